Context: an optimization exercise on an open-source flow, tuned for small area, a short achievable clock period and few clock cycles. The choices shown serve that exercise and are no tape-out recipe.
RTL that was checked went through simulation tests only; none was proved equivalent to the original.
Runs are listed by start time; runs that overlapped did not see each other's results, and the first one shown may already differ from the original design.
Not every run is shown, and edits may drop behaviour that the tests do not exercise.
Only the layout flow was run in runs 5 to 8, 13, 15, 16 and 18 to 20; the RTL was not checked for function there.
Power and IR drop assume default switching activity.

**design/flow/config.mk**
```make
export PLATFORM = sky130hd
export DESIGN_NAME = rune512_codec
export DESIGN_NICKNAME = rune512_codec
export VERILOG_FILES = /design/flow/design.v
export SDC_FILE = /design/flow/constraint.sdc
export NUM_CORES = 4
export LEC_CHECK = 0
export CAP_MARGIN = 20
export CORE_MARGIN = 2
export CORE_UTILIZATION = 40
export PLACE_DENSITY = 0.6
export SLEW_MARGIN = 20
```
**design/flow/constraint.sdc**
```tcl
create_clock -name core_clock -period 8.0 [get_ports {clk}]
set_input_delay 1.6000 -clock core_clock [delete_from_list [all_inputs] [get_ports {clk}]]
set_output_delay 1.6000 -clock core_clock [all_outputs]
set_load 0.01 [all_outputs]
```
**design/flow/design.v**
```verilog
module rune512_codec #(
    parameter P = 64,    
    parameter S = 59     
) (
    input  wire        clk,
    input  wire        rst,
    input  wire        cmd_valid,
    output wire        cmd_ready,
    input  wire [2:0]  cmd_op,
    input  wire        cmd_pfx,
    input  wire        cmd_emptyok,
    input  wire        in_valid,
    output wire        in_ready,
    input  wire [11:0] in_data,
    output wire        out_valid,
    input  wire        out_ready,
    output wire [9:0]  out_data,
    output wire        done,
    output reg  [3:0]  err,
    output reg         shortsub,
    output reg  [15:0] result,
    output reg  [7:0]  consumed,
    output reg  [7:0]  outlen
);
    localparam C = 16;
    localparam OP_ENCODE   = 3'd0;
    localparam OP_DECODE   = 3'd1;
    localparam OP_CHECKSUM = 3'd2;
    localparam ERR_NONE     = 4'd0;
    localparam ERR_EMPTY    = 4'd1;
    localparam ERR_PREFIX   = 4'd2;
    localparam ERR_SHORT    = 4'd3;
    localparam ERR_PADDING  = 4'd4;
    localparam ERR_MISMATCH = 4'd5;
    localparam ERR_ILLEGAL  = 4'd6;
    localparam ERR_CAPACITY = 4'd8;
    localparam [3:0] ST_IDLE     = 4'd0,
                     ST_RECV_B   = 4'd1,    
                     ST_RECV_T   = 4'd2,    
                     ST_TOKBITS  = 4'd3,    
                     ST_DEC_EVAL = 4'd4,    
                     ST_CRC      = 4'd5,    
                     ST_CRC_END  = 4'd6,
                     ST_ENC_PFX  = 4'd7,    
                     ST_ENC_SYM  = 4'd8,    
                     ST_ENC_OUT  = 4'd9,    
                     ST_DEC_OUT  = 4'd10,   
                     ST_DONE     = 4'd11;
    reg [3:0] state;
    reg [2:0] op;
    reg       pfx;
    reg       emptyok;
    reg [7:0] buf_mem [0:P-1];
    reg [6:0] nbytes;         
    reg       over;           
    reg [3:0] nmod9;          
    reg [15:0] crc;
    reg [6:0]  crc_idx;
    reg [2:0]  crc_bit;
    reg        tok_seen;
    reg        pfx_bad;
    reg        stopped;
    reg        cap;
    reg [5:0]  nsym;
    reg [8:0]  tokval;
    reg [3:0]  tokbit;
    reg [9:0]  bitpos;        
    reg [16:0] hdr;
    reg [7:0]  asmb;
    reg [9:0]  kpos;          
    reg [8:0]  symsr;
    reg [3:0]  symbit;
    reg [5:0]  symcnt;
    reg [6:0]  optr;
    wire in_fire  = in_valid & in_ready;
    wire out_fire = out_valid & out_ready;
    assign cmd_ready = (state == ST_IDLE);
    assign in_ready  = (state == ST_RECV_B) || (state == ST_RECV_T);
    assign out_valid = (state == ST_ENC_PFX) || (state == ST_ENC_OUT) || (state == ST_DEC_OUT);
    assign out_data  = (state == ST_ENC_PFX) ? 10'h200 :
                       (state == ST_ENC_OUT) ? {1'b0, symsr} :
                                               {2'b00, buf_mem[optr[5:0]]};
    assign done      = (state == ST_DONE);
    wire       t_end   = in_data[11];
    wire       t_sent  = in_data[10];
    wire       t_valid = in_data[9];
    wire [8:0] t_value = in_data[8:0];
    wire [9:0] pbp     = bitpos - 10'd17;                    
    wire [3:0] padbits = (pbp[2:0] == 3'd0 && hdr[16]) ? 4'd8 : {1'b0, pbp[2:0]};
    wire [9:0] paybits = pbp - {6'd0, padbits};
    wire [9:0] dpos    = bitpos - 10'd17;
    wire        parity = (nmod9 == 4'd7);
    wire [9:0]  epos   = kpos - 10'd17;
    wire [10:0] paylen = {1'b0, nbytes, 3'b000};
    reg         ebit;
    always @(*) begin
        if (kpos == 10'd0)
            ebit = parity;
        else if (kpos < 10'd17)
            ebit = crc[5'd16 - kpos[4:0]];
        else if ({1'b0, epos} < paylen)
            ebit = buf_mem[epos[8:3]][3'd7 - epos[2:0]];
        else
            ebit = 1'b0;
    end
    wire crc_in = buf_mem[crc_idx[5:0]][3'd7 - crc_bit];
    wire crc_fb = crc[15] ^ crc_in;
    always @(posedge clk) begin
        if (rst) begin
            state    <= ST_IDLE;
            err      <= 4'd0;
            shortsub <= 1'b0;
            result   <= 16'd0;
            consumed <= 8'd0;
            outlen   <= 8'd0;
        end else begin
            case (state)
            ST_IDLE: begin
                if (cmd_valid) begin
                    op       <= cmd_op;
                    pfx      <= cmd_pfx;
                    emptyok  <= cmd_emptyok;
                    err      <= ERR_NONE;
                    shortsub <= 1'b0;
                    result   <= 16'd0;
                    consumed <= 8'd0;
                    outlen   <= 8'd0;
                    nbytes   <= 7'd0;
                    nmod9    <= 4'd0;
                    over     <= 1'b0;
                    crc      <= 16'd0;
                    crc_idx  <= 7'd0;
                    crc_bit  <= 3'd0;
                    tok_seen <= 1'b0;
                    pfx_bad  <= 1'b0;
                    stopped  <= 1'b0;
                    cap      <= 1'b0;
                    nsym     <= 6'd0;
                    bitpos   <= 10'd0;
                    hdr      <= 17'd0;
                    kpos     <= 10'd0;
                    symcnt   <= 6'd0;
                    optr     <= 7'd0;
                    case (cmd_op)
                    OP_ENCODE, OP_CHECKSUM: state <= ST_RECV_B;
                    OP_DECODE:              state <= ST_RECV_T;
                    default: begin
                        err   <= ERR_ILLEGAL;
                        state <= ST_DONE;
                    end
                    endcase
                end
            end
            ST_RECV_B: begin
                if (in_fire) begin
                    if (in_data[8]) begin
                        if (over) begin
                            err   <= ERR_CAPACITY;
                            state <= ST_DONE;
                        end else if (nbytes == 7'd0) begin
                            state <= ST_CRC_END;
                        end else begin
                            state <= ST_CRC;
                        end
                    end else if (nbytes == P) begin
                        over <= 1'b1;
                    end else begin
                        buf_mem[nbytes[5:0]] <= in_data[7:0];
                        nbytes <= nbytes + 7'd1;
                        nmod9  <= (nmod9 == 4'd8) ? 4'd0 : nmod9 + 4'd1;
                    end
                end
            end
            ST_RECV_T: begin
                if (in_fire) begin
                    if (t_end) begin
                        state <= ST_DEC_EVAL;
                    end else begin
                        tok_seen <= 1'b1;
                        if (!tok_seen && pfx) begin
                            if (!t_sent)
                                pfx_bad <= 1'b1;
                        end else if (pfx_bad || stopped || cap) begin
                        end else if (!t_valid) begin
                            stopped <= 1'b1;
                        end else if (nsym == S) begin
                            cap <= 1'b1;
                        end else begin
                            nsym   <= nsym + 6'd1;
                            tokval <= t_value;
                            tokbit <= 4'd0;
                            state  <= ST_TOKBITS;
                        end
                    end
                end
            end
            ST_TOKBITS: begin
                if (bitpos < 10'd17) begin
                    hdr <= {hdr[15:0], tokval[8]};
                end else begin
                    asmb <= {asmb[6:0], tokval[8]};
                    if (dpos[2:0] == 3'd7 && dpos[9:3] < P)
                        buf_mem[dpos[8:3]] <= {asmb[6:0], tokval[8]};
                end
                tokval <= {tokval[7:0], 1'b0};
                bitpos <= bitpos + 10'd1;
                tokbit <= tokbit + 4'd1;
                if (tokbit == 4'd8)
                    state <= ST_RECV_T;
            end
            ST_DEC_EVAL: begin
                if (!tok_seen) begin
                    if (!pfx && emptyok)
                        state <= ST_DONE;
                    else begin
                        err   <= ERR_EMPTY;
                        state <= ST_DONE;
                    end
                end else if (pfx_bad) begin
                    err   <= ERR_PREFIX;
                    state <= ST_DONE;
                end else if (cap) begin
                    err   <= ERR_CAPACITY;
                    state <= ST_DONE;
                end else if (nsym == 6'd0) begin
                    err      <= ERR_SHORT;
                    shortsub <= 1'b1;
                    state    <= ST_DONE;
                end else if (bitpos < 10'd17) begin
                    err   <= ERR_SHORT;
                    state <= ST_DONE;
                end else if (pbp < {6'd0, padbits}) begin
                    err   <= ERR_PADDING;
                    state <= ST_DONE;
                end else begin
                    nbytes <= paybits[9:3];
                    if (paybits[9:3] == 7'd0)
                        state <= ST_CRC_END;
                    else
                        state <= ST_CRC;
                end
            end
            ST_CRC: begin
                crc <= crc_fb ? ({crc[14:0], 1'b0} ^ 16'h1021) : {crc[14:0], 1'b0};
                crc_bit <= crc_bit + 3'd1;
                if (crc_bit == 3'd7) begin
                    crc_idx <= crc_idx + 7'd1;
                    if (crc_idx + 7'd1 == nbytes)
                        state <= ST_CRC_END;
                end
            end
            ST_CRC_END: begin
                case (op)
                OP_CHECKSUM: begin
                    result <= crc;
                    state  <= ST_DONE;
                end
                OP_ENCODE: begin
                    result <= crc;
                    state  <= pfx ? ST_ENC_PFX : ST_ENC_SYM;
                    symbit <= 4'd0;
                end
                default: begin   
                    if (crc != hdr[15:0]) begin
                        err   <= ERR_MISMATCH;
                        state <= ST_DONE;
                    end else if (nbytes == 7'd0) begin
                        result   <= hdr[15:0];
                        consumed <= {2'b00, nsym} + {7'd0, pfx};
                        state    <= ST_DONE;
                    end else begin
                        state <= ST_DEC_OUT;
                    end
                end
                endcase
            end
            ST_ENC_PFX: begin
                if (out_fire)
                    state <= ST_ENC_SYM;
            end
            ST_ENC_SYM: begin
                symsr  <= {symsr[7:0], ebit};
                kpos   <= kpos + 10'd1;
                symbit <= symbit + 4'd1;
                if (symbit == 4'd8)
                    state <= ST_ENC_OUT;
            end
            ST_ENC_OUT: begin
                if (out_fire) begin
                    symcnt <= symcnt + 6'd1;
                    symbit <= 4'd0;
                    if ({1'b0, kpos} < paylen + 11'd17) begin
                        state <= ST_ENC_SYM;
                    end else begin
                        outlen <= {2'b00, symcnt} + 8'd1 + {7'd0, pfx};
                        state  <= ST_DONE;
                    end
                end
            end
            ST_DEC_OUT: begin
                if (out_fire) begin
                    optr <= optr + 7'd1;
                    if (optr + 7'd1 == nbytes) begin
                        result   <= hdr[15:0];
                        consumed <= {2'b00, nsym} + {7'd0, pfx};
                        outlen   <= {1'b0, nbytes};
                        state    <= ST_DONE;
                    end
                end
            end
            ST_DONE: begin
                state <= ST_IDLE;
            end
            default: state <= ST_IDLE;
            endcase
        end
    end
endmodule
```
**design/flow/run.sh**
```bash
#!/bin/bash
# synth_recipe.tcl (not shown) runs the flow's synth.tcl, then flattens the netlist and writes it again
# the make line also repeats each setting of config.mk as NAME=value (left out here)
make -C /OpenROAD-flow-scripts/flow DESIGN_CONFIG=/design/flow/config.mk WORK_HOME=/design/flow/orfs CLKGATE_MAP_FILE= SYNTH_SCRIPT=/design/flow/synth_recipe.tcl finish
```
==> reports/results.txt, run 1 <==
Status: timing/DRC/antenna clean
Worst path slowest cell: dfxtp_4
Final Critical Period: 6.12 ns
Fin worst setup slack: 1.88 ns
Simple logic cell fraction of the synthesized area: 0.0694
Avg Inst Size Synth: 15.9 µm²
Post_cts resized: 0
Yosys warnings: 1
Worst hold stages: 0
Share of post-route cells with drive strength above 1: 0.290
Clock network power share: 0.254
Detailed placement HPWL: 81.7 mm
Arrival time worst endpoint: 4.52 ns
# clock sinks: 699
Post-synth cell types: 77
CP bufs+invs: 2
Clock root buffer: clkbuf_16
Storage cell area: 20,500 µm²
Hold Crit Class: flop to flop
Initial antenna violation count: 9
Synthesized cell area: 38,700 µm²
Critical-path cell list: buf_12 > mux4_2 > mux4_2 > mux4_2 > nand2_1 > a21oi_1 > clkdlybuf4s50_1
Routability cong.: 0.966
First-pass GRT wire length: 173 mm
Num rows: 114
Initial Util: 0.401
Adder-cell share of the synthesized area: 0.0132
Gate Count Post-Synth: 2,433
Reg clk slew, reported paths: 0.06 ns
Crit path max fanout: 39
Setup tns final: 0 ns
Via count: 24,400
Core box area: 96,300 µm²
Worst-Skew Late Latency: 0.65 ns
Die Ht: 315 µm
CP startpoint kind: flop
Via density per instance: 6.39
Reported net switching power: 5.46 mW
Place WS: 2.04 ns
Synth async-reset ratio: 0
TritonCTS clock tree: built
CTS Buf Count: 81
Number of synthesized flops with an enable pin: 648
Setup Crit Path Kind: flop to output port
Xor and xnor area share after synthesis: 0.0263
Fillers: 8,334
Area of the multi-input gates: 17,500 µm²
Pins Over Slew Limit: 0
RSZ-0062 raised after global routing: no
Area grow syn2layout: 12.9%
Max Fclk: 0.163 GHz
Average routed wire per standard cell: 30.9 µm
Required time worst endpoint: 6.40 ns
# hold bufs at CTS: 0
ANT nets after route: 0
Postcts setup bufs: 0
Post-synthesis compound-gate area fraction: 0.0426
Crit path depth: 7
Depth of the CTS H-tree: 3
Worst slew pin tran: 1.15 ns
VDD IR max: 0.226 mV
I/O pins: 73
Seq/Total Area, Yosys: 0.530
Pre-antenna DRT Iters: 5
Switching Fraction: 0.369
Power per cell area: 339 nW/µm²
Vias in the first global route: 24,500
Slowest cell delay on critical path: 0.88 ns
Ys flop type: edfxtp_1
CTS max path bufs: 3
DIE AREA: 99,100 µm²
Hold WS: 0.429 ns
Crit share post-route: 0.765
Pwr Total: 14.8 mW
Most used cell along the critical path: mux4_2
Pin count of the biggest net entering global routing: 100
Post-synthesis register bit count: 699
Commonest non-fill, non-tap cell in the layout: edfxtp_1
Largest family of logic cells by synthesized area: multiplexers
Layout Skew: 0.0321 ns
R2R setup slack: 1.96 ns
Nets: 2,529
CP endpoint kind: output port
Slew margin rel.: 0.226
Grt ovf: 0
Most frequent cells in the layout: 648 x edfxtp_1, 469 x mux4_2, 186 x nor2_1, 139 x nand2_1, 83 x clkbuf_16
Chip Width: 315 µm
Total of max-cap violations: 0
Int Power: 9.33 mW
Sequential share of power: 0.326
Total GRT Usage: 0.240
DR iter-0 viols: 2,998
Leakage: 13.7 nW
Port Buf Inserts: 70
Cells on worst reg2reg path: 8
Residual DRC count: 0
Final wirelength: 118 mm
CP top delay family: multiplexers
Mux cell area share after synthesis: 0.293
Comb power frac: 0.420
Final setup fails: 0
Final hold violation count: 0
## state kept, by name (all words and copies together), names as in the netlist, 9 cells and up, named ones only
| register | flops |
|---|---|
| bitpos | 10 |
| tokval | 9 |
| result | 16 |
| crc | 16 |
| buf_mem | 512 |
| symsr | 9 |
| hdr | 17 |
| kpos | 10 |
## cell usage after synthesis (8+ instances only)
library cell | instances | share of area
mux2_2 | 22 | 0.0064
o21ai_0 | 29 | 0.0038
ha_1 | 40 | 0.013
nor2_1 | 188 | 0.018
xor2_1 | 36 | 0.0082
dfxtp_1 | 51 | 0.026
nor4_1 | 22 | 0.0036
buf_2 | 22 | 0.0028
o211ai_1 | 13 | 0.0025
buf_1 | 29 | 0.0028
nand3_1 | 70 | 0.0091
and3_1 | 19 | 0.0031
inv_1 | 41 | 0.0040
a211oi_1 | 34 | 0.0066
a21oi_1 | 49 | 0.0063
and2_1 | 43 | 0.0070
clkbuf_1 | 107 | 0.010
o21a_1 | 13 | 0.0025
mux4_2 | 469 | 0.27
mux2i_1 | 51 | 0.013
edfxtp_1 | 648 | 0.50
buf_4 | 16 | 0.0031
a31oi_1 | 10 | 0.0016
o22ai_1 | 14 | 0.0023
nand2_1 | 139 | 0.013
nor3_1 | 26 | 0.0034
nand2b_1 | 8 | 0.0013
xnor2_1 | 73 | 0.017
a22oi_1 | 17 | 0.0033
nand4_1 | 17 | 0.0028
## worst paths after layout
check,from,end
max reg2reg,state[1],buf_mem[44][3]
max,flop,out_data[5]
min reg2reg,symsr[4],symsr[5]
min,symsr[4],symsr[5]
## power groups by stage
stage | Clock [mW] | Combinational [mW] | Sequential [mW]
floorplan | 0 | 4.24 | 4.53
global placement | 0 | 6.09 | 4.88
detailed placement | 0 | 6.14 | 4.90
CTS | 3.80 | 6.16 | 4.83
global route | 3.93 | 6.50 | 4.88
finish | 3.75 | 6.22 | 4.82
## final cells by class
cell class	count	area share
diodes	4	0.000229
inverters	47	0.00404
flip-flops and latches	699	0.470
clock inverters	53	0.0121
multi-input cells	1508	0.400
well taps	1276	0.0366
clock buffers	96	0.0492
repair buffers	130	0.0276
## cells by family (layout without fill, tap and decap cells)
kind of cell	Yosys count	count (layout)
flip-flops	699	699
AND/OR/NAND/NOR	572	572
multiplexers	542	542
AO/OA/AOI/OAI	239	239
buffers and inverters	227	326
XOR/XNOR	112	112
adder cells (fa/ha/maj)	41	41
other	1	6
## layer usage
metal / GRT usage / wire, µm
met5: 0 / 38
met1: 0.311 / 44200
met2: 0.384 / 56100
met3: 0.0500 / 10800
met4: 0.122 / 6700
## stage by stage
stage,util,instance area (µm²),std cells
floorplan,-,38700,2434
global placement,0.424,40800,3656
detailed placement,0.425,40900,3657
CTS,0.452,43600,3806
global route,0.453,43600,3809
finish,0.453,43600,3813
Testbench counts, summed over its fixed seeds: cycles 102,379.
==> inputs of run 2 (changes only) <==
==> design/flow/design.v (replaced) <==
module rune512_codec #(
    parameter P = 64,    
    parameter S = 59     
) (
    input  wire        clk,
    input  wire        rst,
    input  wire        cmd_valid,
    output wire        cmd_ready,
    input  wire [2:0]  cmd_op,
    input  wire        cmd_pfx,
    input  wire        cmd_emptyok,
    input  wire        in_valid,
    output wire        in_ready,
    input  wire [11:0] in_data,
    output wire        out_valid,
    input  wire        out_ready,
    output wire [9:0]  out_data,
    output wire        done,
    output reg  [3:0]  err,
    output reg         shortsub,
    output wire [15:0] result,
    output wire [7:0]  consumed,
    output wire [7:0]  outlen
);
    localparam [2:0] ST_IDLE = 3'd0,
                     ST_BIN  = 3'd1,    
                     ST_TIN  = 3'd2,    
                     ST_OUT  = 3'd3,    
                     ST_FIN  = 3'd4;    
    reg [2:0]  state;
    reg        cmd_ready_r;
    reg        done_r;
    reg        op_enc, op_dec, pfx, emptyok;
    reg        in_ready_r;
    reg [5:0]  lag;
    reg        iv;
    reg [11:0] id;
    reg [575:0] ring;
    reg [15:0] crc;           
    reg [15:0] spec;          
    reg [6:0]  nb;            
    reg        over;
    reg [7:0]  acc;           
    reg [3:0]  lo;            
    reg        p0;            
    reg        tok_seen, pfx_bad, stopped, cap;
    reg [5:0]  vcnt;          
    reg [16:0] hdr;
    reg [6:0]  mb;            
    reg [5:0]  cons;
    reg        ov, last_r;
    reg [9:0]  od;
    reg [6:0]  rem;           
    reg [6:0]  oln;
    reg [1:0]  ost;           
    reg [8:0]  rd;            
    reg [5:0]  tap;           
    reg [2:0]  hm;            
    reg [7:0]  bb;            
    reg [3:0]  bn;            
    assign cmd_ready = cmd_ready_r;
    assign in_ready  = in_ready_r;
    assign out_valid = ov;
    assign out_data  = od;
    assign done      = done_r;
    assign result    = crc;
    assign consumed  = {2'b00, cons};
    assign outlen    = {1'b0, oln};
    wire cmd_fire = cmd_valid & cmd_ready_r;
    wire in_move  = in_valid & in_ready_r;
    wire in_end   = op_dec ? in_data[11] : in_data[8];
    wire legal    = (cmd_op == 3'd0) | (cmd_op == 3'd1) | (cmd_op == 3'd2);
    wire        v1   = (vcnt == 6'd1);
    wire [8:0]  cin  = op_dec ? (v1 ? {8'd0, id[0]} : id[8:0]) : {id[7:0], 1'b0};
    wire [15:0] ch [0:9];
    assign ch[0] = crc;
    genvar g;
    generate
        for (g = 0; g < 9; g = g + 1) begin : g_chain
            wire fb = ch[g][15] ^ cin[8-g];
            assign ch[g+1] = {ch[g][14:0], 1'b0} ^ (fb ? 16'h1021 : 16'h0000);
        end
    endgenerate
    wire [2:0]  vm     = vcnt[2:0];
    wire        parity_d = hdr[16];
    reg  [15:0] spec_n;
    always @(*) begin
        case (vm)
        3'd0: spec_n = parity_d ? ch[1] : ch[9];
        3'd1: spec_n = ch[8];
        3'd2: spec_n = ch[7];
        3'd3: spec_n = ch[6];
        3'd4: spec_n = ch[5];
        3'd5: spec_n = ch[4];
        3'd6: spec_n = ch[3];
        default: spec_n = ch[2];
        endcase
    end
    wire [7:0]  ibyte = id[8] ? 8'd0 : id[7:0];
    wire [15:0] comb  = {acc, ibyte};
    reg  [8:0]  sym;
    always @(*) begin
        case (lo)
        4'd1: sym = comb[8:0];
        4'd2: sym = comb[9:1];
        4'd3: sym = comb[10:2];
        4'd4: sym = comb[11:3];
        4'd5: sym = comb[12:4];
        4'd6: sym = comb[13:5];
        4'd7: sym = comb[14:6];
        default: sym = comb[15:7];
        endcase
    end
    wire t_end   = id[11];
    wire t_sent  = id[10];
    wire t_valid = id[9];
    wire run_tok = iv & op_dec & ~t_end & ~(~tok_seen & pfx) &
                   ~(pfx_bad | stopped | cap) & t_valid & (vcnt != S);
    wire       wr    = op_dec ? run_tok : iv;
    wire [8:0] wdata = op_dec ? id[8:0] : sym;
    wire [8:0] rtap  = ring[tap*9 +: 9];
    wire eval     = iv & (op_dec ? t_end : id[8]);
    wire enc_go   = ~op_dec & op_enc & ~over;
    wire [6:0] enc_tot_m1 = rem + {6'd0, lo != 4'd0};    
    wire dec_err1 = ~tok_seen & ~(~pfx & emptyok);
    wire dec_crc_ok = (spec == hdr[15:0]);
    wire dec_ok   = ~tok_seen ? 1'b0 :
                    (~pfx_bad & ~cap & (vcnt > 6'd1) & dec_crc_ok);
    wire dec_adj  = (vm == 3'd1) & parity_d;
    wire dec_m0   = (mb == 7'd0);
    wire [6:0] dec_m_m1 = mb - 7'd1 - {6'd0, dec_adj};
    wire go       = eval & (op_dec ? (dec_ok & ~dec_m0) : enc_go);
    wire in_out   = (state == ST_OUT);
    wire rem_nz   = (rem != 7'd0);
    wire ld       = (in_out ? rem_nz : go) & (~ov | out_ready);
    wire [16:0] c17 = {bb, rd};
    reg  [7:0]  dbyte;
    always @(*) begin
        case (bn)
        4'd0: dbyte = c17[8:1];
        4'd1: dbyte = c17[9:2];
        4'd2: dbyte = c17[10:3];
        4'd3: dbyte = c17[11:4];
        4'd4: dbyte = c17[12:5];
        4'd5: dbyte = c17[13:6];
        4'd6: dbyte = c17[14:7];
        4'd7: dbyte = c17[15:8];
        default: dbyte = c17[16:9];
        endcase
    end
    wire parity_e = (lo == 4'd1);
    reg  [9:0] enext;
    always @(*) begin
        case (ost)
        2'd0: enext = 10'h200;
        2'd1: enext = {1'b0, parity_e, crc[15:8]};
        2'd2: enext = {1'b0, crc[7:0], p0};
        default: enext = {1'b0, rd};
        endcase
    end
    wire [9:0] onext   = op_dec ? {2'b00, dbyte} : enext;
    wire       consume = ld & (op_dec ? (bn != 4'd8) : (ost == 2'd3));
    integer k;
    always @(posedge clk) begin
        id   <= in_data;
        ring <= {ring[566:0], (wr ? wdata : ring[575:567])};
        if (rst) begin
            state       <= ST_IDLE;
            cmd_ready_r <= 1'b1;
            done_r      <= 1'b0;
            in_ready_r  <= 1'b0;
            iv          <= 1'b0;
            ov          <= 1'b0;
        end else begin
            iv <= in_move;
            if (cmd_fire) begin
                in_ready_r <= legal;
                lag        <= 6'd0;
            end else if (in_move) begin
                in_ready_r <= ~in_end;
                lag        <= 6'd0;
            end else begin
                in_ready_r <= ~in_ready_r & (state == ST_BIN || state == ST_TIN) & (lag == 6'd63);
                lag        <= lag + 6'd1;
            end
            if (ld) begin
                ov <= 1'b1;
                od <= onext;
            end else if (out_ready) begin
                ov <= 1'b0;
            end
            case (state)
            ST_IDLE: begin
                if (cmd_fire) begin
                    cmd_ready_r <= 1'b0;
                    op_enc   <= (cmd_op == 3'd0);
                    op_dec   <= (cmd_op == 3'd1);
                    pfx      <= cmd_pfx;
                    emptyok  <= cmd_emptyok;
                    err      <= legal ? 4'd0 : 4'd6;
                    shortsub <= 1'b0;
                    crc      <= 16'd0;
                    spec     <= 16'd0;
                    nb       <= 7'd0;
                    over     <= 1'b0;
                    lo       <= 4'd0;
                    p0       <= 1'b0;
                    tok_seen <= 1'b0;
                    pfx_bad  <= 1'b0;
                    stopped  <= 1'b0;
                    cap      <= 1'b0;
                    vcnt     <= 6'd0;
                    mb       <= 7'd0;
                    cons     <= 6'd0;
                    rem      <= {6'd0, cmd_pfx} + 7'd1;
                    oln      <= 7'd0;
                    ost      <= cmd_pfx ? 2'd0 : 2'd1;
                    hm       <= 3'd2;
                    tap      <= (cmd_op == 3'd1) ? (6'd59 - {5'd0, cmd_pfx}) : 6'd60;
                    if (cmd_op == 3'd1)      state <= ST_TIN;
                    else if (legal)          state <= ST_BIN;
                    else begin
                        state  <= ST_FIN;
                        done_r <= 1'b1;
                    end
                end
            end
            ST_BIN, ST_TIN: begin
                tap <= tap + 6'd1;
                if (iv && !op_dec) begin
                    if (id[8]) begin
                        if (over) begin
                            err    <= 4'd8;
                            state  <= ST_FIN;
                            done_r <= 1'b1;
                        end else if (!op_enc) begin
                            state  <= ST_FIN;
                            done_r <= 1'b1;
                        end else begin
                            state <= ST_OUT;
                            rem   <= enc_tot_m1;
                            last_r <= 1'b0;
                            if (nb == 7'd1) rd <= sym;
                        end
                    end else if (nb == P) begin
                        over <= 1'b1;
                        crc  <= 16'd0;
                    end else begin
                        nb  <= nb + 7'd1;
                        crc <= ch[8];
                        acc <= id[7:0];
                        if (nb == 7'd0) begin
                            lo <= 4'd7;
                            p0 <= id[7];
                        end else begin
                            if (nb == 7'd1) rd <= sym;
                            if (lo == 4'd0) lo <= 4'd8;
                            else begin
                                lo  <= lo - 4'd1;
                                rem <= rem + 7'd1;
                            end
                        end
                    end
                end
                if (iv && op_dec) begin
                    if (t_end) begin
                        if (!tok_seen) begin
                            err   <= dec_err1 ? 4'd1 : 4'd0;
                            state <= ST_FIN; done_r <= 1'b1;
                        end else if (pfx_bad) begin
                            err   <= 4'd2;
                            state <= ST_FIN; done_r <= 1'b1;
                        end else if (cap) begin
                            err   <= 4'd8;
                            state <= ST_FIN; done_r <= 1'b1;
                        end else if (vcnt == 6'd0) begin
                            err      <= 4'd3;
                            shortsub <= 1'b1;
                            state <= ST_FIN; done_r <= 1'b1;
                        end else if (vcnt == 6'd1) begin
                            err   <= 4'd3;
                            state <= ST_FIN; done_r <= 1'b1;
                        end else if (!dec_crc_ok) begin
                            err   <= 4'd5;
                            state <= ST_FIN; done_r <= 1'b1;
                        end else begin
                            crc  <= hdr[15:0];
                            cons <= vcnt + {5'd0, pfx};
                            if (dec_m0) begin
                                state <= ST_FIN; done_r <= 1'b1;
                            end else begin
                                state  <= ST_OUT;
                                rem    <= dec_m_m1;
                                last_r <= 1'b0;
                            end
                        end
                        if (!dec_ok) crc <= 16'd0;
                    end else begin
                        tok_seen <= 1'b1;
                        if (!tok_seen && pfx) begin
                            pfx_bad <= ~t_sent;
                        end else if (pfx_bad || stopped || cap) begin
                        end else if (!t_valid) begin
                            stopped <= 1'b1;
                        end else if (vcnt == S) begin
                            cap <= 1'b1;
                        end else begin
                            vcnt <= vcnt + 6'd1;
                            if (vcnt == 6'd0) hdr[16:8] <= id[8:0];
                            if (vcnt == 6'd1) begin
                                hdr[7:0] <= id[8:1];
                                bb       <= id[7:0];
                                bn       <= 4'd1;
                                mb       <= 7'd0;
                            end
                            if (vcnt >= 6'd1) begin
                                crc  <= ch[9];
                                spec <= spec_n;
                            end
                            if (vcnt >= 6'd2)
                                mb <= mb + ((vm == 3'd0) ? 7'd2 : 7'd1);
                            if (vcnt == 6'd2) rd <= id[8:0];
                        end
                    end
                end
            end
            ST_OUT: begin
                if (ov && out_ready && last_r) begin
                    state  <= ST_FIN;
                    done_r <= 1'b1;
                end
            end
            ST_FIN: begin
                done_r      <= 1'b0;
                cmd_ready_r <= 1'b1;
                state       <= ST_IDLE;
            end
            default: state <= ST_IDLE;
            endcase
            if (state == ST_OUT || ((state == ST_BIN || state == ST_TIN) && go)) begin
                if (state == ST_OUT) tap <= tap + 6'd1;
                if (ld) begin
                    oln <= oln + 7'd1;
                    if (state == ST_OUT) begin
                        rem    <= rem - 7'd1;
                        last_r <= (rem == 7'd1);
                    end else begin
                        last_r <= op_dec ? (dec_m_m1 == 7'd0) : 1'b0;
                    end
                    if (!op_dec && ost != 2'd3) ost <= ost + 2'd1;
                    if (op_dec) begin
                        if (bn == 4'd8) bn <= 4'd0;
                        else begin
                            bb <= rd[7:0];
                            bn <= bn + 4'd1;
                        end
                    end
                end
                if (consume) begin
                    rd <= rtap;
                    if (!op_dec && hm == 3'd7) begin
                        hm  <= 3'd0;
                        tap <= tap - 6'd1;     
                    end else begin
                        hm  <= hm + 3'd1;
                        tap <= tap;            
                    end
                end
            end
        end
    end
endmodule
==> run 2 against run 1 <==
  * Global-route usage decreased by 4.8 points
  * Routed wire length decreased by 39%
  * Non-clock buffer count fell by 30
  * Largest power group is now sequential cells
  * Highest routed layer is now met4
==> reports/results.txt, run 2 <==
VDD IR max: 0.154 mV
Final Instance Area: 33,400 µm²
Setup Crit Path Kind: flop to flop
Hold Crit Class: flop to flop
Port Buf Inserts: 69
Layout Skew: 0.0344 ns
Nets: 2,347
Synth async-reset ratio: 0
Non-Filler Instances: 3,311
Vias in the first global route: 19,100
Worst reg2reg path startpoint: op_dec
Post-synth top cells: 596 x dfxtp_1, 189 x mux4_2, 165 x edfxtp_1
Main area contributors after synthesis: dfxtp_1 41%, edfxtp_1 17%, mux4_2 15%
DR iter-0 viols: 1,777
Reg clk slew, reported paths: 0.07 ns
Depth of the CTS H-tree: 3
Placed inst area: 30,700 µm²
# clock sinks: 761
Reported net switching power: 2.14 mW
Grt ovf: 0
Inst Count DP: 3,171
Max Fclk: 0.238 GHz
Area grow syn2layout: 14.4%
CP startpoint kind: flop
Leakage: 11.9 nW
Commonest non-fill, non-tap cell in the layout: dfxtp_1
Clock network power share: 0.425
Post-synthesis register bit count: 761
Share of post-route cells with drive strength above 1: 0.170
Switching Fraction: 0.247
Clock root buffer: clkbuf_16
Chip Width: 274 µm
Die Ht: 274 µm
Max reg flops: 576
I/O pins: 73
Ys flop type: dfxtp_1
Comb power frac: 0.096
Initial Util: 0.402
Gate Count Post-Synth: 2,269
Fillers: 6,542
First-pass GRT wire length: 113 mm
Arrival time worst endpoint: 4.63 ns
CTS max path bufs: 3
Via density per instance: 5.72
Count leader, synth: dfxtp_1
CP endpoint kind: flop
Int Power: 6.51 mW
R2R setup slack: 3.80 ns
Worst slew pin tran: 1.08 ns
Routability cong.: 0.980
Area of the multi-input gates: 11,600 µm²
R2r endpoint: spec[12]
Seq/Total Area, Yosys: 0.579
DIE AREA: 75,100 µm²
ANT nets after route: 0
Power per cell area: 259 nW/µm²
Avg Inst Size Synth: 12.9 µm²
Setup tns final: 0 ns
Final wirelength: 71.6 mm
Storage cell area: 16,900 µm²
Crit path max fanout: 37
Post_cts resized: 0
CTS Buf Count: 76
Total of max-cap violations: 0
Worst hold stages: 0
Postcts setup bufs: 0
Final hold violation count: 0
Detailed placement HPWL: 46.4 mm
Number of synthesized flops with an enable pin: 165
Min-delay src: ring[468]
Cells on worst reg2reg path: 9
Hold endpoint: ring[477]
ANT cells: 0
Num rows: 99
Yosys warnings: 1
Final setup fails: 0
Total GRT Usage: 0.192
# hold bufs at CTS: 0
Sequential share of power: 0.479
Most frequent cells in the layout: 596 x dfxtp_1, 189 x mux4_2, 165 x edfxtp_1, 142 x nor2_1, 115 x nand2_1
Average routed wire per standard cell: 21.6 µm
TritonCTS clock tree: built
Synth area leader: dfxtp_1
Worst-Skew Late Latency: 0.63 ns
Required time worst endpoint: 8.43 ns
Pins Over Slew Limit: 0
Residual DRC count: 0
Status: timing/DRC/antenna clean
Crit share post-route: 0.525
Pin count of the biggest net entering global routing: 97
RSZ-0062 raised after global routing: no
Final Critical Period: 4.20 ns
Pwr Total: 8.65 mW
Pre-antenna DRT Iters: 8
Top cell type's share of synthesized area: 0.409
Synthesized cell area: 29,200 µm²
Post-synth cell types: 84
Hold WS: 0.332 ns
Slew margin rel.: 0.282
Initial antenna violation count: 0
Via count: 18,900
Core box area: 72,600 µm²
==> run 2: final cells by class <==
type / instances / share of cell area
clock inverters: 33 / 0.0131
repair buffers: 100 / 0.0281
clock buffers: 107 / 0.0663
inverters: 40 / 0.00450
well taps: 959 / 0.0359
flip-flops and latches: 761 / 0.506
multi-input cells: 1311 / 0.346
==> run 2: how the worst max path moves through the flow <==
stage	end	from	slack (ns)
after floorplan	spec[0]	cmd_valid	3.45
after global placement	mb[4]	cmd_valid	3.50
after detailed placement	mb[4]	cmd_valid	3.47
after CTS	spec[12]	op_dec	3.88
after global routing	spec[12]	op_dec	3.57
final	spec[12]	op_dec	3.80
==> run 2: per-layer routing <==
layer | track usage | share of wire
met1 | 0.260 | 0.44
met2 | 0.304 | 0.47
met3 | 0.0329 | 0.059
met4 | 0.0801 | 0.040
met5 | 0 | 0
==> run 2: logic make-up after synthesis <==
logic type,after synthesis,share of synthesized area
fa+ha+maj,35,0.0153
compound gates,464,0.106
mux,246,0.166
buf+inv,199,0.0268
simple gates,472,0.0772
flops,761,0.579
other cells,1,0.000128
xor+xnor,91,0.0298
==> run 2: power by group through the flow <==
stage	Clock (mW)	Combinational [mW]	Sequential, mW
after floorplan	0	0.611	4.16
after CTS	3.76	0.829	4.14
after detailed placement	0	0.825	4.22
after global placement	0	0.822	4.22
after global routing	3.92	0.900	4.15
final	3.68	0.832	4.14
==> run 2: critical path, stage by stage, from the launching register on <==
cell,delay (ns)
edfxtp_1,0.98
buf_4,0.54
mux2_2,0.25
o21ai_1,0.12
xnor2_1,0.54
xor2_2,0.47
xor2_1,0.37
a222oi_1,0.19
and4_1,0.27
a221oi_1,0.25
==> run 2: per-stage QoR <==
| step | setup slack [ns] | util |
|---|---|---|
| after CTS | 3.88 | 0.460 |
| after floorplan | 3.45 | - |
| after global routing | 3.57 | 0.460 |
| after global placement | 3.50 | 0.423 |
| after detailed placement | 3.47 | 0.423 |
| final | 3.80 | 0.460 |
Testbench counts for the RTL of run 2, summed over its fixed seeds: cycles 11,683.
==> inputs of run 3 (changes only) <==
--- a/design/flow/config.mk
+++ b/design/flow/config.mk
@@ -9,4 +9,5 @@
 export CORE_MARGIN = 2
 export CORE_UTILIZATION = 40
 export PLACE_DENSITY = 0.6
+export SETUP_SLACK_MARGIN = 5
 export SLEW_MARGIN = 20
==> run 3 against run 2 <==
  * Non-clock buffer count up 135
  * Sequential cell count unchanged
  * Synthesized cell count unchanged
  * First-iteration DRC count up 16%
  * Critical endpoint is now spec[13]
==> reports/results.txt, run 3 <==
Status: timing/DRC/antenna clean
DIE AREA: 75,100 µm²
Post-synth top cells: 596 x dfxtp_1, 189 x mux4_2, 165 x edfxtp_1
Most frequent cells in the layout: 591 x dfxtp_1, 189 x mux4_2, 165 x edfxtp_1, 133 x nor2_1, 126 x buf_4
Pins Over Slew Limit: 0
Max reg flops: 576
CP endpoint kind: flop
Worst path slowest cell: or4_4
Vias in the first global route: 19,600
# clock sinks: 761
CTS Buf Count: 78
CP bufs+invs: 1
Depth of the CTS H-tree: 3
Critical-path cell list: or4_4 > o21ai_4 > buf_12 > xnor2_4 > xnor3_2 > xor2_2 > a21oi_2 > nand4_1 > o221a_1
Crit share post-route: 0.390
Commonest non-fill, non-tap cell in the layout: dfxtp_1
Grt ovf: 0
Crit path to: spec[13]
Xor and xnor area share after synthesis: 0.0298
Power per cell area: 253 nW/µm²
Mux cell area share after synthesis: 0.166
Num rows: 99
Final Instance Area: 35,700 µm²
Post-synthesis register bit count: 761
Worst hold stages: 0
DR iter-0 viols: 2,054
Ys flop type: dfxtp_1
CP startpoint kind: flop
TritonCTS clock tree: built
CTS max path bufs: 3
Die Ht: 274 µm
Cells on worst reg2reg path: 9
Adder-cell share of the synthesized area: 0.0153
Worst-Skew Late Latency: 0.63 ns
Setup tns final: 0 ns
Chip Width: 274 µm
Slowest cell delay on critical path: 0.68 ns
Placed inst area: 30,800 µm²
Via count: 19,900
Yosys warnings: 1
Fin worst setup slack: 4.88 ns
Seq/Total Area, Yosys: 0.579
Initial Util: 0.402
Top cell type's share of synthesized area: 0.409
Area grow syn2layout: 22.3%
Post-synth cell types: 84
CP top delay family: simple AND/OR/NAND/NOR gates
Via density per instance: 5.75
Pwr Total: 9.02 mW
R2r endpoint: spec[13]
Pin count of the biggest net entering global routing: 150
Port Buf Inserts: 69
Util after Layout: 0.492
ANT nets after route: 0
Post-synthesis compound-gate area fraction: 0.106
Final hold violation count: 0
Worst reg2reg path startpoint: vcnt[5]
Synth async-reset ratio: 0
Leakage: 13.1 nW
Hold Crit Class: flop to flop
Place WS: 3.50 ns
First-pass GRT wire length: 120 mm
Fillers: 6,241
Slew margin rel.: 0.260
Residual DRC count: 0
Crit path max fanout: 7
Clock root buffer: clkbuf_16
Simple logic cell fraction of the synthesized area: 0.0772
CP startpoint: vcnt[5]
Number of synthesized flops with an enable pin: 165
Crit path depth: 9
Gate Count Post-Synth: 2,269
Routability cong.: 0.918
Total of max-cap violations: 0
Final setup fails: 0
Arrival time worst endpoint: 3.46 ns
VDD IR max: 0.149 mV
Reg clk slew, reported paths: 0.07 ns
Count leader, synth: dfxtp_1
Main area contributors after synthesis: dfxtp_1 41%, edfxtp_1 17%, mux4_2 15%
Nets: 2,489
Layout Skew: 0.0366 ns
R2R setup slack: 4.88 ns
Max Fclk: 0.321 GHz
Avg Inst Size Synth: 12.9 µm²
Average routed wire per standard cell: 22.9 µm
Worst slew pin tran: 1.11 ns
Core box area: 72,600 µm²
Synthesized cell area: 29,200 µm²
Final Critical Period: 3.12 ns
I/O pins: 73
Detailed placement HPWL: 48.4 mm
Final wirelength: 79.1 mm
ANT cells: 0
# hold bufs at CTS: 0
Share of post-route cells with drive strength above 1: 0.261
Required time worst endpoint: 8.34 ns
Initial antenna violation count: 0
Pre-antenna DRT Iters: 9
Total GRT Usage: 0.206
Setup Crit Path Kind: flop to flop
RSZ-0062 raised after global routing: yes
Synth area leader: dfxtp_1
Largest family of logic cells by synthesized area: multiplexers
==> run 3: cell counts after synthesis <==
Identical to the previous run, type by type.
==> run 3: repair_timing <==
item / CTS / global route
pin swaps: 30 / 32
setup buffers: 89 / 36
endpoints found under the setup margin: 297 / 76
cloned: 10 / 6
gates resized for setup: 165 / 79
hold endpoints to repair: 0 / 0
==> run 3: cells by family (layout without fill, tap and decap cells) <==
group,Yosys count,after routing
AO/OA/AOI/OAI,464,464
multiplexers,246,246
flip-flops,761,761
adder cells (fa/ha/maj),35,35
AND/OR/NAND/NOR,472,475
XOR/XNOR,91,91
buffers and inverters,199,422
other,1,3
==> run 3: worst reg2reg max path, cell delays in order, from the launching register on <==
cell,delay [ns]
edfxtp_1,0.42
or4_4,0.68
o21ai_4,0.30
buf_12,0.15
xnor2_4,0.14
xnor3_2,0.38
xor2_2,0.22
a21oi_2,0.16
nand4_1,0.14
o221a_1,0.26
==> run 3: cell type report <==
cell class,count,area (µm²),share of cell area
inverters,40,164,0.00459
flip-flops and latches,761,16900,0.473
multi-input cells,1314,12400,0.347
well taps,959,1200,0.0336
clock buffers,120,2360,0.0663
repair buffers,235,2330,0.0652
repair inverters,2,12.5,0.000351
clock inverters,25,352,0.00985
==> run 3: metrics by stage <==
step                hold slack (ns)  instances
floorplan                     0.326       2271
global placement              0.330       3170
detailed placement            0.331       3170
CTS                           0.328       3414
global route                  0.330       3456
finish                        0.331       3456
==> run 3: worst min path at each step <==
| stage | from | end | slack (ns) |
|---|---|---|---|
| 2_1_floorplan | ring[91] | ring[100] | 0.33 |
| 3_3_place_gp | ring[488] | ring[497] | 0.33 |
| 3_5_place_dp | ring[168] | ring[177] | 0.33 |
| 4_1_cts | ring[416] | ring[425] | 0.33 |
| 5_1_grt | ring[416] | ring[425] | 0.33 |
| 6_report | ring[416] | ring[425] | 0.33 |
==> run 3: metal layers <==
layer,vias up,wire [µm],global-route usage
met5,-,0,0
met4,0,2620,0.0772
met3,170,5770,0.0410
met2,798,36200,0.320
met1,10000,34500,0.285
li1,8884,-,-
==> run 3: power by group <==
| group | switching (mW) | total [mW] | internal (mW) | leakage, nW |
|---|---|---|---|---|
| registers | 0.0913 | 4.12 | 4.02 | 6.39 |
| logic | 0.649 | 1.16 | 0.515 | 5.35 |
| clock network | 1.55 | 3.74 | 2.20 | 1.33 |
| total | 2.29 | 9.02 | 6.74 | 13.1 |
==> inputs of run 4 (changes only) <==
--- a/design/flow/config.mk
+++ b/design/flow/config.mk
@@ -5,6 +5,7 @@
 export SDC_FILE = /design/flow/constraint.sdc
 export NUM_CORES = 4
 export LEC_CHECK = 0
+export ABC_CLOCK_PERIOD_IN_PS = 3000
 export CAP_MARGIN = 20
 export CORE_MARGIN = 2
 export CORE_UTILIZATION = 40
==> run 4 against run 3 <==
  * Non-clock buffer count stayed put
  * Sequential power barely moved
  * First-iteration DRC count unchanged
  * Cell area did not move
==> reports/results.txt, run 4 <==
CP endpoint kind: flop
Port Buf Inserts: 69
Total GRT Usage: 0.206
Residual DRC count: 0
Final Instance Area: 35,700 µm²
Via density per instance: 5.75
Synth area leader: dfxtp_1
CTS Buf Count: 78
RSZ-0062 raised after global routing: yes
Final setup fails: 0
I/O pins: 73
ANT nets after route: 0
Setup Crit Path Kind: flop to flop
Required time worst endpoint: 8.34 ns
Crit share post-route: 0.390
Number of synthesized flops with an enable pin: 165
Storage cell area: 16,900 µm²
Post-synth top cells: 596 x dfxtp_1, 189 x mux4_2, 165 x edfxtp_1
Commonest non-fill, non-tap cell in the layout: dfxtp_1
ANT cells: 0
DIE AREA: 75,100 µm²
Initial antenna violation count: 0
Yosys warnings: 1
Avg Inst Size Synth: 12.9 µm²
Share of post-route cells with drive strength above 1: 0.261
Met2 Use GR: 0.320
Synthesized cell area: 29,200 µm²
Pin count of the biggest net entering global routing: 150
Arrival time worst endpoint: 3.46 ns
TritonCTS clock tree: built
Post-synthesis register bit count: 761
Ys flop type: dfxtp_1
First-pass GRT wire length: 120 mm
CTS max path bufs: 3
Clock root buffer: clkbuf_16
CP startpoint kind: flop
Area of the multi-input gates: 12,400 µm²
Nets: 2,489
Routability cong.: 0.918
Max Fclk: 0.321 GHz
Met1 Usage GRT: 0.285
Top cell type's share of synthesized area: 0.409
Detailed placement HPWL: 48.4 mm
Num rows: 99
Vias in the first global route: 19,600
Slew margin rel.: 0.260
Gr busiest metal: met2
Total of max-cap violations: 0
Count leader, synth: dfxtp_1
Fillers: 6,241
Final hold violation count: 0
Pins Over Slew Limit: 0
Main area contributors after synthesis: dfxtp_1 41%, edfxtp_1 17%, mux4_2 15%
Grt ovf: 0
Setup tns final: 0 ns
Post-synth cell types: 84
Pre-antenna DRT Iters: 9
GR Util met3: 0.0410
Worst slew pin tran: 1.11 ns
Reg clk slew, reported paths: 0.07 ns
Depth of the CTS H-tree: 3
Worst-Skew Late Latency: 0.63 ns
VDD IR max: 0.149 mV
Synth async-reset ratio: 0
Hold Crit Class: flop to flop
Most frequent cells in the layout: 591 x dfxtp_1, 189 x mux4_2, 165 x edfxtp_1, 133 x nor2_1, 126 x buf_4
Die Ht: 274 µm
Leakage: 13.1 nW
Gate Count Post-Synth: 2,269
Chip Width: 274 µm
Via count: 19,900
Final Critical Period: 3.12 ns
Max reg flops: 576
Average routed wire per standard cell: 22.9 µm
Crit path max fanout: 7
DR iter-0 viols: 2,054
Power per cell area: 253 nW/µm²
Status: timing/DRC/antenna clean
# hold bufs at CTS: 0
Initial Util: 0.402
Util after Layout: 0.492
Placed inst area: 30,800 µm²
Area grow syn2layout: 22.3%
Core box area: 72,600 µm²
Layout Skew: 0.0366 ns
Final wirelength: 79.1 mm
Seq/Total Area, Yosys: 0.579
# clock sinks: 761
[run 4: cell counts after synthesis]
Identical to the previous run, type by type.
[run 4: area by class of cell]
class                           instances  area share
Timing Repair Buffer                  235      0.0652
Sequential cell                       761       0.473
Multi-Input combinational cell       1314       0.347
Clock inverter                         25     0.00985
Clock buffer                          120      0.0663
Timing Repair inverter                  2    0.000351
Inverter                               40     0.00459
Tap cell                              959      0.0336
[run 4: cell families after synthesis]
kind of cell / synth area share
AO/OA/AOI/OAI: 0.106
XOR/XNOR: 0.0298
other: 0.000128
buffers and inverters: 0.0268
flip-flops: 0.579
adder cells (fa/ha/maj): 0.0153
multiplexers: 0.166
AND/OR/NAND/NOR: 0.0772
[run 4: routing by layer]
layer	up-vias	share of wire
li1	8884	-
met2	798	0.46
met5	-	0
met1	10000	0.44
met4	0	0.033
met3	170	0.073
[run 4: through the flow]
| stage | instances | total power [mW] | worst slack [ns] | hold WS, ns |
|---|---|---|---|---|
| global placement | 3170 | 5.06 | 3.58 | 0.330 |
| floorplan | 2271 | 4.78 | 4.73 | 0.326 |
| finish | 3456 | 9.02 | 4.88 | 0.331 |
| global route | 3456 | 9.33 | 4.85 | 0.330 |
| CTS | 3414 | 8.97 | 4.95 | 0.328 |
| detailed placement | 3170 | 5.07 | 3.50 | 0.331 |
[run 4: worst max-delay path, stage by stage, from the launching register on]
cell,delay [ns]
edfxtp_1,0.42
or4_4,0.68
o21ai_4,0.29
buf_12,0.15
xnor2_4,0.14
xnor3_2,0.38
xor2_2,0.22
a21oi_2,0.16
nand4_1,0.14
o221a_1,0.26
[run 4: repair_timing]
action | CTS | global route
endpoints found under the setup margin | 297 | 76
setup buffers | 89 | 36
pin swaps | 30 | 32
cloned | 10 | 6
gates resized for setup | 165 | 79
[run 4: path summary, 6_finish.rpt]
| check | from | end | slack (ns) | depth (start not counted) |
|---|---|---|---|---|
| hold / removal | ring[416] | ring[425] | 0.33 | 0 |
| setup / recovery | vcnt[5] | spec[13] | 4.88 | 9 |
| hold reg to reg | ring[416] | ring[425] | 0.33 | 0 |
| setup reg to reg | vcnt[5] | spec[13] | 4.88 | 9 |
[run 4: report_power, final]
group	internal [mW]	switching, mW	leakage (nW)	total, mW
sequential	4.02	0.0913	6.39	4.12
clock	2.20	1.55	1.33	3.74
combinational	0.515	0.649	5.35	1.16
total	6.74	2.29	13.1	9.02
==> inputs of run 5 (changes only) <==
==> design/flow/design.v (replaced) <==
module rune512_codec #(
    parameter P = 64,    
    parameter S = 59     
) (
    input  wire        clk,
    input  wire        rst,
    input  wire        cmd_valid,
    output wire        cmd_ready,
    input  wire [2:0]  cmd_op,
    input  wire        cmd_pfx,
    input  wire        cmd_emptyok,
    input  wire        in_valid,
    output wire        in_ready,
    input  wire [11:0] in_data,
    output wire        out_valid,
    input  wire        out_ready,
    output wire [9:0]  out_data,
    output wire        done,
    output reg  [3:0]  err,
    output reg         shortsub,
    output wire [15:0] result,
    output wire [7:0]  consumed,
    output wire [7:0]  outlen
);
    localparam [2:0] ST_IDLE = 3'd0,
                     ST_BIN  = 3'd1,    
                     ST_TIN  = 3'd2,    
                     ST_OUT  = 3'd3,    
                     ST_FIN  = 3'd4;    
    reg [2:0]  state;
    reg        cmd_ready_r;
    reg        done_r;
    reg        op_enc, op_dec, pfx, emptyok;
    reg        in_ready_r;
    reg [5:0]  lag;           
    reg        iv;
    reg [11:0] id;
    reg [575:0] ring;
    reg [15:0] crc;           
    reg [15:0] spec;          
    reg [6:0]  cnt;           
    reg [6:0]  rem;           
    reg [2:0]  m3;            
    reg [3:0]  lo;            
    reg [7:0]  acc;           
    reg        over, p0;
    reg        tok_seen, pfx_bad, stopped, cap;
    reg [16:0] hdr;
    reg        ov, last_r;
    reg [9:0]  od;
    reg [6:0]  oln;
    reg [1:0]  ost;           
    reg [8:0]  rd;            
    reg [5:0]  tap;           
    assign cmd_ready = cmd_ready_r;
    assign in_ready  = in_ready_r;
    assign out_valid = ov;
    assign out_data  = od;
    assign done      = done_r;
    assign result    = crc;
    assign consumed  = {1'b0, cnt};
    assign outlen    = {1'b0, oln};
    wire cmd_fire = cmd_valid & cmd_ready_r;
    wire in_move  = in_valid & in_ready_r;
    wire in_end   = op_dec ? in_data[11] : in_data[8];
    wire legal    = (cmd_op == 3'd0) | (cmd_op == 3'd1) | (cmd_op == 3'd2);
    wire in_phase = (state == ST_BIN) | (state == ST_TIN);
    wire in_out   = (state == ST_OUT);
    wire        v1   = (cnt == 7'd1);
    wire [8:0]  cin  = op_dec ? (v1 ? {8'd0, id[0]} : id[8:0]) : {id[7:0], 1'b0};
    wire [15:0] ch [0:9];
    assign ch[0] = crc;
    genvar g;
    generate
        for (g = 0; g < 9; g = g + 1) begin : g_chain
            wire fb = ch[g][15] ^ cin[8-g];
            assign ch[g+1] = {ch[g][14:0], 1'b0} ^ (fb ? 16'h1021 : 16'h0000);
        end
    endgenerate
    wire        parity_d = hdr[16];
    reg  [15:0] spec_n;
    always @(*) begin
        case (m3)
        3'd0: spec_n = parity_d ? ch[1] : ch[9];
        3'd1: spec_n = ch[8];
        3'd2: spec_n = ch[7];
        3'd3: spec_n = ch[6];
        3'd4: spec_n = ch[5];
        3'd5: spec_n = ch[4];
        3'd6: spec_n = ch[3];
        default: spec_n = ch[2];
        endcase
    end
    wire [7:0]  ibyte = id[8] ? 8'd0 : id[7:0];
    wire [15:0] comb  = {acc, ibyte};
    reg  [8:0]  sym;
    always @(*) begin
        case (lo)
        4'd1: sym = comb[8:0];
        4'd2: sym = comb[9:1];
        4'd3: sym = comb[10:2];
        4'd4: sym = comb[11:3];
        4'd5: sym = comb[12:4];
        4'd6: sym = comb[13:5];
        4'd7: sym = comb[14:6];
        default: sym = comb[15:7];
        endcase
    end
    wire t_end   = id[11];
    wire t_sent  = id[10];
    wire t_valid = id[9];
    wire run_tok = iv & op_dec & ~t_end & ~(~tok_seen & pfx) &
                   ~(pfx_bad | stopped | cap) & t_valid & (cnt != S);
    wire       wr    = op_dec ? run_tok : iv;
    wire [8:0] wdata = op_dec ? id[8:0] : sym;
    wire [8:0] rtap  = ring[tap*9 +: 9];
    wire eval       = iv & (op_dec ? t_end : id[8]);
    wire enc_go     = op_enc & ~over;
    wire dec_crc_ok = (spec == hdr[15:0]);
    wire dec_ok     = tok_seen & ~pfx_bad & ~cap & (cnt > 7'd1) & dec_crc_ok;
    wire dec_adj    = (m3 == 3'd1) & parity_d;
    wire dec_m0     = (rem == 7'd0);
    wire [6:0] dec_m_m1 = rem - 7'd1 - {6'd0, dec_adj};
    wire go         = eval & (op_dec ? (dec_ok & ~dec_m0) : enc_go);
    wire rem_nz = (rem != 7'd0);
    wire ld     = (in_out ? rem_nz : go) & (~ov | out_ready);
    wire [16:0] c17 = {acc, rd};
    reg  [7:0]  dbyte;
    always @(*) begin
        case (lo)
        4'd0: dbyte = c17[8:1];
        4'd1: dbyte = c17[9:2];
        4'd2: dbyte = c17[10:3];
        4'd3: dbyte = c17[11:4];
        4'd4: dbyte = c17[12:5];
        4'd5: dbyte = c17[13:6];
        4'd6: dbyte = c17[14:7];
        4'd7: dbyte = c17[15:8];
        default: dbyte = c17[16:9];
        endcase
    end
    wire parity_e = (lo == 4'd1);
    reg  [9:0] enext;
    always @(*) begin
        case (ost)
        2'd0: enext = 10'h200;
        2'd1: enext = {1'b0, parity_e, crc[15:8]};
        2'd2: enext = {1'b0, crc[7:0], p0};
        default: enext = {1'b0, rd};
        endcase
    end
    wire [9:0] onext   = op_dec ? {2'b00, dbyte} : enext;
    wire       consume = ld & (op_dec ? (lo != 4'd8) : (ost == 2'd3));
    always @(posedge clk) begin
        id   <= in_data;
        ring <= {ring[566:0], (wr ? wdata : ring[575:567])};
        if (rst) begin
            state       <= ST_IDLE;
            cmd_ready_r <= 1'b1;
            done_r      <= 1'b0;
            in_ready_r  <= 1'b0;
            iv          <= 1'b0;
            ov          <= 1'b0;
        end else begin
            iv <= in_move;
            if (cmd_fire) begin
                in_ready_r <= legal;
                lag        <= 6'd0;
            end else if (in_move) begin
                in_ready_r <= ~in_end;
                lag        <= 6'd0;
            end else begin
                in_ready_r <= ~in_ready_r & in_phase & (lag == 6'd63);
                lag        <= lag + 6'd1;
            end
            if (ld) begin
                ov <= 1'b1;
                od <= onext;
            end else if (out_ready) begin
                ov <= 1'b0;
            end
            case (state)
            ST_IDLE: begin
                if (cmd_fire) begin
                    cmd_ready_r <= 1'b0;
                    op_enc   <= (cmd_op == 3'd0);
                    op_dec   <= (cmd_op == 3'd1);
                    pfx      <= cmd_pfx;
                    emptyok  <= cmd_emptyok;
                    err      <= legal ? 4'd0 : 4'd6;
                    shortsub <= 1'b0;
                    crc      <= 16'd0;
                    spec     <= 16'd0;
                    cnt      <= 7'd0;
                    over     <= 1'b0;
                    lo       <= 4'd0;
                    p0       <= 1'b0;
                    tok_seen <= 1'b0;
                    pfx_bad  <= 1'b0;
                    stopped  <= 1'b0;
                    cap      <= 1'b0;
                    rem      <= {6'd0, cmd_pfx} + 7'd1;
                    oln      <= 7'd0;
                    ost      <= cmd_pfx ? 2'd0 : 2'd1;
                    m3       <= (cmd_op == 3'd1) ? 3'd0 : 3'd2;
                    tap      <= (cmd_op == 3'd1) ? (6'd59 - {5'd0, cmd_pfx}) : 6'd60;
                    if (cmd_op == 3'd1)      state <= ST_TIN;
                    else if (legal)          state <= ST_BIN;
                    else begin
                        state  <= ST_FIN;
                        done_r <= 1'b1;
                    end
                end
            end
            ST_BIN: begin
                tap <= tap + 6'd1;
                if (iv) begin
                    if (id[8]) begin
                        cnt <= 7'd0;
                        if (cnt == 7'd1) rd <= sym;
                        if (over) begin
                            err    <= 4'd8;
                            state  <= ST_FIN;
                            done_r <= 1'b1;
                        end else if (!op_enc) begin
                            state  <= ST_FIN;
                            done_r <= 1'b1;
                        end else begin
                            state  <= ST_OUT;
                            rem    <= rem + {6'd0, lo != 4'd0};
                            last_r <= 1'b0;
                        end
                    end else if (cnt == P) begin
                        over <= 1'b1;
                        crc  <= 16'd0;
                    end else begin
                        cnt <= cnt + 7'd1;
                        crc <= ch[8];
                        acc <= id[7:0];
                        if (cnt == 7'd0) begin
                            lo <= 4'd7;
                            p0 <= id[7];
                        end else begin
                            if (cnt == 7'd1) rd <= sym;
                            if (lo == 4'd0) lo <= 4'd8;
                            else begin
                                lo  <= lo - 4'd1;
                                rem <= rem + 7'd1;
                            end
                        end
                    end
                end
            end
            ST_TIN: begin
                tap <= tap + 6'd1;
                if (iv) begin
                    if (t_end) begin
                        if (!tok_seen) begin
                            err   <= (~pfx & emptyok) ? 4'd0 : 4'd1;
                        end else if (pfx_bad) begin
                            err   <= 4'd2;
                        end else if (cap) begin
                            err   <= 4'd8;
                        end else if (cnt == 7'd0) begin
                            err      <= 4'd3;
                            shortsub <= 1'b1;
                        end else if (cnt == 7'd1) begin
                            err   <= 4'd3;
                        end else if (!dec_crc_ok) begin
                            err   <= 4'd5;
                        end
                        if (dec_ok) begin
                            crc <= hdr[15:0];
                            cnt <= cnt + {6'd0, pfx};
                        end else begin
                            crc <= 16'd0;
                            cnt <= 7'd0;
                        end
                        if (go) begin
                            state  <= ST_OUT;
                            rem    <= dec_m_m1;
                            last_r <= (dec_m_m1 == 7'd0);
                        end else begin
                            state  <= ST_FIN;
                            done_r <= 1'b1;
                        end
                    end else begin
                        tok_seen <= 1'b1;
                        if (!tok_seen && pfx) begin
                            pfx_bad <= ~t_sent;
                        end else if (pfx_bad || stopped || cap) begin
                        end else if (!t_valid) begin
                            stopped <= 1'b1;
                        end else if (cnt == S) begin
                            cap <= 1'b1;
                        end else begin
                            cnt <= cnt + 7'd1;
                            m3  <= m3 + 3'd1;
                            if (cnt == 7'd0) hdr[16:8] <= id[8:0];
                            if (cnt == 7'd1) begin
                                hdr[7:0] <= id[8:1];
                                acc      <= id[7:0];
                                lo       <= 4'd1;
                                rem      <= 7'd0;
                            end
                            if (cnt != 7'd0) begin
                                crc  <= ch[9];
                                spec <= spec_n;
                            end
                            if (cnt[6:1] != 6'd0)
                                rem <= rem + ((m3 == 3'd0) ? 7'd2 : 7'd1);
                            if (cnt == 7'd2) rd <= id[8:0];
                        end
                    end
                end
            end
            ST_OUT: begin
                if (ov && out_ready && last_r) begin
                    state  <= ST_FIN;
                    done_r <= 1'b1;
                end
            end
            ST_FIN: begin
                done_r      <= 1'b0;
                cmd_ready_r <= 1'b1;
                state       <= ST_IDLE;
            end
            default: state <= ST_IDLE;
            endcase
            if (in_out || go) begin
                if (in_out) tap <= tap + 6'd1;
                if (ld) begin
                    oln <= oln + 7'd1;
                    if (in_out) begin
                        rem    <= rem - 7'd1;
                        last_r <= (rem == 7'd1);
                    end
                    if (!op_dec && ost != 2'd3) ost <= ost + 2'd1;
                    if (op_dec) begin
                        if (lo == 4'd8) lo <= 4'd0;
                        else begin
                            acc <= rd[7:0];
                            lo  <= lo + 4'd1;
                        end
                    end
                end
                if (consume) begin
                    rd <= rtap;
                    if (!op_dec && m3 == 3'd7) begin
                        m3  <= 3'd0;
                        tap <= tap - 6'd1;     
                    end else begin
                        m3  <= m3 + 3'd1;
                        tap <= tap;            
                    end
                end
            end
        end
    end
endmodule
--- a/design/flow/config.mk
+++ b/design/flow/config.mk
@@ -5,7 +5,6 @@
 export SDC_FILE = /design/flow/constraint.sdc
 export NUM_CORES = 4
 export LEC_CHECK = 0
-export ABC_CLOCK_PERIOD_IN_PS = 3000
 export CAP_MARGIN = 20
 export CORE_MARGIN = 2
 export CORE_UTILIZATION = 40
==> run 5 against run 4 <==
  * Still clean
  * Cell count decreased by 3.2%
  * Total power grew 1.9%
  * Worst setup slack improved by 0.057 ns
  * Sequential share of layout area shrank 1.1 points
  * Non-clock buffer count shrank 3
  * Synthesized cell count fell by 3.4%
  * Clock-buffer cell count fell by 18
  * Critical path depth grew 1
  * Via count is 2.1% lower
==> reports/results.txt, run 5 <==
Seq/Total Area, Yosys: 0.564
Grt ovf: 0
Share of post-route cells with drive strength above 1: 0.271
Depth of the CTS H-tree: 3
Average routed wire per standard cell: 23.2 µm
DIE AREA: 72,900 µm²
Final setup fails: 0
Yosys warnings: 1
Num rows: 97
Synthesized cell area: 28,300 µm²
DR iter-0 viols: 1,932
Final wirelength: 77.5 mm
CP startpoint kind: flop
Most frequent cells in the layout: 588 x dfxtp_1, 189 x mux4_2, 134 x edfxtp_1, 128 x nand2_1, 127 x buf_4
Via count: 19,400
Placed inst area: 29,900 µm²
Slowest cell delay on critical path: 0.59 ns
Most used cell along the critical path: buf_12
Slew margin rel.: 0.298
Arrival time worst endpoint: 3.47 ns
Required time worst endpoint: 8.41 ns
ANT nets after route: 0
Place WS: 3.62 ns
Area grow syn2layout: 22.0%
Power per cell area: 266 nW/µm²
Status: timing/DRC/antenna clean
Max reg flops: 576
TritonCTS clock tree: built
Core box area: 70,000 µm²
Commonest non-fill, non-tap cell in the layout: dfxtp_1
CP bufs+invs: 3
Die Ht: 270 µm
Final Instance Area: 34,500 µm²
Final Critical Period: 3.06 ns
Pwr Total: 9.19 mW
Detailed placement HPWL: 47.1 mm
Worst path slowest cell: or4_4
I/O pins: 73
Total GRT Usage: 0.208
Post-synth cell types: 92
Worst slew pin tran: 1.04 ns
Synth async-reset ratio: 0
CP endpoint kind: flop
Leakage: 12.9 nW
Fillers: 6,056
Main area contributors after synthesis: dfxtp_1 42%, mux4_2 15%, edfxtp_1 14%
Clock root buffer: clkbuf_16
Layout Skew: 0.0235 ns
Initial Util: 0.404
Pre-antenna DRT Iters: 8
Total of max-cap violations: 0
Hold Crit Class: flop to flop
Top cell type's share of synthesized area: 0.421
First-pass GRT wire length: 119 mm
Setup tns final: 0 ns
Final hold violation count: 0
CP top delay family: XOR/XNOR gates
CTS Buf Count: 75
Residual DRC count: 0
Post-synthesis register bit count: 730
Pins Over Slew Limit: 0
Crit share post-route: 0.383
Avg Inst Size Synth: 12.9 µm²
Chip Width: 270 µm
Initial antenna violation count: 2
Via density per instance: 5.81
RSZ-0062 raised after global routing: yes
Fin worst setup slack: 4.94 ns
Routability cong.: 0.949
Reg clk slew, reported paths: 0.06 ns
CTS max path bufs: 3
Synth area leader: dfxtp_1
Count leader, synth: dfxtp_1
VDD IR max: 0.148 mV
Vias in the first global route: 19,900
Ys flop type: dfxtp_1
Number of synthesized flops with an enable pin: 134
Worst-Skew Late Latency: 0.62 ns
Nets: 2,403
Area of the multi-input gates: 12,500 µm²
Post-synth top cells: 596 x dfxtp_1, 189 x mux4_2, 136 x nand2_1
# clock sinks: 730
Max Fclk: 0.327 GHz
Crit path max fanout: 5
Port Buf Inserts: 70
Setup Crit Path Kind: flop to flop
Storage cell area: 16,000 µm²
ANT cells: 0
Gate Count Post-Synth: 2,192
Pin count of the biggest net entering global routing: 78
Critical-path cell list: buf_6 > or4_4 > buf_12 > o21ai_4 > xor3_2 > buf_12 > xor2_4 > xor2_2 > a22oi_2 > a221oi_2
[run 5: cell count changes after synthesis, moves of 10 or more]
cell / previous run / this run
nor2_1: 145 / 104
edfxtp_1: 165 / 134
o21ai_0: 100 / 76
nand2_1: 115 / 136
buf_2: 4 / 22
xnor2_1: 55 / 38
o22ai_1: 25 / 11
nand2b_1: 21 / 9
buf_1: 26 / 16
[run 5: through the flow]
step,hold WS (ns),utilization,cells
2_1_floorplan,0.326,-,2193
3_3_place_gp,0.331,0.426,3071
3_5_place_dp,0.333,0.426,3072
4_1_cts,0.343,0.481,3284
5_1_grt,0.346,0.493,3344
6_report,0.343,0.493,3344
[run 5: what timing repair did]
item                                    4_1_cts  5_1_grt
pin swaps                                    27       34
endpoints found under the hold margin         0        0
resized for setup                           215       85
cloned                                        2        5
endpoints found under the setup margin      214      131
hold buffers                                  0        0
setup buffers                                75       54
[run 5: cell type report]
class,instances,share of cell area
Sequential cell,730,0.462
Timing Repair Buffer,232,0.0635
Clock inverter,33,0.0124
Tap cell,940,0.0341
Clock buffer,102,0.0617
Inverter,40,0.00478
Multi-Input combinational cell,1267,0.361
[run 5: logic make-up (layout without fill, tap and decap cells)]
| kind of cell | Yosys count | in the layout | share of synthesized area |
|---|---|---|---|
| xor+xnor | 85 | 85 | 0.0328 |
| buf+inv | 198 | 407 | 0.0278 |
| simple gates | 427 | 428 | 0.0737 |
| mux | 236 | 236 | 0.167 |
| fa+ha+maj | 36 | 36 | 0.0161 |
| flops | 730 | 730 | 0.564 |
| other cells | 1 | 2 | 0.000132 |
| compound gates | 479 | 480 | 0.118 |
[run 5: worst paths after layout]
kind	startpoint	endpoint	slack (ns)	depth (start not counted)
worst max register to register	cnt[4]	spec[13]	4.94	10
worst max-delay path	cnt[4]	spec[13]	4.94	10
worst min-delay path	ring[200]	ring[209]	0.34	0
worst min register to register	ring[200]	ring[209]	0.34	0
[run 5: layer usage]
layer / global-route usage / vias up / share of wire
met3: 0.0419 / 209 / 0.066
met2: 0.334 / 809 / 0.47
li1: - / 8688 / -
met4: 0.100 / 2 / 0.049
met5: 0 / - / 0.00015
met1: 0.269 / 9735 / 0.41
[run 5: report_power, final]
part	switching, mW	internal, mW	total [mW]	leakage [nW]
Sequential	0.130	3.87	4.00	6.10
Combinational	0.898	0.695	1.59	5.54
Clock	1.45	2.14	3.60	1.26
Total	2.48	6.71	9.19	12.9
==> inputs of run 6 (changes only) <==
--- a/design/flow/config.mk
+++ b/design/flow/config.mk
@@ -8,6 +8,7 @@
 export CAP_MARGIN = 20
 export CORE_MARGIN = 2
 export CORE_UTILIZATION = 40
+export CTS_BUF_LIST = sky130_fd_sc_hd__clkbuf_4 sky130_fd_sc_hd__clkbuf_8
 export PLACE_DENSITY = 0.6
 export SETUP_SLACK_MARGIN = 5
 export SLEW_MARGIN = 20
==> run 6 against run 5 <==
  * Cell area increased by 0.12%
  * Critical path type unchanged
  * Cell count grew 2.5%
  * Worst hold slack lost 0.016 ns
  * Largest power group unchanged
  * Clock skew up 0.0065 ns
  * Worst setup slack got worse by 0.0016 ns
  * Highest routed layer unchanged
  * Critical path depth down 2
  * Die area unchanged
==> reports/results.txt, run 6 <==
Status: timing/DRC/antenna clean
Largest family of logic cells by synthesized area: multiplexers
Vias in the first global route: 20,300
Pre-antenna DRT Iters: 7
Final Critical Period: 3.06 ns
Most frequent cells in the layout: 587 x dfxtp_1, 189 x mux4_2, 146 x clkbuf_8, 135 x buf_4, 134 x edfxtp_1
Synthesized cell area: 28,300 µm²
Post-synth top cells: 596 x dfxtp_1, 189 x mux4_2, 136 x nand2_1
Adder-cell share of the synthesized area: 0.0161
Crit path max fanout: 8
Area grow syn2layout: 22.1%
Crit share post-route: 0.383
I/O pins: 73
Final hold violation count: 0
Seq/Total Area, Yosys: 0.564
Clock root buffer: clkbuf_8
Setup tns final: 0 ns
VDD IR max: 0.133 mV
CP endpoint kind: flop
DR iter-0 viols: 1,774
Layout Skew: 0.0300 ns
Power per cell area: 262 nW/µm²
Worst-Skew Late Latency: 0.74 ns
# clock sinks: 730
Post-synthesis compound-gate area fraction: 0.118
Slew margin rel.: 0.268
Number of synthesized flops with an enable pin: 134
Core box area: 70,000 µm²
TritonCTS clock tree: built
Reg clk slew, reported paths: 0.06 ns
Total GRT Usage: 0.209
First-pass GRT wire length: 120 mm
Worst path slowest cell: or4_4
Slowest cell delay on critical path: 0.60 ns
Pwr Total: 9.04 mW
Mux cell area share after synthesis: 0.167
Pins Over Slew Limit: 0
Hold WS: 0.327 ns
Top cell type's share of synthesized area: 0.421
Port Buf Inserts: 70
Routability cong.: 0.949
Main area contributors after synthesis: dfxtp_1 42%, mux4_2 15%, edfxtp_1 14%
Total of max-cap violations: 0
CP startpoint kind: flop
Non-Filler Instances: 3,426
Num rows: 97
Chip Width: 270 µm
ANT nets after route: 0
Commonest non-fill, non-tap cell in the layout: dfxtp_1
RSZ-0062 raised after global routing: yes
DIE AREA: 72,900 µm²
Ys flop type: dfxtp_1
Via density per instance: 5.78
Required time worst endpoint: 8.47 ns
Die Ht: 270 µm
Synth area leader: dfxtp_1
Initial Util: 0.404
Hold Crit Class: flop to flop
CTS Buf Count: 112
Setup Crit Path Kind: flop to flop
Gate Count Post-Synth: 2,192
Via count: 19,800
Arrival time worst endpoint: 3.53 ns
Post-synthesis register bit count: 730
Final wirelength: 78.1 mm
Worst slew pin tran: 1.09 ns
Nets: 2,444
Synth async-reset ratio: 0
Yosys warnings: 1
Final setup fails: 0
Post-synth cell types: 92
Inst Count DP: 3,072
Avg Inst Size Synth: 12.9 µm²
Detailed placement HPWL: 47.1 mm
Grt ovf: 0
Util after Layout: 0.494
Leakage: 13.0 nW
Simple logic cell fraction of the synthesized area: 0.0737
Critical-path cell list: buf_6 > or4_4 > or2_4 > or4_4 > a21oi_4 > buf_12 > mux2i_2 > a21oi_1
Depth of the CTS H-tree: 3
Residual DRC count: 0
Average routed wire per standard cell: 22.8 µm
Pin count of the biggest net entering global routing: 78
Share of post-route cells with drive strength above 1: 0.314
Xor and xnor area share after synthesis: 0.0328
Max Fclk: 0.327 GHz
# hold bufs at CTS: 0
CTS max path bufs: 3
Initial antenna violation count: 5
Most used cell along the critical path: or4_4
Count leader, synth: dfxtp_1
Max reg flops: 576
[run 6: repair_timing]
| action | in CTS | in global routing |
|---|---|---|
| pin swaps | 32 | 37 |
| setup endpoints to repair | 206 | 138 |
| gates resized for setup | 325 | 75 |
| gates cloned | 3 | 5 |
| setup buffers | 86 | 46 |
[run 6: final timing paths]
path                   from         to  slack (ns)  cells past startpoint
setup / recovery     cnt[3]     acc[1]        4.94                      8
hold / removal    ring[334]  ring[343]        0.33                      0
setup reg to reg     cnt[3]     acc[1]        4.94                      8
hold reg to reg   ring[334]  ring[343]        0.33                      0
[run 6: critical path, delay by kind of cell (launching register included)]
family,cells,cell delay [ns]
simple gates,3,1.44
buf+inv,2,0.35
flops,1,0.51
compound gates,2,0.27
mux,1,0.21
[run 6: cell type report]
type                       count  area (µm²)
antenna                        2        5.00
clock buffer                 189        2330
clock inverter                22         236
fill                        6079       35500
inverter                      40         165
multi-input combinational   1268       12600
sequential                   730       16000
tap                          940        1180
timing repair buffer         235        2120
[run 6: per-layer routing]
metal,global-route usage,part of all wire,routed length [µm]
met5,0,0.00032,25
met4,0.104,0.050,3920
met3,0.0461,0.069,5390
met2,0.337,0.47,36900
met1,0.267,0.41,31900
[run 6: logic make-up after synthesis]
group / count (synthesis)
buffers and inverters: 198
XOR/XNOR: 85
adder cells (fa/ha/maj): 36
multiplexers: 236
AND/OR/NAND/NOR: 427
AO/OA/AOI/OAI: 479
flip-flops: 730
other: 1
[run 6: per-stage QoR]
step	instance area, µm²	setup WS (ns)
2_1_floorplan	28400	4.74
3_3_place_gp	29800	3.69
3_5_place_dp	29900	3.62
4_1_cts	33800	4.93
5_1_grt	34600	4.87
6_report	34600	4.94
[run 6: where the power goes]
group          leakage [nW]  total [mW]  switching, mW  internal (mW)
Sequential             6.10        4.01          0.132           3.87
Clock                  1.37        3.41           1.47           1.95
Combinational          5.53        1.62          0.912          0.711
==> inputs of run 7 (changes only) <==
--- a/design/flow/design.v
+++ b/design/flow/design.v
@@ -34,7 +34,9 @@
     reg        in_ready_r;
     reg [5:0]  lag;           
     reg        iv;
-    reg [11:0] id;
+    reg [11:9] id;            
+    reg        id_end;        
+    reg [8:0]  ida;           
     reg [575:0] ring;
     reg [15:0] crc;           
     reg [15:0] spec;          
@@ -66,8 +68,7 @@
     wire legal    = (cmd_op == 3'd0) | (cmd_op == 3'd1) | (cmd_op == 3'd2);
     wire in_phase = (state == ST_BIN) | (state == ST_TIN);
     wire in_out   = (state == ST_OUT);
-    wire        v1   = (cnt == 7'd1);
-    wire [8:0]  cin  = op_dec ? (v1 ? {8'd0, id[0]} : id[8:0]) : {id[7:0], 1'b0};
+    wire [8:0]  cin  = ida;
     wire [15:0] ch [0:9];
     assign ch[0] = crc;
     genvar g;
@@ -91,7 +92,7 @@
         default: spec_n = ch[2];
         endcase
     end
-    wire [7:0]  ibyte = id[8] ? 8'd0 : id[7:0];
+    wire [7:0]  ibyte = id_end ? 8'd0 : ida[8:1];
     wire [15:0] comb  = {acc, ibyte};
     reg  [8:0]  sym;
     always @(*) begin
@@ -112,9 +113,9 @@
     wire run_tok = iv & op_dec & ~t_end & ~(~tok_seen & pfx) &
                    ~(pfx_bad | stopped | cap) & t_valid & (cnt != S);
     wire       wr    = op_dec ? run_tok : iv;
-    wire [8:0] wdata = op_dec ? id[8:0] : sym;
+    wire [8:0] wdata = op_dec ? ida : sym;
     wire [8:0] rtap  = ring[tap*9 +: 9];
-    wire eval       = iv & (op_dec ? t_end : id[8]);
+    wire eval       = iv & (op_dec ? t_end : id_end);
     wire enc_go     = op_enc & ~over;
     wire dec_crc_ok = (spec == hdr[15:0]);
     wire dec_ok     = tok_seen & ~pfx_bad & ~cap & (cnt > 7'd1) & dec_crc_ok;
@@ -152,16 +153,11 @@
     wire [9:0] onext   = op_dec ? {2'b00, dbyte} : enext;
     wire       consume = ld & (op_dec ? (lo != 4'd8) : (ost == 2'd3));
     always @(posedge clk) begin
-        id   <= in_data;
+        id   <= in_data[11:9];
+        id_end <= in_data[8];
+        ida  <= op_dec ? in_data[8:0] : {in_data[7:0], 1'b0};
         ring <= {ring[566:0], (wr ? wdata : ring[575:567])};
-        if (rst) begin
-            state       <= ST_IDLE;
-            cmd_ready_r <= 1'b1;
-            done_r      <= 1'b0;
-            in_ready_r  <= 1'b0;
-            iv          <= 1'b0;
-            ov          <= 1'b0;
-        end else begin
+        begin
             iv <= in_move;
             if (cmd_fire) begin
                 in_ready_r <= legal;
@@ -215,7 +211,7 @@
             ST_BIN: begin
                 tap <= tap + 6'd1;
                 if (iv) begin
-                    if (id[8]) begin
+                    if (id_end) begin
                         cnt <= 7'd0;
                         if (cnt == 7'd1) rd <= sym;
                         if (over) begin
@@ -236,10 +232,10 @@
                     end else begin
                         cnt <= cnt + 7'd1;
                         crc <= ch[8];
-                        acc <= id[7:0];
+                        acc <= ida[8:1];
                         if (cnt == 7'd0) begin
                             lo <= 4'd7;
-                            p0 <= id[7];
+                            p0 <= ida[8];
                         end else begin
                             if (cnt == 7'd1) rd <= sym;
                             if (lo == 4'd0) lo <= 4'd8;
@@ -296,20 +292,21 @@
                         end else begin
                             cnt <= cnt + 7'd1;
                             m3  <= m3 + 3'd1;
-                            if (cnt == 7'd0) hdr[16:8] <= id[8:0];
+                            if (cnt == 7'd0) hdr[16:8] <= ida;
                             if (cnt == 7'd1) begin
-                                hdr[7:0] <= id[8:1];
-                                acc      <= id[7:0];
+                                hdr[7:0] <= ida[8:1];
+                                acc      <= ida[7:0];
                                 lo       <= 4'd1;
                                 rem      <= 7'd0;
+                                crc      <= ida[0] ? 16'h1021 : 16'h0000;
+                                spec     <= 16'd0;
                             end
-                            if (cnt != 7'd0) begin
+                            if (cnt[6:1] != 6'd0) begin
                                 crc  <= ch[9];
                                 spec <= spec_n;
+                                rem  <= rem + ((m3 == 3'd0) ? 7'd2 : 7'd1);
                             end
-                            if (cnt[6:1] != 6'd0)
-                                rem <= rem + ((m3 == 3'd0) ? 7'd2 : 7'd1);
-                            if (cnt == 7'd2) rd <= id[8:0];
+                            if (cnt == 7'd2) rd <= ida;
                         end
                     end
                 end
@@ -356,5 +353,13 @@
                 end
             end
         end
+        if (rst) begin
+            state       <= ST_IDLE;
+            cmd_ready_r <= 1'b1;
+            done_r      <= 1'b0;
+            in_ready_r  <= 1'b0;
+            iv          <= 1'b0;
+            ov          <= 1'b0;
+        end
     end
 endmodule
--- a/design/flow/config.mk
+++ b/design/flow/config.mk
@@ -8,7 +8,6 @@
 export CAP_MARGIN = 20
 export CORE_MARGIN = 2
 export CORE_UTILIZATION = 40
-export CTS_BUF_LIST = sky130_fd_sc_hd__clkbuf_4 sky130_fd_sc_hd__clkbuf_8
 export PLACE_DENSITY = 0.6
 export SETUP_SLACK_MARGIN = 5
 export SLEW_MARGIN = 20
==> run 7 against run 6 <==
  * Synthesized cell count up 9.3%
  * Non-clock buffer count down 31
  * Cell area down 4.1%
  * Global-route usage up 0.88 points
  * Worst hold slack worse by 0.0038 ns
  * Largest cell class unchanged
==> reports/results.txt, run 7 <==
Ys flop type: dfxtp_1
Reported net switching power: 3.41 mW
CP startpoint kind: flop
Synthesized cell area: 27,600 µm²
Core box area: 68,500 µm²
CTS Buf Count: 76
Max layer used: met4
Clock root buffer: clkbuf_16
Final wirelength: 79.6 mm
Leakage: 12.1 nW
Depth of the CTS H-tree: 3
DR iter-0 viols: 1,877
Required time worst endpoint: 8.38 ns
ANT cells: 0
Grt ovf: 0
Status: timing/DRC/antenna clean
Setup tns final: 0 ns
Vias in the first global route: 20,000
Post-synthesis register bit count: 731
Largest family of logic cells by synthesized area: compound AO/OA/AOI/OAI gates
Share of post-route cells with drive strength above 1: 0.185
Synth area leader: dfxtp_1
Met2 wire len: 37.4 mm
Setup Crit Path Kind: flop to flop
Residual DRC count: 0
Post-synth cell types: 97
CTS max path bufs: 3
# clock sinks: 731
Hold Crit Class: flop to flop
Pre-antenna DRT Iters: 9
Avg Inst Size Synth: 11.5 µm²
Final Critical Period: 3.00 ns
CP endpoint kind: flop
Area of the multi-input gates: 11,700 µm²
Place WS: 3.47 ns
Mux cell area share after synthesis: 0.121
Pins Over Slew Limit: 0
Max reg flops: 576
Nets: 2,564
Final hold violation count: 0
Max Fclk: 0.333 GHz
Met3 wire len: 5.71 mm
Area grow syn2layout: 20.2%
R2r endpoint: tap[4]
Simple logic cell fraction of the synthesized area: 0.0836
Power per cell area: 323 nW/µm²
TritonCTS clock tree: built
Num rows: 96
First-pass GRT wire length: 121 mm
Clock network power share: 0.352
Routability cong.: 0.944
Main area contributors after synthesis: dfxtp_1 47%, edfxtp_1 9.5%, mux4_2 6.0%
Yosys warnings: 1
I/O pins: 73
Most frequent cells in the layout: 631 x dfxtp_1, 151 x a21oi_1, 149 x mux2i_1, 138 x nand2_1, 122 x nor2_1
Fin worst setup slack: 5.00 ns
Util after Layout: 0.484
RSZ-0062 raised after global routing: yes
Total GRT Usage: 0.218
Pwr Total: 10.7 mW
Worst hold stages: 0
Cells on worst reg2reg path: 9
Via density per instance: 5.93
Slew margin rel.: 0.268
Gate Count Post-Synth: 2,395
Reg clk slew, reported paths: 0.06 ns
Int Power: 7.30 mW
Post-synth top cells: 644 x dfxtp_1, 155 x a21oi_1, 149 x mux2i_1
Average routed wire per standard cell: 23.1 µm
Storage cell area: 15,500 µm²
Xor and xnor area share after synthesis: 0.0246
Detailed placement HPWL: 48.6 mm
Arrival time worst endpoint: 3.38 ns
Layout Skew: 0.0339 ns
Via count: 20,500
Wl on met1: 34.2 mm
Number of synthesized flops with an enable pin: 87
Synth async-reset ratio: 0
Adder-cell share of the synthesized area: 0.0161
VDD IR max: 0.211 mV
Sequential share of power: 0.381
Post-synthesis compound-gate area fraction: 0.161
Initial antenna violation count: 0
Worst slew pin tran: 1.10 ns
Final setup fails: 0
ANT nets after route: 0
Seq/Total Area, Yosys: 0.562
Hold endpoint: ring[84]
Fillers: 5,993
Hold WS: 0.324 ns
Crit share post-route: 0.375
Pin count of the biggest net entering global routing: 65
Total of max-cap violations: 0
DIE AREA: 71,100 µm²
Chip Width: 267 µm
Initial Util: 0.403
Port Buf Inserts: 70
Commonest non-fill, non-tap cell in the layout: dfxtp_1
Comb power frac: 0.267
Worst-Skew Late Latency: 0.64 ns
Die Ht: 267 µm
Top cell type's share of synthesized area: 0.467
Min-delay src: ring[75]
Switching Fraction: 0.319
Crit path max fanout: 8
Count leader, synth: dfxtp_1
Worst reg2reg path startpoint: cnt[4]
R2R setup slack: 5.00 ns
[run 7: timing repair]
action | in CTS | in global routing
gates resized for setup | 142 | 50
hold buffers | 0 | 0
gates cloned | 6 | 2
setup buffers | 53 | 40
endpoints found under the setup margin | 210 | 102
pin swaps | 11 | 11
[run 7: power groups by stage]
| stage | Clock [mW] | Sequential [mW] | Combinational, mW |
|---|---|---|---|
| 3_3_place_gp | 0 | 4.19 | 2.51 |
| 5_1_grt | 3.99 | 4.09 | 3.04 |
| 4_1_cts | 3.84 | 4.07 | 2.73 |
| 6_report | 3.77 | 4.08 | 2.86 |
| 2_1_floorplan | 0 | 4.08 | 1.84 |
| 3_5_place_dp | 0 | 4.19 | 2.52 |
[run 7: per-stage QoR]
step,instance area (µm²),cells
2_1_floorplan,27700,2396
3_3_place_gp,29100,3211
3_5_place_dp,29100,3211
4_1_cts,32600,3409
5_1_grt,33200,3451
6_report,33200,3451
[run 7: how the worst max path moves through the flow]
stage	cells after the start	endpoint	startpoint	slack [ns]
5_1_grt	14	last_r	m3[1]	4.91
3_3_place_gp	8	tap[4]	out_ready	3.48
2_1_floorplan	8	lo[0]	out_ready	4.74
4_1_cts	10	tap[4]	cnt[3]	4.85
3_5_place_dp	8	tap[4]	out_ready	3.47
6_report	9	tap[4]	cnt[4]	5.00
[run 7: cells by family after synthesis]
| logic type | Yosys count |
|---|---|
| other | 1 |
| XOR/XNOR | 70 |
| buffers and inverters | 209 |
| multiplexers | 239 |
| flip-flops | 731 |
| AND/OR/NAND/NOR | 479 |
| AO/OA/AOI/OAI | 631 |
| adder cells (fa/ha/maj) | 35 |
[run 7: routing by layer]
metal	vias to the layer above	global-route usage
met5	-	0
met4	0	0.0762
met3	174	0.0404
met2	867	0.355
met1	10100	0.291
li1	9282	-
[run 7: cell type report]
cell class | instances | area share
clock buffers | 101 | 0.0651
clock inverters | 38 | 0.0176
inverters | 34 | 0.00502
multi-input cells | 1460 | 0.354
flip-flops and latches | 731 | 0.469
well taps | 882 | 0.0333
repair buffers | 204 | 0.0562
repair inverters | 1 | 0.000264
[run 7: worst max-delay path, cell delays in order, from the launching register on]
cell,delay (ns)
edfxtp_1,0.49
or4_4,0.63
or3_4,0.44
o211ai_4,0.21
buf_12,0.14
o32a_4,0.23
inv_12,0.07
nand2_8,0.11
mux2i_1,0.08
or3_1,0.36
==> inputs of run 8 (changes only) <==
--- a/design/flow/config.mk
+++ b/design/flow/config.mk
@@ -5,6 +5,7 @@
 export SDC_FILE = /design/flow/constraint.sdc
 export NUM_CORES = 4
 export LEC_CHECK = 0
+export ABC_AREA = 1
 export CAP_MARGIN = 20
 export CORE_MARGIN = 2
 export CORE_UTILIZATION = 40
==> run 8 against run 7 <==
  * Sequential cell count did not move
  * Largest power group unchanged
  * Worst setup slack better by 0.034 ns
  * Non-clock buffer count down 72
==> reports/results.txt, run 8 <==
Worst-Skew Late Latency: 0.63 ns
Port Buf Inserts: 70
Chip Width: 269 µm
Slowest cell delay on critical path: 0.41 ns
CP top delay family: flip-flops
Num rows: 97
Worst hold stages: 0
Setup tns final: 0 ns
Synth async-reset ratio: 0
Layout Skew: 0.0248 ns
Hold WS: 0.343 ns
Seq/Total Area, Yosys: 0.551
GR Util met3: 0.0378
Total GRT Usage: 0.221
DR iter-0 viols: 2,141
Number of synthesized flops with an enable pin: 87
Final wirelength: 83.1 mm
DIE AREA: 72,500 µm²
# clock sinks: 731
Depth of the CTS H-tree: 3
Crit path max fanout: 2
R2r endpoint: spec[14]
Reg clk slew, reported paths: 0.06 ns
Pins Over Slew Limit: 0
Commonest non-fill, non-tap cell in the layout: nand2_1
Initial Util: 0.403
Power per cell area: 362 nW/µm²
Met1 Usage GRT: 0.317
Routability cong.: 0.978
Post-synth top cells: 655 x nand2_1, 644 x dfxtp_1, 263 x nor2_1
Area grow syn2layout: 16.2%
Cells on worst reg2reg path: 17
Final setup fails: 0
Hold Crit Class: flop to flop
CP endpoint kind: output port
Worst reg2reg path startpoint: crc[13]
# hold bufs at CTS: 0
Worst path slowest cell: edfxtp_1
Residual DRC count: 0
Top cell type's share of synthesized area: 0.458
RSZ-0062 raised after global routing: yes
Simple logic cell fraction of the synthesized area: 0.163
Leakage: 12.7 nW
Max reg flops: 576
Via density per instance: 5.40
Final hold violation count: 0
ANT nets after route: 0
TritonCTS clock tree: built
Synth area leader: dfxtp_1
Met2 Use GR: 0.334
Detailed placement HPWL: 52.1 mm
Status: timing/DRC/antenna clean
Main area contributors after synthesis: dfxtp_1 46%, edfxtp_1 9.3%, nand2_1 8.7%
Min-delay src: ring[95]
Setup Crit Path Kind: flop to output port
Required time worst endpoint: 6.40 ns
Nets: 3,288
Critical-path cell list: dlygate4sd2_1
Gr busiest metal: met2
Clock root buffer: clkbuf_16
CTS max path bufs: 3
Avg Inst Size Synth: 8.85 µm²
Arrival time worst endpoint: 1.37 ns
Pwr Total: 11.8 mW
Post-synth cell types: 64
Share of post-route cells with drive strength above 1: 0.0900
Grt ovf: 0
Ys flop type: dfxtp_1
Pin count of the biggest net entering global routing: 105
Total of max-cap violations: 0
Average routed wire per standard cell: 19.6 µm
VDD IR max: 0.237 mV
Yosys warnings: 1
Via count: 22,800
CP startpoint: cnt[1]
Max Fclk: 0.337 GHz
Crit share post-route: 0.371
Synthesized cell area: 28,100 µm²
ANT cells: 0
R2R setup slack: 5.03 ns
I/O pins: 73
Count leader, synth: nand2_1
Most frequent cells in the layout: 645 x nand2_1, 634 x dfxtp_1, 256 x nor2_1, 247 x a21oi_1, 200 x inv_1
Pre-antenna DRT Iters: 8
Post-synthesis register bit count: 731
First-pass GRT wire length: 128 mm
Hold endpoint: ring[104]
Mux cell area share after synthesis: 0.0406
Initial antenna violation count: 0
Post-synthesis compound-gate area fraction: 0.162
CP bufs+invs: 1
Final Critical Period: 2.97 ns
Xor and xnor area share after synthesis: 0.0136
Largest family of logic cells by synthesized area: simple AND/OR/NAND/NOR gates
Vias in the first global route: 22,100
Die Ht: 269 µm
Adder-cell share of the synthesized area: 0.0154
Worst slew pin tran: 0.941 ns
Slew margin rel.: 0.367
Placed inst area: 29,600 µm²
Core box area: 69,800 µm²
Final Instance Area: 32,700 µm²
Gate Count Post-Synth: 3,177
CP startpoint kind: flop
CTS Buf Count: 75
-- run 8: layout make-up --
cell class              instances  area [µm²]
inverters                     233         915
repair buffers                132        1210
clock inverters                28         358
well taps                     940        1180
flip-flops and latches        731       15500
multi-input cells            2059       11300
clock buffers                 107        2190
fillers                      6668       37100
-- run 8: logic make-up after synthesis --
| logic type | after synthesis |
|---|---|
| other | 1 |
| adders and majority gates | 34 |
| and+or+nand+nor | 1107 |
| xor gates and xnor gates | 41 |
| muxes | 114 |
| buffers and inverters | 388 |
| DFF | 731 |
| AOI/OAI and AO/OA | 761 |
-- run 8: per-layer routing --
metal	routed length [µm]	up-vias
li1	-	11000
met1	39300	10800
met2	35400	855
met3	5660	175
met4	2630	0
met5	0	-
-- run 8: where the power goes --
part	switching (mW)	leakage, nW	internal [mW]
Sequential	0.310	6.06	4.07
Combinational	2.72	5.39	1.17
Clock	1.48	1.25	2.09
-- run 8: what timing repair did --
action / in CTS / in global routing
gates cloned: 1 / 1
setup endpoints to repair: 177 / 103
setup buffers: 30 / 9
pin swaps: 3 / 0
gates resized for setup: 95 / 40
-- run 8: worst max path at each step --
stage	to	slack, ns	cells past startpoint
floorplan	crc[0]	4.95	8
global placement	tap[0]	4.02	10
detailed placement	tap[0]	3.92	10
CTS	rd[6]	4.93	8
global route	spec[14]	4.95	17
finish	consumed[1]	5.03	1
-- run 8: metrics by stage --
| step | std cells | util | setup slack (ns) |
|---|---|---|---|
| floorplan | 3178 | - | 4.95 |
| global placement | 4054 | 0.424 | 4.02 |
| detailed placement | 4054 | 0.424 | 3.92 |
| CTS | 4220 | 0.465 | 4.93 |
| global route | 4230 | 0.468 | 4.95 |
| finish | 4230 | 0.468 | 5.03 |
==> inputs of run 9 (changes only) <==
--- a/design/flow/design.v
+++ b/design/flow/design.v
@@ -114,7 +114,19 @@
                    ~(pfx_bad | stopped | cap) & t_valid & (cnt != S);
     wire       wr    = op_dec ? run_tok : iv;
     wire [8:0] wdata = op_dec ? ida : sym;
-    wire [8:0] rtap  = ring[tap*9 +: 9];
+    wire [7:0] tap_l = 8'd1 << tap[2:0];
+    wire [7:0] tap_h = 8'd1 << tap[5:3];
+    reg  [8:0] rtap, rgrp;
+    integer gi, gj;
+    always @(*) begin
+        rtap = 9'd0;
+        for (gj = 0; gj < 8; gj = gj + 1) begin
+            rgrp = 9'd0;
+            for (gi = 0; gi < 8; gi = gi + 1)
+                rgrp = rgrp | (ring[(gj*8+gi)*9 +: 9] & {9{tap_l[gi]}});
+            rtap = rtap | (rgrp & {9{tap_h[gj]}});
+        end
+    end
     wire eval       = iv & (op_dec ? t_end : id_end);
     wire enc_go     = op_enc & ~over;
     wire dec_crc_ok = (spec == hdr[15:0]);
--- a/design/flow/config.mk
+++ b/design/flow/config.mk
@@ -5,7 +5,6 @@
 export SDC_FILE = /design/flow/constraint.sdc
 export NUM_CORES = 4
 export LEC_CHECK = 0
-export ABC_AREA = 1
 export CAP_MARGIN = 20
 export CORE_MARGIN = 2
 export CORE_UTILIZATION = 40
==> run 9 against run 8 <==
  * Clock power shrank 1%
  * Critical path depth up 6
  * Non-clock buffer count grew 65
  * Sequential power fell by 4%
  * Register-to-register slack lost 0.06 ns
  * Synthesized cell count decreased by 20%
  * Largest cell class unchanged
  * Critical endpoint is now ring[4]
  * Global-route usage rose by 1.0 points
  * Worst setup slack worse by 0.055 ns
  * First-iteration DRC count up 20%
==> reports/results.txt, run 9 <==
Placed inst area: 28,800 µm²
CTS Buf Count: 73
Share of post-route cells with drive strength above 1: 0.179
Power per cell area: 329 nW/µm²
Via density per instance: 6.07
Leakage: 12.3 nW
I/O pins: 73
Most used cell along the critical path: o21ai_0
Residual DRC count: 0
Reported net switching power: 3.67 mW
Sequential share of power: 0.394
Main area contributors after synthesis: dfxtp_1 47%, edfxtp_1 9.5%, mux2_2 4.6%
Final wirelength: 84.5 mm
Setup Crit Path Kind: flop to flop
Clock root buffer: clkbuf_16
Clock network power share: 0.329
Initial antenna violation count: 1
Most frequent cells in the layout: 631 x dfxtp_1, 200 x nand2_1, 146 x nor2_1, 123 x a22oi_1
Nets: 2,676
Die Ht: 266 µm
Arrival time worst endpoint: 3.51 ns
Port Buf Inserts: 70
Depth of the CTS H-tree: 3
Reg clk slew, reported paths: 0.06 ns
DR iter-0 viols: 2,566
Detailed placement HPWL: 51.2 mm
Switching Fraction: 0.343
Setup tns final: 0 ns
Num rows: 95
Gate Count Post-Synth: 2,537
Hold WS: 0.339 ns
Fillers: 6,080
ANT cells: 0
Max Fclk: 0.331 GHz
CP endpoint kind: flop
Required time worst endpoint: 8.48 ns
Initial Util: 0.406
RSZ-0062 raised after global routing: yes
Final setup fails: 0
Worst path slowest cell: nor3b_2
Seq/Total Area, Yosys: 0.566
Routability cong.: 0.946
Synth async-reset ratio: 0
Crit path max fanout: 16
VDD IR max: 0.161 mV
Total GRT Usage: 0.231
Avg Inst Size Synth: 10.8 µm²
Worst-Skew Late Latency: 0.63 ns
Critical-path cell list: inv_1 > ha_1 > nor3b_2 > a221oi_1 > o21ai_0 > mux2i_1 > o21ai_0
Slowest cell delay on critical path: 0.90 ns
CTS max path bufs: 3
# clock sinks: 731
Commonest non-fill, non-tap cell in the layout: dfxtp_1
TritonCTS clock tree: built
DIE AREA: 70,600 µm²
Vias in the first global route: 21,400
Synth area leader: dfxtp_1
Core box area: 67,500 µm²
Crit share post-route: 0.378
Final Critical Period: 3.02 ns
Int Power: 7.04 mW
Post-synth cell types: 102
Layout Skew: 0.0276 ns
Grt ovf: 0
Status: timing/DRC/antenna clean
Count leader, synth: dfxtp_1
Max reg flops: 576
Total of max-cap violations: 0
Comb power frac: 0.277
Average routed wire per standard cell: 23.8 µm
Non-Filler Instances: 3,545
ANT nets after route: 0
Ys flop type: dfxtp_1
First-pass GRT wire length: 128 mm
Via count: 21,500
Post-synthesis register bit count: 731
Final hold violation count: 0
Worst slew pin tran: 1.09 ns
Synthesized cell area: 27,400 µm²
Pre-antenna DRT Iters: 8
Util after Layout: 0.481
Area grow syn2layout: 18.7%
CP startpoint kind: flop
Inst Count DP: 3,326
Final Instance Area: 32,500 µm²
Slew margin rel.: 0.267
Number of synthesized flops with an enable pin: 87
Hold Crit Class: flop to flop
Top cell type's share of synthesized area: 0.471
Chip Width: 266 µm
Post-synth top cells: 644 x dfxtp_1, 202 x nand2_1, 150 x nor2_1
Pin count of the biggest net entering global routing: 57
Yosys warnings: 1
Pins Over Slew Limit: 0
-- run 9: changes by cell type after synthesis, sizes merged, moves of 112 or more --
cell,delta
nor2,-121
o22ai,-138
inv,-191
a21oi,-144
nand2,-465
a22oi,+113
mux2,+112
-- run 9: layout make-up --
cell class                      instances  area (µm²)  share of cell area
Timing Repair Buffer                  197        1840              0.0565
Clock inverter                         25         320             0.00986
Clock buffer                          107        2190              0.0673
Tap cell                              873        1090              0.0336
Multi-Input combinational cell       1570       11400               0.349
Sequential cell                       731       15500               0.478
Inverter                               42         178             0.00547
-- run 9: power groups by stage --
stage | Combinational, mW | Sequential, mW | Clock, mW
finish | 2.97 | 4.21 | 3.53
floorplan | 1.76 | 4.14 | 0
CTS | 2.82 | 4.19 | 3.58
global route | 3.13 | 4.23 | 3.73
global placement | 2.53 | 4.33 | 0
detailed placement | 2.54 | 4.33 | 0
-- run 9: through the flow --
step | total power, mW | setup slack, ns
2_1_floorplan | 5.90 | 4.87
3_3_place_gp | 6.86 | 3.42
3_5_place_dp | 6.87 | 3.36
4_1_cts | 10.6 | 4.98
5_1_grt | 11.1 | 4.94
6_report | 10.7 | 4.98
-- run 9: per-layer routing --
metal	track usage	vias to the layer above	share of wire	routed length, µm
li1	-	9649	-	-
met1	0.325	10600	0.44	37400
met2	0.352	1045	0.44	37500
met3	0.0411	191	0.082	6890
met4	0.0926	0	0.032	2720
met5	0	-	0	0
-- run 9: kinds of logic after synthesis --
| kind of cell | after synthesis | synth area share |
|---|---|---|
| muxes | 139 | 0.0568 |
| AOI/OAI and AO/OA | 731 | 0.192 |
| DFF | 731 | 0.566 |
| and+or+nand+nor | 579 | 0.101 |
| buffers and inverters | 239 | 0.0361 |
| xor gates and xnor gates | 77 | 0.0292 |
| adders and majority gates | 40 | 0.0185 |
| other | 1 | 0.000137 |
-- run 9: critical path: cells and delay by family, from the launching register on --
family	cells	cell delay, ns
multiplexers	1	0.26
AND/OR/NAND/NOR	1	0.90
adder cells (fa/ha/maj)	1	0.23
flip-flops	1	0.37
buffers and inverters	1	0.12
AO/OA/AOI/OAI	3	1.02
-- run 9: path summary, 6_finish.rpt --
check                           startpoint        end  slack (ns)  cells past startpoint
worst max-delay path                 lo[1]    ring[4]        4.98                      7
worst min-delay path             ring[121]  ring[130]        0.34                      0
worst max register to register       lo[1]    ring[4]        4.98                      7
worst min register to register   ring[121]  ring[130]        0.34                      0
-- run 9: timing repair --
item / CTS / global route
pin swaps: 11 / 13
setup buffers: 61 / 21
hold buffers: 0 / 0
setup endpoints to repair: 194 / 89
cloned: 3 / 2
gates resized for setup: 153 / 55
Testbench counts for the RTL of run 9, summed over its fixed seeds: cycles 11,683.
==> inputs of run 10 (changes only) <==
--- a/design/flow/config.mk
+++ b/design/flow/config.mk
@@ -8,6 +8,8 @@
 export CAP_MARGIN = 20
 export CORE_MARGIN = 2
 export CORE_UTILIZATION = 40
+export CTS_CLUSTER_DIAMETER = 100
+export CTS_CLUSTER_SIZE = 30
 export PLACE_DENSITY = 0.6
 export SETUP_SLACK_MARGIN = 5
 export SLEW_MARGIN = 20
==> run 10 against run 9 <==
  * Clock power shrank 48%
  * Area after synthesis is the same
  * Register-to-register slack hardly changed
  * Non-clock buffer count grew 2
  * Total power is 15% lower
  * Sequential cell count unchanged
  * Cell area decreased by 5.1%
  * Worst setup slack better by 0.014 ns
  * Combinational power is 2% higher
  * Critical path type is now input pin to flop
==> reports/results.txt, run 10 <==
# hold bufs at CTS: 0
Pins Over Slew Limit: 0
CP endpoint kind: flop
Via count: 21,000
Residual DRC count: 0
Leakage: 11.4 nW
Worst hold stages: 0
CP startpoint kind: input pin
Depth of the CTS H-tree: 1
Detailed placement HPWL: 51.2 mm
I/O pins: 73
Via density per instance: 6.09
Avg Inst Size Synth: 10.8 µm²
Count leader, synth: dfxtp_1
Slew margin rel.: 0.260
Final hold violation count: 0
Hold WS: 0.330 ns
Post-synth top cells: 644 x dfxtp_1, 202 x nand2_1, 150 x nor2_1
Gate Count Post-Synth: 2,537
Area grow syn2layout: 12.7%
Pre-antenna DRT Iters: 9
Crit path max fanout: 10
R2R setup slack: 4.99 ns
Crit share post-route: 0.376
Place WS: 3.36 ns
RSZ-0062 raised after global routing: yes
Top cell type's share of synthesized area: 0.471
Chip Width: 266 µm
CTS max path bufs: 3
Average routed wire per standard cell: 24.0 µm
Final Instance Area: 30,800 µm²
CTS Buf Count: 29
Initial Util: 0.406
Status: timing/DRC/antenna clean
Arrival time worst endpoint: 3.54 ns
Worst reg2reg path startpoint: lo[1]
Ys flop type: dfxtp_1
Fillers: 6,225
Setup tns final: 0 ns
Nets: 2,634
Max reg flops: 576
TritonCTS clock tree: built
Main area contributors after synthesis: dfxtp_1 47%, edfxtp_1 9.5%, mux2_2 4.6%
DR iter-0 viols: 2,417
Final setup fails: 0
Min-delay src: ring[79]
Power per cell area: 294 nW/µm²
Grt ovf: 0
Final Critical Period: 3.01 ns
DIE AREA: 70,600 µm²
Clock root buffer: clkbuf_16
# clock sinks: 731
Fin worst setup slack: 4.99 ns
Cells on worst reg2reg path: 7
Reg clk slew, reported paths: 0.12 ns
Seq/Total Area, Yosys: 0.566
Worst slew pin tran: 1.11 ns
Num rows: 95
Synth area leader: dfxtp_1
Post-synth cell types: 102
Inst Count DP: 3,326
Pwr Total: 9.07 mW
Post-synthesis register bit count: 731
ANT cells: 0
Commonest non-fill, non-tap cell in the layout: dfxtp_1
Die Ht: 266 µm
Total GRT Usage: 0.225
Routability cong.: 0.946
Synth async-reset ratio: 0
Non-Filler Instances: 3,453
Synthesized cell area: 27,400 µm²
First-pass GRT wire length: 126 mm
Placed inst area: 28,800 µm²
Yosys warnings: 1
Layout Skew: 0.0301 ns
ANT nets after route: 0
Required time worst endpoint: 8.53 ns
Most frequent cells in the layout: 627 x dfxtp_1, 200 x nand2_1, 146 x nor2_1, 123 x a22oi_1
Worst-Skew Late Latency: 0.65 ns
Hold Crit Class: flop to flop
Setup Crit Path Kind: input pin to flop
Final wirelength: 82.9 mm
VDD IR max: 0.167 mV
Util after Layout: 0.457
Total of max-cap violations: 0
Pin count of the biggest net entering global routing: 57
Port Buf Inserts: 70
Vias in the first global route: 20,800
CP startpoint: cmd_valid
Number of synthesized flops with an enable pin: 87
Max Fclk: 0.332 GHz
Initial antenna violation count: 0
Core box area: 67,500 µm²
Share of post-route cells with drive strength above 1: 0.161
## run 10: routing by layer
layer,global-route usage,up-vias,part of all wire
met5,0,-,0
met4,0.0673,0,0.030
met3,0.0302,148,0.079
met2,0.349,972,0.45
met1,0.326,10400,0.45
li1,-,9533,-
## run 10: path summary, 6_finish.rpt
| path | end |
|---|---|
| max | rem[4] |
| min | ring[88] |
| max reg2reg | ring[4] |
| min reg2reg | ring[88] |
## run 10: layout make-up
class	instances	area, µm²	area share
clock buffers	33	741	0.0240
repair buffers	199	1850	0.0599
inverters	42	184	0.00596
clock inverters	5	80.1	0.00260
well taps	873	1090	0.0354
flip-flops and latches	731	15500	0.504
multi-input cells	1570	11400	0.369
## run 10: cell families (layout without fill, tap and decap cells)
logic type | count (synthesis) | in the layout | synth area share
AO/OA/AOI/OAI | 731 | 732 | 0.192
flip-flops | 731 | 731 | 0.566
AND/OR/NAND/NOR | 579 | 580 | 0.101
buffers and inverters | 239 | 279 | 0.0361
multiplexers | 139 | 139 | 0.0568
XOR/XNOR | 77 | 77 | 0.0292
adder cells (fa/ha/maj) | 40 | 40 | 0.0185
other | 1 | 2 | 0.000137
## run 10: power by group
group | leakage, nW | internal, mW | switching [mW]
clock | 0.399 | 0.686 | 1.14
sequential | 6.04 | 3.93 | 0.278
combinational | 4.99 | 1.10 | 1.93
total | 11.4 | 5.72 | 3.34
## run 10: worst max-delay path, cell delays in order
cell	delay, ns
clkdlybuf4s50_1	0.51
and2_4	0.18
nand3b_1	0.12
buf_4	0.18
clkinvlp_4	0.08
buf_8	0.14
o22ai_2	0.09
o21ai_0	0.21
a21oi_1	0.08
a311o_1	0.35
## run 10: timing repair
action | CTS | global route
cloned | 2 | 3
setup buffers | 67 | 17
setup endpoints to repair | 195 | 99
pin swaps | 11 | 16
gates resized for setup | 182 | 70
==> inputs of run 11 (changes only) <==
--- a/design/flow/config.mk
+++ b/design/flow/config.mk
@@ -7,9 +7,9 @@
 export LEC_CHECK = 0
 export CAP_MARGIN = 20
 export CORE_MARGIN = 2
-export CORE_UTILIZATION = 40
+export CORE_UTILIZATION = 60
 export CTS_CLUSTER_DIAMETER = 100
 export CTS_CLUSTER_SIZE = 30
-export PLACE_DENSITY = 0.6
+export PLACE_DENSITY = 0.75
 export SETUP_SLACK_MARGIN = 5
 export SLEW_MARGIN = 20
==> run 11 against run 10 <==
  * Via count grew 1.7%
  * Sequential share of layout area grew 0.55 points
  * Register-to-register slack gained 0.04 ns
  * Routed wire length shrank 3.3%
  * Clock power shrank 2%
  * Worst hold slack lost 0.0016 ns
  * Global-route usage grew 10 points
  * Critical endpoint is now result[3]
  * Largest cell class unchanged
==> reports/results.txt, run 11 <==
Setup Crit Path Kind: flop to output port
Final Instance Area: 30,500 µm²
# hold bufs at CTS: 0
CTS Buf Count: 29
Min-delay src: ring[194]
Final Critical Period: 3.00 ns
Hold WS: 0.329 ns
Placed inst area: 28,400 µm²
Slowest cell delay on critical path: 0.50 ns
DIE AREA: 47,400 µm²
Layout Skew: 0.0427 ns
Gate Count Post-Synth: 2,537
Pins Over Slew Limit: 0
Leakage: 11.5 nW
Synthesized cell area: 27,400 µm²
CP startpoint kind: flop
Critical-path cell list: clkdlybuf4s15_1
Detailed placement HPWL: 48.7 mm
Initial Util: 0.606
Ys flop type: dfxtp_1
Average routed wire per standard cell: 25.2 µm
Max Fclk: 0.334 GHz
CTS max path bufs: 3
Worst-Skew Late Latency: 0.63 ns
Crit share post-route: 0.375
Area grow syn2layout: 11.5%
Yosys warnings: 1
Required time worst endpoint: 6.40 ns
Arrival time worst endpoint: 1.40 ns
Fillers: 3,411
Most frequent cells in the layout: 625 x dfxtp_1, 200 x nand2_1, 146 x nor2_1, 123 x a22oi_1, 113 x o21ai_0
Total of max-cap violations: 0
Number of synthesized flops with an enable pin: 87
Worst slew pin tran: 1.09 ns
DR iter-0 viols: 3,107
Power per cell area: 295 nW/µm²
Total GRT Usage: 0.326
Final wirelength: 80.2 mm
Via count: 21,400
Inst Count DP: 3,052
Port Buf Inserts: 70
CP bufs+invs: 1
Pin count of the biggest net entering global routing: 60
CP top delay family: flip-flops
Final setup fails: 0
Worst path slowest cell: edfxtp_1
Avg Inst Size Synth: 10.8 µm²
Post-synthesis register bit count: 731
Setup tns final: 0 ns
Top cell type's share of synthesized area: 0.471
Chip Width: 218 µm
Crit path max fanout: 2
Final hold violation count: 0
Die Ht: 218 µm
CP startpoint: crc[3]
Status: timing/DRC/antenna clean
Clock root buffer: clkbuf_16
# clock sinks: 731
Reg clk slew, reported paths: 0.11 ns
Residual DRC count: 0
Seq/Total Area, Yosys: 0.566
Via density per instance: 6.73
Pre-antenna DRT Iters: 10
Core box area: 45,200 µm²
Max reg flops: 576
Share of post-route cells with drive strength above 1: 0.153
I/O pins: 73
Initial antenna violation count: 1
Vias in the first global route: 21,000
Num rows: 78
Count leader, synth: dfxtp_1
First-pass GRT wire length: 121 mm
Nets: 2,635
Post-synth cell types: 102
TritonCTS clock tree: built
Post-synth top cells: 644 x dfxtp_1, 202 x nand2_1, 150 x nor2_1
Worst reg2reg path startpoint: crc[14]
RSZ-0062 raised after global routing: yes
Routability cong.: 0.951
ANT nets after route: 0
Main area contributors after synthesis: dfxtp_1 47%, edfxtp_1 9.5%, mux2_2 4.6%
Slew margin rel.: 0.273
VDD IR max: 0.232 mV
Hold Crit Class: flop to flop
ANT cells: 0
Non-Filler Instances: 3,180
Synth async-reset ratio: 0
Depth of the CTS H-tree: 1
Synth area leader: dfxtp_1
Grt ovf: 0
Commonest non-fill, non-tap cell in the layout: dfxtp_1
CP endpoint kind: output port
==> run 11: worst register-to-register path: cells and delay by family (launching register included) <==
family,cells,cell delay (ns)
xor gates and xnor gates,3,1.47
DFF,1,0.43
AOI/OAI and AO/OA,3,0.67
buffers and inverters,1,0.20
==> run 11: through the flow <==
| step | total power, mW | setup WS, ns | util |
|---|---|---|---|
| after floorplan | 5.90 | 4.87 | - |
| after global placement | 6.78 | 3.49 | 0.629 |
| after detailed placement | 6.81 | 3.41 | 0.629 |
| after CTS | 8.77 | 5.00 | 0.665 |
| after global routing | 9.31 | 4.98 | 0.676 |
| final | 9.02 | 5.00 | 0.676 |
==> run 11: final timing paths <==
check | slack (ns) | to | cells after the start
worst max register to register | 5.03 | spec[5] | 7
worst min-delay path | 0.33 | ring[203] | 0
worst max-delay path | 5.00 | result[3] | 1
worst min register to register | 0.33 | ring[203] | 0
==> run 11: where the power goes <==
part	internal (mW)	switching, mW	leakage (nW)
Sequential	3.93	0.282	6.04
Clock	0.675	1.11	0.391
Combinational	1.10	1.91	5.06
==> run 11: kinds of logic (layout without fill, tap and decap cells) <==
kind of cell / after synthesis / count (layout) / share of synthesized area
compound gates: 731 / 732 / 0.192
xor+xnor: 77 / 77 / 0.0292
fa+ha+maj: 40 / 40 / 0.0185
buf+inv: 239 / 280 / 0.0361
flops: 731 / 731 / 0.566
mux: 139 / 139 / 0.0568
other cells: 1 / 2 / 0.000137
simple gates: 579 / 579 / 0.101
==> run 11: final cells by class <==
type                    instances  area, µm²  share of cell area
flip-flops and latches        731      15500               0.509
multi-input cells            1569      11300               0.371
repair buffers                201       1930              0.0632
well taps                     600        751              0.0246
clock buffers                  32        737              0.0241
inverters                      42        183             0.00598
clock inverters                 5       63.8             0.00209
==> run 11: layer usage <==
metal	wire length, µm	up-vias	track usage	share of wire
met5	0	-	0	0
met4	2440	0	0.103	0.030
met1	34300	10400	0.472	0.43
met3	8470	187	0.0660	0.11
li1	-	9502	-	-
met2	35000	1280	0.490	0.44
==> run 11: repair_timing <==
item                                    CTS  global route
resized for setup                       151            67
setup buffers                            60            25
gates cloned                              3             3
endpoints found under the setup margin  181            85
pin swaps                                 8            16
==> inputs of run 12 (changes only) <==
--- a/design/flow/config.mk
+++ b/design/flow/config.mk
@@ -7,9 +7,9 @@
 export LEC_CHECK = 0
 export CAP_MARGIN = 20
 export CORE_MARGIN = 2
-export CORE_UTILIZATION = 60
-export CTS_CLUSTER_DIAMETER = 100
-export CTS_CLUSTER_SIZE = 30
-export PLACE_DENSITY = 0.75
+export CORE_UTILIZATION = 40
+export CTS_CLUSTER_DIAMETER = 60
+export CTS_CLUSTER_SIZE = 20
+export PLACE_DENSITY = 0.6
 export SETUP_SLACK_MARGIN = 5
 export SLEW_MARGIN = 20
==> run 12 against run 11 <==
  * Total power is 8.7% higher
  * Sequential power hardly changed
  * First-iteration DRC count fell by 21%
  * Worst setup slack lost 0.016 ns
  * Core utilization is 21 points lower
  * Sequential cell count is the same
  * Largest cell class unchanged
==> reports/results.txt, run 12 <==
Max reg flops: 576
Final setup fails: 0
Via count: 21,100
Final wirelength: 82.8 mm
Num rows: 95
Avg Inst Size Synth: 10.8 µm²
Die Ht: 266 µm
Initial antenna violation count: 1
Final hold violation count: 0
DR iter-0 viols: 2,444
Max Fclk: 0.332 GHz
Layout Skew: 0.0333 ns
Routability cong.: 0.946
Area grow syn2layout: 15.2%
TritonCTS clock tree: built
Vias in the first global route: 21,000
R2R setup slack: 4.99 ns
Number of synthesized flops with an enable pin: 87
Synth async-reset ratio: 0
# clock sinks: 731
CTS max path bufs: 3
Setup Crit Path Kind: flop to flop
Depth of the CTS H-tree: 2
Worst hold stages: 0
Hold WS: 0.339 ns
Final Critical Period: 3.01 ns
CP startpoint: m3[1]
First-pass GRT wire length: 127 mm
Cells on worst reg2reg path: 14
CTS Buf Count: 51
Grt ovf: 0
Commonest non-fill, non-tap cell in the layout: dfxtp_1
Via density per instance: 6.07
Slew margin rel.: 0.265
VDD IR max: 0.159 mV
Min-delay src: ring[193]
R2r endpoint: rem[6]
Total GRT Usage: 0.228
# hold bufs at CTS: 0
ANT cells: 0
RSZ-0062 raised after global routing: yes
Crit path max fanout: 11
Core box area: 67,500 µm²
Clock root buffer: clkbuf_16
CP startpoint kind: flop
Count leader, synth: dfxtp_1
Detailed placement HPWL: 51.2 mm
Most frequent cells in the layout: 631 x dfxtp_1, 200 x nand2_1, 146 x nor2_1, 123 x a22oi_1
Yosys warnings: 1
DIE AREA: 70,600 µm²
Main area contributors after synthesis: dfxtp_1 47%, edfxtp_1 9.5%, mux2_2 4.6%
Pin count of the biggest net entering global routing: 57
Pins Over Slew Limit: 0
Setup tns final: 0 ns
Leakage: 11.8 nW
ANT nets after route: 0
Reg clk slew, reported paths: 0.08 ns
Gate Count Post-Synth: 2,537
Post-synth cell types: 102
Required time worst endpoint: 8.49 ns
Ys flop type: dfxtp_1
Power per cell area: 311 nW/µm²
Initial Util: 0.406
Crit share post-route: 0.377
Top cell type's share of synthesized area: 0.471
Share of post-route cells with drive strength above 1: 0.165
Fillers: 6,187
Arrival time worst endpoint: 3.51 ns
Port Buf Inserts: 70
Synth area leader: dfxtp_1
Post-synth top cells: 644 x dfxtp_1, 202 x nand2_1, 150 x nor2_1
CP endpoint kind: flop
I/O pins: 73
Seq/Total Area, Yosys: 0.566
Worst reg2reg path startpoint: m3[1]
Synthesized cell area: 27,400 µm²
Worst-Skew Late Latency: 0.64 ns
Hold endpoint: ring[202]
Total of max-cap violations: 0
Hold Crit Class: flop to flop
Nets: 2,647
Residual DRC count: 0
Chip Width: 266 µm
Status: timing/DRC/antenna clean
Worst slew pin tran: 1.10 ns
Post-synthesis register bit count: 731
Pre-antenna DRT Iters: 6
Average routed wire per standard cell: 23.8 µm
==> run 12: cell counts after synthesis <==
No cell type changed its count.
==> run 12: cells by family (layout without fill, tap and decap cells) <==
logic type,Yosys count,count (layout),synth area share
xor gates and xnor gates,77,77,0.0292
DFF,731,731,0.566
muxes,139,139,0.0568
adders and majority gates,40,40,0.0185
and+or+nand+nor,579,580,0.101
buffers and inverters,239,306,0.0361
other,1,2,0.000137
AOI/OAI and AO/OA,731,732,0.192
==> run 12: what timing repair did <==
item	CTS	global route
setup endpoints to repair	195	90
pin swaps	8	10
cloned	3	1
setup buffers	62	14
resized for setup	156	64
==> run 12: critical path, stage by stage, from the launching register on <==
cell     delay (ns)
dfxtp_2        0.36
inv_2          0.10
ha_4           0.17
buf_12         0.14
nor2b_4        0.22
and2_4         0.22
ha_4           0.15
ha_2           0.21
o31ai_1        0.08
maj3_1         0.38
nor2_2         0.11
a31oi_2        0.07
o41a_1         0.36
nor3_1         0.20
o31ai_1        0.09
==> run 12: cell type report <==
class / instances / area (µm²) / share of cell area
clock buffers: 53 / 1330 / 0.0420
clock inverters: 21 / 305 / 0.00968
multi-input cells: 1570 / 11400 / 0.360
well taps: 873 / 1090 / 0.0346
flip-flops and latches: 731 / 15500 / 0.492
repair buffers: 190 / 1760 / 0.0557
inverters: 42 / 178 / 0.00563
==> run 12: layer usage <==
layer / part of all wire / vias to the layer above / global-route usage
met5: 0.00016 / - / 0
met4: 0.029 / 2 / 0.0705
met3: 0.079 / 173 / 0.0438
met2: 0.44 / 969 / 0.351
met1: 0.45 / 10400 / 0.323
li1: - / 9555 / -
==> run 12: how the worst max path moves through the flow <==
stage          endpoint  cells past startpoint
4_1_cts          rem[5]                     11
3_5_place_dp      m3[0]                      8
6_report         rem[6]                     14
5_1_grt          rem[6]                     14
2_1_floorplan    tap[5]                      8
3_3_place_gp      m3[0]                      8
==> run 12: through the flow <==
step	setup WS (ns)	instances	utilization	instance area [µm²]	total power, mW
6_report	4.99	3480	0.467	31600	9.80
5_1_grt	4.92	3480	0.467	31600	10.2
4_1_cts	4.98	3465	0.462	31200	9.72
3_5_place_dp	3.36	3326	0.426	28800	6.87
3_3_place_gp	3.42	3326	0.426	28800	6.86
2_1_floorplan	4.87	2538	-	27400	5.90
==> run 12: power by group <==
part	internal (mW)	switching [mW]	leakage, nW
clock network	1.27	1.38	0.802
logic	1.05	1.90	4.97
registers	3.93	0.274	6.03
total	6.25	3.55	11.8
==> inputs of run 13 (changes only) <==
==> design/flow/design.v (replaced) <==
module rune512_codec #(
    parameter P = 64,    
    parameter S = 59     
) (
    input  wire        clk,
    input  wire        rst,
    input  wire        cmd_valid,
    output wire        cmd_ready,
    input  wire [2:0]  cmd_op,
    input  wire        cmd_pfx,
    input  wire        cmd_emptyok,
    input  wire        in_valid,
    output wire        in_ready,
    input  wire [11:0] in_data,
    output wire        out_valid,
    input  wire        out_ready,
    output wire [9:0]  out_data,
    output wire        done,
    output reg  [3:0]  err,
    output reg         shortsub,
    output wire [15:0] result,
    output wire [7:0]  consumed,
    output wire [7:0]  outlen
);
    reg        cmd_ready_r;   
    reg        st_bin;        
    reg        st_tin;        
    reg        st_out;        
    reg        done_r;        
    reg        op_enc, op_dec, pfx, emptyok;
    reg        in_ready_r;
    reg [5:0]  lag;           
    reg        iv;
    reg [11:9] id;            
    reg        id_end;        
    reg [8:0]  ida;           
    reg [575:0] ring;
    reg [15:0] crc;           
    reg [15:0] spec;          
    reg [6:0]  cnt;           
    reg [6:0]  rem;           
    reg        rnz;           
    reg [2:0]  m3;            
    reg [3:0]  lo;            
    reg [7:0]  acc;           
    reg        over, p0;
    reg        tok_seen, pfx_bad, stopped, cap;
    reg [16:0] hdr;
    reg        ov, last_r;
    reg [9:0]  od;
    reg [6:0]  oln;
    reg [1:0]  ost;           
    reg [8:0]  rd;            
    reg [5:0]  tap;           
    assign cmd_ready = cmd_ready_r;
    assign in_ready  = in_ready_r;
    assign out_valid = ov;
    assign out_data  = od;
    assign done      = done_r;
    assign result    = crc;
    assign consumed  = {1'b0, cnt};
    assign outlen    = {1'b0, oln};
    wire cmd_fire = cmd_valid & cmd_ready_r;
    wire in_move  = in_valid & in_ready_r;
    wire in_end   = op_dec ? in_data[11] : in_data[8];
    wire legal    = (cmd_op == 3'd0) | (cmd_op == 3'd1) | (cmd_op == 3'd2);
    wire in_phase = st_bin | st_tin;
    wire [15:0] ch [0:9];
    assign ch[0] = crc;
    genvar g;
    generate
        for (g = 0; g < 9; g = g + 1) begin : g_chain
            wire fb = ch[g][15] ^ ida[8-g];
            assign ch[g+1] = {ch[g][14:0], 1'b0} ^ (fb ? 16'h1021 : 16'h0000);
        end
    endgenerate
    wire        parity_d = hdr[16];
    reg  [15:0] spec_n;
    always @(*) begin
        case (m3)
        3'd0: spec_n = parity_d ? ch[1] : ch[9];
        3'd1: spec_n = ch[8];
        3'd2: spec_n = ch[7];
        3'd3: spec_n = ch[6];
        3'd4: spec_n = ch[5];
        3'd5: spec_n = ch[4];
        3'd6: spec_n = ch[3];
        default: spec_n = ch[2];
        endcase
    end
    wire [7:0]  ibyte = id_end ? 8'd0 : ida[8:1];
    wire [16:0] x17   = {acc, (op_dec ? rd : {ibyte, 1'b0})};
    reg  [8:0]  win;
    always @(*) begin
        case (lo)
        4'd0: win = x17[8:0];
        4'd1: win = x17[9:1];
        4'd2: win = x17[10:2];
        4'd3: win = x17[11:3];
        4'd4: win = x17[12:4];
        4'd5: win = x17[13:5];
        4'd6: win = x17[14:6];
        4'd7: win = x17[15:7];
        default: win = x17[16:8];
        endcase
    end
    wire pbyte   = iv & ~op_dec & ~id_end;
    wire full    = (cnt == P);
    wire take    = pbyte & ~full;
    wire ovf     = pbyte & full;
    wire [15:0] crc_nx = ovf ? 16'd0 : (take ? ch[8] : crc);
    wire over_nx = over | ovf;
    wire c0      = (cnt == 7'd0);
    wire lo0     = (lo == 4'd0);
    wire [3:0] lo_nx = ~take ? lo : (c0 ? 4'd7 : (lo0 ? 4'd8 : lo - 4'd1));
    wire stor    = take & ~c0 & ~lo0;
    wire [6:0] rem_nx = rem + {6'd0, stor};
    wire bend    = in_move & st_bin & in_data[8];       
    wire enc_go  = bend & op_enc & ~over_nx;
    wire t_end   = id[11];
    wire t_sent  = id[10];
    wire t_valid = id[9];
    wire run_tok = iv & op_dec & ~t_end & ~(~tok_seen & pfx) &
                   ~(pfx_bad | stopped | cap) & t_valid & (cnt != S);
    wire deval   = iv & st_tin & t_end;
    wire dec_crc_ok = (spec == hdr[15:0]);
    wire dec_ok  = tok_seen & ~pfx_bad & ~cap & (cnt > 7'd1) & dec_crc_ok;
    wire dec_adj = (m3 == 3'd1) & parity_d;
    wire dec_m0  = (rem == 7'd0);
    wire [6:0] dec_m_m1 = rem - 7'd1 - {6'd0, dec_adj};
    wire dec_go  = deval & dec_ok & ~dec_m0;
    wire       wr    = op_dec ? run_tok : iv;
    wire [8:0] wdata = op_dec ? ida : win;
    wire [7:0] tap_l = 8'd1 << tap[2:0];
    wire [7:0] tap_h = 8'd1 << tap[5:3];
    reg  [8:0] rtap, rgrp;
    integer gi, gj;
    always @(*) begin
        rtap = 9'd0;
        for (gj = 0; gj < 8; gj = gj + 1) begin
            rgrp = 9'd0;
            for (gi = 0; gi < 8; gi = gi + 1)
                rgrp = rgrp | (ring[(gj*8+gi)*9 +: 9] & {9{tap_l[gi]}});
            rtap = rtap | (rgrp & {9{tap_h[gj]}});
        end
    end
    wire go  = enc_go | dec_go;
    wire ld  = (st_out ? rnz : go) & (~ov | out_ready);
    reg  [9:0] enext;
    always @(*) begin
        case (ost)
        2'd0: enext = 10'h200;
        2'd1: enext = {1'b0, (lo_nx == 4'd1), crc_nx[15:8]};
        2'd2: enext = {1'b0, crc[7:0], p0};
        default: enext = {1'b0, rd};
        endcase
    end
    wire [9:0] onext   = op_dec ? {2'b00, win[8:1]} : enext;
    wire       consume = ld & (op_dec ? (lo != 4'd8) : (ost == 2'd3));
    reg [6:0] rem_d;
    always @(*) begin
        rem_d = rem;
        if (cmd_ready_r)
            rem_d = {6'd0, cmd_pfx} + 7'd1;
        else if (st_bin)
            rem_d = bend ? (rem_nx + {6'd0, lo_nx != 4'd0}) : rem_nx;
        else if (st_tin) begin
            if (deval)
                rem_d = dec_m_m1;
            else if (run_tok && cnt == 7'd1)
                rem_d = 7'd0;
            else if (run_tok && cnt[6:1] != 6'd0)
                rem_d = rem + ((m3 == 3'd0) ? 7'd2 : 7'd1);
        end else if (st_out && ld)
            rem_d = rem - 7'd1;
    end
    always @(posedge clk) begin
        id     <= in_data[11:9];
        id_end <= in_data[8];
        ida    <= op_dec ? in_data[8:0] : {in_data[7:0], 1'b0};
        ring   <= {ring[566:0], (wr ? wdata : ring[575:567])};
        rem    <= rem_d;
        rnz    <= (rem_d != 7'd0);
        iv     <= in_move;
        if (cmd_fire) begin
            in_ready_r <= legal;
            lag        <= 6'd0;
        end else if (in_move) begin
            in_ready_r <= ~in_end;
            lag        <= 6'd0;
        end else begin
            in_ready_r <= ~in_ready_r & in_phase & (lag == 6'd63);
            lag        <= lag + 6'd1;
        end
        if (ld) begin
            ov <= 1'b1;
            od <= onext;
        end else if (out_ready) begin
            ov <= 1'b0;
        end
        if (done_r) begin
            done_r      <= 1'b0;
            cmd_ready_r <= 1'b1;
        end
        if (cmd_ready_r && cmd_fire) begin
            cmd_ready_r <= 1'b0;
            op_enc   <= (cmd_op == 3'd0);
            op_dec   <= (cmd_op == 3'd1);
            pfx      <= cmd_pfx;
            emptyok  <= cmd_emptyok;
            err      <= legal ? 4'd0 : 4'd6;
            shortsub <= 1'b0;
            crc      <= 16'd0;
            spec     <= 16'd0;
            cnt      <= 7'd0;
            over     <= 1'b0;
            lo       <= 4'd0;
            p0       <= 1'b0;
            tok_seen <= 1'b0;
            pfx_bad  <= 1'b0;
            stopped  <= 1'b0;
            cap      <= 1'b0;
            oln      <= 7'd0;
            ost      <= cmd_pfx ? 2'd0 : 2'd1;
            m3       <= (cmd_op == 3'd1) ? 3'd0 : 3'd2;
            tap      <= (cmd_op == 3'd1) ? (6'd59 - {5'd0, cmd_pfx}) : 6'd60;
            st_tin   <= (cmd_op == 3'd1);
            st_bin   <= (cmd_op == 3'd0) | (cmd_op == 3'd2);
            done_r   <= ~legal;
        end
        if (st_bin) begin
            tap  <= tap + 6'd1;
            crc  <= crc_nx;
            over <= over_nx;
            lo   <= lo_nx;
            cnt  <= cnt + {6'd0, take};
            if (take) begin
                acc <= ida[8:1];
                if (c0) p0 <= ida[8];
            end
            if (bend) begin
                st_bin <= 1'b0;
                if (enc_go) begin
                    st_out <= 1'b1;
                    last_r <= 1'b0;
                end else begin
                    done_r <= 1'b1;
                    cnt    <= 7'd0;
                    if (over_nx) err <= 4'd8;
                end
            end
        end
        if (iv && !op_dec && cnt == 7'd1 && (take || id_end))
            rd <= win;
        if (st_tin) begin
            tap <= tap + 6'd1;
            if (iv) begin
                if (t_end) begin
                    st_tin <= 1'b0;
                    if (!tok_seen) begin
                        err   <= (~pfx & emptyok) ? 4'd0 : 4'd1;
                    end else if (pfx_bad) begin
                        err   <= 4'd2;
                    end else if (cap) begin
                        err   <= 4'd8;
                    end else if (cnt == 7'd0) begin
                        err      <= 4'd3;
                        shortsub <= 1'b1;
                    end else if (cnt == 7'd1) begin
                        err   <= 4'd3;
                    end else if (!dec_crc_ok) begin
                        err   <= 4'd5;
                    end
                    if (dec_ok) begin
                        crc <= hdr[15:0];
                        cnt <= cnt + {6'd0, pfx};
                    end else begin
                        crc <= 16'd0;
                        cnt <= 7'd0;
                    end
                    if (dec_go) begin
                        st_out <= 1'b1;
                        last_r <= (dec_m_m1 == 7'd0);
                    end else begin
                        done_r <= 1'b1;
                    end
                end else begin
                    tok_seen <= 1'b1;
                    if (!tok_seen && pfx) begin
                        pfx_bad <= ~t_sent;
                    end else if (pfx_bad || stopped || cap) begin
                    end else if (!t_valid) begin
                        stopped <= 1'b1;
                    end else if (cnt == S) begin
                        cap <= 1'b1;
                    end else begin
                        cnt <= cnt + 7'd1;
                        m3  <= m3 + 3'd1;
                        if (cnt == 7'd0) hdr[16:8] <= ida;
                        if (cnt == 7'd1) begin
                            hdr[7:0] <= ida[8:1];
                            acc      <= ida[7:0];
                            lo       <= 4'd1;
                            crc      <= ida[0] ? 16'h1021 : 16'h0000;
                            spec     <= 16'd0;
                        end
                        if (cnt[6:1] != 6'd0) begin
                            crc  <= ch[9];
                            spec <= spec_n;
                        end
                        if (cnt == 7'd2) rd <= ida;
                    end
                end
            end
        end
        if (st_out) begin
            tap <= tap + 6'd1;
            if (!op_dec) cnt <= 7'd0;
            if (ov && out_ready && last_r) begin
                st_out <= 1'b0;
                done_r <= 1'b1;
            end
        end
        if (st_out || go) begin
            if (ld) begin
                oln <= oln + 7'd1;
                if (st_out) last_r <= (rem == 7'd1);
                if (!op_dec && ost != 2'd3) ost <= ost + 2'd1;
                if (op_dec) begin
                    if (lo == 4'd8) lo <= 4'd0;
                    else begin
                        acc <= rd[7:0];
                        lo  <= lo + 4'd1;
                    end
                end
            end
            if (consume) begin
                rd <= rtap;
                if (!op_dec && m3 == 3'd7) begin
                    m3  <= 3'd0;
                    tap <= tap - 6'd1;     
                end else begin
                    m3  <= m3 + 3'd1;
                    tap <= tap;            
                end
            end
        end
        if (rst) begin
            cmd_ready_r <= 1'b1;
            st_bin      <= 1'b0;
            st_tin      <= 1'b0;
            st_out      <= 1'b0;
            done_r      <= 1'b0;
            in_ready_r  <= 1'b0;
            iv          <= 1'b0;
            ov          <= 1'b0;
        end
    end
endmodule
==> run 13 against run 12 <==
  * Still clean
  * Via count up 1.6%
  * Worst setup slack worse by 0.43 ns
  * Cell area up 1.8%
  * Sequential share of layout area down 2.1 points
  * Non-clock buffer count up 4
  * Register-to-register slack worse by 0.43 ns
  * Largest power group unchanged
==> reports/results.txt, run 13 <==
Residual DRC count: 0
Number of synthesized flops with an enable pin: 38
RSZ-0062 raised after global routing: yes
Commonest non-fill, non-tap cell in the layout: dfxtp_1
ANT nets after route: 0
CP startpoint kind: flop
Power per cell area: 235 nW/µm²
Post-synthesis register bit count: 732
DR iter-0 viols: 2,199
Post-synth top cells: 694 x dfxtp_1, 201 x nand2_1, 148 x o21ai_0
Clock network power share: 0.350
Initial Util: 0.402
Slew margin rel.: 0.386
Final Critical Period: 3.44 ns
TritonCTS clock tree: built
Count leader, synth: dfxtp_1
Util after Layout: 0.470
DIE AREA: 70,900 µm²
Synth area leader: dfxtp_1
Int Power: 5.41 mW
Sequential share of power: 0.510
Grt ovf: 0
Pin count of the biggest net entering global routing: 68
Critical-path cell list: inv_1 > ha_2 > and3_2 > nor3_4 > ha_4 > ha_4 > xor2_2 > nand4_1 > xnor2_2 > a221oi_2 > or3_1 > or4_1
Hold endpoint: ring[500]
Most used cell along the critical path: ha_4
Routability cong.: 0.978
Clock root buffer: clkbuf_16
Worst-Skew Late Latency: 0.64 ns
Max Fclk: 0.290 GHz
CP endpoint kind: flop
Final hold violation count: 0
Pins Over Slew Limit: 0
I/O pins: 73
Total of max-cap violations: 0
Leakage: 12.2 nW
Worst slew pin tran: 0.919 ns
Inst Count DP: 3,402
Reported net switching power: 2.13 mW
Pre-antenna DRT Iters: 6
Pwr Total: 7.55 mW
Top cell type's share of synthesized area: 0.505
Port Buf Inserts: 70
Synth async-reset ratio: 0
Max reg flops: 576
Cells on worst reg2reg path: 12
CP top delay family: simple AND/OR/NAND/NOR gates
Ys flop type: dfxtp_1
# clock sinks: 732
Die Ht: 266 µm
Final setup fails: 0
CTS max path bufs: 3
Fillers: 6,220
Non-Filler Instances: 3,565
Area grow syn2layout: 16.8%
Crit share post-route: 0.430
Via density per instance: 6.03
Setup Crit Path Kind: flop to flop
Core box area: 68,300 µm²
Initial antenna violation count: 0
Gate Count Post-Synth: 2,603
Switching Fraction: 0.283
Detailed placement HPWL: 54.3 mm
Setup tns final: 0 ns
ANT cells: 0
Synthesized cell area: 27,500 µm²
Share of post-route cells with drive strength above 1: 0.193
Comb power frac: 0.139
Depth of the CTS H-tree: 2
Hold Crit Class: flop to flop
Worst reg2reg path startpoint: cnt[0]
Required time worst endpoint: 8.48 ns
Min-delay src: ring[491]
# hold bufs at CTS: 0
Main area contributors after synthesis: dfxtp_1 51%, mux2_2 6.0%, edfxtp_1 4.1%
Seq/Total Area, Yosys: 0.547
Worst hold stages: 0
Yosys warnings: 1
Average routed wire per standard cell: 24.6 µm
Layout Skew: 0.0447 ns
VDD IR max: 0.163 mV
Slowest cell delay on critical path: 0.46 ns
R2r endpoint: rnz
Status: timing/DRC/antenna clean
Chip Width: 266 µm
Crit path max fanout: 9
Nets: 2,721
Worst path slowest cell: or4_1
R2R setup slack: 4.56 ns
Total GRT Usage: 0.240
Most frequent cells in the layout: 656 x dfxtp_1, 193 x nand2_1, 147 x mux2_2, 141 x o21ai_0, 126 x nor2_1
Vias in the first global route: 21,700
Arrival time worst endpoint: 3.92 ns
CP bufs+invs: 1
CTS Buf Count: 52
Avg Inst Size Synth: 10.6 µm²
Post-synth cell types: 97
Reg clk slew, reported paths: 0.08 ns
First-pass GRT wire length: 132 mm
Num rows: 96
Final wirelength: 87.6 mm
Via count: 21,500
## run 13: cell count changes in the layout (fill, tap and decap cells not counted), sizes merged, moves of 12 or more
cell and delta:
a31oi -23, a211oi -12, a22oi -25, a21o -12
dfxtp +50, a221oi +22, dlygate4sd2 +14, nor2 -15
xnor2 +13, edfxtp -49, o21ai +24, mux2 +35
## run 13: through the flow
step / setup slack, ns / hold slack [ns] / instance area [µm²]
finish: 4.56 / 0.332 / 32100
CTS: 4.64 / 0.332 / 31800
detailed placement: 3.28 / 0.331 / 29000
floorplan: 4.76 / 0.326 / 27700
global placement: 3.33 / 0.328 / 29000
global route: 4.44 / 0.343 / 32100
## run 13: power by group through the flow
stage          Sequential, mW  Clock [mW]  Combinational, mW
6_report                 3.85        2.64               1.05
5_1_grt                  3.86        2.83               1.11
4_1_cts                  3.85        2.70               1.01
3_5_place_dp             3.95           0              0.885
3_3_place_gp             3.94           0              0.882
2_1_floorplan            3.88           0              0.601
## run 13: repair_timing
| action | CTS | global route |
|---|---|---|
| gates resized for setup | 206 | 46 |
| cloned | 8 | 3 |
| setup buffers | 61 | 12 |
| pin swaps | 19 | 19 |
| setup endpoints to repair | 166 | 78 |
## run 13: cell families (layout without fill, tap and decap cells)
family	after synthesis	after routing	share of synthesized area
DFF	732	732	0.547
muxes	187	187	0.0775
other	1	2	0.000136
and+or+nand+nor	608	609	0.108
buffers and inverters	240	317	0.0353
xor gates and xnor gates	91	91	0.0318
adders and majority gates	41	41	0.0189
AOI/OAI and AO/OA	703	704	0.181
## run 13: worst max-delay path by stage
stage	from	endpoint	depth (start not counted)
2_1_floorplan	in_valid	rnz	8
3_3_place_gp	cmd_valid	cnt[0]	9
3_5_place_dp	cmd_valid	cnt[3]	9
4_1_cts	op_dec	rnz	15
5_1_grt	op_dec	rnz	13
6_report	cnt[0]	rnz	12
## run 13: metal layers
layer	track usage	vias up	share of wire
met5	0	-	0
met4	0.102	0	0.045
met3	0.0387	217	0.066
met2	0.397	902	0.47
met1	0.309	10600	0.42
li1	-	9785	-
## run 13: layout make-up
cell class                      count  area (µm²)  share of cell area
Sequential cell                   732       15100               0.471
Inverter                           44         174             0.00542
Clock buffer                       56        1330              0.0413
Multi-Input combinational cell   1634       12100               0.376
Clock inverter                     23         309             0.00962
Tap cell                          882        1100              0.0344
Timing Repair Buffer              194        1970              0.0614
## run 13: worst reg2reg max path, cell delays in order, from the launching register on
cell      delay, ns
dfxtp_4        0.42
inv_1          0.11
ha_2           0.23
and3_2         0.27
nor3_4         0.29
ha_4           0.20
ha_4           0.15
xor2_2         0.20
nand4_1        0.25
xnor2_2        0.25
a221oi_2       0.09
or3_1          0.39
or4_1          0.46
==> inputs of run 14 (changes only) <==
--- a/design/flow/design.v
+++ b/design/flow/design.v
@@ -180,7 +180,12 @@
         ida    <= op_dec ? in_data[8:0] : {in_data[7:0], 1'b0};
         ring   <= {ring[566:0], (wr ? wdata : ring[575:567])};
         rem    <= rem_d;
-        rnz    <= (rem_d != 7'd0);
+        if (deval)
+            rnz <= (rem != (dec_adj ? 7'd2 : 7'd1));
+        else if (st_out && ld)
+            rnz <= (rem != 7'd1);
+        else if (!st_out)
+            rnz <= 1'b1;
         iv     <= in_move;
         if (cmd_fire) begin
             in_ready_r <= legal;
==> run 14 against run 13 <==
  * Still clean
  * Fmax grew 12%
  * Area after synthesis shrank 1.4%
  * Global-route usage shrank 0.41 points
  * Via count shrank 1.6%
  * Clock skew grew 0.0072 ns
  * Cell count shrank 2.2%
  * Sequential share of layout area grew 1.1 points
  * Die area shrank 1.3%
  * Core utilization is essentially flat
  * Total power shrank 0.18%
  * Clock power grew 2%
  * Highest routed layer unchanged
==> reports/results.txt, run 14 <==
Status: timing/DRC/antenna clean
Seq/Total Area, Yosys: 0.557
Leakage: 12.5 nW
Reg clk slew, reported paths: 0.08 ns
Total of max-cap violations: 0
Hold Crit Class: flop to flop
Adder-cell share of the synthesized area: 0.0192
Worst slew pin tran: 1.11 ns
Simple logic cell fraction of the synthesized area: 0.0881
TritonCTS clock tree: built
Power per cell area: 239 nW/µm²
Final Instance Area: 31,500 µm²
Slowest cell delay on critical path: 0.44 ns
CTS max path bufs: 3
Placed inst area: 28,500 µm²
Pins Over Slew Limit: 0
Final setup fails: 0
Initial Util: 0.404
Worst path slowest cell: edfxtp_1
Nets: 2,653
Largest family of logic cells by synthesized area: compound AO/OA/AOI/OAI gates
VDD IR max: 0.169 mV
Max Fclk: 0.326 GHz
Fillers: 6,131
Average routed wire per standard cell: 24.6 µm
Via count: 21,100
Chip Width: 264 µm
Post-synthesis register bit count: 732
Total GRT Usage: 0.236
Vias in the first global route: 20,800
Worst-Skew Late Latency: 0.65 ns
Inst Count DP: 3,335
Detailed placement HPWL: 53.3 mm
Crit path max fanout: 4
Area of the multi-input gates: 11,600 µm²
Pre-antenna DRT Iters: 8
Post-synthesis compound-gate area fraction: 0.196
Residual DRC count: 0
Xor and xnor area share after synthesis: 0.0334
Pin count of the biggest net entering global routing: 63
Cells on worst reg2reg path: 14
# clock sinks: 732
Ys flop type: dfxtp_1
Top cell type's share of synthesized area: 0.506
I/O pins: 73
Die Ht: 264 µm
Commonest non-fill, non-tap cell in the layout: dfxtp_1
Layout Skew: 0.0519 ns
Final Critical Period: 3.07 ns
CP endpoint kind: flop
Depth of the CTS H-tree: 2
CP startpoint: op_dec
Most used cell along the critical path: buf_6
RSZ-0062 raised after global routing: yes
Mux cell area share after synthesis: 0.0710
Number of synthesized flops with an enable pin: 46
Grt ovf: 0
Count leader, synth: dfxtp_1
Hold WS: 0.318 ns
Most frequent cells in the layout: 652 x dfxtp_1, 177 x nand2_1, 144 x o21ai_0, 144 x mux2i_1, 109 x nor2_1
Critical-path cell list: buf_12 > or3b_4 > a21oi_4 > buf_6 > buf_6 > nand2_2 > a21oi_2 > nand4_1 > ha_2 > ha_4 > nand2_4 > nor2_1 > xor2_1 > a221oi_1
R2r endpoint: rem[4]
Initial antenna violation count: 1
Max reg flops: 576
Main area contributors after synthesis: dfxtp_1 51%, mux2i_1 5.4%, edfxtp_1 5.1%
Synth async-reset ratio: 0
CP bufs+invs: 3
Num rows: 95
CTS Buf Count: 52
Gate Count Post-Synth: 2,538
Via density per instance: 6.06
Routability cong.: 0.953
ANT cells: 0
Crit share post-route: 0.384
Area grow syn2layout: 16.3%
DR iter-0 viols: 2,372
Required time worst endpoint: 8.44 ns
Share of post-route cells with drive strength above 1: 0.144
Synth area leader: dfxtp_1
Non-Filler Instances: 3,486
Final wirelength: 85.8 mm
Post-synth cell types: 93
Crit path to: rem[4]
Port Buf Inserts: 70
Yosys warnings: 1
ANT nets after route: 0
Post-synth top cells: 686 x dfxtp_1, 187 x nand2_1, 148 x o21ai_0
Final hold violation count: 0
Core box area: 67,200 µm²
Synthesized cell area: 27,100 µm²
Worst reg2reg path startpoint: op_dec
DIE AREA: 69,900 µm²
CP startpoint kind: flop
Slew margin rel.: 0.256
Avg Inst Size Synth: 10.7 µm²
Setup Crit Path Kind: flop to flop
First-pass GRT wire length: 129 mm
# hold bufs at CTS: 0
Storage cell area: 15,200 µm²
Crit path depth: 14
CP top delay family: simple AND/OR/NAND/NOR gates
Arrival time worst endpoint: 3.52 ns
Setup tns final: 0 ns
R2R setup slack: 4.93 ns
Clock root buffer: clkbuf_16
-- run 14: worst register-to-register path: stages, from the launching register on --
cell,delay [ns]
edfxtp_1,0.44
buf_12,0.16
or3b_4,0.40
a21oi_4,0.22
buf_6,0.13
buf_6,0.11
nand2_2,0.06
a21oi_2,0.17
nand4_1,0.21
ha_2,0.28
ha_4,0.18
nand2_4,0.08
nor2_1,0.05
xor2_1,0.15
a221oi_1,0.24
-- run 14: cell type report --
type / count / share of cell area
flip-flops and latches: 732 / 0.482
clock inverters: 21 / 0.0102
repair buffers: 181 / 0.0572
inverters: 46 / 0.00595
multi-input cells: 1576 / 0.367
clock buffers: 56 / 0.0427
well taps: 873 / 0.0346
repair inverters: 1 / 0.000198
-- run 14: worst min-delay path by stage --
| stage | start | endpoint | slack [ns] | cells past startpoint |
|---|---|---|---|---|
| floorplan | ring[121] | ring[130] | 0.33 | 0 |
| global placement | ring[472] | ring[481] | 0.33 | 0 |
| detailed placement | ring[348] | ring[357] | 0.33 | 0 |
| CTS | ring[17] | ring[26] | 0.31 | 0 |
| global route | ring[528] | ring[537] | 0.33 | 0 |
| finish | ring[17] | ring[26] | 0.32 | 0 |
-- run 14: report_power, final --
part	internal, mW	switching (mW)	total, mW	leakage (nW)
Combinational	0.355	0.657	1.01	5.72
Sequential	3.76	0.0874	3.84	6.01
Clock	1.27	1.40	2.68	0.810
Total	5.38	2.15	7.53	12.5
-- run 14: cell families after synthesis --
kind of cell / after synthesis
and+or+nand+nor: 512
AOI/OAI and AO/OA: 747
other: 1
muxes: 186
xor gates and xnor gates: 88
buffers and inverters: 231
adders and majority gates: 41
DFF: 732
-- run 14: per-layer routing --
layer,track usage,share of wire,routed length [µm],vias up
met2,0.374,0.45,38900,963
met4,0.0888,0.036,3110,0
li1,-,-,-,9538
met1,0.325,0.44,37800,10400
met3,0.0350,0.070,6030,201
met5,0,0,0,-
-- run 14: stage by stage --
stage               worst slack [ns]  utilization  power, mW
finish                          4.93        0.470       7.53
global route                    4.77        0.470       7.78
CTS                             4.89        0.461       7.52
detailed placement              3.58        0.424       4.82
global placement                3.65        0.424       4.82
floorplan                       5.00            -       4.48
-- run 14: repair_timing --
action	in CTS	in global routing
resized for setup	203	59
gates cloned	6	3
pin swaps	11	21
setup buffers	37	28
setup endpoints to repair	191	91
Testbench counts for the RTL of run 14, summed over its fixed seeds: cycles 11,571.
==> inputs of run 15 (changes only) <==
--- a/design/flow/design.v
+++ b/design/flow/design.v
@@ -44,6 +44,7 @@
     reg [3:0]  lo;            
     reg [7:0]  acc;           
     reg        over, p0;
+    reg        first;         
     reg        tok_seen, pfx_bad, stopped, cap;
     reg [16:0] hdr;
     reg        ov, last_r;
@@ -105,16 +106,16 @@
         endcase
     end
     wire pbyte   = iv & ~op_dec & ~id_end;
-    wire full    = (cnt == P);
+    wire full    = cnt[6];                              
     wire take    = pbyte & ~full;
     wire ovf     = pbyte & full;
     wire [15:0] crc_nx = ovf ? 16'd0 : (take ? ch[8] : crc);
     wire over_nx = over | ovf;
-    wire c0      = (cnt == 7'd0);
+    wire c0      = first;
     wire lo0     = (lo == 4'd0);
     wire [3:0] lo_nx = ~take ? lo : (c0 ? 4'd7 : (lo0 ? 4'd8 : lo - 4'd1));
     wire stor    = take & ~c0 & ~lo0;
-    wire [6:0] rem_nx = rem + {6'd0, stor};
+    wire part    = take ? (c0 | lo0 | (lo != 4'd1)) : ~lo0;    
     wire bend    = in_move & st_bin & in_data[8];       
     wire enc_go  = bend & op_enc & ~over_nx;
     wire t_end   = id[11];
@@ -163,7 +164,7 @@
         if (cmd_ready_r)
             rem_d = {6'd0, cmd_pfx} + 7'd1;
         else if (st_bin)
-            rem_d = bend ? (rem_nx + {6'd0, lo_nx != 4'd0}) : rem_nx;
+            rem_d = rem + {5'd0, stor & bend & part, stor ^ (bend & part)};
         else if (st_tin) begin
             if (deval)
                 rem_d = dec_m_m1;
@@ -218,6 +219,7 @@
             crc      <= 16'd0;
             spec     <= 16'd0;
             cnt      <= 7'd0;
+            first    <= 1'b1;
             over     <= 1'b0;
             lo       <= 4'd0;
             p0       <= 1'b0;
@@ -240,6 +242,7 @@
             lo   <= lo_nx;
             cnt  <= cnt + {6'd0, take};
             if (take) begin
+                first <= 1'b0;
                 acc <= ida[8:1];
                 if (c0) p0 <= ida[8];
             end
--- a/design/flow/config.mk
+++ b/design/flow/config.mk
@@ -7,9 +7,9 @@
 export LEC_CHECK = 0
 export CAP_MARGIN = 20
 export CORE_MARGIN = 2
-export CORE_UTILIZATION = 40
+export CORE_UTILIZATION = 65
 export CTS_CLUSTER_DIAMETER = 60
 export CTS_CLUSTER_SIZE = 20
-export PLACE_DENSITY = 0.6
+export PLACE_DENSITY = 0.8
 export SETUP_SLACK_MARGIN = 5
 export SLEW_MARGIN = 20
==> run 15 against run 14 <==
  * Still clean
  * Clock power fell by 9.7%
  * Cell area is 2.3% lower
  * Combinational power hardly changed
  * Sequential cell count up 1
  * Global-route usage increased by 12 points
  * Clock-buffer cell count up 1
  * Critical endpoint unchanged
==> reports/results.txt, run 15 <==
Crit path max fanout: 5
Fillers: 2,927
RSZ-0062 raised after global routing: yes
Synthesized cell area: 27,300 µm²
Hold Crit Class: flop to flop
Post-synthesis register bit count: 733
Reg clk slew, reported paths: 0.09 ns
Initial Util: 0.655
# clock sinks: 733
Vias in the first global route: 20,900
Die Ht: 209 µm
Count leader, synth: dfxtp_1
Main area contributors after synthesis: dfxtp_1 50%, edfxtp_1 5.1%, mux2_2 4.6%
Port Buf Inserts: 70
Final setup fails: 0
Pin count of the biggest net entering global routing: 123
Max Fclk: 0.322 GHz
Arrival time worst endpoint: 3.59 ns
Crit share post-route: 0.389
Setup Crit Path Kind: input pin to flop
Final hold violation count: 0
TritonCTS clock tree: built
CTS Buf Count: 47
Setup tns final: 0 ns
Util after Layout: 0.739
Top cell type's share of synthesized area: 0.504
Via density per instance: 6.85
Number of synthesized flops with an enable pin: 46
Max reg flops: 576
Slew margin rel.: 0.191
ANT nets after route: 0
Yosys warnings: 1
DR iter-0 viols: 3,190
Synth async-reset ratio: 0
Clock root buffer: clkbuf_16
Most frequent cells in the layout: 654 x dfxtp_1, 201 x nand2_1, 122 x a21oi_1, 113 x a22oi_1, 112 x mux2_2
Worst-Skew Late Latency: 0.62 ns
Share of post-route cells with drive strength above 1: 0.160
First-pass GRT wire length: 121 mm
Grt ovf: 0
DIE AREA: 43,600 µm²
Area grow syn2layout: 12.9%
Layout Skew: 0.0273 ns
CP endpoint kind: flop
Via count: 21,600
Cells on worst reg2reg path: 14
Detailed placement HPWL: 48.9 mm
Required time worst endpoint: 8.48 ns
Core box area: 41,700 µm²
Total of max-cap violations: 0
Synth area leader: dfxtp_1
Seq/Total Area, Yosys: 0.555
VDD IR max: 0.206 mV
Leakage: 11.9 nW
Post-synth cell types: 92
Routability cong.: 0.974
Pins Over Slew Limit: 0
Final Instance Area: 30,800 µm²
Worst hold stages: 0
Final wirelength: 80.0 mm
Pre-antenna DRT Iters: 6
Num rows: 75
CP startpoint kind: input pin
Average routed wire per standard cell: 25.4 µm
Residual DRC count: 0
ANT cells: 0
Depth of the CTS H-tree: 2
Worst slew pin tran: 1.20 ns
Chip Width: 209 µm
Avg Inst Size Synth: 10.6 µm²
Hold WS: 0.339 ns
Power per cell area: 234 nW/µm²
Status: timing/DRC/antenna clean
Total GRT Usage: 0.354
Placed inst area: 28,200 µm²
Commonest non-fill, non-tap cell in the layout: dfxtp_1
I/O pins: 73
Nets: 2,658
Gate Count Post-Synth: 2,563
Post-synth top cells: 687 x dfxtp_1, 207 x nand2_1, 142 x clkbuf_1
Ys flop type: dfxtp_1
CTS max path bufs: 3
Final Critical Period: 3.11 ns
Initial antenna violation count: 1
run 15: worst max-delay path: stages:
cell and delay (ns):
buf_12 0.09, nand4_1 0.20, nor2_2 0.22, a21oi_1 0.05, nor2_1 0.17, ha_2 0.23, inv_2 0.04, fa_2 0.40
nor2_2 0.12, xnor2_1 0.07, a221o_1 0.29, nor2_1 0.09
run 15: worst paths after layout:
path / startpoint / endpoint / slack (ns)
max reg2reg: lo[1] / rem[4] / 4.99
max: in_data[8] / rem[4] / 4.89
min: ring[372] / ring[381] / 0.34
min reg2reg: ring[372] / ring[381] / 0.34
run 15: per-stage QoR:
step	setup slack [ns]	power [mW]	instances
floorplan	4.74	4.43	2564
global placement	3.61	4.72	3015
detailed placement	3.49	4.73	3015
CTS	4.98	7.12	3116
global route	4.76	7.40	3153
finish	4.89	7.21	3153
run 15: layout make-up:
class	count	area, µm²	area share
clock buffers	57	1240	0.0404
inverters	49	204	0.00662
repair buffers	174	1720	0.0557
well taps	539	674	0.0219
clock inverters	12	174	0.00565
flip-flops and latches	733	15200	0.494
multi-input cells	1589	11600	0.375
run 15: report_power, final:
group	leakage, nW	internal [mW]	switching [mW]
sequential	6.00	3.74	0.0708
clock	0.688	1.14	1.28
combinational	5.18	0.349	0.640
total	11.9	5.23	1.99
run 15: cell families after synthesis:
| group | after synthesis | share of synthesized area |
|---|---|---|
| fa+ha+maj | 42 | 0.0198 |
| other cells | 1 | 0.000137 |
| xor+xnor | 96 | 0.0351 |
| mux | 173 | 0.0701 |
| simple gates | 561 | 0.0977 |
| buf+inv | 244 | 0.0365 |
| flops | 733 | 0.555 |
| compound gates | 713 | 0.186 |
run 15: what timing repair did:
action / CTS / global route
pin swaps: 10 / 16
endpoints found under the setup margin: 165 / 67
gates cloned: 4 / 3
hold buffers: 0 / 0
setup buffers: 28 / 34
resized for setup: 158 / 77
run 15: layer usage:
| layer | vias up | global-route usage | share of wire | wire length, µm |
|---|---|---|---|---|
| li1 | 9521 | - | - | - |
| met1 | 10600 | 0.505 | 0.43 | 34100 |
| met2 | 1274 | 0.533 | 0.44 | 35400 |
| met3 | 217 | 0.0682 | 0.097 | 7720 |
| met4 | 2 | 0.138 | 0.035 | 2800 |
| met5 | - | 0 | 0.00016 | 13 |
==> inputs of run 16 (changes only) <==
--- a/design/flow/config.mk
+++ b/design/flow/config.mk
@@ -7,9 +7,9 @@
 export LEC_CHECK = 0
 export CAP_MARGIN = 20
 export CORE_MARGIN = 2
-export CORE_UTILIZATION = 65
+export CORE_UTILIZATION = 55
 export CTS_CLUSTER_DIAMETER = 60
 export CTS_CLUSTER_SIZE = 20
-export PLACE_DENSITY = 0.8
+export PLACE_DENSITY = 0.7
 export SETUP_SLACK_MARGIN = 5
 export SLEW_MARGIN = 20
==> run 16 against run 15 <==
  * Worst setup slack better by 0.046 ns
  * Die area is 18% higher
  * Sequential share of layout area is 0.18 points higher
  * Still clean on timing, DRC and antenna
  * Routed wire length is 1.6% lower
  * Sequential power hardly changed
  * Via count is 2.4% lower
  * Core utilization is 11 points lower
  * Global-route usage is 5.3 points lower
  * Critical endpoint is now rd[2]
  * First-iteration DRC count is 24% lower
  * Combinational power is 2.3% lower
  * Clock skew is 0.0051 ns lower
  * Cell area is 0.31% lower
==> reports/results.txt, run 16 <==
RSZ-0062 raised after global routing: yes
Via count: 21,100
Residual DRC count: 0
Average routed wire per standard cell: 24.2 µm
Post-synthesis register bit count: 733
Nets: 2,633
Detailed placement HPWL: 48.3 mm
Initial antenna violation count: 0
DIE AREA: 51,400 µm²
Sequential share of power: 0.526
ANT cells: 0
Number of synthesized flops with an enable pin: 46
First-pass GRT wire length: 120 mm
Pwr Total: 7.25 mW
Seq/Total Area, Yosys: 0.555
CTS max path bufs: 3
Hold endpoint: ring[426]
Initial Util: 0.558
Final wirelength: 78.7 mm
# clock sinks: 733
Yosys warnings: 1
Synthesized cell area: 27,300 µm²
Synth area leader: dfxtp_1
CP startpoint kind: flop
Hold Crit Class: flop to flop
Commonest non-fill, non-tap cell in the layout: dfxtp_1
Setup tns final: 0 ns
Max reg flops: 576
Max Fclk: 0.326 GHz
Worst-Skew Late Latency: 0.62 ns
Clock network power share: 0.341
Util after Layout: 0.627
Reported net switching power: 2.02 mW
Total of max-cap violations: 0
Comb power frac: 0.133
R2r endpoint: rd[2]
Post-synth cell types: 92
DR iter-0 viols: 2,422
Pins Over Slew Limit: 0
I/O pins: 73
Via density per instance: 6.48
Setup Crit Path Kind: flop to flop
Port Buf Inserts: 70
Layout Skew: 0.0222 ns
Total GRT Usage: 0.301
Slew margin rel.: 0.226
Min-delay src: ring[417]
Avg Inst Size Synth: 10.6 µm²
Arrival time worst endpoint: 3.57 ns
Post-synth top cells: 687 x dfxtp_1, 207 x nand2_1, 142 x clkbuf_1
Ys flop type: dfxtp_1
Core box area: 49,000 µm²
Count leader, synth: dfxtp_1
Gate Count Post-Synth: 2,563
Place WS: 3.31 ns
Num rows: 81
R2R setup slack: 4.94 ns
Crit share post-route: 0.383
Routability cong.: 0.975
Worst reg2reg path startpoint: tap[1]
Chip Width: 227 µm
Final setup fails: 0
Status: timing/DRC/antenna clean
Clock root buffer: clkbuf_16
Worst slew pin tran: 1.16 ns
Die Ht: 227 µm
Leakage: 11.7 nW
ANT nets after route: 0
Power per cell area: 236 nW/µm²
Final hold violation count: 0
TritonCTS clock tree: built
Area grow syn2layout: 12.5%
Fin worst setup slack: 4.94 ns
Top cell type's share of synthesized area: 0.504
CTS Buf Count: 49
Synth async-reset ratio: 0
Switching Fraction: 0.278
Cells on worst reg2reg path: 11
Pre-antenna DRT Iters: 6
Crit path max fanout: 28
# hold bufs at CTS: 0
Worst hold stages: 0
Depth of the CTS H-tree: 2
Grt ovf: 0
Required time worst endpoint: 8.50 ns
Share of post-route cells with drive strength above 1: 0.155
Main area contributors after synthesis: dfxtp_1 50%, edfxtp_1 5.1%, mux2_2 4.6%
Pin count of the biggest net entering global routing: 69
Most frequent cells in the layout: 651 x dfxtp_1, 202 x nand2_1, 122 x a21oi_1, 113 x a22oi_1
Reg clk slew, reported paths: 0.08 ns
Vias in the first global route: 20,300
Final Critical Period: 3.06 ns
Fillers: 3,971
Int Power: 5.23 mW
CP endpoint kind: flop
VDD IR max: 0.172 mV
-- run 16: kinds of logic (layout without fill, tap and decap cells) --
kind of cell | Yosys count | count (layout) | share of synthesized area
buffers and inverters | 244 | 267 | 0.0365
AOI/OAI and AO/OA | 713 | 713 | 0.186
DFF | 733 | 733 | 0.555
other | 1 | 2 | 0.000137
muxes | 173 | 173 | 0.0701
and+or+nand+nor | 561 | 562 | 0.0977
adders and majority gates | 42 | 42 | 0.0198
xor gates and xnor gates | 96 | 96 | 0.0351
-- run 16: worst max path at each step --
stage              start      to  slack (ns)  depth (start not counted)
5_1_grt           tap[1]   rd[2]        4.83                         11
3_5_place_dp   cmd_valid  cnt[4]        3.31                         10
4_1_cts           tap[1]   rd[2]        4.86                         11
3_3_place_gp   cmd_valid  cnt[4]        3.36                         10
2_1_floorplan   in_valid  rem[4]        4.74                         12
6_report          tap[1]   rd[2]        4.94                         11
-- run 16: power by group through the flow --
stage	Sequential, mW	Combinational, mW	Clock [mW]
after detailed placement	3.91	0.831	0
final	3.81	0.965	2.47
after floorplan	3.86	0.571	0
after global placement	3.91	0.830	0
after CTS	3.81	0.911	2.50
after global routing	3.82	1.01	2.64
-- run 16: area by class of cell --
cell class | count | area, µm² | share of cell area
Tap cell | 664 | 831 | 0.0271
Clock inverter | 17 | 221 | 0.00721
Timing Repair inverter | 1 | 5.00 | 0.000163
Inverter | 49 | 211 | 0.00689
Timing Repair Buffer | 147 | 1390 | 0.0453
Sequential cell | 733 | 15200 | 0.496
Multi-Input combinational cell | 1588 | 11600 | 0.377
Clock buffer | 53 | 1250 | 0.0407
-- run 16: critical path: stages (launching register included) --
cell	delay (ns)
edfxtp_1	0.46
inv_1	0.14
ha_2	0.20
buf_6	0.19
and2_1	0.20
buf_4	0.25
a222oi_1	0.34
nand2_1	0.12
a2111oi_2	0.44
a311oi_1	0.12
a211oi_2	0.33
o32ai_2	0.13
-- run 16: metal layers --
layer,wire length (µm),part of all wire,global-route usage
met3,6980,0.089,0.0483
met1,34700,0.44,0.437
met5,0,0,0
met2,34700,0.44,0.457
met4,2290,0.029,0.0955
-- run 16: repair_timing --
action                                  in CTS  in global routing
endpoints found under the setup margin     163                 78
hold endpoints to repair                     0                  0
gates cloned                                 4                  0
setup buffers                               23                 19
pin swaps                                    9                  8
gates resized for setup                    172                 48
-- run 16: per-stage QoR --
stage | cells | area [µm²] | hold WS [ns]
2_1_floorplan | 2564 | 27300 | 0.326
3_3_place_gp | 3136 | 28300 | 0.327
3_5_place_dp | 3136 | 28300 | 0.331
4_1_cts | 3233 | 30400 | 0.343
5_1_grt | 3252 | 30700 | 0.346
6_report | 3252 | 30700 | 0.342
==> inputs of run 17 (changes only) <==
--- a/design/flow/design.v
+++ b/design/flow/design.v
@@ -44,7 +44,6 @@
     reg [3:0]  lo;            
     reg [7:0]  acc;           
     reg        over, p0;
-    reg        first;         
     reg        tok_seen, pfx_bad, stopped, cap;
     reg [16:0] hdr;
     reg        ov, last_r;
@@ -106,16 +105,16 @@
         endcase
     end
     wire pbyte   = iv & ~op_dec & ~id_end;
-    wire full    = cnt[6];                              
+    wire full    = (cnt == P);
     wire take    = pbyte & ~full;
     wire ovf     = pbyte & full;
     wire [15:0] crc_nx = ovf ? 16'd0 : (take ? ch[8] : crc);
     wire over_nx = over | ovf;
-    wire c0      = first;
+    wire c0      = (cnt == 7'd0);
     wire lo0     = (lo == 4'd0);
     wire [3:0] lo_nx = ~take ? lo : (c0 ? 4'd7 : (lo0 ? 4'd8 : lo - 4'd1));
     wire stor    = take & ~c0 & ~lo0;
-    wire part    = take ? (c0 | lo0 | (lo != 4'd1)) : ~lo0;    
+    wire [6:0] rem_nx = rem + {6'd0, stor};
     wire bend    = in_move & st_bin & in_data[8];       
     wire enc_go  = bend & op_enc & ~over_nx;
     wire t_end   = id[11];
@@ -164,7 +163,7 @@
         if (cmd_ready_r)
             rem_d = {6'd0, cmd_pfx} + 7'd1;
         else if (st_bin)
-            rem_d = rem + {5'd0, stor & bend & part, stor ^ (bend & part)};
+            rem_d = bend ? (rem_nx + {6'd0, lo_nx != 4'd0}) : rem_nx;
         else if (st_tin) begin
             if (deval)
                 rem_d = dec_m_m1;
@@ -219,7 +218,6 @@
             crc      <= 16'd0;
             spec     <= 16'd0;
             cnt      <= 7'd0;
-            first    <= 1'b1;
             over     <= 1'b0;
             lo       <= 4'd0;
             p0       <= 1'b0;
@@ -242,7 +240,6 @@
             lo   <= lo_nx;
             cnt  <= cnt + {6'd0, take};
             if (take) begin
-                first <= 1'b0;
                 acc <= ida[8:1];
                 if (c0) p0 <= ida[8];
             end
==> run 17 against run 16 <==
  * Still clean on timing, DRC and antenna
  * Combinational power increased by 6%
  * First-iteration DRC count increased by 4.9%
  * Core utilization increased by 0.53 points
  * Area after synthesis decreased by 0.63%
  * Cell area increased by 0.63%
  * Largest cell class unchanged
  * Largest power group unchanged
==> reports/results.txt, run 17 <==
Gate Count Post-Synth: 2,538
Grt ovf: 0
Placed inst area: 28,200 µm²
Critical-path cell list: ha_2 > nor2b_4 > and2_1 > ha_1 > ha_1 > nand2_1 > nor2_1 > nand3_1 > xor2_1 > nand2_1 > a221oi_2
RSZ-0062 raised after global routing: yes
Routability cong.: 0.942
Synth async-reset ratio: 0
Max reg flops: 576
Final Instance Area: 30,900 µm²
Depth of the CTS H-tree: 2
Share of post-route cells with drive strength above 1: 0.137
Worst slew pin tran: 0.967 ns
I/O pins: 73
Max Fclk: 0.334 GHz
Final Critical Period: 2.99 ns
Die Ht: 226 µm
R2R setup slack: 5.01 ns
Layout Skew: 0.0226 ns
Hold endpoint: ring[52]
Most frequent cells in the layout: 648 x dfxtp_1, 179 x nand2_1, 145 x mux2i_1, 144 x o21ai_0, 110 x nor2_1
Switching Fraction: 0.278
Worst path slowest cell: dfxtp_1
Residual DRC count: 0
VDD IR max: 0.233 mV
Leakage: 12.4 nW
Worst-Skew Late Latency: 0.62 ns
Final setup fails: 0
Power per cell area: 236 nW/µm²
Min-delay src: ring[43]
Nets: 2,649
Post-synth cell types: 93
# clock sinks: 732
Via density per instance: 6.46
Slowest cell delay on critical path: 0.43 ns
Top cell type's share of synthesized area: 0.506
Slew margin rel.: 0.351
Vias in the first global route: 20,500
Setup Crit Path Kind: flop to flop
ANT cells: 0
Synth area leader: dfxtp_1
Clock root buffer: clkbuf_16
CP bufs+invs: 0
CTS max path bufs: 3
Pwr Total: 7.28 mW
Main area contributors after synthesis: dfxtp_1 51%, mux2i_1 5.4%, edfxtp_1 5.1%
Fillers: 3,912
Synthesized cell area: 27,100 µm²
First-pass GRT wire length: 121 mm
CP top delay family: simple AND/OR/NAND/NOR gates
Avg Inst Size Synth: 10.7 µm²
DR iter-0 viols: 2,541
CP startpoint kind: flop
Post-synthesis register bit count: 732
Worst reg2reg path startpoint: m3[0]
Area of the multi-input gates: 11,500 µm²
CP endpoint kind: flop
Storage cell area: 15,200 µm²
Reported net switching power: 2.02 mW
Setup tns final: 0 ns
Count leader, synth: dfxtp_1
Core box area: 48,800 µm²
Util after Layout: 0.633
Number of synthesized flops with an enable pin: 46
Final hold violation count: 0
Worst hold stages: 0
Chip Width: 226 µm
Required time worst endpoint: 8.44 ns
Pin count of the biggest net entering global routing: 55
R2r endpoint: rem[6]
Cells on worst reg2reg path: 11
DIE AREA: 51,100 µm²
Post-synth top cells: 686 x dfxtp_1, 187 x nand2_1, 148 x o21ai_0
Pre-antenna DRT Iters: 8
Reg clk slew, reported paths: 0.08 ns
Hold Crit Class: flop to flop
Area grow syn2layout: 14.0%
Final wirelength: 79.8 mm
Num rows: 81
Comb power frac: 0.140
Int Power: 5.26 mW
Crit path max fanout: 7
Port Buf Inserts: 70
Initial antenna violation count: 0
Total GRT Usage: 0.305
Detailed placement HPWL: 49.0 mm
Via count: 21,100
Average routed wire per standard cell: 24.4 µm
Yosys warnings: 1
Pins Over Slew Limit: 0
Crit share post-route: 0.374
CTS Buf Count: 48
Ys flop type: dfxtp_1
Initial Util: 0.555
Status: timing/DRC/antenna clean
Total of max-cap violations: 0
ANT nets after route: 0
Clock network power share: 0.333
Hold WS: 0.347 ns
Arrival time worst endpoint: 3.43 ns
Seq/Total Area, Yosys: 0.557
TritonCTS clock tree: built
Sequential share of power: 0.527
Commonest non-fill, non-tap cell in the layout: dfxtp_1
==> run 17: changes by cell type after synthesis, moves of 14 or more <==
cell      delta
a21oi_1     -22
a22oi_1     -23
clkbuf_1    -14
mux2_2      -72
mux2i_1     +88
nand2_1     -20
nand3_1     -18
o21ai_0     +33
o22a_1      +14
o22ai_1     +20
==> run 17: cells by family (layout without fill, tap and decap cells) <==
group / after synthesis / in the layout / share of synthesized area
simple gates: 512 / 512 / 0.0881
flops: 732 / 732 / 0.557
buf+inv: 231 / 296 / 0.0346
compound gates: 747 / 747 / 0.196
fa+ha+maj: 41 / 41 / 0.0192
mux: 186 / 186 / 0.0710
xor+xnor: 88 / 88 / 0.0334
other cells: 1 / 2 / 0.000138
==> run 17: stage by stage <==
step | std cells | setup slack, ns
2_1_floorplan | 2539 | 5.00
3_3_place_gp | 3119 | 3.69
3_5_place_dp | 3119 | 3.65
4_1_cts | 3231 | 4.93
5_1_grt | 3268 | 4.84
6_report | 3268 | 5.01
==> run 17: worst register-to-register path: cells and delay by family, from the launching register on <==
kind	cells	cell delay, ns
DFF	1	0.43
AOI/OAI and AO/OA	1	0.24
xor gates and xnor gates	1	0.19
and+or+nand+nor	6	1.10
adders and majority gates	3	0.87
==> run 17: worst max-delay path by stage <==
stage | startpoint | to | slack (ns) | cells after the start
after detailed placement | cmd_valid | lo[3] | 3.65 | 9
after floorplan | cnt[0] | rem[6] | 5.00 | 15
final | m3[0] | rem[6] | 5.01 | 11
after global placement | cmd_valid | cnt[5] | 3.69 | 10
after CTS | m3[0] | rem[6] | 4.93 | 11
after global routing | m3[0] | last_r | 4.84 | 11
==> run 17: power by group through the flow <==
stage | Combinational [mW] | Sequential, mW | Clock (mW)
floorplan | 0.594 | 3.89 | 0
global placement | 0.849 | 3.93 | 0
detailed placement | 0.854 | 3.94 | 0
CTS | 0.959 | 3.84 | 2.46
global route | 1.07 | 3.85 | 2.59
finish | 1.02 | 3.84 | 2.43
==> run 17: routing by layer <==
| layer | routed length [µm] | track usage | vias to the layer above | share of wire |
|---|---|---|---|---|
| met5 | 0 | 0 | - | 0 |
| met4 | 2840 | 0.125 | 0 | 0.036 |
| met3 | 6350 | 0.0494 | 186 | 0.080 |
| met2 | 37000 | 0.491 | 1082 | 0.46 |
| met1 | 33600 | 0.412 | 10300 | 0.42 |
| li1 | - | - | 9507 | - |
==> run 17: cell type report <==
type | instances | area share
inverter | 46 | 0.00660
tap | 664 | 0.0269
clock inverter | 16 | 0.00684
timing repair inverter | 1 | 0.000283
timing repair buffer | 181 | 0.0553
multi-input combinational | 1576 | 0.372
sequential | 732 | 0.493
clock buffer | 52 | 0.0397
==> run 17: timing repair <==
action / CTS / global route
setup buffers: 41 / 35
cloned: 3 / 2
setup endpoints to repair: 175 / 96
hold buffers: 0 / 0
resized for setup: 178 / 52
pin swaps: 8 / 16
Testbench counts for the RTL of run 17, summed over its fixed seeds: cycles 11,571.
==> inputs of run 18 (changes only) <==
--- a/design/flow/design.v
+++ b/design/flow/design.v
@@ -44,6 +44,7 @@
     reg [3:0]  lo;            
     reg [7:0]  acc;           
     reg        over, p0;
+    reg        first;         
     reg        tok_seen, pfx_bad, stopped, cap;
     reg [16:0] hdr;
     reg        ov, last_r;
@@ -51,7 +52,7 @@
     reg [6:0]  oln;
     reg [1:0]  ost;           
     reg [8:0]  rd;            
-    reg [5:0]  tap;           
+    reg [7:0]  tl, th;        
     assign cmd_ready = cmd_ready_r;
     assign in_ready  = in_ready_r;
     assign out_valid = ov;
@@ -105,16 +106,18 @@
         endcase
     end
     wire pbyte   = iv & ~op_dec & ~id_end;
-    wire full    = (cnt == P);
+    wire full    = cnt[6];                              
     wire take    = pbyte & ~full;
     wire ovf     = pbyte & full;
     wire [15:0] crc_nx = ovf ? 16'd0 : (take ? ch[8] : crc);
     wire over_nx = over | ovf;
-    wire c0      = (cnt == 7'd0);
+    wire c0      = first;
     wire lo0     = (lo == 4'd0);
     wire [3:0] lo_nx = ~take ? lo : (c0 ? 4'd7 : (lo0 ? 4'd8 : lo - 4'd1));
     wire stor    = take & ~c0 & ~lo0;
-    wire [6:0] rem_nx = rem + {6'd0, stor};
+    wire part    = take ? (c0 | lo0 | (lo != 4'd1)) : ~lo0;    
+    wire [6:0] rem_a = rem + {6'd0, stor};
+    wire [6:0] rem_b = rem + {5'd0, stor & part, stor ^ part};
     wire bend    = in_move & st_bin & in_data[8];       
     wire enc_go  = bend & op_enc & ~over_nx;
     wire t_end   = id[11];
@@ -131,8 +134,12 @@
     wire dec_go  = deval & dec_ok & ~dec_m0;
     wire       wr    = op_dec ? run_tok : iv;
     wire [8:0] wdata = op_dec ? ida : win;
-    wire [7:0] tap_l = 8'd1 << tap[2:0];
-    wire [7:0] tap_h = 8'd1 << tap[5:3];
+    wire [7:0] tap_l = tl;
+    wire [7:0] tap_h = th;
+    wire [7:0] tl_inc = {tl[6:0], tl[7]};
+    wire [7:0] th_inc = tl[7] ? {th[6:0], th[7]} : th;
+    wire [7:0] tl_dec = {tl[0], tl[7:1]};
+    wire [7:0] th_dec = tl[0] ? {th[0], th[7:1]} : th;
     reg  [8:0] rtap, rgrp;
     integer gi, gj;
     always @(*) begin
@@ -163,7 +170,7 @@
         if (cmd_ready_r)
             rem_d = {6'd0, cmd_pfx} + 7'd1;
         else if (st_bin)
-            rem_d = bend ? (rem_nx + {6'd0, lo_nx != 4'd0}) : rem_nx;
+            rem_d = bend ? rem_b : rem_a;       
         else if (st_tin) begin
             if (deval)
                 rem_d = dec_m_m1;
@@ -218,6 +225,7 @@
             crc      <= 16'd0;
             spec     <= 16'd0;
             cnt      <= 7'd0;
+            first    <= 1'b1;
             over     <= 1'b0;
             lo       <= 4'd0;
             p0       <= 1'b0;
@@ -228,18 +236,21 @@
             oln      <= 7'd0;
             ost      <= cmd_pfx ? 2'd0 : 2'd1;
             m3       <= (cmd_op == 3'd1) ? 3'd0 : 3'd2;
-            tap      <= (cmd_op == 3'd1) ? (6'd59 - {5'd0, cmd_pfx}) : 6'd60;
+            th       <= 8'h80;
+            tl       <= (cmd_op != 3'd1) ? 8'h10 : (cmd_pfx ? 8'h04 : 8'h08);
             st_tin   <= (cmd_op == 3'd1);
             st_bin   <= (cmd_op == 3'd0) | (cmd_op == 3'd2);
             done_r   <= ~legal;
         end
         if (st_bin) begin
-            tap  <= tap + 6'd1;
+            tl  <= tl_inc;
+            th  <= th_inc;
             crc  <= crc_nx;
             over <= over_nx;
             lo   <= lo_nx;
             cnt  <= cnt + {6'd0, take};
             if (take) begin
+                first <= 1'b0;
                 acc <= ida[8:1];
                 if (c0) p0 <= ida[8];
             end
@@ -258,7 +269,8 @@
         if (iv && !op_dec && cnt == 7'd1 && (take || id_end))
             rd <= win;
         if (st_tin) begin
-            tap <= tap + 6'd1;
+            tl <= tl_inc;
+            th <= th_inc;
             if (iv) begin
                 if (t_end) begin
                     st_tin <= 1'b0;
@@ -319,7 +331,8 @@
             end
         end
         if (st_out) begin
-            tap <= tap + 6'd1;
+            tl <= tl_inc;
+            th <= th_inc;
             if (!op_dec) cnt <= 7'd0;
             if (ov && out_ready && last_r) begin
                 st_out <= 1'b0;
@@ -343,10 +356,12 @@
                 rd <= rtap;
                 if (!op_dec && m3 == 3'd7) begin
                     m3  <= 3'd0;
-                    tap <= tap - 6'd1;     
+                    tl  <= tl_dec;         
+                    th  <= th_dec;
                 end else begin
                     m3  <= m3 + 3'd1;
-                    tap <= tap;            
+                    tl  <= tl;             
+                    th  <= th;
                 end
             end
         end
==> run 18 against run 17 <==
  * Cell area shrank 2.1%
  * Sequential power grew 1%
  * Synthesized cell count shrank 2.5%
  * Worst setup slack lost 0.11 ns
  * Fmax shrank 3.6%
  * Global-route usage grew 0.43 points
  * Routed wire length grew 1.1%
  * Critical endpoint is now rem[2]
==> reports/results.txt, run 18 <==
Top cell type's share of synthesized area: 0.515
Final hold violation count: 0
Fillers: 3,810
Number of synthesized flops with an enable pin: 56
Commonest non-fill, non-tap cell in the layout: dfxtp_1
Area grow syn2layout: 13.3%
Slew margin rel.: 0.260
Status: timing/DRC/antenna clean
I/O pins: 73
Largest family of logic cells by synthesized area: compound AO/OA/AOI/OAI gates
Vias in the first global route: 20,300
Worst slew pin tran: 1.10 ns
Area of the multi-input gates: 10,700 µm²
Mux cell area share after synthesis: 0.0202
Core box area: 47,800 µm²
Die Ht: 224 µm
Post-synthesis register bit count: 743
Post-synthesis compound-gate area fraction: 0.217
Ys flop type: dfxtp_1
CP endpoint kind: flop
Avg Inst Size Synth: 10.8 µm²
Depth of the CTS H-tree: 2
Hold Crit Class: flop to flop
ANT nets after route: 0
Layout Skew: 0.0314 ns
Seq/Total Area, Yosys: 0.578
Nets: 2,568
TritonCTS clock tree: built
Synth async-reset ratio: 0
Storage cell area: 15,500 µm²
Gate Count Post-Synth: 2,475
CP startpoint kind: flop
Most frequent cells in the layout: 650 x dfxtp_1, 324 x a22oi_1, 140 x nand2_1, 95 x o21ai_0, 92 x a21oi_1
Count leader, synth: dfxtp_1
Via density per instance: 6.74
Via count: 21,200
# hold bufs at CTS: 0
Adder-cell share of the synthesized area: 0.0174
Power per cell area: 231 nW/µm²
Final Instance Area: 30,300 µm²
Arrival time worst endpoint: 3.49 ns
Clock root buffer: clkbuf_16
Routability cong.: 0.990
Synthesized cell area: 26,700 µm²
Pins Over Slew Limit: 0
Pre-antenna DRT Iters: 8
Leakage: 11.0 nW
First-pass GRT wire length: 121 mm
VDD IR max: 0.180 mV
Synth area leader: dfxtp_1
Initial antenna violation count: 2
Share of post-route cells with drive strength above 1: 0.136
DIE AREA: 50,300 µm²
Chip Width: 224 µm
Yosys warnings: 1
Final Critical Period: 3.10 ns
Final setup fails: 0
Max reg flops: 576
Crit path max fanout: 3
Post-synth top cells: 687 x dfxtp_1, 325 x a22oi_1, 144 x nand2_1
# clock sinks: 743
DR iter-0 viols: 2,271
Post-synth cell types: 90
Final wirelength: 80.7 mm
Crit share post-route: 0.388
Grt ovf: 0
Average routed wire per standard cell: 25.7 µm
Xor and xnor area share after synthesis: 0.0337
Max Fclk: 0.322 GHz
Detailed placement HPWL: 49.5 mm
Reg clk slew, reported paths: 0.08 ns
Worst-Skew Late Latency: 0.64 ns
Main area contributors after synthesis: dfxtp_1 52%, a22oi_1 9.1%, edfxtp_1 6.3%
Port Buf Inserts: 70
CTS max path bufs: 3
ANT cells: 0
Num rows: 80
Simple logic cell fraction of the synthesized area: 0.0981
RSZ-0062 raised after global routing: yes
Residual DRC count: 0
Placed inst area: 27,800 µm²
Setup Crit Path Kind: flop to flop
Total GRT Usage: 0.310
Initial Util: 0.558
Pin count of the biggest net entering global routing: 63
Required time worst endpoint: 8.38 ns
Setup tns final: 0 ns
CTS Buf Count: 49
Total of max-cap violations: 0
-- run 18: stage by stage --
step	hold slack (ns)	std cells	util	setup WS, ns	power (mW)
finish	0.338	3144	0.632	4.90	6.98
global route	0.351	3144	0.632	4.84	7.18
global placement	0.332	3011	0.581	3.45	4.50
CTS	0.343	3119	0.624	4.89	6.97
detailed placement	0.336	3011	0.581	3.34	4.51
floorplan	0.331	2476	-	4.56	4.29
-- run 18: final timing paths --
path                            slack, ns        end  depth (start not counted)       from
worst min register to register       0.34  ring[120]                          0  ring[111]
worst min-delay path                 0.34  ring[120]                          0  ring[111]
worst max-delay path                 4.90     rem[2]                         12     op_dec
worst max register to register       4.90     rem[2]                         12     op_dec
-- run 18: logic make-up (layout without fill, tap and decap cells) --
group                    after synthesis  after routing
buffers and inverters                242            291
flip-flops                           743            743
other                                  1              2
AND/OR/NAND/NOR                      513            515
AO/OA/AOI/OAI                        806            808
XOR/XNOR                              85             85
multiplexers                          49             49
adder cells (fa/ha/maj)               36             36
-- run 18: power by group --
group | switching [mW] | total (mW) | internal [mW]
logic | 0.404 | 0.588 | 0.184
registers | 0.0740 | 3.88 | 3.81
clock network | 1.33 | 2.51 | 1.18
-- run 18: area by class of cell --
type	instances	area share
Tap cell	615	0.0254
Sequential cell	743	0.514
Inverter	49	0.00657
Clock inverter	17	0.00728
Timing Repair Buffer	172	0.0505
Multi-Input combinational cell	1495	0.355
Clock buffer	53	0.0417
-- run 18: what timing repair did --
item,in CTS,in global routing
gates cloned,4,2
endpoints found under the setup margin,182,108
setup buffers,34,23
gates resized for setup,171,37
pin swaps,10,7
-- run 18: worst max-delay path: stages (launching register included) --
cell	delay [ns]
edfxtp_1	0.41
or4b_4	0.59
buf_6	0.14
a22oi_2	0.20
ha_1	0.27
mux2_4	0.28
ha_4	0.17
inv_2	0.05
fa_2	0.24
buf_4	0.13
xor2_2	0.15
a221oi_2	0.07
o41a_1	0.14
-- run 18: layer usage --
metal  routed length (µm)  share of wire  vias to the layer above  global-route usage
met2                35800           0.44                     1255               0.476
met4                 3680          0.046                        4               0.134
met5                   29        0.00036                        -                   0
met1                33600           0.42                    10300               0.427
met3                 7620          0.094                      244              0.0614
li1                     -              -                     9385                   -
==> inputs of run 19 (changes only) <==
--- a/design/flow/design.v
+++ b/design/flow/design.v
@@ -45,6 +45,7 @@
     reg [7:0]  acc;           
     reg        over, p0;
     reg        first;         
+    reg        f1, f2, fge2, fcap;    
     reg        tok_seen, pfx_bad, stopped, cap;
     reg [16:0] hdr;
     reg        ov, last_r;
@@ -116,21 +117,25 @@
     wire [3:0] lo_nx = ~take ? lo : (c0 ? 4'd7 : (lo0 ? 4'd8 : lo - 4'd1));
     wire stor    = take & ~c0 & ~lo0;
     wire part    = take ? (c0 | lo0 | (lo != 4'd1)) : ~lo0;    
-    wire [6:0] rem_a = rem + {6'd0, stor};
-    wire [6:0] rem_b = rem + {5'd0, stor & part, stor ^ part};
+    wire [6:0] rem_p1 = rem + 7'd1;
+    wire [6:0] rem_p2 = rem + 7'd2;
+    wire [6:0] rem_m1 = rem - 7'd1;
+    wire [6:0] rem_m2 = rem - 7'd2;
+    wire [6:0] rem_a = stor ? rem_p1 : rem;
+    wire [6:0] rem_b = (stor & part) ? rem_p2 : ((stor | part) ? rem_p1 : rem);
     wire bend    = in_move & st_bin & in_data[8];       
     wire enc_go  = bend & op_enc & ~over_nx;
     wire t_end   = id[11];
     wire t_sent  = id[10];
     wire t_valid = id[9];
     wire run_tok = iv & op_dec & ~t_end & ~(~tok_seen & pfx) &
-                   ~(pfx_bad | stopped | cap) & t_valid & (cnt != S);
+                   ~(pfx_bad | stopped | cap) & t_valid & ~fcap;
     wire deval   = iv & st_tin & t_end;
     wire dec_crc_ok = (spec == hdr[15:0]);
-    wire dec_ok  = tok_seen & ~pfx_bad & ~cap & (cnt > 7'd1) & dec_crc_ok;
+    wire dec_ok  = tok_seen & ~pfx_bad & ~cap & fge2 & dec_crc_ok;
     wire dec_adj = (m3 == 3'd1) & parity_d;
     wire dec_m0  = (rem == 7'd0);
-    wire [6:0] dec_m_m1 = rem - 7'd1 - {6'd0, dec_adj};
+    wire [6:0] dec_m_m1 = dec_adj ? rem_m2 : rem_m1;
     wire dec_go  = deval & dec_ok & ~dec_m0;
     wire       wr    = op_dec ? run_tok : iv;
     wire [8:0] wdata = op_dec ? ida : win;
@@ -174,12 +179,12 @@
         else if (st_tin) begin
             if (deval)
                 rem_d = dec_m_m1;
-            else if (run_tok && cnt == 7'd1)
+            else if (run_tok && f1)
                 rem_d = 7'd0;
-            else if (run_tok && cnt[6:1] != 6'd0)
-                rem_d = rem + ((m3 == 3'd0) ? 7'd2 : 7'd1);
+            else if (run_tok && fge2)
+                rem_d = (m3 == 3'd0) ? rem_p2 : rem_p1;
         end else if (st_out && ld)
-            rem_d = rem - 7'd1;
+            rem_d = rem_m1;
     end
     always @(posedge clk) begin
         id     <= in_data[11:9];
@@ -194,8 +199,8 @@
         else if (!st_out)
             rnz <= 1'b1;
         iv     <= in_move;
-        if (cmd_fire) begin
-            in_ready_r <= legal;
+        if (cmd_ready_r) begin
+            in_ready_r <= cmd_valid & legal;
             lag        <= 6'd0;
         end else if (in_move) begin
             in_ready_r <= ~in_end;
@@ -214,8 +219,7 @@
             done_r      <= 1'b0;
             cmd_ready_r <= 1'b1;
         end
-        if (cmd_ready_r && cmd_fire) begin
-            cmd_ready_r <= 1'b0;
+        if (cmd_ready_r) begin
             op_enc   <= (cmd_op == 3'd0);
             op_dec   <= (cmd_op == 3'd1);
             pfx      <= cmd_pfx;
@@ -226,6 +230,10 @@
             spec     <= 16'd0;
             cnt      <= 7'd0;
             first    <= 1'b1;
+            f1       <= 1'b0;
+            f2       <= 1'b0;
+            fge2     <= 1'b0;
+            fcap     <= 1'b0;
             over     <= 1'b0;
             lo       <= 4'd0;
             p0       <= 1'b0;
@@ -238,9 +246,12 @@
             m3       <= (cmd_op == 3'd1) ? 3'd0 : 3'd2;
             th       <= 8'h80;
             tl       <= (cmd_op != 3'd1) ? 8'h10 : (cmd_pfx ? 8'h04 : 8'h08);
-            st_tin   <= (cmd_op == 3'd1);
-            st_bin   <= (cmd_op == 3'd0) | (cmd_op == 3'd2);
-            done_r   <= ~legal;
+            if (cmd_valid) begin
+                cmd_ready_r <= 1'b0;
+                st_tin   <= (cmd_op == 3'd1);
+                st_bin   <= (cmd_op == 3'd0) | (cmd_op == 3'd2);
+                done_r   <= ~legal;
+            end
         end
         if (st_bin) begin
             tl  <= tl_inc;
@@ -266,7 +277,7 @@
                 end
             end
         end
-        if (iv && !op_dec && cnt == 7'd1 && (take || id_end))
+        if (iv && !op_dec && f1 && (take || id_end))
             rd <= win;
         if (st_tin) begin
             tl <= tl_inc;
@@ -280,10 +291,10 @@
                         err   <= 4'd2;
                     end else if (cap) begin
                         err   <= 4'd8;
-                    end else if (cnt == 7'd0) begin
+                    end else if (!f1 && !fge2) begin
                         err      <= 4'd3;
                         shortsub <= 1'b1;
-                    end else if (cnt == 7'd1) begin
+                    end else if (f1) begin
                         err   <= 4'd3;
                     end else if (!dec_crc_ok) begin
                         err   <= 4'd5;
@@ -308,28 +319,34 @@
                     end else if (pfx_bad || stopped || cap) begin
                     end else if (!t_valid) begin
                         stopped <= 1'b1;
-                    end else if (cnt == S) begin
+                    end else if (fcap) begin
                         cap <= 1'b1;
                     end else begin
                         cnt <= cnt + 7'd1;
                         m3  <= m3 + 3'd1;
-                        if (cnt == 7'd0) hdr[16:8] <= ida;
-                        if (cnt == 7'd1) begin
+                        if (!f1 && !fge2) hdr[16:8] <= ida;
+                        if (f1) begin
                             hdr[7:0] <= ida[8:1];
                             acc      <= ida[7:0];
                             lo       <= 4'd1;
                             crc      <= ida[0] ? 16'h1021 : 16'h0000;
                             spec     <= 16'd0;
                         end
-                        if (cnt[6:1] != 6'd0) begin
+                        if (fge2) begin
                             crc  <= ch[9];
                             spec <= spec_n;
                         end
-                        if (cnt == 7'd2) rd <= ida;
+                        if (f2) rd <= ida;
                     end
                 end
             end
         end
+        if (take || run_tok) begin
+            f1   <= (cnt == 7'd0);
+            f2   <= f1;
+            fge2 <= fge2 | f1;
+            fcap <= (cnt == S - 1);
+        end
         if (st_out) begin
             tl <= tl_inc;
             th <= th_inc;
--- a/design/flow/config.mk
+++ b/design/flow/config.mk
@@ -7,9 +7,9 @@
 export LEC_CHECK = 0
 export CAP_MARGIN = 20
 export CORE_MARGIN = 2
-export CORE_UTILIZATION = 55
+export CORE_UTILIZATION = 45
 export CTS_CLUSTER_DIAMETER = 60
 export CTS_CLUSTER_SIZE = 20
-export PLACE_DENSITY = 0.7
+export PLACE_DENSITY = 0.65
 export SETUP_SLACK_MARGIN = 5
 export SLEW_MARGIN = 20
==> run 19 against run 18 <==
  * Area after synthesis increased by 0.53%
  * Total power grew 1.5%
  * Combinational power decreased by 3.6%
  * Register-to-register slack improved by 0.09 ns
  * Synthesized cell count down 0.24%
  * Clock power up 4%
  * Largest cell class unchanged
  * Critical path depth decreased by 6
  * Worst setup slack improved by 0.089 ns
  * Global-route usage decreased by 5.0 points
  * Via count fell by 1.5%
  * Sequential share of layout area increased by 0.36 points
==> reports/results.txt, run 19 <==
Status: timing/DRC/antenna clean
Yosys warnings: 1
Leakage: 11.0 nW
Nets: 2,534
Reg clk slew, reported paths: 0.08 ns
DIE AREA: 61,600 µm²
Layout Skew: 0.0247 ns
Switching Fraction: 0.254
Worst path slowest cell: xnor2_1
Pin count of the biggest net entering global routing: 66
Required time worst endpoint: 8.33 ns
Top cell type's share of synthesized area: 0.512
Synth area leader: dfxtp_1
Final wirelength: 81.8 mm
Pins Over Slew Limit: 0
Core box area: 59,000 µm²
Reported net switching power: 1.80 mW
Fillers: 5,200
Initial Util: 0.455
Grt ovf: 0
Setup tns final: 0 ns
First-pass GRT wire length: 125 mm
Max Fclk: 0.332 GHz
Power per cell area: 234 nW/µm²
RSZ-0062 raised after global routing: yes
CP bufs+invs: 0
CP top delay family: XOR/XNOR gates
Synth async-reset ratio: 0
Main area contributors after synthesis: dfxtp_1 51%, a22oi_1 9.5%, edfxtp_1 6.7%
Via count: 20,900
Storage cell area: 15,600 µm²
Gate Count Post-Synth: 2,469
Commonest non-fill, non-tap cell in the layout: dfxtp_1
Slew margin rel.: 0.233
Final setup fails: 0
VDD IR max: 0.226 mV
Chip Width: 248 µm
Seq/Total Area, Yosys: 0.579
Hold WS: 0.333 ns
Port Buf Inserts: 70
Non-Filler Instances: 3,276
ANT cells: 0
Average routed wire per standard cell: 25.0 µm
Avg Inst Size Synth: 10.9 µm²
Setup Crit Path Kind: flop to flop
Clock network power share: 0.368
Ys flop type: dfxtp_1
Pwr Total: 7.08 mW
Worst-Skew Late Latency: 0.63 ns
Die Ht: 248 µm
TritonCTS clock tree: built
CTS max path bufs: 3
Final Critical Period: 3.02 ns
Final hold violation count: 0
# clock sinks: 747
Routability cong.: 0.960
Most frequent cells in the layout: 658 x dfxtp_1, 341 x a22oi_1, 128 x nand2_1, 101 x o21ai_0, 84 x a21oi_1
Vias in the first global route: 20,900
Place WS: 3.52 ns
Crit path max fanout: 9
Number of synthesized flops with an enable pin: 60
Util after Layout: 0.512
Share of post-route cells with drive strength above 1: 0.118
Initial antenna violation count: 0
Total of max-cap violations: 0
Worst slew pin tran: 1.15 ns
CP endpoint kind: flop
CP startpoint kind: flop
DR iter-0 viols: 2,457
Hold Crit Class: flop to flop
Final Instance Area: 30,200 µm²
CTS Buf Count: 50
Pre-antenna DRT Iters: 12
Area of the multi-input gates: 10,500 µm²
Post-synthesis register bit count: 747
Comb power frac: 0.080
Int Power: 5.28 mW
Max reg flops: 576
ANT nets after route: 0
Clock root buffer: clkbuf_16
Inst Count DP: 3,157
Critical-path cell list: xor3_2 > xnor2_2 > xnor2_1 > o21ai_1 > a221oi_1 > a211oi_1
I/O pins: 73
Num rows: 89
Placed inst area: 28,100 µm²
Post-synth top cells: 687 x dfxtp_1, 341 x a22oi_1, 140 x clkbuf_1
Total GRT Usage: 0.259
Depth of the CTS H-tree: 2
Synthesized cell area: 26,800 µm²
Post-synth cell types: 93
Arrival time worst endpoint: 3.35 ns
Detailed placement HPWL: 50.1 mm
Fin worst setup slack: 4.98 ns
Area grow syn2layout: 12.6%
Sequential share of power: 0.552
Crit share post-route: 0.377
Count leader, synth: dfxtp_1
Residual DRC count: 0
Slowest cell delay on critical path: 0.68 ns
Via density per instance: 6.38
==> run 19: cell count changes after synthesis, moves of 10 or more <==
| cell | change |
|---|---|
| a22oi_1 | +16 |
| o221ai_1 | -10 |
| a221oi_1 | -11 |
| inv_1 | -11 |
| nor2_1 | -19 |
| nand2_1 | -13 |
==> run 19: cell type report <==
cell class / instances / area share
Timing Repair inverter: 2 / 0.000331
Sequential cell: 747 / 0.517
Multi-Input combinational cell: 1486 / 0.348
Tap cell: 773 / 0.0320
Clock buffer: 53 / 0.0425
Timing Repair Buffer: 155 / 0.0443
Inverter: 40 / 0.00534
Clock inverter: 20 / 0.00981
==> run 19: cells by family (layout without fill, tap and decap cells) <==
family	Yosys count	after routing	share of synthesized area
other cells	1	2	0.000140
fa+ha+maj	30	30	0.0140
flops	747	747	0.579
compound gates	812	812	0.215
simple gates	497	497	0.0978
buf+inv	237	270	0.0359
xor+xnor	82	82	0.0324
mux	63	63	0.0253
==> run 19: path summary, 6_finish.rpt <==
kind                   from        end  slack [ns]  depth (start not counted)
setup / recovery     ida[8]      od[0]        4.98                          6
hold reg to reg   ring[108]  ring[117]        0.33                          0
setup reg to reg     ida[8]      od[0]        4.98                          6
hold / removal    ring[108]  ring[117]        0.33                          0
==> run 19: power groups by stage <==
stage	clock network (mW)	registers (mW)	logic, mW
final	2.61	3.91	0.567
after detailed placement	0	4.00	0.510
after global placement	0	4.00	0.506
after global routing	2.79	3.91	0.598
after floorplan	0	3.94	0.358
after CTS	2.65	3.91	0.522
==> run 19: metal layers <==
metal / GRT usage / share of wire / vias up
met2: 0.414 / 0.46 / 1000
met5: 0 / 0 / -
li1: - / - / 9330
met1: 0.343 / 0.42 / 10400
met4: 0.114 / 0.040 / 0
met3: 0.0487 / 0.079 / 213
==> run 19: what timing repair did <==
| item | 4_1_cts | 5_1_grt |
|---|---|---|
| pin swaps | 5 | 3 |
| hold buffers | 0 | 0 |
| endpoints found under the setup margin | 170 | 30 |
| setup buffers | 17 | 26 |
| gates cloned | 3 | 0 |
| gates resized for setup | 127 | 17 |
==> inputs of run 20 (changes only) <==
--- a/design/flow/config.mk
+++ b/design/flow/config.mk
@@ -7,9 +7,9 @@
 export LEC_CHECK = 0
 export CAP_MARGIN = 20
 export CORE_MARGIN = 2
-export CORE_UTILIZATION = 45
+export CORE_UTILIZATION = 55
 export CTS_CLUSTER_DIAMETER = 60
 export CTS_CLUSTER_SIZE = 20
-export PLACE_DENSITY = 0.65
+export PLACE_DENSITY = 0.7
 export SETUP_SLACK_MARGIN = 5
 export SLEW_MARGIN = 20
==> run 20 against run 19 <==
  * Still clean
  * Clock-buffer cell count is 3 higher
  * Global-route usage is 4.4 points higher
  * Synthesized cell count stayed put
  * Critical path depth is 3 higher
  * Sequential share of layout area is 0.76 points higher
  * First-iteration DRC count is 0.41% lower
  * Critical path type is now input pin to flop
  * Largest power group unchanged
==> reports/results.txt, run 20 <==
Status: timing/DRC/antenna clean
Clock root buffer: clkbuf_16
Initial Util: 0.560
Final setup fails: 0
Int Power: 5.19 mW
Slew margin rel.: 0.263
Worst path slowest cell: mux2_2
Final Critical Period: 2.99 ns
Max Fclk: 0.334 GHz
Post-synthesis register bit count: 747
Core box area: 47,900 µm²
Power per cell area: 233 nW/µm²
Slowest cell delay on critical path: 0.36 ns
Required time worst endpoint: 8.51 ns
Total GRT Usage: 0.304
Worst slew pin tran: 1.10 ns
DIE AREA: 50,600 µm²
Gate Count Post-Synth: 2,469
Chip Width: 225 µm
Yosys warnings: 1
Seq/Total Area, Yosys: 0.579
Num rows: 80
I/O pins: 73
Fillers: 3,878
Clock network power share: 0.360
Setup tns final: 0 ns
Ys flop type: dfxtp_1
Crit share post-route: 0.374
Detailed placement HPWL: 47.6 mm
CP startpoint: out_ready
Met1 Usage GRT: 0.405
RSZ-0062 raised after global routing: yes
# hold bufs at CTS: 0
Final wirelength: 77.8 mm
Setup Crit Path Kind: input pin to flop
Pre-antenna DRT Iters: 8
Comb power frac: 0.078
Sequential share of power: 0.562
CP endpoint kind: flop
Pwr Total: 6.94 mW
Top cell type's share of synthesized area: 0.512
Vias in the first global route: 20,600
DR iter-0 viols: 2,447
Worst reg2reg path startpoint: hdr[3]
CP startpoint kind: input pin
Commonest non-fill, non-tap cell in the layout: dfxtp_1
Final hold violation count: 0
Switching Fraction: 0.252
Post-synth cell types: 93
Count leader, synth: dfxtp_1
Pins Over Slew Limit: 0
Depth of the CTS H-tree: 2
ANT cells: 0
Die Ht: 225 µm
Fin worst setup slack: 5.01 ns
Crit path to: lo[1]
Pin count of the biggest net entering global routing: 65
Nets: 2,518
R2R setup slack: 5.02 ns
Util after Layout: 0.621
Grt ovf: 0
Average routed wire per standard cell: 25.1 µm
Critical-path cell list: dlygate4sd2_1 > nand2b_4 > a21boi_1 > and4_4 > a21boi_4 > buf_12 > buf_4 > nand2b_1 > mux2_2
Leakage: 10.9 nW
R2r endpoint: cnt[6]
Initial antenna violation count: 0
Cells on worst reg2reg path: 7
Synth area leader: dfxtp_1
Area grow syn2layout: 11.0%
Arrival time worst endpoint: 3.50 ns
Share of post-route cells with drive strength above 1: 0.109
Synthesized cell area: 26,800 µm²
Hold WS: 0.346 ns
GR Util met3: 0.0585
Reg clk slew, reported paths: 0.08 ns
Via density per instance: 6.69
Most frequent cells in the layout: 656 x dfxtp_1, 341 x a22oi_1, 128 x nand2_1, 102 x o21ai_0, 84 x a21oi_1
Hold Crit Class: flop to flop
ANT nets after route: 0
Via count: 20,700
Place WS: 3.18 ns
Max reg flops: 576
Main area contributors after synthesis: dfxtp_1 51%, a22oi_1 9.5%, edfxtp_1 6.7%
VDD IR max: 0.166 mV
Met2 Use GR: 0.484
Number of synthesized flops with an enable pin: 60
Avg Inst Size Synth: 10.9 µm²
Crit path max fanout: 6
CTS max path bufs: 3
Routability cong.: 0.945
CTS Buf Count: 49
Layout Skew: 0.0168 ns
Residual DRC count: 0
TritonCTS clock tree: built
Gr busiest metal: met2
First-pass GRT wire length: 120 mm
Total of max-cap violations: 0
Post-synth top cells: 687 x dfxtp_1, 341 x a22oi_1, 140 x clkbuf_1
Port Buf Inserts: 70
Synth async-reset ratio: 0
Reported net switching power: 1.75 mW
Worst-Skew Late Latency: 0.62 ns
# clock sinks: 747
-- run 20: power by group through the flow --
stage	logic [mW]	clock network (mW)	registers, mW
2_1_floorplan	0.358	0	3.94
3_3_place_gp	0.493	0	4.00
3_5_place_dp	0.496	0	4.00
4_1_cts	0.501	2.53	3.90
5_1_grt	0.569	2.67	3.91
6_report	0.539	2.50	3.90
-- run 20: layout make-up --
type                            count  area, µm²  area share
Tap cell                          615        769      0.0258
Multi-Input combinational cell   1486      10500       0.352
Inverter                           40        158     0.00529
Clock buffer                       56       1270      0.0428
Timing Repair Buffer              141       1250      0.0421
Sequential cell                   747      15600       0.525
Clock inverter                     16        195     0.00655
Timing Repair inverter              1       5.00    0.000168
-- run 20: stage by stage --
| stage | std cells | instance area, µm² |
|---|---|---|
| floorplan | 2470 | 26900 |
| global placement | 2994 | 27800 |
| detailed placement | 2994 | 27800 |
| CTS | 3085 | 29600 |
| global route | 3102 | 29800 |
| finish | 3102 | 29800 |
-- run 20: cell families after synthesis --
| logic type | after synthesis | synth area share |
|---|---|---|
| AO/OA/AOI/OAI | 812 | 0.215 |
| flip-flops | 747 | 0.579 |
| AND/OR/NAND/NOR | 497 | 0.0978 |
| buffers and inverters | 237 | 0.0359 |
| XOR/XNOR | 82 | 0.0324 |
| multiplexers | 63 | 0.0253 |
| adder cells (fa/ha/maj) | 30 | 0.0140 |
| other | 1 | 0.000140 |
-- run 20: critical path: cells and delay by family --
kind / cells / cell delay (ns)
AND/OR/NAND/NOR: 3 / 0.58
multiplexers: 1 / 0.36
buffers and inverters: 3 / 0.59
AO/OA/AOI/OAI: 2 / 0.36
-- run 20: timing repair --
action | in CTS | in global routing
gates cloned | 3 | 0
endpoints found under the setup margin | 160 | 58
setup buffers | 16 | 17
pin swaps | 3 | 2
gates resized for setup | 126 | 20
-- run 20: worst min-delay path by stage --
stage | startpoint | to | cells after the start | slack [ns]
final | ring[546] | ring[555] | 0 | 0.35
after global routing | ring[78] | ring[87] | 0 | 0.35
after CTS | ring[134] | ring[143] | 0 | 0.35
after detailed placement | ring[548] | ring[557] | 0 | 0.34
after global placement | ring[29] | ring[38] | 0 | 0.33
after floorplan | ring[7] | ring[16] | 0 | 0.33
-- run 20: per-layer routing --
metal  vias to the layer above  share of wire
met5                         -              0
met4                         0          0.046
met3                       254          0.088
met2                      1108           0.46
met1                     10100           0.41
li1                       9287              -
==> inputs of run 21 (changes only) <==
--- a/design/flow/design.v
+++ b/design/flow/design.v
@@ -67,6 +67,7 @@
     wire in_end   = op_dec ? in_data[11] : in_data[8];
     wire legal    = (cmd_op == 3'd0) | (cmd_op == 3'd1) | (cmd_op == 3'd2);
     wire in_phase = st_bin | st_tin;
+    wire in_free  = (st_bin & over) | (st_tin & (pfx_bad | stopped | cap));
     wire [15:0] ch [0:9];
     assign ch[0] = crc;
     genvar g;
@@ -206,7 +207,8 @@
             in_ready_r <= ~in_end;
             lag        <= 6'd0;
         end else begin
-            in_ready_r <= ~in_ready_r & in_phase & (lag == 6'd63);
+            in_ready_r <= (st_bin | (st_tin & ~(iv & t_end))) &
+                          (in_free | (~in_ready_r & (lag == 6'd63)));
             lag        <= lag + 6'd1;
         end
         if (ld) begin
==> run 21 against run 20 <==
  * First-iteration DRC count increased by 6.6%
  * Register-to-register slack got worse by 0.02 ns
  * Area after synthesis increased by 0.40%
  * Routed wire length increased by 1.7%
  * Sequential share of layout area decreased by 0.43 points
  * Core utilization decreased by 0.32 points
  * Critical endpoint is now rd[6]
  * Largest cell class unchanged
  * Largest power group unchanged
==> reports/results.txt, run 21 <==
DIE AREA: 50,800 µm²
ANT cells: 0
Core box area: 48,600 µm²
# clock sinks: 747
Seq/Total Area, Yosys: 0.577
Post-synthesis compound-gate area fraction: 0.210
Xor and xnor area share after synthesis: 0.0325
Routability cong.: 1.00
Final Instance Area: 30,100 µm²
Residual DRC count: 0
Final wirelength: 79.1 mm
TritonCTS clock tree: built
Mux cell area share after synthesis: 0.0288
GR Util met3: 0.0593
Storage cell area: 15,700 µm²
Via count: 21,100
RSZ-0062 raised after global routing: no
Leakage: 11.3 nW
Placed inst area: 27,900 µm²
Hold WS: 0.346 ns
Simple logic cell fraction of the synthesized area: 0.102
Crit share post-route: 0.376
CP endpoint kind: flop
Met2 Use GR: 0.466
Final hold violation count: 0
First-pass GRT wire length: 121 mm
Top cell type's share of synthesized area: 0.510
Average routed wire per standard cell: 25.3 µm
Max reg flops: 576
Total of max-cap violations: 0
Arrival time worst endpoint: 3.56 ns
DR iter-0 viols: 2,608
Vias in the first global route: 20,600
Worst-Skew Late Latency: 0.64 ns
Post-synth cell types: 98
Slew margin rel.: 0.302
Final Critical Period: 3.00 ns
Gate Count Post-Synth: 2,482
Reg clk slew, reported paths: 0.08 ns
Synth async-reset ratio: 0
Fin worst setup slack: 5.00 ns
Chip Width: 225 µm
CTS max path bufs: 3
CTS Buf Count: 50
Non-Filler Instances: 3,122
Pins Over Slew Limit: 0
Largest family of logic cells by synthesized area: compound AO/OA/AOI/OAI gates
Commonest non-fill, non-tap cell in the layout: dfxtp_1
Area of the multi-input gates: 10,700 µm²
Setup Crit Path Kind: flop to flop
Initial Util: 0.554
Worst slew pin tran: 1.05 ns
Inst Count DP: 3,015
Adder-cell share of the synthesized area: 0.0139
Total GRT Usage: 0.307
Place WS: 3.72 ns
Power per cell area: 235 nW/µm²
ANT nets after route: 0
# hold bufs at CTS: 0
Met1 Usage GRT: 0.439
Number of synthesized flops with an enable pin: 60
Clock root buffer: clkbuf_16
Grt ovf: 0
Pre-antenna DRT Iters: 7
Max Fclk: 0.333 GHz
Port Buf Inserts: 70
Crit path max fanout: 13
VDD IR max: 0.192 mV
R2R setup slack: 5.00 ns
Post-synth top cells: 687 x dfxtp_1, 369 x a22oi_1, 143 x nand2_1
Share of post-route cells with drive strength above 1: 0.113
Post-synthesis register bit count: 747
Detailed placement HPWL: 49.4 mm
Fillers: 3,994
Setup tns final: 0 ns
Ys flop type: dfxtp_1
Yosys warnings: 1
Layout Skew: 0.0305 ns
Depth of the CTS H-tree: 2
Via density per instance: 6.76
Num rows: 81
Final setup fails: 0
Pin count of the biggest net entering global routing: 63
Synth area leader: dfxtp_1
CP startpoint kind: flop
Status: timing/DRC/antenna clean
Die Ht: 225 µm
Count leader, synth: dfxtp_1
Avg Inst Size Synth: 10.9 µm²
Required time worst endpoint: 8.56 ns
Hold Crit Class: flop to flop
Area grow syn2layout: 11.6%
Most frequent cells in the layout: 651 x dfxtp_1, 369 x a22oi_1, 139 x nand2_1, 96 x o21ai_0, 91 x a21oi_1
I/O pins: 73
Synthesized cell area: 27,000 µm²
Nets: 2,530
Main area contributors after synthesis: dfxtp_1 51%, a22oi_1 10%, edfxtp_1 6.7%
Gr busiest metal: met2
Initial antenna violation count: 1
[run 21: cell count changes after synthesis, sizes merged, moves of 11 or more]
cell    delta
a21o      -11
a22oi     +28
a41oi     -16
clkbuf    -14
nand2     +14
nand3     +11
nand4     +14
nor2      +22
xnor2     -15
xor2      +13
[run 21: cell type report]
cell class                      instances  area share
Inverter                               40     0.00541
Timing Repair Buffer                  131      0.0396
Tap cell                              622      0.0259
Timing Repair inverter                  2    0.000583
Clock buffer                           58      0.0450
Clock inverter                         16     0.00820
Sequential cell                       747       0.521
Multi-Input combinational cell       1506       0.355
[run 21: cells by family after synthesis]
| group | count (synthesis) |
|---|---|
| compound gates | 798 |
| xor+xnor | 78 |
| fa+ha+maj | 30 |
| buf+inv | 232 |
| flops | 747 |
| mux | 64 |
| other cells | 1 |
| simple gates | 532 |
[run 21: final timing paths]
kind	startpoint	end	cells after the start
min	ring[552]	ring[561]	0
max	lo[1]	rd[6]	7
max reg2reg	lo[1]	rd[6]	7
min reg2reg	ring[552]	ring[561]	0
[run 21: timing repair]
item / 4_1_cts / 5_1_grt
pin swaps: 0 / 1
gates cloned: 5 / 0
gates resized for setup: 137 / 21
setup endpoints to repair: 194 / 115
setup buffers: 25 / 2
[run 21: critical path: stages, from the launching register on]
cell      delay [ns]
dfxtp_1         0.42
inv_1           0.15
ha_1            0.50
nor3b_2         0.63
a221oi_1        0.20
a31oi_1         0.59
a21oi_1         0.19
o31ai_1         0.24
[run 21: routing by layer]
layer / wire length [µm] / part of all wire / vias up
met5: 13 / 0.00016 / -
met4: 2580 / 0.033 / 2
met3: 7830 / 0.099 / 224
met2: 34800 / 0.44 / 1212
met1: 33900 / 0.43 / 10400
li1: - / - / 9309
[run 21: where the power goes]
part / total (mW) / internal (mW) / switching, mW
Sequential: 3.91 / 3.81 / 0.0918
Clock: 2.63 / 1.28 / 1.35
Combinational: 0.523 / 0.175 / 0.348
[run 21: per-stage QoR]
step | utilization | power, mW
finish | 0.618 | 7.06
global route | 0.618 | 7.28
CTS | 0.616 | 7.08
detailed placement | 0.574 | 4.48
global placement | 0.574 | 4.48
floorplan | - | 4.29
Testbench counts for the RTL of run 21, summed over its fixed seeds: cycles 11,571.
==> inputs of run 22 (changes only) <==
==> design/flow/flow/run.sh (new file) <==
#!/bin/bash
# The standard layout (standard.sh) with two changes:
#  - port buffers are sky130_fd_sc_hd__buf_4; by default buffer_ports picks the
#    delay cell clkdlybuf4s50_1, which adds about 0.4 ns to every input and output path;
#  - timing repair aims at a setup slack margin of 5.3 ns.
# Synthesis is the standard one, run unchanged first.
set -euo pipefail
bash standard.sh synth > synth.log 2>&1
bash standard.sh "BUFFER_PORTS_ARGS=-buffer_cell sky130_fd_sc_hd__buf_4" SETUP_SLACK_MARGIN=5.3 finish > layout.log 2>&1
==> design/flow/standard.sh (new file) <==
#!/bin/bash
# synth_recipe.tcl (not shown) runs the flow's synth.tcl, then flattens the netlist and writes it again
# the make line also repeats each setting of config.mk as NAME=value (left out here)
make -C /OpenROAD-flow-scripts/flow DESIGN_CONFIG=/design/flow/config.mk WORK_HOME=/design/flow/orfs CLKGATE_MAP_FILE= SYNTH_SCRIPT=/design/flow/synth_recipe.tcl "${@:-finish}"
--- a/design/flow/config.mk
+++ b/design/flow/config.mk
@@ -11,5 +11,4 @@
 export CTS_CLUSTER_DIAMETER = 60
 export CTS_CLUSTER_SIZE = 20
 export PLACE_DENSITY = 0.7
-export SETUP_SLACK_MARGIN = 5
 export SLEW_MARGIN = 20
removed: design/flow/run.sh
==> run 22 against run 21 <==
  * Clock-buffer cell count down 1
  * Routed wire length up 3.7%
  * Area after synthesis unchanged
  * Largest cell class unchanged
  * Clock skew down 0.013 ns
  * Clock power about the same
  * Die area unchanged
  * Sequential share of layout area down 1.3 points
  * Critical path depth down 6
  * Fmax up 4.7%
  * First-iteration DRC count down 3.3%
==> reports/results.txt, run 22 <==
CP bufs+invs: 1
Total of max-cap violations: 0
ANT nets after route: 0
Placed inst area: 27,700 µm²
Area grow syn2layout: 14.8%
CP startpoint kind: flop
Main area contributors after synthesis: dfxtp_1 51%, a22oi_1 10%, edfxtp_1 6.7%
Fillers: 3,824
VDD IR max: 0.167 mV
Final setup fails: 0
Setup tns final: 0 ns
Met1 Usage GRT: 0.445
Cells on worst reg2reg path: 8
Worst slew pin tran: 1.02 ns
Leakage: 11.6 nW
RSZ-0062 raised after global routing: yes
Vias in the first global route: 20,800
Critical-path cell list: buf_6
CP endpoint kind: output port
Hold Crit Class: flop to flop
Gr busiest metal: met2
Post-synthesis register bit count: 747
Initial antenna violation count: 0
Number of synthesized flops with an enable pin: 60
Final hold violation count: 0
Pre-antenna DRT Iters: 7
Status: timing/DRC/antenna clean
TritonCTS clock tree: built
Max Fclk: 0.349 GHz
Crit share post-route: 0.359
Worst path slowest cell: edfxtp_1
GR Util met3: 0.0583
Depth of the CTS H-tree: 2
# clock sinks: 747
Count leader, synth: dfxtp_1
Required time worst endpoint: 6.40 ns
Top cell type's share of synthesized area: 0.510
I/O pins: 73
Worst-Skew Late Latency: 0.64 ns
Nets: 2,584
Via count: 21,500
Final Critical Period: 2.87 ns
Post-synth top cells: 687 x dfxtp_1, 369 x a22oi_1, 143 x nand2_1
DIE AREA: 50,800 µm²
Hold WS: 0.339 ns
Die Ht: 225 µm
Clock root buffer: clkbuf_16
Crit path depth: 1
Chip Width: 225 µm
Final Instance Area: 30,900 µm²
Routability cong.: 1.00
CTS max path bufs: 3
Reg clk slew, reported paths: 0.08 ns
Synth area leader: dfxtp_1
Synthesized cell area: 27,000 µm²
Arrival time worst endpoint: 1.27 ns
Detailed placement HPWL: 49.1 mm
Most frequent cells in the layout: 639 x dfxtp_1, 369 x a22oi_1, 136 x nand2_1, 118 x buf_4, 95 x o21ai_0
Avg Inst Size Synth: 10.9 µm²
CTS Buf Count: 51
Crit path max fanout: 1
Pin count of the biggest net entering global routing: 61
Slew margin rel.: 0.323
Yosys warnings: 1
Ys flop type: dfxtp_1
Gate Count Post-Synth: 2,482
Average routed wire per standard cell: 25.8 µm
Seq/Total Area, Yosys: 0.577
Grt ovf: 0
Synth async-reset ratio: 0
Final wirelength: 82.1 mm
First-pass GRT wire length: 124 mm
Max reg flops: 576
Share of post-route cells with drive strength above 1: 0.177
Commonest non-fill, non-tap cell in the layout: dfxtp_1
Residual DRC count: 0
Worst hold stages: 0
Met2 Use GR: 0.473
Via density per instance: 6.75
Fin worst setup slack: 5.13 ns
Post-synth cell types: 98
Power per cell area: 230 nW/µm²
Slowest cell delay on critical path: 0.47 ns
Initial Util: 0.554
Pins Over Slew Limit: 0
Layout Skew: 0.0173 ns
Total GRT Usage: 0.315
ANT cells: 0
CP top delay family: flip-flops
Num rows: 81
DR iter-0 viols: 2,521
# hold bufs at CTS: 0
Setup Crit Path Kind: flop to output port
Port Buf Inserts: 70
Place WS: 4.10 ns
Core box area: 48,600 µm²
-- run 22: cell counts after synthesis --
No cell type changed its count.
-- run 22: worst paths after layout --
check                           startpoint           to  slack [ns]
worst max-delay path                 od[1]  out_data[1]        5.13
worst min register to register   ring[209]    ring[218]        0.34
worst min-delay path             ring[209]    ring[218]        0.34
worst max register to register      hdr[8]      crc[11]        5.26
-- run 22: layout make-up --
cell class,instances,area [µm²],share of cell area
sequential,747,15700,0.508
tap,622,778,0.0252
clock inverter,18,258,0.00833
timing repair buffer,184,1700,0.0550
timing repair inverter,2,25.0,0.000809
clock buffer,57,1350,0.0437
inverter,40,168,0.00542
multi-input combinational,1506,11000,0.354
-- run 22: what timing repair did --
item,CTS,global route
cloned,4,1
resized for setup,172,71
pin swaps,3,13
endpoints found under the hold margin,0,0
setup buffers,56,28
endpoints found under the setup margin,222,154
-- run 22: logic make-up after synthesis --
kind of cell / Yosys count / synth area share
fa+ha+maj: 30 / 0.0139
other cells: 1 / 0.000139
compound gates: 798 / 0.210
mux: 64 / 0.0288
xor+xnor: 78 / 0.0325
buf+inv: 232 / 0.0352
flops: 747 / 0.577
simple gates: 532 / 0.102
-- run 22: metal layers --
metal | up-vias | share of wire
li1 | 9424 | -
met1 | 10500 | 0.42
met2 | 1249 | 0.44
met3 | 245 | 0.10
met4 | 0 | 0.042
met5 | - | 0
-- run 22: through the flow --
step / std cells / power (mW) / util
2_1_floorplan: 2483 / 4.29 / -
6_report: 3176 / 7.10 / 0.636
5_1_grt: 3176 / 7.31 / 0.636
3_5_place_dp: 3012 / 4.48 / 0.570
4_1_cts: 3147 / 7.08 / 0.624
3_3_place_gp: 3012 / 4.48 / 0.570
-- run 22: report_power, final --
| group | leakage [nW] | internal (mW) | switching, mW |
|---|---|---|---|
| combinational | 4.63 | 0.205 | 0.382 |
| clock | 0.781 | 1.26 | 1.37 |
| sequential | 6.20 | 3.81 | 0.0779 |
| total | 11.6 | 5.28 | 1.83 |
==> inputs of run 23 (changes only) <==
--- a/design/flow/config.mk
+++ b/design/flow/config.mk
@@ -12,3 +12,4 @@
 export CTS_CLUSTER_SIZE = 20
 export PLACE_DENSITY = 0.7
 export SLEW_MARGIN = 20
+export TNS_END_PERCENT = 30
==> run 23 against run 22 <==
  * Cell area shrank 2.1%
  * Via count shrank 2.0%
  * Combinational power is 4.8% lower
  * Sequential power is essentially flat
  * Highest routed layer unchanged
==> reports/results.txt, run 23 <==
Count leader, synth: dfxtp_1
Share of post-route cells with drive strength above 1: 0.153
CP endpoint kind: output port
Slew margin rel.: 0.293
Switching Fraction: 0.252
Num rows: 81
Util after Layout: 0.622
Synth async-reset ratio: 0
I/O pins: 73
Initial antenna violation count: 0
Required time worst endpoint: 6.40 ns
Top cell type's share of synthesized area: 0.510
Worst slew pin tran: 1.06 ns
Setup tns final: 0 ns
CP top delay family: flip-flops
Power per cell area: 232 nW/µm²
Port Buf Inserts: 70
Residual DRC count: 0
Die Ht: 225 µm
Crit share post-route: 0.363
Average routed wire per standard cell: 25.4 µm
Critical-path cell list: buf_6
CTS max path bufs: 3
Final wirelength: 79.7 mm
Depth of the CTS H-tree: 2
Inst Count DP: 3,017
VDD IR max: 0.158 mV
Commonest non-fill, non-tap cell in the layout: dfxtp_1
Chip Width: 225 µm
Int Power: 5.26 mW
Comb power frac: 0.079
Max Fclk: 0.345 GHz
Reported net switching power: 1.77 mW
TritonCTS clock tree: built
Total of max-cap violations: 0
RSZ-0062 raised after global routing: yes
Grt ovf: 0
Gate Count Post-Synth: 2,482
Worst-Skew Late Latency: 0.63 ns
Final Critical Period: 2.90 ns
Synth area leader: dfxtp_1
Worst path slowest cell: edfxtp_1
ANT nets after route: 0
Slowest cell delay on critical path: 0.51 ns
Max reg flops: 576
Non-Filler Instances: 3,141
Via density per instance: 6.70
DR iter-0 viols: 2,471
Main area contributors after synthesis: dfxtp_1 51%, a22oi_1 10%, edfxtp_1 6.7%
CP bufs+invs: 1
ANT cells: 0
First-pass GRT wire length: 122 mm
CTS Buf Count: 50
Seq/Total Area, Yosys: 0.577
Synthesized cell area: 27,000 µm²
Status: timing/DRC/antenna clean
Core box area: 48,600 µm²
# hold bufs at CTS: 0
Number of synthesized flops with an enable pin: 60
Post-synthesis register bit count: 747
Initial Util: 0.554
Sequential share of power: 0.555
Post-synth cell types: 98
Avg Inst Size Synth: 10.9 µm²
CP startpoint kind: flop
Reg clk slew, reported paths: 0.08 ns
Clock root buffer: clkbuf_16
Area grow syn2layout: 12.3%
Layout Skew: 0.0344 ns
Pwr Total: 7.02 mW
Vias in the first global route: 20,600
Nets: 2,548
Leakage: 11.3 nW
Fillers: 3,950
Pin count of the biggest net entering global routing: 62
Hold Crit Class: flop to flop
# clock sinks: 747
Final setup fails: 0
Detailed placement HPWL: 48.9 mm
Setup Crit Path Kind: flop to output port
Post-synth top cells: 687 x dfxtp_1, 369 x a22oi_1, 143 x nand2_1
Pins Over Slew Limit: 0
Most frequent cells in the layout: 657 x dfxtp_1, 369 x a22oi_1, 136 x nand2_1, 129 x buf_4, 96 x o21ai_0
DIE AREA: 50,800 µm²
Final hold violation count: 0
Arrival time worst endpoint: 1.30 ns
Ys flop type: dfxtp_1
Pre-antenna DRT Iters: 7
Yosys warnings: 1
Clock network power share: 0.365
Via count: 21,000
Crit path max fanout: 1
Routability cong.: 0.981
Total GRT Usage: 0.308
## run 23: cell counts after synthesis
Identical to the previous run, type by type.
## run 23: worst paths after layout
kind         startpoint           to  slack (ns)  cells past startpoint
max               od[2]  out_data[2]        5.10                      1
min           ring[396]    ring[405]        0.34                      0
max reg2reg       m3[2]      spec[4]        5.18                      7
min reg2reg   ring[396]    ring[405]        0.34                      0
## run 23: power by group through the flow
stage                     Clock (mW)  Combinational (mW)  Sequential [mW]
after floorplan                    0               0.351             3.94
after global placement             0               0.485             3.99
after detailed placement           0               0.486             4.00
after CTS                       2.60               0.510             3.90
after global routing            2.74               0.588             3.90
final                           2.57               0.558             3.90
## run 23: cell type report
cell class	instances	area, µm²	area share
clock buffer	55	1310	0.0433
clock inverter	20	244	0.00806
inverter	40	170	0.00562
multi-input combinational	1507	10900	0.359
sequential	747	15600	0.516
tap	622	778	0.0257
timing repair buffer	148	1250	0.0414
timing repair inverter	2	27.5	0.000909
## run 23: logic make-up after synthesis
| kind of cell | Yosys count | synth area share |
|---|---|---|
| mux | 64 | 0.0288 |
| fa+ha+maj | 30 | 0.0139 |
| compound gates | 798 | 0.210 |
| other cells | 1 | 0.000139 |
| xor+xnor | 78 | 0.0325 |
| buf+inv | 232 | 0.0352 |
| flops | 747 | 0.577 |
| simple gates | 532 | 0.102 |
## run 23: stage by stage
stage | hold slack [ns] | instance area, µm² | worst slack [ns]
2_1_floorplan | 0.331 | 27000 | 4.68
3_3_place_gp | 0.333 | 27700 | 4.18
3_5_place_dp | 0.337 | 27700 | 4.15
4_1_cts | 0.346 | 29800 | 5.09
5_1_grt | 0.342 | 30300 | 5.09
6_report | 0.341 | 30300 | 5.10
## run 23: routing by layer
metal | track usage | up-vias | part of all wire
li1 | - | 9331 | -
met1 | 0.433 | 10400 | 0.43
met2 | 0.472 | 1116 | 0.44
met3 | 0.0587 | 216 | 0.097
met4 | 0.118 | 0 | 0.036
met5 | 0 | - | 0
## run 23: timing repair
| action | in CTS | in global routing |
|---|---|---|
| endpoints found under the setup margin | 216 | 180 |
| pin swaps | 5 | 6 |
| setup buffers | 16 | 27 |
| resized for setup | 82 | 67 |
| gates cloned | 6 | 0 |
==> inputs of run 24 (changes only) <==
--- a/design/flow/config.mk
+++ b/design/flow/config.mk
@@ -5,6 +5,7 @@
 export SDC_FILE = /design/flow/constraint.sdc
 export NUM_CORES = 4
 export LEC_CHECK = 0
+export ABC_AREA = 1
 export CAP_MARGIN = 20
 export CORE_MARGIN = 2
 export CORE_UTILIZATION = 55
@@ -12,4 +13,3 @@
 export CTS_CLUSTER_SIZE = 20
 export PLACE_DENSITY = 0.7
 export SLEW_MARGIN = 20
-export TNS_END_PERCENT = 30
==> run 24 against run 23 <==
  * First-iteration DRC count is 4.7% lower
  * Sequential power about the same
  * Core utilization up 1.0 points
  * Critical endpoint is now out_data[8]
  * Still clean on timing, DRC and antenna
  * Critical path type unchanged
  * Sequential cell count did not move
==> reports/results.txt, run 24 <==
Status: timing/DRC/antenna clean
Leakage: 13.1 nW
Final wirelength: 88.5 mm
Worst path slowest cell: edfxtp_1
Average routed wire per standard cell: 21.2 µm
Required time worst endpoint: 6.40 ns
Setup tns final: 0 ns
Min-delay src: ring[174]
Final Critical Period: 2.86 ns
Worst slew pin tran: 0.999 ns
Most frequent cells in the layout: 1,140 x nand2_1, 641 x dfxtp_1, 191 x o21ai_0, 188 x inv_1, 157 x nor2_1
Initial Util: 0.558
Placed inst area: 29,000 µm²
Synthesized cell area: 28,100 µm²
Cells on worst reg2reg path: 11
Crit path depth: 1
Crit path max fanout: 1
CP startpoint: od[8]
Pwr Total: 7.27 mW
# clock sinks: 747
Pin count of the biggest net entering global routing: 67
Yosys warnings: 1
Num rows: 82
Synth area leader: dfxtp_1
I/O pins: 73
Layout Skew: 0.0456 ns
Arrival time worst endpoint: 1.26 ns
CP bufs+invs: 1
CP top delay family: flip-flops
Residual DRC count: 0
Max reg flops: 576
Final Instance Area: 31,800 µm²
RSZ-0062 raised after global routing: yes
Critical-path cell list: buf_6
Number of synthesized flops with an enable pin: 60
TritonCTS clock tree: built
Worst hold stages: 0
Post-synth top cells: 1,149 x nand2_1, 687 x dfxtp_1, 193 x o21ai_0
Routability cong.: 0.977
Post-synthesis register bit count: 747
Nets: 3,528
Setup Crit Path Kind: flop to output port
Total GRT Usage: 0.327
First-pass GRT wire length: 136 mm
Depth of the CTS H-tree: 2
Fillers: 4,301
CTS Buf Count: 50
DR iter-0 viols: 2,356
Detailed placement HPWL: 57.6 mm
DIE AREA: 52,800 µm²
Post-synth cell types: 62
Gate Count Post-Synth: 3,394
VDD IR max: 0.176 mV
Final hold violation count: 0
Initial antenna violation count: 0
Total of max-cap violations: 0
Port Buf Inserts: 70
Seq/Total Area, Yosys: 0.555
Power per cell area: 229 nW/µm²
Worst reg2reg path startpoint: op_dec
Synth async-reset ratio: 0
Pre-antenna DRT Iters: 6
CP endpoint kind: output port
Vias in the first global route: 23,500
Via density per instance: 5.90
Place WS: 3.70 ns
Share of post-route cells with drive strength above 1: 0.110
Area of the multi-input gates: 11,300 µm²
Count leader, synth: nand2_1
CTS max path bufs: 3
Slowest cell delay on critical path: 0.48 ns
Via count: 24,600
Slew margin rel.: 0.334
Ys flop type: dfxtp_1
Clock root buffer: clkbuf_16
Main area contributors after synthesis: dfxtp_1 49%, nand2_1 15%, edfxtp_1 6.4%
Commonest non-fill, non-tap cell in the layout: nand2_1
Top cell type's share of synthesized area: 0.490
Grt ovf: 0
Hold WS: 0.333 ns
Storage cell area: 15,700 µm²
Crit share post-route: 0.358
Hold Crit Class: flop to flop
ANT nets after route: 0
Core box area: 50,300 µm²
CP startpoint kind: flop
Final setup fails: 0
Avg Inst Size Synth: 8.27 µm²
Fin worst setup slack: 5.14 ns
Worst-Skew Late Latency: 0.65 ns
ANT cells: 0
Reg clk slew, reported paths: 0.08 ns
Pins Over Slew Limit: 0
Chip Width: 230 µm
Area grow syn2layout: 13.3%
Die Ht: 230 µm
Max Fclk: 0.349 GHz
run 24: path summary, 6_finish.rpt:
| kind | to | slack [ns] |
|---|---|---|
| worst max register to register | rem[1] | 5.37 |
| worst max-delay path | out_data[8] | 5.14 |
| worst min-delay path | ring[183] | 0.33 |
| worst min register to register | ring[183] | 0.33 |
run 24: area by class of cell:
| type | instances | area share |
|---|---|---|
| Multi-Input combinational cell | 2292 | 0.356 |
| Timing Repair Buffer | 168 | 0.0492 |
| Sequential cell | 747 | 0.493 |
| Inverter | 217 | 0.0272 |
| Tap cell | 672 | 0.0264 |
| Clock buffer | 53 | 0.0400 |
| Clock inverter | 18 | 0.00815 |
run 24: layer usage:
layer	vias to the layer above	share of wire	GRT usage	routed length [µm]
met3	237	0.072	0.0386	6410
met2	1122	0.46	0.533	40600
met1	11800	0.41	0.429	36600
met4	0	0.056	0.172	4970
met5	-	0	0	0
li1	11400	-	-	-
run 24: what timing repair did:
item | 4_1_cts | 5_1_grt
cloned | 4 | 1
resized for setup | 147 | 30
hold buffers | 0 | 0
pin swaps | 7 | 4
setup buffers | 53 | 20
endpoints found under the setup margin | 203 | 144
run 24: through the flow:
stage,cells,utilization
4_1_cts,4146,0.626
5_1_grt,4167,0.632
3_5_place_dp,4018,0.578
6_report,4167,0.632
3_3_place_gp,4018,0.578
2_1_floorplan,3395,-
run 24: power by group:
part	leakage, nW	total (mW)	switching (mW)	internal (mW)
combinational	6.19	0.812	0.586	0.226
sequential	6.21	3.92	0.0943	3.83
clock	0.744	2.53	1.34	1.19
run 24: worst reg2reg max path: stages, from the launching register on:
cell and delay (ns):
edfxtp_1 0.43, buf_12 0.20, clkinv_16 0.16, nand2_2 0.12
nor2_4 0.19, nand2_4 0.20, nor2_4 0.21, nand3_2 0.19
inv_2 0.12, nor2_1 0.09, a221oi_1 0.29, o21ai_0 0.15
run 24: cell families after synthesis:
family,after synthesis,synth area share
and+or+nand+nor,1659,0.250
AOI/OAI and AO/OA,554,0.117
muxes,1,0.000357
adders and majority gates,30,0.0134
buffers and inverters,359,0.0508
xor gates and xnor gates,43,0.0134
DFF,747,0.555
other,1,0.000134

==> re-timing with driven ports <==
Ports are ideal in the flow. The routed layouts listed here were re-timed in OpenROAD.
Step 1: set_driving_cell puts a clkbuf_16 on clk and a buf_2 on each other input, an assumption about the parent block.
Step 2, shift: input delay + t, output delay - t, t = (earliest + latest rising clock arrival at the registers) / 2. This alone moves slack from input paths to output paths.
Slacks: ideal / step 1 / step 2; pairs: ideal / step 1.
| run | shift t [ns] | slack for setup (ns) | worst setup path at the end | worst data-port slew with drivers (ns) | pins driven straight from the clock port |
|---|---|---|---|---|---|
| run 1 | 0.700 | 1.877 / 1.807 / 1.964 | register to register | 0.05 | 1 |
| run 2 | 0.675 | 3.801 / 3.801 / 3.439 | input to register | 0.05 | 1 |
| run 3 | 0.673 | 4.883 / 4.883 / 4.383 | input to register | 0.05 | 1 |
| run 4 | 0.673 | 4.883 / 4.883 / 4.383 | input to register | 0.05 | 1 |
| run 5 | 0.667 | 4.939 / 4.935 / 4.393 | input to register | 0.08 | 1 |
| run 6 | 0.780 | 4.938 / 4.894 / 4.290 | input to register | 0.07 | 1 |
| run 7 | 0.681 | 4.996 / 4.951 / 4.412 | input to register | 0.06 | 1 |
| run 8 | 0.678 | 5.031 / 4.968 / 4.438 | input to register | 0.04 | 1 |
| run 9 | 0.682 | 4.975 / 4.942 / 4.411 | input to register | 0.04 | 1 |
| run 10 | 0.702 | 4.989 / 4.947 / 4.322 | input to register | 0.04 | 1 |
| run 11 | 0.672 | 5.002 / 4.939 / 4.471 | input to register | 0.04 | 1 |
| run 12 | 0.692 | 4.986 / 4.960 / 4.472 | input to register | 0.04 | 1 |
| run 13 | 0.679 | 4.557 / 4.557 / 4.167 | input to register | 0.04 | 1 |
| run 14 | 0.684 | 4.930 / 4.930 / 4.387 | input to register | 0.04 | 1 |
| run 15 | 0.667 | 4.890 / 4.880 / 4.213 | input to register | 0.07 | 1 |
| run 16 | 0.671 | 4.936 / 4.936 / 4.367 | input to register | 0.06 | 1 |
| run 17 | 0.668 | 5.007 / 4.957 / 4.354 | input to register | 0.07 | 1 |
| run 18 | 0.689 | 4.895 / 4.895 / 4.320 | input to register | 0.04 | 1 |
| run 19 | 0.684 | 4.984 / 4.957 / 4.423 | input to register | 0.04 | 1 |
| run 20 | 0.673 | 5.009 / 4.962 / 4.377 | input to register | 0.04 | 1 |
| run 21 | 0.690 | 4.996 / 4.963 / 4.397 | input to register | 0.04 | 1 |
| run 22 | 0.692 | 5.131 / 5.067 / 4.578 | input to register | 0.05 | 1 |
| run 23 | 0.668 | 5.098 / 5.038 / 4.549 | input to register | 0.05 | 1 |
| run 24 | 0.692 | 5.136 / 5.071 / 4.664 | input to register | 0.05 | 1 |
After both steps every run listed still meets setup and hold. For run 15, which loses most, drivers alone change the setup slack by -0.010 ns; drivers and shift together by -0.677 ns.
